What follows belongs to an exercise in optimizing a design on an open flow for small area; a production flow would make more cautious choices. Where RTL was checked, it was by simulation tests only, not by an equivalence proof against the original. Runs are listed by start time; runs that overlapped did not see each other's results, and the first one shown may already differ from the original design. Not every run is shown, and edits may drop behaviour that the tests do not exercise. For runs 3 to 6, only the layout was checked, not whether the RTL still works.

==> flow/design.v <==
module tsb_report_engine (
    input  wire       clk,
    input  wire       rst_n,        
    input  wire       fin_valid,
    output wire       fin_ready,
    input  wire [7:0] fin_data,
    input  wire       fin_req,      
    input  wire       fin_err,      
    output wire       out_valid,
    input  wire       out_ready,
    output wire [7:0] out_data,
    output wire       out_last
);
    reg  [175:0] ring;          
    reg  [4:0]   pos;           
    reg  [7:0]   buf_q;         
    reg          full;          
    reg          sending;       
    reg          in_body;       
    reg  [5:0]   seq;
    reg  [4:0]   tip;
    reg  [2:0]   touch_num;
    reg  [2:0]   rec_left;      
    reg  [2:0]   dropped;
    reg  [1:0]   outcome;
    reg          rep;           
    reg          scan_add;      
    reg          scan_clr;      
    reg          carry;
    wire [2:0] grp = seq[5:3];
    wire [2:0] ob  = seq[2:0];
    wire [7:0] head   = ring[175:168];
    wire       at_slo = (pos == 5'd28);
    wire       at_shi = (pos == 5'd29);
    wire [7:0] head_m = (scan_clr && (at_slo || at_shi)) ? 8'd0 : head;
    wire [8:0] head_sum = {1'b0, head_m}
                        + ((at_slo && scan_add) ? 9'd125 : 9'd0)
                        + {8'd0, at_shi && carry};
    wire [7:0] rin = head_sum[7:0];
    wire       match = (pos == {seq[5:3], seq[1:0]});
    wire cid_ok  = ~&grp;
    wire is_last = rep ? (seq == 6'o43) : (seq == 6'o76);
    assign fin_ready = !sending && !full && (in_body || !scan_add);
    assign out_valid = sending && full;
    assign out_data  = buf_q;
    assign out_last  = is_last;
    wire fin_hs  = fin_valid && fin_ready;
    wire out_hs  = out_valid && out_ready;
    wire wr      = in_body && full && match;
    wire need_ring = !ob[2] && !(grp == 3'd7 && ob[1]);
    wire ld        = sending && !full && (!need_ring || match);
    reg  [7:0] pkt_byte;
    always @(*) begin
        if (grp == 3'd7) begin
            case (ob)
            3'd6:    pkt_byte = {2'b00, dropped, rep, outcome};
            3'd7:    pkt_byte = 8'd1;
            3'd2:    pkt_byte = {5'd0, touch_num};
            default: pkt_byte = rin;
            endcase
        end else begin
            case (ob)
            3'd6:    pkt_byte = {5'd0, grp};
            3'd7:    pkt_byte = {7'd0, tip[grp]};
            default: pkt_byte = tip[grp] ? rin : 8'd0;
            endcase
        end
    end
    wire [3:0] hdr_count = fin_data[3:0];
    wire       hdr_ok    = !fin_err && fin_data[7] && (hdr_count <= 4'd5);
    wire       hdr_cor   = !fin_err && fin_data[7] && (hdr_count > 4'd5);
    wire [2:0] hdr_tn    = hdr_ok ? hdr_count[2:0] : 3'd0;
    always @(posedge clk)
        ring <= {ring[167:0], wr ? buf_q : rin};
    always @(posedge clk) begin
        if (!rst_n)
            pos <= 5'd28;
        else if (pos == 5'd19)
            pos <= 5'd28;
        else if (pos == 5'd29)
            pos <= 5'd0;
        else
            pos <= pos + 5'd1;
    end
    always @(posedge clk)
        carry <= head_sum[8];
    always @(posedge clk) begin
        if (!rst_n) begin
            sending  <= 1'b0;
            in_body  <= 1'b0;
            full     <= 1'b0;
            scan_add <= 1'b0;
            scan_clr <= 1'b1;
        end else begin
            if (at_slo)
                scan_add <= 1'b0;
            if (at_shi)
                scan_clr <= 1'b0;
            if (fin_hs && !in_body) begin
                scan_add  <= 1'b1;
                outcome   <= fin_err ? 2'd3 : !fin_data[7] ? 2'd1 :
                             hdr_cor ? 2'd2 : 2'd0;
                rep       <= fin_req && !hdr_cor;
                touch_num <= hdr_tn;
                rec_left  <= hdr_tn;
                dropped   <= 3'd0;
                tip       <= 5'd0;
                if (hdr_tn == 3'd0) begin
                    sending <= 1'b1;
                    seq     <= 6'o76;
                end else begin
                    in_body <= 1'b1;
                    seq[2:0] <= 3'd7;
                end
            end else if (fin_hs) begin
                if (ob == 3'd7) begin
                    if (fin_data[3:0] < 4'd5) begin
                        seq[5:3] <= fin_data[2:0];
                        tip[fin_data[2:0]] <= 1'b1;
                    end else begin
                        seq[5:3] <= 3'd7;
                        if (rep)
                            dropped <= dropped + 3'd1;
                    end
                    seq[2:0] <= 3'd0;
                end else if (!ob[2] && cid_ok) begin
                    buf_q <= fin_data;
                    full  <= 1'b1;
                end else begin
                    seq[2:0] <= ob + 3'd1;
                    if (ob == 3'd6) begin
                        rec_left <= rec_left - 3'd1;
                        if (rec_left == 3'd1) begin
                            in_body <= 1'b0;
                            sending <= 1'b1;
                            seq     <= 6'o76;
                        end
                    end
                end
            end
            if (wr) begin
                full     <= 1'b0;
                seq[2:0] <= ob + 3'd1;
            end
            if (ld) begin
                buf_q <= pkt_byte;
                full  <= 1'b1;
            end
            if (out_hs) begin
                full <= 1'b0;
                if (is_last)
                    sending <= 1'b0;
                else if (ob == 3'd3 || (grp == 3'd7 && ob == 3'd2))
                    seq <= {grp + 3'd1, 3'd6};
                else
                    seq[2:0] <= ob + 3'd1;
            end
        end
    end
endmodule
==> flow/run.sh <==
#!/bin/bash
# synth_recipe.tcl (not shown) runs the flow's synth.tcl, then flattens the netlist and writes it again
# the make line also repeats each setting of config.mk as NAME=value (left out here)
make -C /OpenROAD-flow-scripts/flow DESIGN_CONFIG=/design/flow/config.mk WORK_HOME=/design/flow/orfs CLKGATE_MAP_FILE= SYNTH_SCRIPT=/design/flow/synth_recipe.tcl finish
==> flow/config.mk <==
export PLATFORM = sky130hd
export DESIGN_NAME = tsb_report_engine
export DESIGN_NICKNAME = tsb_report_engine
export VERILOG_FILES = /design/flow/design.v
export SDC_FILE = /design/flow/constraint.sdc
export NUM_CORES = 4
export LEC_CHECK = 0
export CAP_MARGIN = 20
export CORE_MARGIN = 2
export CORE_UTILIZATION = 40
export SLEW_MARGIN = 20
==> flow/constraint.sdc <==
create_clock -name core_clock -period 10.0 [get_ports {clk}]
set_input_delay 2.0000 -clock core_clock [delete_from_list [all_inputs] [get_ports {clk}]]
set_output_delay 2.0000 -clock core_clock [all_outputs]
set_load 0.01 [all_outputs]
==> summary.txt, run 1 <==
outcome=timing/DRC/antenna clean; initial antenna violation count=0; RSZ-0062 raised after global routing=no; top post-synthesis cells by area=dfxtp_1, edfxtp_1, ha_1; asr flop ratio synth=0%; clk latency of the worst-skew pair=about 0.48 ns; Synth-to-Final Area Change=16.5%; post-route cell area=between 7000 and 8000 um^2; fin. max-slew vios=0; Core Region=16500 um^2; CP arrival=2.58 ns; largest net degree at the start of global routing=20; crit path max-delay cell type=edfxtp_1; TritonRoute pass-1 iters=4; first-pass GRT wire length=18.4 mm; Hold-fix buffers, CTS=0; Post-synth EDFFs=31; Hold Violations, Final=0; Worst-Margin Slew=0.841 ns; DRT antenna net count=0; vias in the first global route=approximately 3.5k; Total Wirelength=11.1 mm; number of nets in the layout=569; drt wl/cell=roughly 15 um; Area after DPL=roughly 7100 um^2; post-CTS setup buffers=0; Cells after Synth=503; critical path peak fanout=14; critical setup path kind=reg -> out; die area=17700 um^2; CP Cell Sequence=or4b_1, mux2i_1, and3_2, clkdlybuf4s50_1; Die Width=133 um; Achievable Freq=218 MHz; Netlist Area Pre-Place=6680 um^2; pre-CTS setup slack=4.87 ns; Diodes inserted=0; die height=133 um; cell taking the most area after synthesis=dfxtp_1; Mean Syn Cell Area=13.3 um^2; Vias=3620; post-cts sizing count=0; GPL Wtd Cong=0.842; Final Setup Violations=0; Cell Count, Final, Fillers Out=765; top cells by count, synth=dfxtp_1, edfxtp_1, a21oi_1; Worst Skew=0.00541 ns; worst setup margin=5.42 ns; CTS Buf Count=21; area share of the largest cell type after synthesis=56.1%; Remaining Overflow, GRT=0; top-count cell post-synth=dfxtp_1; fin crit share=~46%; Post-DP HPWL=7.44 mm; Worst slew margin=43.8%; Synth Register Bits=218; Total Routing Usage GR=12.9%; layout cell share with drive strength beyond 1=10.3%; clk slew on worst S/H paths=0.06 ns; I/O Buffers=24; placed cell count=between 700 and 800; Fillers=1451; Ys Warns=1; max-cap violations=0; sequential-to-total area share from yosys stat=between 70% and 80%; Remaining DRCs=0; Starting Density=40.6%; Mapped Nets=between 500 and 600; via density per instance=4.73; row cnt=47; initial DRC count=267; CTS tree=built; Max stage delay on crit path=0.61 ns; H-tree depth=1; CTS root buffer=clkbuf_16; library cells used by synthesis=67; HP Class=reg -> reg; clk buf depth=3; I/O pin cnt=25; CP Launch Type=flip-flop; TNS Setup=0 ns; Crit. End Element=output pin; Req. time, crit path=roughly 8 ns; final worst path period need=between 4 and 5 ns; clk sinks=between 200 and 250; Top FF cell, synth=dfxtp_1
## worst paths after layout
| check | end | start | cells after the start | slack (ns) |
|---|---|---|---|---|
| worst max register to register | buf_q[4] | pos[1] | 13 | 6.90 |
| worst max-delay path | out_last | seq[2] | 4 | 5.42 |
| worst min-delay path | ring[126] | ring[118] | 0 | 0.32 |
| worst min register to register | ring[126] | ring[118] | 0 | 0.32 |
## logic make-up (layout without fill, tap and decap cells)
family,count (synthesis),count (layout),share of synthesized area (%)
DFF,218,218,70.0
buffers and inverters,34,76,2.44
adders and majority gates,24,24,4.61
and+or+nand+nor,107,107,9.20
muxes,15,15,2.68
AOI/OAI and AO/OA,91,91,9.24
xor gates and xnor gates,14,14,1.84
## metal layers
| layer | global-route usage, % | routed length (um) |
|---|---|---|
| met1 | 18.2 | 5540 |
| met2 | 19.9 | 4950 |
| met3 | 2.59 | 346 |
| met4 | 4.26 | 306 |
| met5 | 0 | 0 |
## state kept, by name, summed over array words and instances, names as in the netlist, 3 cells and up
signal / count
ring: 176
buf_q: 8
seq: 6
pos: 5
tip: 5
dropped: 3
rec_left: 3
touch_num: 3
## critical path: cells and delay by family, from the launching register on
family                 cells  cell delay [ns]
buffers and inverters      1             0.55
flip-flops                 1             0.61
multiplexers               1             0.19
AND/OR/NAND/NOR            2             0.75
## cell type report
cell class              count  area [um^2]  area share (%)
inverters                  15         56.3           0.724
clock inverters             8         53.8           0.692
clock buffers              29          637            8.19
well taps                 220          275            3.54
multi-input cells         251         1840            23.7
flip-flops and latches    218         4670            60.1
repair buffers             24          240            3.09
## through the flow
stage	utilization, %	hold WS (ns)
after floorplan	-	0.310
after global placement	43.0	0.310
after detailed placement	43.0	0.312
after CTS	47.2	0.324
after global routing	47.2	0.325
final	47.2	0.323
## layout by cell type (no fill, tap or decap), drive strengths merged, types with 3 or more instances in the layout
master         Yosys  routed
o21ai             14      14
and2              12      12
nor4               3       3
and3               5       5
xnor2              6       6
nor2              21      21
mux2i              4       4
a21o               3       3
nand2b             5       5
nor2b              7       7
o31ai              4       4
clkbuf            14      29
inv               15      19
xor2               8       8
edfxtp            31      31
clkinv             0       4
nand2             22      22
nor3b              3       3
a22oi              3       3
o211ai             4       4
a22o               4       4
nand3b             3       3
nor3               7       7
a21oi             28      28
nand3              4       4
or3                3       3
mux2              10      10
a31oi              7       7
clkdlybuf4s50      0      24
ha                23      23
dfxtp            187     187
a21boi             3       3
Power of run 1 is not shown: the default activity estimate is doubtful for this run.
==> run 2: changes to the inputs <==
--- a/flow/config.mk
+++ b/flow/config.mk
@@ -7,5 +7,8 @@
 export LEC_CHECK = 0
+export ABC_AREA = 1
 export CAP_MARGIN = 20
 export CORE_MARGIN = 2
-export CORE_UTILIZATION = 40
+export CORE_UTILIZATION = 60
+export CTS_BUF_LIST = sky130_fd_sc_hd__clkbuf_8
+export CTS_CLUSTER_SIZE = 30
 export SLEW_MARGIN = 20
==> run 2 against run 1 <==
Still clean on timing, DRC and antenna. Clock skew up 0.025 ns. Synthesized cell count up 19%. Final area up 0.66%. Register-to-register slack better by 0.11 ns. Maximum frequency up 8.6%. Global-route usage up 7.5 points. Worst setup slack better by 0.36 ns. Via count up 12%. Hold slack worse by 0.0036 ns. Critical endpoint unchanged.
==> summary.txt, run 2 <==
drt wl/cell=14.1 um; top post-synthesis cells by area=dfxtp_1, edfxtp_1, nand2_1; Remaining DRCs=0; TNS Setup=0 ns; initial antenna violation count=0; post-cts sizing count=0; Hold-fix buffers, CTS=0; final worst path period need=between 4 and 5 ns; Mapped Nets=639; critical setup path kind=reg -> out; hold path start=ring[6]; outcome=timing/DRC/antenna clean; Worst-Margin Slew=0.792 ns; CTS root buffer=clkbuf_8; Post-synth EDFFs=31; I/O Buffers=24; r2r endpoint=buf_q[4]; reg2reg start=pos[0]; max reg flops=roughly 180; Post-DP HPWL=7.87 mm; Starting Density=61.6%; Max stage delay on crit path=0.54 ns; Hold Path Stages=0; die height=110 um; area of the multi-input gates=1670 um^2; Synth Register Bits=218; Total Routing Usage GR=between 20% and 30%; asr flop ratio synth=0%; Hold Violations, Final=0; CTS Buf Count=34; Netlist Area Pre-Place=6680 um^2; HP Class=reg -> reg; fin. max-slew vios=0; sequential-to-total area share from yosys stat=between 60% and 70%; r2r worst-path depth=16; Remaining Overflow, GRT=0; Achievable Freq=237 MHz; initial DRC count=352; Synth-to-Final Area Change=17.2%; Diodes inserted=0; most common cell after layout, fill and taps aside=dfxtp_1; Buf/Inv on CP=2; max-cap violations=0; largest net degree at the start of global routing=16; kind of cell adding the most delay to the critical path=buffers and inverters; top-count cell post-synth=dfxtp_1; I/O pin cnt=25; via density per instance=4.97; fin crit share=42.2%; CTS tree=built; clk buf depth=3; CP arrival=2.22 ns; Crit. End Element=output pin; H-tree depth=2; Final Setup Violations=0; crit path max-delay cell type=edfxtp_1; top cells by count, synth=dfxtp_1, nand2_1, inv_1; critical path peak fanout=9; die area=roughly 12000 um^2; GPL Wtd Cong=just under 0.9; Die Width=110 um; CP Launch Type=flip-flop; library cells used by synthesis=42; DRT antenna net count=0; number of nets in the layout=~690; CP Cell Sequence=nor2_1, nand4_1, nand2_1, nand3_1, inv_1, clkdlybuf4s50_1; most frequent cells in the layout=dfxtp_1, nand2_1, inv_1, clkbuf_8, nor2_1; Ys Warns=1; Total Wirelength=11.6 mm; Largest regs=ring (176), buf_q (8), seq (6); first-pass GRT wire length=18.9 mm; FF+latch area=~4700 um^2; layout cell share with drive strength beyond 1=10.9%; row cnt=38; Fin Hold WS=approximately 0.32 ns; Req. time, crit path=8.00 ns; RSZ-0062 raised after global routing=no; area share of the largest cell type after synthesis=56.0%; TritonRoute pass-1 iters=7; clk slew on worst S/H paths=0.06 ns; fin util=72.2%; Reg with most FFs=ring; Top FF cell, synth=dfxtp_1; clk sinks=218; cell taking the most area after synthesis=dfxtp_1; Fillers=771; R2R Setup Slk=around 7 ns; vias in the first global route=4026; Cells after Synth=601; post-CTS setup buffers=0; Core Region=approximately 11000 um^2; hold path endpoint=ring[14]; Worst slew margin=approximately 47%; Worst Skew=roughly 0.03 ns; Vias=4072; Mean Syn Cell Area=about 11 um^2; clk latency of the worst-skew pair=0.50 ns
run 2: per-stage QoR:
step	setup WS [ns]	instances	instance area [um^2]
floorplan	6.68	601	6680
finish	5.78	820	7830
CTS	5.77	820	7830
detailed placement	5.80	760	7060
global route	5.68	820	7830
global placement	5.94	760	7060
run 2: how the worst max path moves through the flow:
stage | start | to | slack (ns) | cells past startpoint
2_1_floorplan | fin_data[1] | seq[3] | 6.68 | 9
3_3_place_gp | fin_data[0] | seq[0] | 5.94 | 12
3_5_place_dp | fin_data[0] | seq[0] | 5.80 | 12
4_1_cts | seq[3] | out_last | 5.77 | 6
5_1_grt | seq[3] | out_last | 5.68 | 6
6_report | seq[3] | out_last | 5.78 | 6
run 2: area by class of cell:
type	instances	area share, %
multi-input cells	300	21.4
clock buffers	40	7.03
repair buffers	24	3.07
flip-flops and latches	218	59.7
well taps	140	2.24
clock inverters	20	2.83
inverters	78	3.74
run 2: metal layers:
layer  GRT usage, %  part of all wire [%]  vias to the layer above
met3           5.10                   6.3                       23
li1               -                     -                     2058
met5              0                     0                        -
met1           27.1                    46                     1862
met4           8.50                   1.9                        0
met2           31.8                    45                      129
run 2: cells by family (layout without fill, tap and decap cells):
logic type / Yosys count / after routing / share of synthesized area [%]
adder cells (fa/ha/maj): 24 / 24 / 4.61
flip-flops: 218 / 218 / 70.0
AO/OA/AOI/OAI: 74 / 74 / 6.40
XOR/XNOR: 11 / 11 / 1.44
AND/OR/NAND/NOR: 191 / 191 / 12.6
buffers and inverters: 83 / 162 / 4.98
Power of run 2 is not shown: the default activity estimate is doubtful for this run.
==> run 3: changes to the inputs <==
--- a/flow/design.v
+++ b/flow/design.v
@@ -13,3 +13,4 @@
 );
-    reg  [175:0] ring;          
+    reg  [159:0] ring;          
+    reg  [19:0]  sring;         
     reg  [4:0]   pos;           
@@ -26,3 +27,4 @@
     reg          rep;           
-    reg          scan_add;      
+    reg          scan_pend;     
+    reg          scan_act;      
     reg          scan_clr;      
@@ -31,14 +33,18 @@
     wire [2:0] ob  = seq[2:0];
-    wire [7:0] head   = ring[175:168];
-    wire       at_slo = (pos == 5'd28);
-    wire       at_shi = (pos == 5'd29);
-    wire [7:0] head_m = (scan_clr && (at_slo || at_shi)) ? 8'd0 : head;
-    wire [8:0] head_sum = {1'b0, head_m}
-                        + ((at_slo && scan_add) ? 9'd125 : 9'd0)
-                        + {8'd0, at_shi && carry};
-    wire [7:0] rin = head_sum[7:0];
-    wire       match = (pos == {seq[5:3], seq[1:0]});
+    wire [7:0] head   = ring[159:152];
+    wire       at0    = (pos == 5'd0);
+    wire       at19   = (pos == 5'd19);
+    wire sbit  = sring[19] && !scan_clr;
+    wire kbit  = scan_act && (pos[4:3] == 2'd0) && (pos[2:0] != 3'd1) && (pos[2:0] != 3'd7);
+    wire cin   = carry && !at0;
+    wire ssum  = sbit ^ kbit ^ cin;
+    wire scout = (sbit & kbit) | (sbit & cin) | (kbit & cin);
+    wire [7:0] scan_byte = {sring[0], sring[1], sring[2], sring[3],
+                            sring[4], sring[5], sring[6], sring[7]};
+    wire hdr     = (grp == 3'd7);
+    wire [4:0] target = hdr ? {ob[0], !ob[0], 3'd0} : {grp, ob[1:0]};
+    wire match   = (pos == target);
     wire cid_ok  = ~&grp;
     wire is_last = rep ? (seq == 6'o43) : (seq == 6'o76);
-    assign fin_ready = !sending && !full && (in_body || !scan_add);
+    assign fin_ready = !sending && !full && (in_body || !scan_pend);
     assign out_valid = sending && full;
@@ -49,7 +55,7 @@
     wire wr      = in_body && full && match;
-    wire need_ring = !ob[2] && !(grp == 3'd7 && ob[1]);
-    wire ld        = sending && !full && (!need_ring || match);
+    wire need_ring = !ob[2] && !(hdr && ob[1]);
+    wire ld        = sending && !full && (!need_ring || (match && !scan_pend));
     reg  [7:0] pkt_byte;
     always @(*) begin
-        if (grp == 3'd7) begin
+        if (hdr) begin
             case (ob)
@@ -58,3 +64,3 @@
             3'd2:    pkt_byte = {5'd0, touch_num};
-            default: pkt_byte = rin;
+            default: pkt_byte = scan_byte;
             endcase
@@ -64,3 +70,3 @@
             3'd7:    pkt_byte = {7'd0, tip[grp]};
-            default: pkt_byte = tip[grp] ? rin : 8'd0;
+            default: pkt_byte = tip[grp] ? head : 8'd0;
             endcase
@@ -72,10 +78,11 @@
     wire [2:0] hdr_tn    = hdr_ok ? hdr_count[2:0] : 3'd0;
-    always @(posedge clk)
-        ring <= {ring[167:0], wr ? buf_q : rin};
+    always @(posedge clk) begin
+        ring  <= {ring[151:0], wr ? buf_q : head};
+        sring <= {sring[18:0], ssum};
+        carry <= scout;
+    end
     always @(posedge clk) begin
         if (!rst_n)
-            pos <= 5'd28;
-        else if (pos == 5'd19)
-            pos <= 5'd28;
-        else if (pos == 5'd29)
+            pos <= 5'd0;
+        else if (at19)
             pos <= 5'd0;
@@ -84,18 +91,18 @@
     end
-    always @(posedge clk)
-        carry <= head_sum[8];
     always @(posedge clk) begin
         if (!rst_n) begin
-            sending  <= 1'b0;
-            in_body  <= 1'b0;
-            full     <= 1'b0;
-            scan_add <= 1'b0;
-            scan_clr <= 1'b1;
+            sending   <= 1'b0;
+            in_body   <= 1'b0;
+            full      <= 1'b0;
+            scan_pend <= 1'b0;
+            scan_act  <= 1'b0;
+            scan_clr  <= 1'b1;
         end else begin
-            if (at_slo)
-                scan_add <= 1'b0;
-            if (at_shi)
-                scan_clr <= 1'b0;
+            if (at19) begin
+                scan_act  <= scan_pend;
+                scan_pend <= 1'b0;
+                scan_clr  <= 1'b0;
+            end
             if (fin_hs && !in_body) begin
-                scan_add  <= 1'b1;
+                scan_pend <= 1'b1;
                 outcome   <= fin_err ? 2'd3 : !fin_data[7] ? 2'd1 :
@@ -152,3 +159,3 @@
                     sending <= 1'b0;
-                else if (ob == 3'd3 || (grp == 3'd7 && ob == 3'd2))
+                else if (ob == 3'd3 || (hdr && ob == 3'd2))
                     seq <= {grp + 3'd1, 3'd6};
--- a/flow/config.mk
+++ b/flow/config.mk
@@ -10,5 +10,6 @@
 export CORE_MARGIN = 2
-export CORE_UTILIZATION = 60
-export CTS_BUF_LIST = sky130_fd_sc_hd__clkbuf_8
-export CTS_CLUSTER_SIZE = 30
+export CORE_UTILIZATION = 40
+export CTS_BUF_LIST = sky130_fd_sc_hd__clkbuf_16
+export CTS_CLUSTER_DIAMETER = 80
+export CTS_CLUSTER_SIZE = 35
 export SLEW_MARGIN = 20
==> run 3 against run 2 <==
Still clean on timing, DRC and antenna. Die area rose by 47%. Critical path depth fell by 2. Via count fell by 3.7%. First-iteration DRC count fell by 25%. Flip-flop and latch count rose by 5.
==> summary.txt, run 3 <==
Mapped Nets=630; asr flop ratio synth=0%; Post-synth EDFFs=31; TritonRoute pass-1 iters=5; area of the multi-input gates=1550 um^2; Synth-to-Final Area Change=14.0%; reg2reg start=seq[3]; CP arrival=2.23 ns; CTS Buf Count=12; Post-DP HPWL=around 8.2 mm; top cells by count, synth=dfxtp_1, nand2_1, inv_1; Crit. Startpoint=seq[3]; clk slew on worst S/H paths=roughly 0.11 ns; library cells used by synthesis=36; Total Routing Usage GR=13.7%; RSZ-0062 raised after global routing=no; critical path peak fanout=9; GPL Wtd Cong=0.905; initial DRC count=265; Worst slew margin=57.1%; Reg with most FFs=ring; Req. time, crit path=8.00 ns; R2R Setup Slk=6.55 ns; most frequent cells in the layout=dfxtp_1, nand2_1, inv_1, nor2_1, nand3_1; via density per instance=around 4.6; crit path max-delay cell type=clkdlybuf4s50_1; met3 routed WL=588 um; kind of cell adding the most delay to the critical path=buffers and inverters; Cells after Synth=between 500 and 600; first-pass GRT wire length=between 15 and 20 mm; cell taking the most area after synthesis=dfxtp_1; top post-synthesis cells by area=dfxtp_1, edfxtp_1, nand2_1; FF+latch area=4770 um^2; clk buf depth=3; outcome=timing/DRC/antenna clean; TNS Setup=0 ns; row cnt=47; Achievable Freq=236 MHz; Worst-Margin Slew=approximately 0.64 ns; Hold Violations, Final=0; Core Region=16300 um^2; Diodes inserted=0; post-cts sizing count=0; worst setup margin=between 5 and 6 ns; Hold Path Stages=0; CTS root buffer=clkbuf_16; initial antenna violation count=0; Synth Register Bits=223; Fillers=between 1.5k and 2k; post-CTS setup buffers=0; layout cell share with drive strength beyond 1=between 5 and 6%; Hold-fix buffers, CTS=0; H-tree depth=1; critical setup path kind=reg -> out; largest net degree at the start of global routing=36; max reg flops=160; WP depth=4; Final Setup Violations=0; max-cap violations=0; r2r worst-path depth=12; fin. max-slew vios=0; sequential-to-total area share from yosys stat=72.2%; Worst Skew=0.0267 ns; Area after DPL=7090 um^2; WL met2=5.22 mm; clk latency of the worst-skew pair=0.48 ns; number of nets in the layout=between 600 and 700; most common cell after layout, fill and taps aside=dfxtp_1; HP Class=reg -> reg; I/O pin cnt=25; drt wl/cell=13.9 um; I/O Buffers=24; die area=17600 um^2; Netlist Area Pre-Place=6620 um^2; post-route cell area=7540 um^2; Crit. End Element=output pin; pre-CTS setup slack=5.74 ns; fin crit share=42.3%; CTS tree=built; Remaining DRCs=0; clk sinks=between 200 and 250; vias in the first global route=about 3.8k; Total Wirelength=between 10 and 15 mm; uppermost routed layer=met4; top-count cell post-synth=dfxtp_1; Mean Syn Cell Area=around 11 um^2; Ys Warns=1; Max stage delay on crit path=~0.58 ns; Worst Setup EP=out_last; Vias=slightly below 4k; area share of the largest cell type after synthesis=58.1%; wire length on met1=5.74 mm; final worst path period need=4.23 ns; Largest regs=ring (160), sring (20), buf_q (8); CP Cell Sequence=nor2_1, nand4_1, a21oi_1, clkdlybuf4s50_1; r2r endpoint=buf_q[1]; Die Width=133 um; Starting Density=40.5%; CP Launch Type=flip-flop; Remaining Overflow, GRT=0; DRT antenna net count=0; Buf/Inv on CP=1; die height=~130 um; Top FF cell, synth=dfxtp_1
## run 3: cell count changes in the layout (fill, tap and decap cells not counted), sizes merged, moves of 6 or more
cell / change
nand3: +17
clkbuf: -27
nand2: +19
ha: -6
inv: -16
## run 3: how the worst min path moves through the flow
stage | start | endpoint | slack [ns]
finish | ring[98] | ring[106] | 0.33
global route | ring[137] | ring[145] | 0.34
CTS | sring[11] | sring[12] | 0.33
detailed placement | ring[149] | ring[157] | 0.31
global placement | ring[0] | ring[8] | 0.31
floorplan | ring[92] | ring[100] | 0.31
## run 3: area by class of cell
class / count / area share, %
multi-input cells: 301 / 20.5
well taps: 220 / 3.65
repair buffers: 24 / 3.18
clock buffers: 13 / 4.31
clock inverters: 5 / 1.68
inverters: 68 / 3.38
flip-flops and latches: 223 / 63.3
## run 3: cells by family after synthesis
group / Yosys count / synth area share, %
xor gates and xnor gates: 3 / 0.397
adders and majority gates: 18 / 3.52
buffers and inverters: 74 / 4.46
and+or+nand+nor: 222 / 14.6
AOI/OAI and AO/OA: 58 / 4.82
DFF: 223 / 72.2
## run 3: per-layer routing
metal  track usage, %  vias up
li1                 -     1974
met1             19.2     1827
met2             21.4      100
met3             2.57       19
met4             4.36        0
met5                0        -
## run 3: metrics by stage
step | hold WS, ns | util [%] | instances
floorplan | 0.310 | - | 598
global placement | 0.311 | 43.4 | 836
detailed placement | 0.312 | 43.4 | 836
CTS | 0.332 | 46.1 | 854
global route | 0.339 | 46.1 | 854
finish | 0.328 | 46.1 | 854
Power of run 3 is not shown: the default activity estimate is doubtful for this run.
==> run 4: changes to the inputs <==
--- a/flow/config.mk
+++ b/flow/config.mk
@@ -11,5 +11,5 @@
 export CORE_UTILIZATION = 40
-export CTS_BUF_LIST = sky130_fd_sc_hd__clkbuf_16
-export CTS_CLUSTER_DIAMETER = 80
-export CTS_CLUSTER_SIZE = 35
+export CTS_BUF_LIST = sky130_fd_sc_hd__clkbuf_8
+export CTS_CLUSTER_DIAMETER = 60
+export CTS_CLUSTER_SIZE = 20
 export SLEW_MARGIN = 20
==> run 4 against run 3 <==
Synthesized cell count did not move. Die area did not move. Clock skew fell by 0.0047 ns. Worst setup slack got worse by 0.013 ns. Global-route usage rose by 0.096 points. Utilization fell by 0.82 points. Critical endpoint unchanged. Largest cell class unchanged. Highest routed layer unchanged.
==> summary.txt, run 4 <==
outcome=timing/DRC/antenna clean; Max stage delay on crit path=0.58 ns; crit path max-delay cell type=clkdlybuf4s50_1; die area=17600 um^2; fin. max-slew vios=0; TNS Setup=0 ns; DRT antenna net count=0; Post-DP HPWL=8.16 mm; GPL Wtd Cong=0.905; Ys Warns=1; top-count cell post-synth=dfxtp_1; critical path peak fanout=9; Post-synth EDFFs=31; Mean Syn Cell Area=11.1 um^2; die height=133 um; HP Class=reg -> reg; Hold Violations, Final=0; clk latency of the worst-skew pair=approximately 0.50 ns; Netlist Area Pre-Place=6620 um^2; max-cap violations=0; area share of the largest cell type after synthesis=58.1%; Hold-fix buffers, CTS=0; Worst-Margin Slew=0.640 ns; row cnt=47; Final Setup Violations=0; CTS tree=built; sequential-to-total area share from yosys stat=72.2%; clk slew on worst S/H paths=about 0.11 ns; clk sinks=223; Area after DPL=about 7100 um^2; Reg with most FFs=ring; Worst slew margin=57.2%; initial DRC count=approximately 280; FF+latch area=4770 um^2; Core Region=16300 um^2; vias in the first global route=around 3.8k; most common cell after layout, fill and taps aside=dfxtp_1; Req. time, crit path=8.00 ns; most frequent cells in the layout=dfxtp_1, nand2_1, inv_1, nor2_1, nand3_1; TritonRoute pass-1 iters=5; Total Wirelength=11.9 mm; kind of cell adding the most delay to the critical path=buffers and inverters; library cells used by synthesis=36; CP Launch Type=flip-flop; clk buf depth=3; drt wl/cell=13.9 um; CP Cell Sequence=nor2_1, nand4_1, a21oi_1, clkdlybuf4s50_1; area of the multi-input gates=1550 um^2; top post-synthesis cells by area=dfxtp_1, edfxtp_1, nand2_1; H-tree depth=1; max reg flops=160; Remaining Overflow, GRT=0; Buf/Inv on CP=1; cell taking the most area after synthesis=dfxtp_1; I/O Buffers=24; initial antenna violation count=0; Synth-to-Final Area Change=12.0%; top cells by count, synth=dfxtp_1, nand2_1, inv_1; CTS root buffer=clkbuf_8; asr flop ratio synth=0%; Crit. End Element=output pin; Vias=3968; post-cts sizing count=0; CP arrival=2.24 ns; via density per instance=4.61; Worst Skew=approximately 0.022 ns; Synth Register Bits=between 200 and 250; number of nets in the layout=roughly 670; Starting Density=40.5%; Largest regs=ring (160), sring (20), buf_q (8); Top FF cell, synth=dfxtp_1; Cells after Synth=598; post-route cell area=7410 um^2; Remaining DRCs=0; layout cell share with drive strength beyond 1=under 10%; fin crit share=42.4%; largest net degree at the start of global routing=22; I/O pin cnt=25; first-pass GRT wire length=19.5 mm; RSZ-0062 raised after global routing=no; Total Routing Usage GR=13.8%; Fillers=~1.5k; Mapped Nets=630; final worst path period need=roughly 4.2 ns; Achievable Freq=around 240 MHz; Die Width=133 um; post-CTS setup buffers=0; critical setup path kind=reg -> out; Diodes inserted=0; CTS Buf Count=17
[run 4: changes by cell type in the layout (fill, tap and decap cells not counted), sizes merged]
cell	change
inv	+3
clkbuf	+5
clkinv	-2
[run 4: final timing paths]
check,start,depth (start not counted),end,slack [ns]
setup / recovery,seq[3],4,out_last,5.76
hold reg to reg,sring[12],0,sring[13],0.33
setup reg to reg,seq[3],12,buf_q[0],6.56
hold / removal,sring[12],0,sring[13],0.33
[run 4: stage by stage]
| stage | setup WS, ns | instances | hold WS (ns) | utilization [%] |
|---|---|---|---|---|
| final | 5.76 | 860 | 0.330 | 45.3 |
| after global routing | 5.64 | 860 | 0.327 | 45.3 |
| after CTS | 5.74 | 860 | 0.329 | 45.3 |
| after detailed placement | 5.74 | 836 | 0.312 | 43.4 |
| after global placement | 5.87 | 836 | 0.311 | 43.4 |
| after floorplan | 6.67 | 598 | 0.310 | - |
[run 4: logic make-up after synthesis]
group                      count (synthesis)  share of synthesized area (%)
DFF                                      223                           72.2
and+or+nand+nor                          222                           14.6
buffers and inverters                     74                           4.46
AOI/OAI and AO/OA                         58                           4.82
adders and majority gates                 18                           3.52
xor gates and xnor gates                   3                          0.397
[run 4: layer usage]
metal,vias up,routed length (um),GRT usage [%]
met4,0,476,6.21
met3,37,576,2.30
met5,-,0,0
met2,119,5160,21.1
li1,1988,-,-
met1,1824,5700,19.2
[run 4: final cells by class]
class | instances | area share (%)
flip-flops and latches | 223 | 64.4
multi-input cells | 301 | 20.9
well taps | 220 | 3.71
inverters | 68 | 3.44
clock buffers | 18 | 3.34
repair buffers | 24 | 3.24
clock inverters | 6 | 0.946
Power of run 4 is not shown: the default activity estimate is doubtful for this run.
==> run 5: changes to the inputs <==
--- a/flow/config.mk
+++ b/flow/config.mk
@@ -11,5 +11,5 @@
 export CORE_UTILIZATION = 40
-export CTS_BUF_LIST = sky130_fd_sc_hd__clkbuf_8
+export CTS_BUF_LIST = sky130_fd_sc_hd__clkbuf_8 sky130_fd_sc_hd__clkbuf_4
 export CTS_CLUSTER_DIAMETER = 60
-export CTS_CLUSTER_SIZE = 20
+export CTS_CLUSTER_SIZE = 22
 export SLEW_MARGIN = 20
==> run 5 against run 4 <==
Utilization increased by 0.16 points. Largest cell class unchanged. Die area unchanged. Highest routed layer unchanged. Critical endpoint unchanged. First-iteration DRC count grew 11%. Maximum frequency down 0.48%.
==> summary.txt, run 5 <==
top post-synthesis cells by area=dfxtp_1, edfxtp_1, nand2_1; Compound-Gate Fraction of Synth Area=4.82%; most common cell after layout, fill and taps aside=dfxtp_1; Core Region=around 16000 um^2; CP arrival=2.26 ns; largest family of logic cells by synthesized area=simple AND/OR/NAND/NOR gates; area share of the largest cell type after synthesis=58.1%; Largest regs=ring (160), sring (20), buf_q (8); Total Routing Usage GR=13.7%; layout cell share with drive strength beyond 1=6.71%; Mapped Nets=630; clk sinks=roughly 220; DRT antenna net count=0; Final Setup Violations=0; sequential-to-total area share from yosys stat=72.2%; Max stage delay on crit path=0.58 ns; Starting Density=roughly two fifths; Total Wirelength=11.9 mm; critical path peak fanout=9; clk slew on worst S/H paths=between 0.1 and 0.15 ns; Vias=3954; top-count cell post-synth=dfxtp_1; post-cts sizing count=0; Netlist Area Pre-Place=6620 um^2; TNS Setup=0 ns; CTS root buffer=clkbuf_8; Synth-to-Final Area Change=12.4%; Reg with most FFs=ring; Die Width=roughly 130 um; most frequent cells in the layout=dfxtp_1, nand2_1, inv_1, nor2_1, nand3_1; via density per instance=4.59; Achievable Freq=235 MHz; fin. max-slew vios=0; Worst-Margin Slew=0.618 ns; Buf/Inv on CP=1; Adder-Cell Fraction of Synth Area=3.52%; initial antenna violation count=0; Crit. End Element=output pin; top cells by count, synth=dfxtp_1, nand2_1, inv_1; cell taking the most area after synthesis=dfxtp_1; Remaining DRCs=0; Post-synth EDFFs=31; max reg flops=160; Ys Warns=1; outcome=timing/DRC/antenna clean; Top FF cell, synth=dfxtp_1; GPL Wtd Cong=about 0.9; initial DRC count=313; CTS Buf Count=17; clk latency of the worst-skew pair=0.51 ns; crit path max-delay cell type=clkdlybuf4s50_1; die area=17600 um^2; mux cell area share after synthesis=0%; Hold Violations, Final=0; number of nets in the layout=~670; I/O pin cnt=25; simple-gate share of the synthesized area=14.6%; die height=133 um; max-cap violations=0; row cnt=47; Cells after Synth=598; clk buf depth=3; Req. time, crit path=around 8 ns; Hold-fix buffers, CTS=0; Post-DP HPWL=8.16 mm; final worst path period need=approximately 4.3 ns; CP Cell Sequence=nor2_1, nand4_1, a21oi_1, clkdlybuf4s50_1; asr flop ratio synth=0%; Worst Skew=0.0327 ns; CTS tree=built; RSZ-0062 raised after global routing=no; CP Launch Type=flip-flop; largest net degree at the start of global routing=24; H-tree depth=1; Diodes inserted=0; Worst slew margin=roughly three fifths; kind of cell adding the most delay to the critical path=buffers and inverters; HP Class=reg -> reg; Remaining Overflow, GRT=0; TritonRoute pass-1 iters=5; post-synthesis xor/xnor area fraction=less than 1%; drt wl/cell=13.8 um; I/O Buffers=24; post-CTS setup buffers=0; fin crit share=42.6%; library cells used by synthesis=36; Synth Register Bits=223; Mean Syn Cell Area=11.1 um^2; first-pass GRT wire length=19.4 mm; critical setup path kind=reg -> out; vias in the first global route=3864
run 5: per-stage QoR:
step | instance area (um^2) | util [%] | setup WS (ns) | hold slack (ns) | cells
after detailed placement | 7090 | 43.4 | 5.74 | 0.312 | 836
final | 7440 | 45.5 | 5.74 | 0.329 | 861
after CTS | 7440 | 45.5 | 5.71 | 0.327 | 861
after floorplan | 6620 | - | 6.67 | 0.310 | 598
after global placement | 7090 | 43.4 | 5.87 | 0.311 | 836
after global routing | 7440 | 45.5 | 5.62 | 0.327 | 861
run 5: worst reg2reg max path, delay by kind of cell, from the launching register on:
kind | cells | cell delay (ns)
AO/OA/AOI/OAI | 1 | 0.53
flip-flops | 1 | 0.58
AND/OR/NAND/NOR | 8 | 0.96
buffers and inverters | 1 | 0.30
adder cells (fa/ha/maj) | 2 | 0.74
run 5: cell families (layout without fill, tap and decap cells):
kind of cell,count (synthesis),count (layout)
xor gates and xnor gates,3,3
DFF,223,223
and+or+nand+nor,222,222
AOI/OAI and AO/OA,58,58
adders and majority gates,18,18
buffers and inverters,74,117
run 5: area by class of cell:
cell class | instances | area [um^2]
fillers | 1532 | 8910
flip-flops and latches | 223 | 4770
multi-input cells | 301 | 1550
well taps | 220 | 275
inverters | 68 | 255
clock buffers | 18 | 241
repair buffers | 24 | 240
clock inverters | 7 | 103
run 5: per-layer routing:
layer / share of wire [%] / GRT usage (%) / up-vias / wire length (um)
li1: - / - / 1985 / -
met1: 48 / 19.0 / 1818 / 5680
met2: 44 / 21.1 / 122 / 5190
met3: 4.9 / 2.49 / 29 / 577
met4: 3.7 / 6.21 / 0 / 437
met5: 0 / 0 / - / 0
run 5: final timing paths:
check	startpoint	slack, ns	cells past startpoint	endpoint
setup reg to reg	seq[3]	6.52	12	buf_q[0]
hold / removal	sring[10]	0.33	0	sring[11]
setup / recovery	seq[3]	5.74	4	out_last
hold reg to reg	sring[10]	0.33	0	sring[11]
Power of run 5 is not shown: the default activity estimate is doubtful for this run.
==> run 6: changes to the inputs <==
--- a/flow/design.v
+++ b/flow/design.v
@@ -19,3 +19,2 @@
     reg          sending;       
-    reg          in_body;       
     reg  [5:0]   seq;
@@ -44,7 +43,8 @@
     wire hdr     = (grp == 3'd7);
-    wire [4:0] target = hdr ? {ob[0], !ob[0], 3'd0} : {grp, ob[1:0]};
+    wire in_body = !sending && (grp != 3'd6);
+    wire [4:0] target = hdr ? {ob[1:0], 3'd0} : {grp, ob[1:0]};
     wire match   = (pos == target);
     wire cid_ok  = ~&grp;
-    wire is_last = rep ? (seq == 6'o43) : (seq == 6'o76);
-    assign fin_ready = !sending && !full && (in_body || !scan_pend);
+    wire is_last = rep ? (seq == 6'o43) : (seq == 6'o77);
+    assign fin_ready = !sending && !full;
     assign out_valid = sending && full;
@@ -55,4 +55,4 @@
     wire wr      = in_body && full && match;
-    wire need_ring = !ob[2] && !(hdr && ob[1]);
-    wire ld        = sending && !full && (!need_ring || (match && !scan_pend));
+    wire need_ring = hdr ? (ob[1] ^ ob[0]) : !ob[2];
+    wire ld        = sending && !full && !scan_pend && (!need_ring || match);
     reg  [7:0] pkt_byte;
@@ -61,5 +61,5 @@
             case (ob)
-            3'd6:    pkt_byte = {2'b00, dropped, rep, outcome};
-            3'd7:    pkt_byte = 8'd1;
-            3'd2:    pkt_byte = {5'd0, touch_num};
+            3'd7:    pkt_byte = {2'b00, dropped, rep, outcome};
+            3'd0:    pkt_byte = 8'd1;
+            3'd3:    pkt_byte = {5'd0, touch_num};
             default: pkt_byte = scan_byte;
@@ -94,3 +94,3 @@
             sending   <= 1'b0;
-            in_body   <= 1'b0;
+            seq[5:3]  <= 3'd6;
             full      <= 1'b0;
@@ -116,6 +116,5 @@
                     sending <= 1'b1;
-                    seq     <= 6'o76;
+                    seq     <= 6'o77;
                 end else begin
-                    in_body <= 1'b1;
-                    seq[2:0] <= 3'd7;
+                    seq     <= 6'o77;
                 end
@@ -140,5 +139,4 @@
                         if (rec_left == 3'd1) begin
-                            in_body <= 1'b0;
                             sending <= 1'b1;
-                            seq     <= 6'o76;
+                            seq     <= 6'o77;
                         end
@@ -157,5 +155,7 @@
                 full <= 1'b0;
-                if (is_last)
-                    sending <= 1'b0;
-                else if (ob == 3'd3 || (hdr && ob == 3'd2))
+                if (is_last) begin
+                    sending  <= 1'b0;
+                    seq[5:3] <= 3'd6;
+                end
+                else if (ob == 3'd3)
                     seq <= {grp + 3'd1, 3'd6};
==> flow/flow/run.sh (new file) <==
#!/bin/bash
# Standard ORFS layout with two changes: a small buffer on each port, and a
# clock tree of clkbuf_8 leaf buffers for clusters of up to 20 registers,
# without dummy loads.
set -euo pipefail
bash standard.sh \
  "BUFFER_PORTS_ARGS=-buffer_cell sky130_fd_sc_hd__buf_1" \
  "CTS_ARGS=-sink_clustering_enable -repair_clock_nets -sink_clustering_size 20 -sink_clustering_max_diameter 60 -buf_list sky130_fd_sc_hd__clkbuf_8 -dont_use_dummy_load" \
  finish > flow_make.log 2>&1
==> flow/standard.sh (new file) <==
#!/bin/bash
# synth_recipe.tcl (not shown) runs the flow's synth.tcl, then flattens the netlist and writes it again
# the make line also repeats each setting of config.mk as NAME=value (left out here)
make -C /OpenROAD-flow-scripts/flow DESIGN_CONFIG=/design/flow/config.mk WORK_HOME=/design/flow/orfs CLKGATE_MAP_FILE= SYNTH_SCRIPT=/design/flow/synth_recipe.tcl "${@:-finish}"
--- a/flow/config.mk
+++ b/flow/config.mk
@@ -11,5 +11,2 @@
 export CORE_UTILIZATION = 40
-export CTS_BUF_LIST = sky130_fd_sc_hd__clkbuf_8 sky130_fd_sc_hd__clkbuf_4
-export CTS_CLUSTER_DIAMETER = 60
-export CTS_CLUSTER_SIZE = 22
 export SLEW_MARGIN = 20
removed: flow/run.sh
==> run 6 against run 5 <==
Global-route usage is 0.086 points higher. Count of clock-buffer cells in the layout unchanged. Synthesized cell count fell by 1.2%. Non-clock buffer count unchanged. Flip-flop and latch count fell by 1. Utilization is 1.6 points lower. Register-to-register slack improved by 0.08 ns. Clock skew is 0.061 ns higher. Maximum frequency is 16% higher. Sequential share of layout area up 1.6 points.
==> summary.txt, run 6 <==
GPL Wtd Cong=0.880; RSZ-0062 raised after global routing=no; area share of the largest cell type after synthesis=~60%; Hold Violations, Final=0; number of nets in the layout=662; Top FF cell, synth=dfxtp_1; die height=133 um; Total Routing Usage GR=about 14%; TNS Setup=0 ns; Total Wirelength=12.0 mm; Worst slew margin=47.8%; Adder-Cell Fraction of Synth Area=3.90%; drt wl/cell=14.2 um; Synth Register Bits=222; outcome=timing/DRC/antenna clean; CP arrival=1.67 ns; Compound-Gate Fraction of Synth Area=4.98%; CP Launch Type=flip-flop; max-cap violations=0; Achievable Freq=about 270 MHz; Final Setup Violations=0; post-cts sizing count=0; Starting Density=40.4%; H-tree depth=1; Post-synth EDFFs=28; Die Width=133 um; Mapped Nets=625; clk sinks=~220; crit path max-delay cell type=edfxtp_1; Synth-to-Final Area Change=8.59%; top post-synthesis cells by area=dfxtp_1, edfxtp_1, nand2_1; most common cell after layout, fill and taps aside=dfxtp_1; post-CTS setup buffers=0; Reg with most FFs=ring; I/O Buffers=24; clk buf depth=3; layout cell share with drive strength beyond 1=6.71%; HP Class=reg -> reg; Post-DP HPWL=8.31 mm; library cells used by synthesis=34; final worst path period need=approximately 3.7 ns; most frequent cells in the layout=dfxtp_1, nand2_1, inv_1, nor2_1, nand3_1; Netlist Area Pre-Place=around 6600 um^2; row cnt=47; Cells after Synth=591; fin crit share=36.7%; vias in the first global route=3804; fin. max-slew vios=0; Mean Syn Cell Area=11.2 um^2; Ys Warns=1; Remaining DRCs=0; top cells by count, synth=dfxtp_1, nand2_1, inv_1; I/O pin cnt=25; first-pass GRT wire length=between 15 and 20 mm; CTS root buffer=clkbuf_8; max reg flops=160; Hold-fix buffers, CTS=0; Vias=3813; Worst Skew=0.0933 ns; clk slew on worst S/H paths=about 0.11 ns; largest net degree at the start of global routing=21; CTS Buf Count=18; Largest regs=ring (160), sring (20), buf_q (8); Diodes inserted=0; post-synthesis xor/xnor area fraction=0.397%; Crit. End Element=output pin; clk latency of the worst-skew pair=roughly 0.53 ns; initial DRC count=approximately 200; via density per instance=4.51; sequential-to-total area share from yosys stat=between 70% and 80%; TritonRoute pass-1 iters=5; R2R Setup Slk=6.60 ns; CP Cell Sequence=ha_1, nand4_2, inv_1, buf_1; Worst-Margin Slew=0.783 ns; die area=roughly 18000 um^2; simple-gate share of the synthesized area=15.3%; CTS tree=built; Core Region=~16000 um^2; Req. time, crit path=8.00 ns; DRT antenna net count=0; critical path peak fanout=6; top-count cell post-synth=dfxtp_1; cell taking the most area after synthesis=dfxtp_1; initial antenna violation count=0; critical setup path kind=reg -> out; largest family of logic cells by synthesized area=simple AND/OR/NAND/NOR gates; asr flop ratio synth=0%; Max stage delay on crit path=between 0.4 and 0.5 ns; Remaining Overflow, GRT=0; Buf/Inv on CP=2; kind of cell adding the most delay to the critical path=flip-flops; mux cell area share after synthesis=0%
## run 6: logic make-up after synthesis
| logic type | count (synthesis) |
|---|---|
| AOI/OAI and AO/OA | 57 |
| xor gates and xnor gates | 3 |
| adders and majority gates | 20 |
| buffers and inverters | 66 |
| DFF | 222 |
| and+or+nand+nor | 223 |
## run 6: per-stage QoR
| step | util, % | instance area [um^2] | hold slack, ns | cells | setup WS [ns] |
|---|---|---|---|---|---|
| after global routing | 43.9 | 7180 | 0.269 | 846 | 6.20 |
| after detailed placement | 42.4 | 6930 | 0.312 | 828 | 6.28 |
| after floorplan | - | 6610 | 0.310 | 591 | 6.80 |
| after global placement | 42.4 | 6930 | 0.312 | 828 | 6.33 |
| final | 43.9 | 7180 | 0.271 | 846 | 6.33 |
| after CTS | 43.9 | 7180 | 0.273 | 846 | 6.31 |
## run 6: final cells by class
| class | count | area, um^2 |
|---|---|---|
| Clock buffer | 18 | 248 |
| Inverter | 59 | 221 |
| Fill cell | 1613 | 9170 |
| Sequential cell | 222 | 4720 |
| Multi-Input combinational cell | 303 | 1620 |
| Timing Repair Buffer | 24 | 90.1 |
| Tap cell | 220 | 275 |
## run 6: metal layers
metal / global-route usage [%] / part of all wire, %
met5: 0 / 0
met4: 6.09 / 3.3
met1: 19.0 / 49
met2: 21.6 / 44
met3: 2.30 / 3.9
## run 6: final timing paths
kind | depth (start not counted) | endpoint | from
setup / recovery | 4 | out_last | seq[0]
hold / removal | 0 | sring[10] | sring[9]
setup reg to reg | 12 | buf_q[0] | seq[4]
hold reg to reg | 0 | sring[10] | sring[9]
Power of run 6 is not shown: the default activity estimate is doubtful for this run.
==> run 7: changes to the inputs <==
--- a/flow/design.v
+++ b/flow/design.v
@@ -54,5 +54,5 @@
     wire out_hs  = out_valid && out_ready;
-    wire wr      = in_body && full && match;
+    wire wr      = in_body && full && match && !scan_pend;
     wire need_ring = hdr ? (ob[1] ^ ob[0]) : !ob[2];
-    wire ld        = sending && !full && !scan_pend && (!need_ring || match);
+    wire ld        = sending && !full && !scan_pend && !scan_act && (!need_ring || match);
     reg  [7:0] pkt_byte;
@@ -70,3 +70,3 @@
             3'd7:    pkt_byte = {7'd0, tip[grp]};
-            default: pkt_byte = tip[grp] ? head : 8'd0;
+            default: pkt_byte = head;
             endcase
@@ -79,3 +79,3 @@
     always @(posedge clk) begin
-        ring  <= {ring[151:0], wr ? buf_q : head};
+        ring  <= {ring[151:0], wr ? buf_q : scan_act ? 8'd0 : head};
         sring <= {sring[18:0], ssum};
--- a/flow/config.mk
+++ b/flow/config.mk
@@ -10,3 +10,3 @@
 export CORE_MARGIN = 2
-export CORE_UTILIZATION = 40
+export CORE_UTILIZATION = 60
 export SLEW_MARGIN = 20
==> run 7 against run 6 <==
Hold slack improved by 0.038 ns. Count of clock-buffer cells in the layout is 2 lower. Still clean on timing, DRC and antenna. First-iteration DRC count up 7.5%. Clock skew is 0.044 ns lower. Flip-flop and latch count unchanged. Critical path type unchanged. Largest cell class unchanged. Die area shrank 33%. Maximum frequency decreased by 3.7%.
==> summary.txt, run 7 <==
outcome=timing/DRC/antenna clean; most common cell after layout, fill and taps aside=dfxtp_1; Hold Violations, Final=0; via density per instance=5.01; Cells after Synth=579; placed cell count=between 700 and 800; CP Launch Type=flip-flop; top post-synthesis cells by area=dfxtp_1, edfxtp_1, nand2_1; Worst Skew=slightly below 0.05 ns; Post-synth EDFFs=28; number of nets in the layout=647; CTS tree=built; Final Setup Violations=0; area share of the largest cell type after synthesis=just under 60%; critical setup path kind=reg -> out; initial antenna violation count=0; Req. time, crit path=about 8.0 ns; Total Wirelength=11.2 mm; top cells by count, synth=dfxtp_1, nand2_1, inv_1; Diodes inserted=0; Vias=3759; GPL Wtd Cong=between 0.9 and 1; cell taking the most area after synthesis=dfxtp_1; clk latency of the worst-skew pair=0.48 ns; I/O Buffers=24; CTS Buf Count=16; top-count cell post-synth=dfxtp_1; library cells used by synthesis=39; fin crit share=38.1%; Starting Density=61.1%; Ys Warns=1; RSZ-0062 raised after global routing=no; fin. max-slew vios=0; die area=11800 um^2; Worst-Margin Slew=0.708 ns; layout cell share with drive strength beyond 1=6.87%; largest net degree at the start of global routing=21; Fin Hold WS=0.309 ns; most frequent cells in the layout=dfxtp_1, nand2_1, inv_1, nand3_1; CTS root buffer=clkbuf_8; first-pass GRT wire length=~18 mm; fin util=65.0%; CP arrival=roughly 1.8 ns; HP Class=reg -> reg; row cnt=38; die height=approximately 110 um; Die Width=approximately 110 um; Top FF cell, synth=dfxtp_1; H-tree depth=1; Hold-fix buffers, CTS=0; Netlist Area Pre-Place=6590 um^2; asr flop ratio synth=0%; Remaining Overflow, GRT=0; Post-DP HPWL=just under 8 mm; final worst path period need=3.81 ns; clk slew on worst S/H paths=0.11 ns; critical path peak fanout=11; Core Region=about 11000 um^2; max-cap violations=0; Synth Register Bits=roughly 220; sequential-to-total area share from yosys stat=71.7%; I/O pin cnt=25; Fillers=869; TritonRoute pass-1 iters=6; Mapped Nets=613; Achievable Freq=262 MHz; Largest regs=ring (160), sring (20), buf_q (8); Remaining DRCs=0; DRT antenna net count=0; max reg flops=160; TNS Setup=0 ns; Cell Count, Final, Fillers Out=751; Mean Syn Cell Area=between 10 and 15 um^2; initial DRC count=216; clk buf depth=3; drt wl/cell=14.9 um; Crit. End Element=output pin; post-CTS setup buffers=0; Synth-to-Final Area Change=6.49%; post-cts sizing count=0; Reg with most FFs=ring; clk sinks=222; Total Routing Usage GR=between 15 and 20%; vias in the first global route=3646; Worst slew margin=52.8%
## run 7: path summary, 6_finish.rpt
check / startpoint / to / slack, ns / depth (start not counted)
max: seq[3] / out_last / 6.19 / 5
min: sring[8] / sring[9] / 0.31 / 0
max reg2reg: seq[3] / buf_q[0] / 6.81 / 10
min reg2reg: sring[8] / sring[9] / 0.31 / 0
## run 7: worst max-delay path, stage by stage (launching register included)
cell and delay (ns):
dfxtp_1 0.58, inv_1 0.20, o22ai_1 0.18, nand3_1 0.16, inv_1 0.10, buf_1 0.15
## run 7: area by class of cell
class                   count  area, um^2  area share, %
flip-flops and latches    222        4720           67.3
multi-input cells         283        1560           22.2
inverters                  66         248           3.53
clock buffers              16         220           3.14
well taps                 140         175           2.50
repair buffers             24        90.1           1.28
## run 7: layer usage
layer	vias to the layer above	share of wire [%]	GRT usage, %
met1	1725	49	27.3
met2	94	43	30.7
met5	-	0	0
met3	24	4.8	3.83
met4	0	2.5	6.78
li1	1916	-	-
## run 7: kinds of logic (layout without fill, tap and decap cells)
group           count (synthesis)  count (layout)  share of synthesized area, %
compound gates                 77              77                          7.06
xor+xnor                        3               3                         0.399
fa+ha+maj                      20              20                          3.91
buf+inv                        74             106                          4.63
flops                         222             222                          71.7
simple gates                  183             183                          12.3
## run 7: metrics by stage
stage | instance area, um^2 | setup WS [ns]
finish | 7020 | 6.19
floorplan | 6590 | 6.91
global route | 7020 | 5.99
detailed placement | 6800 | 6.34
global placement | 6800 | 6.45
CTS | 7020 | 6.17
Power of run 7 is not shown: the default activity estimate is doubtful for this run.
==> run 8: changes to the inputs <==
==> flow/flow/run.sh (replaced) <==
#!/bin/bash
# Standard ORFS layout (standard.sh) with these changes:
#   - synthesis: flow/synth.tcl, the standard synthesis with a stronger
#     area-oriented ABC script (flow/abc_area.script);
#   - a buf_1 on each port instead of clkdlybuf4s50_1;
#   - a clock tree of clkbuf_8 leaf buffers for clusters of up to 20
#     registers, without dummy loads.
# The make output goes to flow_make.log; ORFS's per-step logs stay under orfs/logs.
set -euo pipefail
work=$(pwd)
bash standard.sh \
  "OWN_WORK=$work" \
  "OWN_ABC_SCRIPT=$work/flow/abc_area.script" \
  "SYNTH_SCRIPT=$work/flow/synth.tcl" \
  "BUFFER_PORTS_ARGS=-buffer_cell sky130_fd_sc_hd__buf_1" \
  "CTS_ARGS=-sink_clustering_enable -repair_clock_nets -sink_clustering_size 20 -sink_clustering_max_diameter 60 -buf_list sky130_fd_sc_hd__clkbuf_8 -dont_use_dummy_load" \
  finish > flow_make.log 2>&1
==> flow/flow/abc_area.script (new file) <==
strash
dc2
&get -n
&deepsyn -T 60
&put
strash
&get -n
&dch -f
&nf -R 1000
&put
==> flow/flow/synth.tcl (new file) <==
# The standard synthesis (synth_recipe.tcl, sourced unchanged) with two
# changes to its combinational mapping only:
#   - ABC runs flow/abc_area.script instead of ORFS's abc_area.script;
#   - adders are left to ABC instead of being extracted into ha/fa cells.
# Flip-flop mapping, flattening and renaming are the standard ones, so the
# registers keep the standard synthesis's names and cell types.
proc extract_fa {args} { }
proc abc {args} {
  set i [lsearch -exact $args -script]
  if { $i >= 0 } {
    set args [lreplace $args $i [expr {$i + 1}] -script $::env(OWN_ABC_SCRIPT)]
  }
  yosys abc {*}$args
}
source $::env(OWN_WORK)/synth_recipe.tcl
==> run 8 against run 7 <==
Area after synthesis is 10% lower. Clock skew is 0.011 ns lower. Die area is 9.6% lower. Critical path type unchanged. Largest cell class unchanged.
==> summary.txt, run 8 <==
outcome=timing/DRC/antenna clean; sequential-to-total area share from yosys stat=79.6%; H-tree depth=1; Total Routing Usage GR=approximately 18%; most common cell after layout, fill and taps aside=dfxtp_1; RSZ-0062 raised after global routing=no; asr flop ratio synth=0%; die height=103 um; clk latency of the worst-skew pair=0.48 ns; die area=~11000 um^2; max reg flops=160; CTS Buf Count=15; top-count cell post-synth=dfxtp_1; top cells by count, synth=dfxtp_1, nand2_1, nor2_1; clk sinks=222; post-cts sizing count=0; I/O Buffers=24; Total Wirelength=9.58 mm; row cnt=36; worst setup margin=5.80 ns; Top FF cell, synth=dfxtp_1; Core Region=9680 um^2; Hold-fix buffers, CTS=0; initial antenna violation count=0; Fillers=733; Netlist Area Pre-Place=5930 um^2; fin util=66.4%; Req. time, crit path=8.00 ns; most frequent cells in the layout=dfxtp_1, nand2_1, nor2_1, edfxtp_1, buf_1; post-CTS setup buffers=0; Synth Register Bits=222; Worst Skew=0.0384 ns; critical path peak fanout=11; Ys Warns=1; layout cell share with drive strength beyond 1=3.76%; Worst-Margin Slew=0.772 ns; Starting Density=between 60 and 70%; Reg with most FFs=ring; Hold Path Stages=0; Vias=3233; GPL Wtd Cong=0.914; CP Launch Type=flip-flop; CP arrival=2.20 ns; cell taking the most area after synthesis=dfxtp_1; clk buf depth=3; top post-synthesis cells by area=dfxtp_1, edfxtp_1, nand2_1; critical setup path kind=reg -> out; initial DRC count=185; fin. max-slew vios=0; Remaining Overflow, GRT=0; clk slew on worst S/H paths=0.11 ns; first-pass GRT wire length=15.1 mm; Largest regs=ring (160), sring (20), buf_q (8); vias in the first global route=3019; pre-CTS setup slack=6.26 ns; Remaining DRCs=0; Hold Violations, Final=0; Cells after Synth=around 440; I/O pin cnt=25; library cells used by synthesis=43; TNS Setup=0 ns; FF+latch area=approximately 4700 um^2; number of nets in the layout=495; largest net degree at the start of global routing=21; DRT antenna net count=0; via density per instance=~5.3; Achievable Freq=238 MHz; CTS tree=built; Mapped Nets=~450; Post-synth EDFFs=28; HP Class=reg -> reg; area share of the largest cell type after synthesis=65.5%; TritonRoute pass-1 iters=5; final worst path period need=4.20 ns; Post-DP HPWL=about 6.5 mm; area of the multi-input gates=between 1000 and 1500 um^2; Synth-to-Final Area Change=8.31%; max-cap violations=0; Worst slew margin=48.5%; Die Width=103 um; R2R Setup Slk=6.96 ns; Final Setup Violations=0; Mean Syn Cell Area=13.5 um^2; drt wl/cell=15.7 um; CTS root buffer=clkbuf_8; fin crit share=42.0%; Diodes inserted=0; r2r worst-path depth=9; Crit. End Element=output pin
## run 8: cell count changes after synthesis, sizes merged, moves of 5 or more
cell and delta:
nand3 -21, nand2 -74, clkinv +11, inv -65, o31ai +5, o21ai -16, ha -19, nand2b +5
a21oi -8, buf -7, nor3 +9, xor2 +7, a22o +5
## run 8: routing by layer
layer	GRT usage, %	wire length [um]
met5	0	0
met1	27.3	4800
met4	5.26	199
met3	3.49	476
met2	27.5	4110
## run 8: worst paths after layout
| path | startpoint | to |
|---|---|---|
| setup / recovery | seq[4] | out_last |
| hold / removal | sring[6] | sring[7] |
| setup reg to reg | seq[4] | buf_q[5] |
| hold reg to reg | sring[6] | sring[7] |
## run 8: worst max-delay path, cell delays in order, from the launching register on
cell and delay (ns):
dfxtp_1 0.58, nand3_1 0.36, o31ai_1 0.59, buf_1 0.20
## run 8: cell type report
cell class	count	share of cell area, %
timing repair buffer	26	1.64
multi-input combinational	204	18.3
sequential	222	73.5
tap	133	2.59
clock buffer	15	3.21
inverter	12	0.701
## run 8: cell families (layout without fill, tap and decap cells)
group	after synthesis	after routing	share of synthesized area, %
flops	222	222	79.6
buf+inv	12	53	0.759
compound gates	79	79	8.79
fa+ha+maj	1	1	0.169
xor+xnor	13	13	1.92
simple gates	110	110	8.56
mux	1	1	0.169
## run 8: stage by stage
stage | instance area [um^2] | cells | hold WS, ns
final | 6430 | 612 | 0.325
after global routing | 6430 | 612 | 0.319
after CTS | 6430 | 612 | 0.315
after detailed placement | 6220 | 597 | 0.312
after global placement | 6210 | 597 | 0.310
after floorplan | 5930 | 438 | 0.310
Power of run 8 is not shown: the default activity estimate is doubtful for this run.
==> run 9: changes to the inputs <==
--- a/flow/design.v
+++ b/flow/design.v
@@ -21,3 +21,2 @@
     reg  [4:0]   tip;
-    reg  [2:0]   touch_num;
     reg  [2:0]   rec_left;      
@@ -38,3 +37,5 @@
     wire cin   = carry && !at0;
-    wire ssum  = sbit ^ kbit ^ cin;
+    wire tn_slot = scan_act && pos[4];
+    wire tn_bit  = !pos[1] ? rec_left[{1'b0, pos[0]}] : (!pos[0] && rec_left[2]);
+    wire ssum  = tn_slot ? tn_bit : (sbit ^ kbit ^ cin);
     wire scout = (sbit & kbit) | (sbit & cin) | (kbit & cin);
@@ -44,3 +45,4 @@
     wire in_body = !sending && (grp != 3'd6);
-    wire [4:0] target = hdr ? {ob[1:0], 3'd0} : {grp, ob[1:0]};
+    wire [4:0] target = hdr ? {ob[1] & !ob[0], !ob[1] & ob[0], ob[1] & ob[0], 2'd0}
+                            : {grp, ob[1:0]};
     wire match   = (pos == target);
@@ -48,3 +50,3 @@
     wire is_last = rep ? (seq == 6'o43) : (seq == 6'o77);
-    assign fin_ready = !sending && !full;
+    assign fin_ready = !sending && !full && (!in_body || !(scan_pend || scan_act));
     assign out_valid = sending && full;
@@ -55,3 +57,3 @@
     wire wr      = in_body && full && match && !scan_pend;
-    wire need_ring = hdr ? (ob[1] ^ ob[0]) : !ob[2];
+    wire need_ring = hdr ? (ob[1] | ob[0]) : !ob[2];
     wire ld        = sending && !full && !scan_pend && !scan_act && (!need_ring || match);
@@ -63,3 +65,3 @@
             3'd0:    pkt_byte = 8'd1;
-            3'd3:    pkt_byte = {5'd0, touch_num};
+            3'd3:    pkt_byte = {4'd0, scan_byte[3:0]};
             default: pkt_byte = scan_byte;
@@ -110,3 +112,2 @@
                 rep       <= fin_req && !hdr_cor;
-                touch_num <= hdr_tn;
                 rec_left  <= hdr_tn;
@@ -124,3 +125,2 @@
                         seq[5:3] <= fin_data[2:0];
-                        tip[fin_data[2:0]] <= 1'b1;
                     end else begin
@@ -146,2 +146,3 @@
             if (wr) begin
+                tip[grp] <= 1'b1;
                 full     <= 1'b0;
==> flow/flow/abc_area.script (replaced) <==
strash
dc2
&get -n
&deepsyn -T 60
&put
strash
&get -n
&dch -f
&nf -R 1000
&put
strash
&get -n
&dch -f
&nf -R 1000
&put
==> run 9 against run 8 <==
Sequential share of layout area decreased by 0.17 points. Flip-flop and latch count decreased by 3. Final area decreased by 1.7%. Area after synthesis decreased by 1.8%. Maximum frequency increased by 1.5%. Critical endpoint unchanged. Worst setup slack improved by 0.062 ns. First-iteration DRC count increased by 7.6%. Global-route usage increased by 1.3 points. Register-to-register slack got worse by 0.84 ns. Count of clock-buffer cells in the layout increased by 1. Non-clock buffer count unchanged. Clock skew increased by 0.0024 ns.
==> summary.txt, run 9 <==
most common cell after layout, fill and taps aside=dfxtp_1; CTS Buf Count=16; CTS root buffer=clkbuf_8; Hold-fix buffers, CTS=0; die area=10500 um^2; pre-CTS setup slack=~6.2 ns; library cells used by synthesis=37; Mean Syn Cell Area=about 13 um^2; post-CTS setup buffers=0; Cells after Synth=about 430; Compound-Gate Fraction of Synth Area=a little under a tenth; Ys Warns=1; Hold Violations, Final=0; Post-synth EDFFs=25; DRT antenna net count=0; Worst Skew=0.0408 ns; Largest regs=ring (160), sring (20), buf_q (8); Worst slew margin=51.6%; I/O pin cnt=25; simple-gate share of the synthesized area=8.31%; WP depth=4; Top FF cell, synth=dfxtp_1; CP Cell Sequence=and3_1, nand2_1, o21ai_0, buf_1; Reg with most FFs=ring; layout cell share with drive strength beyond 1=4.22%; largest net degree at the start of global routing=21; Achievable Freq=242 MHz; HP Class=reg -> reg; max-cap violations=0; top-count cell post-synth=dfxtp_1; post-cts sizing count=0; worst setup margin=5.86 ns; CP arrival=2.14 ns; clk sinks=between 200 and 250; via density per instance=5.30; Diodes inserted=0; final worst path period need=4.14 ns; Synth-to-Final Area Change=8.46%; kind of cell adding the most delay to the critical path=simple AND/OR/NAND/NOR gates; cell taking the most area after synthesis=dfxtp_1; initial DRC count=199; die height=103 um; I/O Buffers=24; number of nets in the layout=490; top post-synthesis cells by area=dfxtp_1, edfxtp_1, nor2_1; crit path max-delay cell type=dfxtp_1; Post-DP HPWL=6.76 mm; most frequent cells in the layout=dfxtp_1, nor2_1, nand2_1, edfxtp_1, buf_1; Buf/Inv on CP=1; CTS tree=built; critical path peak fanout=12; Remaining Overflow, GRT=0; Fin Hold WS=0.305 ns; Netlist Area Pre-Place=between 5000 and 6000 um^2; Mapped Nets=446; sequential-to-total area share from yosys stat=79.6%; TNS Setup=0 ns; r2r worst-path depth=10; Core Region=9330 um^2; Remaining DRCs=0; top cells by count, synth=dfxtp_1, nor2_1, nand2_1; largest family of logic cells by synthesized area=compound AO/OA/AOI/OAI gates; Total Wirelength=roughly 9.9 mm; outcome=timing/DRC/antenna clean; clk latency of the worst-skew pair=approximately 0.48 ns; Adder-Cell Fraction of Synth Area=0.172%; clk slew on worst S/H paths=roughly 0.1 ns; critical setup path kind=reg -> out; fin crit share=41.4%; H-tree depth=1; Crit. End Element=output pin; Worst-Margin Slew=0.707 ns; post-synthesis xor/xnor area fraction=1.35%; vias in the first global route=3041; Max stage delay on crit path=approximately 0.54 ns; clk buf depth=3; Req. time, crit path=8.00 ns; TritonRoute pass-1 iters=5; GPL Wtd Cong=around 0.94; max reg flops=160; fin. max-slew vios=0; drt wl/cell=16.5 um; Synth Register Bits=about 220; first-pass GRT wire length=15.7 mm; initial antenna violation count=0; area share of the largest cell type after synthesis=66.7%; RSZ-0062 raised after global routing=no; Starting Density=62.5%; CP Launch Type=flip-flop; fin util=67.7%; Final Setup Violations=0; Hold Path Stages=0; row cnt=35; asr flop ratio synth=0%; Vias=around 3.2k; mux cell area share after synthesis=0.387%; Total Routing Usage GR=19.6%; Die Width=103 um
-- run 9: cell count changes after synthesis, sizes merged, moves of 3 or more --
| cell | delta |
|---|---|
| nor2 | +7 |
| a22oi | +6 |
| nand3 | -6 |
| a21oi | -5 |
| o31ai | -4 |
| a32o | +3 |
| edfxtp | -3 |
| nand2 | +3 |
| nand2b | -3 |
| xor2 | -3 |
-- run 9: logic make-up after synthesis --
| kind of cell | Yosys count |
|---|---|
| simple gates | 110 |
| fa+ha+maj | 1 |
| xor+xnor | 9 |
| flops | 219 |
| mux | 1 |
| buf+inv | 12 |
| compound gates | 80 |
-- run 9: layer usage --
layer	global-route usage (%)	vias to the layer above	wire [um]	share of wire, %
li1	-	1581	-	-
met1	28.7	1499	4710	47
met2	29.8	97	4370	44
met3	3.46	19	627	6.3
met4	6.46	0	246	2.5
met5	0	-	0	0
-- run 9: worst paths after layout --
path	startpoint	slack [ns]	endpoint
worst max-delay path	seq[3]	5.86	out_last
worst min-delay path	ring[1]	0.30	ring[9]
worst max register to register	seq[3]	6.12	buf_q[1]
worst min register to register	ring[1]	0.30	ring[9]
-- run 9: metrics by stage --
stage                     instance area [um^2]  std cells
after CTS                                 6320        603
after floorplan                           5830        432
after global placement                    6100        587
after global routing                      6320        603
final                                     6320        603
after detailed placement                  6100        587
-- run 9: layout make-up --
type / instances / area, um^2
tap: 129 / 161
multi-input combinational: 201 / 1150
inverter: 12 / 45.0
clock buffer: 16 / 220
timing repair buffer: 26 / 105
fill: 669 / 3010
sequential: 219 / 4630
Power of run 9 is not shown: the default activity estimate is doubtful for this run.
==> run 10: changes to the inputs <==
--- a/flow/flow/run.sh
+++ b/flow/flow/run.sh
@@ -15,3 +15,3 @@
   "BUFFER_PORTS_ARGS=-buffer_cell sky130_fd_sc_hd__buf_1" \
-  "CTS_ARGS=-sink_clustering_enable -repair_clock_nets -sink_clustering_size 20 -sink_clustering_max_diameter 60 -buf_list sky130_fd_sc_hd__clkbuf_8 -dont_use_dummy_load" \
+  "CTS_ARGS=-sink_clustering_enable -repair_clock_nets -sink_clustering_size 10 -sink_clustering_max_diameter 40 -buf_list sky130_fd_sc_hd__clkbuf_4 -dont_use_dummy_load" \
   finish > flow_make.log 2>&1
==> run 10 against run 9 <==
Still clean on timing, DRC and antenna. Global-route usage up 0.38 points. Non-clock buffer count unchanged. Count of clock-buffer cells in the layout grew 11.
==> summary.txt, run 10 <==
TNS Setup=0 ns; clk buf depth=3; sequential-to-total area share from yosys stat=79.6%; TritonRoute pass-1 iters=5; largest family of logic cells by synthesized area=compound AO/OA/AOI/OAI gates; vias in the first global route=roughly 3.1k; Post-synth EDFFs=25; cell taking the most area after synthesis=dfxtp_1; CP Cell Sequence=and3_1, nand2_1, o21ai_0, buf_1; final worst path period need=approximately 4.2 ns; Post-DP HPWL=6.76 mm; clk sinks=219; Synth-to-Final Area Change=8.16%; top-count cell post-synth=dfxtp_1; Worst slew margin=50.4%; simple-gate share of the synthesized area=8.31%; Final Setup Violations=0; Total Wirelength=9.97 mm; DRT antenna net count=0; CP arrival=2.23 ns; Worst Skew=0.0789 ns; CTS root buffer=clkbuf_4; Achievable Freq=237 MHz; Vias=3229; Core Region=slightly above 9000 um^2; fin crit share=42.3%; Synth Register Bits=219; top post-synthesis cells by area=dfxtp_1, edfxtp_1, nor2_1; top cells by count, synth=dfxtp_1, nor2_1, nand2_1; die area=10500 um^2; drt wl/cell=roughly 16 um; Worst-Margin Slew=0.725 ns; RSZ-0062 raised after global routing=no; mux cell area share after synthesis=0.387%; most common cell after layout, fill and taps aside=dfxtp_1; kind of cell adding the most delay to the critical path=simple AND/OR/NAND/NOR gates; Largest regs=ring (160), sring (20), buf_q (8); I/O Buffers=24; Remaining DRCs=0; critical path peak fanout=12; largest net degree at the start of global routing=20; post-CTS setup buffers=0; GPL Wtd Cong=0.942; Buf/Inv on CP=1; die height=103 um; Max stage delay on crit path=between 0.5 and 0.6 ns; Ys Warns=1; post-synthesis xor/xnor area fraction=1.35%; area share of the largest cell type after synthesis=66.7%; Cells after Synth=432; Netlist Area Pre-Place=5830 um^2; CP Launch Type=flip-flop; fin. max-slew vios=0; Crit. End Element=output pin; layout cell share with drive strength beyond 1=6.39%; max-cap violations=0; clk slew on worst S/H paths=0.09 ns; via density per instance=5.26; asr flop ratio synth=0%; CTS Buf Count=27; Remaining Overflow, GRT=0; Die Width=103 um; number of nets in the layout=501; Mapped Nets=446; H-tree depth=1; Compound-Gate Fraction of Synth Area=9.45%; crit path max-delay cell type=dfxtp_1; outcome=timing/DRC/antenna clean; initial DRC count=235; Reg with most FFs=ring; Diodes inserted=0; max reg flops=160; Adder-Cell Fraction of Synth Area=0.172%; first-pass GRT wire length=16.0 mm; critical setup path kind=reg -> out; clk latency of the worst-skew pair=approximately 0.61 ns; Starting Density=62.5%; HP Class=reg -> reg; I/O pin cnt=25; initial antenna violation count=0; row cnt=35; CTS tree=built; Req. time, crit path=8.00 ns; Hold Violations, Final=0; Total Routing Usage GR=20.0%; Hold-fix buffers, CTS=0; Fin Hold WS=approximately 0.29 ns; post-cts sizing count=0; Top FF cell, synth=dfxtp_1; most frequent cells in the layout=dfxtp_1, nor2_1, nand2_1, clkbuf_4, edfxtp_1; library cells used by synthesis=37; Mean Syn Cell Area=13.5 um^2
[run 10: cell counts after synthesis]
Identical to the previous run, type by type.
[run 10: cell type report]
type	instances	area, um^2
inverter	12	45.0
fill	682	3030
sequential	219	4630
tap	129	161
multi-input combinational	201	1150
clock buffer	27	203
timing repair buffer	26	105
[run 10: cells by family (layout without fill, tap and decap cells)]
family | Yosys count | after routing
AOI/OAI and AO/OA | 80 | 80
xor gates and xnor gates | 9 | 9
adders and majority gates | 1 | 1
buffers and inverters | 12 | 65
DFF | 219 | 219
muxes | 1 | 1
and+or+nand+nor | 110 | 110
[run 10: layer usage]
metal / part of all wire (%) / GRT usage, % / wire (um) / vias up
met1: 48 / 28.9 / 4740 / 1484
met2: 44 / 30.5 / 4360 / 110
met4: 1.9 / 5.95 / 189 / 0
met3: 6.8 / 4.41 / 676 / 17
li1: - / - / - / 1618
met5: 0 / 0 / 0 / -
[run 10: final timing paths]
path,from,to,slack [ns],cells past startpoint
worst max-delay path,seq[5],out_last,5.77,4
worst min-delay path,ring[28],ring[36],0.29,0
worst max register to register,seq[5],buf_q[0],6.10,10
worst min register to register,ring[28],ring[36],0.29,0
[run 10: metrics by stage]
| stage | std cells | cell area (um^2) | worst slack [ns] | util (%) |
|---|---|---|---|---|
| finish | 614 | 6300 | 5.77 | 67.6 |
| global placement | 587 | 6100 | 6.27 | 65.4 |
| detailed placement | 587 | 6100 | 6.17 | 65.4 |
| floorplan | 432 | 5830 | 6.28 | - |
| CTS | 614 | 6300 | 5.72 | 67.6 |
| global route | 614 | 6300 | 5.56 | 67.6 |
Power of run 10 is not shown: the default activity estimate is doubtful for this run.
==> run 11: changes to the inputs <==
==> flow/design.v (replaced) <==
module tsb_report_engine (
    input  wire       clk,
    input  wire       rst_n,        
    input  wire       fin_valid,
    output wire       fin_ready,
    input  wire [7:0] fin_data,
    input  wire       fin_req,      
    input  wire       fin_err,      
    output wire       out_valid,
    input  wire       out_ready,
    output wire [7:0] out_data,
    output wire       out_last
);
    reg  [159:0] ring;          
    reg  [19:0]  sring;         
    reg  [4:0]   pos;           
    reg  [7:0]   buf_q;         
    reg          full;          
    reg          sending;       
    reg  [2:0]   grp;
    reg  [2:0]   ob;
    reg  [4:0]   tip;
    reg  [2:0]   rec_left;      
    reg  [2:0]   dropped;
    reg  [1:0]   outcome;
    reg          rep;           
    reg          scan_pend;     
    reg          scan_act;      
    reg          scan_clr;      
    reg          carry;
    wire [7:0] head = ring[159:152];
    wire       at0  = (pos == 5'd0);
    wire       at19 = (pos == 5'd19);
    wire sbit    = sring[19] && !scan_clr;
    wire kbit    = scan_act && (pos[4:3] == 2'd0) && (pos[2:0] != 3'd1) && (pos[2:0] != 3'd7);
    wire cin     = carry && !at0;
    wire tn_slot = scan_act && pos[4];
    wire tn_bit  = !pos[1] ? rec_left[{1'b0, pos[0]}] : (!pos[0] && rec_left[2]);
    wire ssum    = tn_slot ? tn_bit : (sbit ^ kbit ^ cin);
    wire scout   = (sbit & kbit) | (sbit & cin) | (kbit & cin);
    wire [7:0] scan_byte = {sring[0], sring[1], sring[2], sring[3],
                            sring[4], sring[5], sring[6], sring[7]};
    wire hdr     = (grp == 3'd7);
    wire in_body = !sending && (grp != 3'd6);
    wire busy    = scan_pend || scan_act;
    wire [4:0] target = hdr ? {ob[1] & !ob[0], !ob[1] & ob[0], ob[1] & ob[0], 2'd0}
                            : {grp, ob[1:0]};
    wire match   = (pos == target);
    wire cid_ok  = ~&grp;
    wire is_last = rep ? (grp == 3'd4 && ob == 3'd3) : (grp == 3'd7 && ob == 3'd7);
    assign fin_ready = !sending && !full && (!in_body || !busy);
    assign out_valid = sending && full;
    assign out_data  = buf_q;
    assign out_last  = is_last;
    wire fin_hs   = fin_valid && fin_ready;
    wire out_hs   = out_valid && out_ready;
    wire hdr_hs   = fin_hs && !in_body;                  
    wire id_hs    = fin_hs && in_body && (ob == 3'd7);   
    wire crd_hs   = fin_hs && in_body && !ob[2] && cid_ok;  
    wire skip_hs  = fin_hs && in_body && (ob != 3'd7) && !(!ob[2] && cid_ok);
    wire rec_end  = fin_hs && in_body && (ob == 3'd6);
    wire id_ok    = (fin_data[3:0] < 4'd5);
    wire [3:0] hdr_count = fin_data[3:0];
    wire       hdr_ok    = !fin_err && fin_data[7] && (hdr_count <= 4'd5);
    wire       hdr_cor   = !fin_err && fin_data[7] && (hdr_count > 4'd5);
    wire [2:0] hdr_tn    = hdr_ok ? hdr_count[2:0] : 3'd0;
    wire frame_end = (hdr_hs && hdr_tn == 3'd0) || (rec_end && rec_left == 3'd1);
    wire wr       = in_body && full && match;
    wire need_ring = hdr ? (ob[1] | ob[0]) : !ob[2];
    wire ld        = sending && !full && !busy && (!need_ring || match);
    wire grp_end   = out_hs && !is_last && (ob == 3'd3);
    reg  [7:0] pkt_byte;
    always @(*) begin
        if (hdr) begin
            case (ob)
            3'd7:    pkt_byte = {2'b00, dropped, rep, outcome};
            3'd0:    pkt_byte = 8'd1;
            3'd3:    pkt_byte = {4'd0, scan_byte[3:0]};
            default: pkt_byte = scan_byte;
            endcase
        end else begin
            case (ob)
            3'd6:    pkt_byte = {5'd0, grp};
            3'd7:    pkt_byte = {7'd0, tip[grp]};
            default: pkt_byte = head;
            endcase
        end
    end
    always @(posedge clk) begin
        ring  <= {ring[151:0], wr ? buf_q : scan_act ? 8'd0 : head};
        sring <= {sring[18:0], ssum};
        carry <= scout;
    end
    always @(posedge clk) begin
        if (!rst_n || at19)
            pos <= 5'd0;
        else
            pos <= pos + 5'd1;
    end
    wire       drop_inc   = id_hs && !id_ok && rep;
    wire [4:0] tip_set    = {5{wr}} & (5'b00001 << grp);
    wire [2:0] rec_borrow = {rec_end & !rec_left[1] & !rec_left[0],
                             rec_end & !rec_left[0], rec_end};
    wire       ob_adv     = skip_hs || wr || out_hs;
    wire [2:0] ob_carry   = {ob_adv & ob[1] & ob[0], ob_adv & ob[0], ob_adv};
    always @(posedge clk) begin
        rec_left <= hdr_hs ? hdr_tn : (rec_left ^ rec_borrow);
        tip      <= {5{!hdr_hs}} & (tip | tip_set);
        dropped  <= {3{!hdr_hs}} & (dropped ^ {drop_inc & dropped[1] & dropped[0],
                                               drop_inc & dropped[0], drop_inc});
        ob       <= hdr_hs  ? 3'd7 :
                    id_hs   ? 3'd0 :
                    grp_end ? 3'd6 : (ob ^ ob_carry);
        if (hdr_hs) begin
            outcome <= fin_err ? 2'd3 : !fin_data[7] ? 2'd1 : hdr_cor ? 2'd2 : 2'd0;
            rep     <= fin_req && !hdr_cor;
        end
        if (crd_hs)
            buf_q <= fin_data;
        else if (ld)
            buf_q <= pkt_byte;
    end
    always @(posedge clk) begin
        if (!rst_n) begin
            sending   <= 1'b0;
            grp       <= 3'd6;
            full      <= 1'b0;
            scan_pend <= 1'b0;
            scan_act  <= 1'b0;
            scan_clr  <= 1'b1;
        end else begin
            if (at19) begin
                scan_act  <= scan_pend;
                scan_pend <= 1'b0;
                scan_clr  <= 1'b0;
            end
            if (hdr_hs)
                scan_pend <= 1'b1;
            if (hdr_hs || rec_end)
                grp <= 3'd7;
            else if (id_hs)
                grp <= id_ok ? fin_data[2:0] : 3'd7;
            else if (out_hs && is_last)
                grp <= 3'd6;
            else if (grp_end)
                grp <= grp + 3'd1;
            if (frame_end)
                sending <= 1'b1;
            else if (out_hs && is_last)
                sending <= 1'b0;
            if (crd_hs || ld)
                full <= 1'b1;
            else if (wr || out_hs)
                full <= 1'b0;
        end
    end
endmodule
--- a/flow/flow/run.sh
+++ b/flow/flow/run.sh
@@ -15,3 +15,3 @@
   "BUFFER_PORTS_ARGS=-buffer_cell sky130_fd_sc_hd__buf_1" \
-  "CTS_ARGS=-sink_clustering_enable -repair_clock_nets -sink_clustering_size 10 -sink_clustering_max_diameter 40 -buf_list sky130_fd_sc_hd__clkbuf_4 -dont_use_dummy_load" \
+  "CTS_ARGS=-sink_clustering_enable -repair_clock_nets -sink_clustering_size 20 -sink_clustering_max_diameter 60 -buf_list sky130_fd_sc_hd__clkbuf_8 -dont_use_dummy_load" \
   finish > flow_make.log 2>&1
==> run 11 against run 10 <==
Cell count down 6.7%. Count of clock-buffer cells in the layout decreased by 12. Maximum frequency decreased by 1.3%. Register-to-register slack better by 0.31 ns. Critical path type unchanged. Critical endpoint unchanged.
==> summary.txt, run 11 <==
clk sinks=219; TritonRoute pass-1 iters=5; HP Class=reg -> reg; final worst path period need=approximately 4.3 ns; Crit. Startpoint=ob[0]; Cells after Synth=423; top post-synthesis cells by area=dfxtp_1, edfxtp_1, nand2_1; Final Setup Violations=0; Hold Violations, Final=0; fin crit share=42.9%; max reg flops=160; sequential-to-total area share from yosys stat=a little under 80%; Post-DP HPWL=6.30 mm; Worst Skew=0.0642 ns; Req. time, crit path=8.00 ns; area share of the largest cell type after synthesis=73.4%; clk latency of the worst-skew pair=0.48 ns; clk buf depth=3; R2R Setup Slk=around 6.4 ns; initial antenna violation count=0; Mean Syn Cell Area=approximately 13 um^2; critical setup path kind=reg -> out; Total Routing Usage GR=about a fifth; clk slew on worst S/H paths=between 0.1 and 0.15 ns; CP Launch Type=flip-flop; GPL Wtd Cong=roughly 0.89; critical path peak fanout=12; number of nets in the layout=478; Die Width=101 um; Worst-Margin Slew=0.714 ns; vias in the first global route=2986; Mapped Nets=between 400 and 500; Netlist Area Pre-Place=about 5700 um^2; asr flop ratio synth=0%; DRT antenna net count=0; Core Region=9200 um^2; top-count cell post-synth=dfxtp_1; Worst Setup EP=out_last; Vias=3109; Top FF cell, synth=dfxtp_1; library cells used by synthesis=42; I/O pin cnt=25; Crit. End Element=output pin; Ys Warns=1; TNS Setup=0 ns; Reg with most FFs=ring; Synth-to-Final Area Change=7.68%; CP arrival=2.29 ns; H-tree depth=1; layout cell share with drive strength beyond 1=3.25%; CTS tree=built; most frequent cells in the layout=dfxtp_1, nand2_1, nor2_1, buf_1, o21ai_0; Starting Density=61.6%; via density per instance=approximately 5.4; fin. max-slew vios=0; CTS root buffer=clkbuf_8; reg2reg start=grp[1]; r2r worst-path depth=12; outcome=timing/DRC/antenna clean; cell taking the most area after synthesis=dfxtp_1; post-cts sizing count=0; first-pass GRT wire length=15.3 mm; Remaining Overflow, GRT=0; CTS Buf Count=15; initial DRC count=between 200 and 250; Post-synth EDFFs=11; Hold-fix buffers, CTS=0; Achievable Freq=233 MHz; drt wl/cell=~17 um; largest net degree at the start of global routing=21; max-cap violations=0; Synth Register Bits=219; Remaining DRCs=0; Diodes inserted=0; Worst slew margin=52.2%; RSZ-0062 raised after global routing=no; top cells by count, synth=dfxtp_1, nand2_1, nor2_1; Total Wirelength=9.64 mm; most common cell after layout, fill and taps aside=dfxtp_1; die area=10200 um^2; r2r endpoint=ob[2]; I/O Buffers=24; row cnt=35; die height=101 um; Largest regs=ring (160), sring (20), buf_q (8); post-CTS setup buffers=0
[run 11: final cells by class]
class	instances	area (um^2)
Clock buffer	15	206
Fill cell	691	3090
Multi-Input combinational cell	193	1130
Sequential cell	219	4490
Timing Repair Buffer	24	90.1
Inverter	11	41.3
Tap cell	111	139
[run 11: layer usage]
| layer | vias to the layer above | wire length [um] | part of all wire, % | global-route usage (%) |
|---|---|---|---|---|
| li1 | 1544 | - | - | - |
| met1 | 1478 | 4750 | 49 | 28.6 |
| met2 | 77 | 4290 | 44 | 29.7 |
| met3 | 10 | 508 | 5.3 | 4.00 |
| met4 | 0 | 100 | 1.0 | 4.57 |
| met5 | - | 0 | 0 | 0 |
[run 11: critical path, cell delays in order, from the launching register on]
cell and delay (ns):
dfxtp_1 0.60, nand3_1 0.21, nor2_1 0.44, clkinv_1 0.14, o32ai_1 0.22, buf_1 0.19
[run 11: metrics by stage]
| step | hold slack [ns] | worst slack [ns] | utilization, % | area, um^2 | cells |
|---|---|---|---|---|---|
| final | 0.287 | 5.71 | 66.4 | 6100 | 573 |
| after global routing | 0.294 | 5.48 | 66.4 | 6100 | 573 |
| after CTS | 0.274 | 5.68 | 66.4 | 6100 | 573 |
| after detailed placement | 0.312 | 5.88 | 64.1 | 5900 | 558 |
| after global placement | 0.311 | 6.01 | 64.1 | 5900 | 558 |
| after floorplan | 0.310 | 6.37 | - | 5670 | 423 |
[run 11: worst min path at each step]
stage	from	to	slack [ns]	depth (start not counted)
5_1_grt	sring[8]	sring[9]	0.29	0
3_5_place_dp	ring[8]	ring[16]	0.31	0
2_1_floorplan	ring[92]	ring[100]	0.31	0
3_3_place_gp	ring[143]	ring[151]	0.31	0
4_1_cts	sring[8]	sring[9]	0.27	0
6_report	sring[8]	sring[9]	0.29	0
[run 11: cell families (layout without fill, tap and decap cells)]
family | after synthesis | in the layout | share of synthesized area (%)
flops | 219 | 219 | 79.3
simple gates | 104 | 104 | 8.43
compound gates | 77 | 77 | 9.69
xor+xnor | 11 | 11 | 1.70
buf+inv | 11 | 50 | 0.728
mux | 1 | 1 | 0.177
Power of run 11 is not shown: the default activity estimate is doubtful for this run.
==> run 12: changes to the inputs <==
--- a/flow/flow/run.sh
+++ b/flow/flow/run.sh
@@ -15,3 +15,3 @@
   "BUFFER_PORTS_ARGS=-buffer_cell sky130_fd_sc_hd__buf_1" \
-  "CTS_ARGS=-sink_clustering_enable -repair_clock_nets -sink_clustering_size 20 -sink_clustering_max_diameter 60 -buf_list sky130_fd_sc_hd__clkbuf_8 -dont_use_dummy_load" \
+  "CTS_ARGS=-sink_clustering_enable -repair_clock_nets -sink_clustering_size 10 -sink_clustering_max_diameter 40 -buf_list sky130_fd_sc_hd__clkbuf_4 -dont_use_dummy_load" \
   finish > flow_make.log 2>&1
==> run 12 against run 11 <==
Largest cell class unchanged. Die area did not move. Clock skew fell by 0.012 ns. Still clean on timing, DRC and antenna. Global-route usage rose by 0.21 points. Worst setup slack got worse by 0.070 ns.
==> summary.txt, run 12 <==
outcome=timing/DRC/antenna clean; top-count cell post-synth=dfxtp_1; die height=just over 100 um; Synth Register Bits=219; clk latency of the worst-skew pair=0.59 ns; Remaining Overflow, GRT=0; I/O pin cnt=25; Hold Violations, Final=0; Starting Density=61.6%; Crit. End Element=output pin; Buf/Inv on CP=2; Remaining DRCs=0; TritonRoute pass-1 iters=5; Cells after Synth=~420; Diodes inserted=0; Top FF cell, synth=dfxtp_1; Worst-Margin Slew=0.723 ns; cell taking the most area after synthesis=dfxtp_1; row cnt=35; I/O Buffers=24; CTS Buf Count=27; HP Class=reg -> reg; die area=a little over 10000 um^2; TNS Setup=0 ns; CP arrival=2.36 ns; fin. max-slew vios=0; kind of cell adding the most delay to the critical path=simple AND/OR/NAND/NOR gates; R2R Setup Slk=6.41 ns; Total Routing Usage GR=19.6%; Synth-to-Final Area Change=7.61%; Post-synth EDFFs=11; Hold-fix buffers, CTS=0; Core Region=between 9000 and 10000 um^2; Req. time, crit path=~8.0 ns; Worst Skew=roughly 0.052 ns; H-tree depth=1; Fillers=702; critical setup path kind=reg -> out; Final Setup Violations=0; layout cell share with drive strength beyond 1=5.70%; Adder-Cell Fraction of Synth Area=0%; crit path max-delay cell type=dfxtp_1; critical path peak fanout=12; post-cts sizing count=0; via density per instance=5.41; final worst path period need=4.36 ns; most frequent cells in the layout=dfxtp_1, nand2_1, clkbuf_4, nor2_1, buf_1; Max stage delay on crit path=0.59 ns; fin crit share=43.6%; Mean Syn Cell Area=13.4 um^2; initial DRC count=~190; simple-gate share of the synthesized area=8.43%; top post-synthesis cells by area=dfxtp_1, edfxtp_1, nand2_1; drt wl/cell=roughly 17 um; initial antenna violation count=0; GPL Wtd Cong=0.894; first-pass GRT wire length=15.5 mm; number of nets in the layout=490; RSZ-0062 raised after global routing=no; asr flop ratio synth=0%; vias in the first global route=roughly 3.1k; largest family of logic cells by synthesized area=compound AO/OA/AOI/OAI gates; max-cap violations=0; DRT antenna net count=0; most common cell after layout, fill and taps aside=dfxtp_1; library cells used by synthesis=42; Largest regs=ring (160), sring (20), buf_q (8); Total Wirelength=9.67 mm; Post-DP HPWL=6.30 mm; clk sinks=~220; Vias=3164; sequential-to-total area share from yosys stat=79.3%; CTS root buffer=clkbuf_4; Worst slew margin=51.6%; top cells by count, synth=dfxtp_1, nand2_1, nor2_1; largest net degree at the start of global routing=15; Ys Warns=1; post-synthesis xor/xnor area fraction=1.70%; CTS tree=built; max reg flops=160; mux cell area share after synthesis=0.177%; Compound-Gate Fraction of Synth Area=under 10%; CP Cell Sequence=nand3_1, nor2_1, clkinv_1, o32ai_1, buf_1; clk slew on worst S/H paths=0.09 ns; Mapped Nets=about 440; Achievable Freq=approximately 230 MHz; post-CTS setup buffers=0; Netlist Area Pre-Place=5670 um^2; Reg with most FFs=ring; CP Launch Type=flip-flop; clk buf depth=3; Die Width=101 um; area share of the largest cell type after synthesis=73.4%
## run 12: cell counts after synthesis
Identical to the previous run, type by type.
## run 12: cell type report
cell class              instances  area, um^2  area share (%)
well taps                     111         139            2.28
flip-flops and latches        219        4490            73.7
repair buffers                 24        90.1            1.48
clock buffers                  27         203            3.32
inverters                      11        41.3           0.677
multi-input cells             193        1130            18.6
## run 12: per-stage QoR
stage / worst slack, ns / area [um^2] / util, % / hold slack (ns) / std cells
final: 5.64 / 6100 / 66.3 / 0.303 / 585
after global placement: 6.01 / 5900 / 64.1 / 0.311 / 558
after detailed placement: 5.88 / 5900 / 64.1 / 0.312 / 558
after floorplan: 6.37 / 5670 / - / 0.310 / 423
after CTS: 5.57 / 6100 / 66.3 / 0.269 / 585
after global routing: 5.37 / 6100 / 66.3 / 0.289 / 585
## run 12: final timing paths
kind	from	to	cells past startpoint
worst max-delay path	ob[0]	out_last	5
worst min-delay path	sring[8]	sring[9]	0
worst max register to register	grp[1]	ob[2]	12
worst min register to register	sring[8]	sring[9]	0
## run 12: kinds of logic after synthesis
kind of cell    count (synthesis)
xor+xnor                       11
simple gates                  104
mux                             1
buf+inv                        11
flops                         219
compound gates                 77
## run 12: worst register-to-register path, stage by stage (launching register included)
cell,delay (ns)
dfxtp_1,0.61
nand2_1,0.24
nor2_1,0.37
o21ai_0,0.19
o21ai_0,0.29
xor2_1,0.10
nor2_1,0.20
and4b_1,0.60
a21oi_1,0.15
o21ai_0,0.26
nand3_1,0.20
a21oi_1,0.17
o21ai_0,0.11
## run 12: per-layer routing
layer  GRT usage (%)  up-vias  routed length (um)
met1            28.2     1501                4720
met3            4.07       16                 426
li1                -     1578                   -
met2            30.0       69                4380
met5               0        -                   0
met4            6.34        0                 150
Power of run 12 is not shown: the default activity estimate is doubtful for this run.
==> run 13: changes to the inputs <==
--- a/flow/flow/run.sh
+++ b/flow/flow/run.sh
@@ -15,3 +15,3 @@
   "BUFFER_PORTS_ARGS=-buffer_cell sky130_fd_sc_hd__buf_1" \
-  "CTS_ARGS=-sink_clustering_enable -repair_clock_nets -sink_clustering_size 10 -sink_clustering_max_diameter 40 -buf_list sky130_fd_sc_hd__clkbuf_4 -dont_use_dummy_load" \
+  "CTS_ARGS=-sink_clustering_enable -repair_clock_nets -sink_clustering_size 20 -sink_clustering_max_diameter 60 -buf_list sky130_fd_sc_hd__clkbuf_8 -dont_use_dummy_load" \
   finish > flow_make.log 2>&1
--- a/flow/config.mk
+++ b/flow/config.mk
@@ -10,3 +10,3 @@
 export CORE_MARGIN = 2
-export CORE_UTILIZATION = 60
+export CORE_UTILIZATION = 75
 export SLEW_MARGIN = 20
==> run 13 against run 12 <==
Still clean on timing, DRC and antenna. Synthesized cell count unchanged. Global-route usage is 9.1 points higher. Worst setup slack worse by 0.10 ns. First-iteration DRC count is 52% higher. Flip-flop and latch count is the same. Die area down 19%. Critical path type unchanged. Largest cell class unchanged. Highest routed layer unchanged.
==> summary.txt, run 13 <==
Req. time, crit path=8.00 ns; Reg with most FFs=ring; CP Launch Type=flip-flop; top-count cell post-synth=dfxtp_1; Mean Syn Cell Area=13.4 um^2; crit path max-delay cell type=dfxtp_1; Largest regs=ring (160), sring (20), buf_q (8); Cells after Synth=423; HP Class=reg -> reg; Hold Violations, Final=0; Remaining DRCs=0; library cells used by synthesis=between 40 and 50; drt wl/cell=19.9 um; GPL Wtd Cong=0.926; Netlist Area Pre-Place=between 5000 and 6000 um^2; Achievable Freq=around 220 MHz; Diodes inserted=0; Worst-Margin Slew=0.732 ns; Post-DP HPWL=7.03 mm; worst setup margin=5.54 ns; clk sinks=~220; clk latency of the worst-skew pair=0.49 ns; outcome=timing/DRC/antenna clean; Starting Density=between 70% and 80%; row cnt=31; Post-synth EDFFs=11; Hold-fix buffers, CTS=0; Top FF cell, synth=dfxtp_1; Total Routing Usage GR=28.6%; initial DRC count=282; Die Width=90.9 um; Core Region=between 7000 and 8000 um^2; clk slew on worst S/H paths=0.12 ns; Worst slew margin=51.0%; I/O Buffers=24; top cells by count, synth=dfxtp_1, nand2_1, nor2_1; layout cell share with drive strength beyond 1=3.04%; initial antenna violation count=0; TritonRoute pass-1 iters=7; max-cap violations=0; Crit. End Element=output pin; Vias=3335; post-route cell area=6080 um^2; H-tree depth=1; final worst path period need=4.46 ns; critical setup path kind=reg -> out; Worst Skew=0.0267 ns; area of the multi-input gates=1130 um^2; die height=90.9 um; Final Setup Violations=0; I/O pin cnt=25; Total Wirelength=approximately 11 mm; number of nets in the layout=roughly 480; Fillers=404; cell taking the most area after synthesis=dfxtp_1; asr flop ratio synth=0%; Ys Warns=1; CTS tree=built; most frequent cells in the layout=dfxtp_1, nand2_1, nor2_1, buf_1, o21ai_0; DRT antenna net count=0; Max stage delay on crit path=between 0.6 and 0.7 ns; first-pass GRT wire length=18.2 mm; most common cell after layout, fill and taps aside=dfxtp_1; largest net degree at the start of global routing=21; Remaining Overflow, GRT=0; fin. max-slew vios=0; CP Cell Sequence=nand3_1, nor2_1, clkinv_1, o32ai_1, buf_1; fin crit share=approximately 45%; pre-CTS setup slack=5.76 ns; sequential-to-total area share from yosys stat=79.3%; area share of the largest cell type after synthesis=between 70% and 80%; die area=8270 um^2; via density per instance=5.96; Synth-to-Final Area Change=7.17%; top post-synthesis cells by area=dfxtp_1, edfxtp_1, nand2_1; clk buf depth=3; Area after DPL=5880 um^2; FF+latch area=between 4000 and 5000 um^2; RSZ-0062 raised after global routing=no; post-CTS setup buffers=0; vias in the first global route=roughly 3.3k; critical path peak fanout=14; TNS Setup=0 ns; Synth Register Bits=219; max reg flops=160; CTS root buffer=clkbuf_8; CTS Buf Count=14; CP arrival=roughly 2.5 ns; post-cts sizing count=0; Mapped Nets=437
==> run 13: cell type report <==
cell class / count / area share [%]
inverter: 11 / 0.680
sequential: 219 / 74.0
timing repair buffer: 24 / 1.48
tap: 99 / 2.04
clock buffer: 14 / 3.17
multi-input combinational: 193 / 18.7
==> run 13: path summary, 6_finish.rpt <==
| check | from | slack [ns] | cells past startpoint | to |
|---|---|---|---|---|
| setup / recovery | grp[1] | 5.54 | 5 | out_last |
| hold / removal | ring[6] | 0.33 | 0 | ring[14] |
| setup reg to reg | grp[1] | 6.23 | 12 | ob[2] |
| hold reg to reg | ring[6] | 0.33 | 0 | ring[14] |
==> run 13: logic make-up (layout without fill, tap and decap cells) <==
kind of cell | count (synthesis) | after routing | synth area share, %
multiplexers | 1 | 1 | 0.177
buffers and inverters | 11 | 49 | 0.728
XOR/XNOR | 11 | 11 | 1.70
flip-flops | 219 | 219 | 79.3
AO/OA/AOI/OAI | 77 | 77 | 9.69
AND/OR/NAND/NOR | 104 | 104 | 8.43
==> run 13: critical path: cells and delay by family (launching register included) <==
family                 cells  cell delay (ns)
AOI/OAI and AO/OA          1             0.26
buffers and inverters      2             0.34
and+or+nand+nor            2             0.72
DFF                        1             0.66
==> run 13: metal layers <==
metal	track usage [%]	share of wire [%]	wire (um)	up-vias
met2	47.5	48	5330	170
met3	4.07	7.1	790	35
li1	-	-	-	1541
met4	11.1	3.7	414	0
met5	0	0	0	-
met1	38.6	41	4620	1589
==> run 13: per-stage QoR <==
stage	std cells	hold WS, ns	utilization [%]
3_3_place_gp	546	0.312	80.7
3_5_place_dp	546	0.312	80.7
4_1_cts	560	0.331	83.3
5_1_grt	560	0.340	83.3
6_report	560	0.329	83.3
2_1_floorplan	423	0.310	-
Power of run 13 is not shown: the default activity estimate is doubtful for this run.
==> run 14: changes to the inputs <==
--- a/flow/design.v
+++ b/flow/design.v
@@ -26,5 +26,6 @@
     reg          rep;           
-    reg          scan_pend;     
-    reg          scan_act;      
-    reg          scan_clr;      
+    reg  [1:0]   rev;
+    wire scan_pend = (rev == 2'd1);
+    wire scan_act  = (rev == 2'd2);
+    wire scan_clr  = (rev == 2'd3);
     reg          carry;
@@ -44,3 +45,3 @@
     wire in_body = !sending && (grp != 3'd6);
-    wire busy    = scan_pend || scan_act;
+    wire busy    = (rev != 2'd0);
     wire [4:0] target = hdr ? {ob[1] & !ob[0], !ob[1] & ob[0], ob[1] & ob[0], 2'd0}
@@ -50,3 +51,3 @@
     wire is_last = rep ? (grp == 3'd4 && ob == 3'd3) : (grp == 3'd7 && ob == 3'd7);
-    assign fin_ready = !sending && !full && (!in_body || !busy);
+    assign fin_ready = !sending && !full && !busy;
     assign out_valid = sending && full;
@@ -127,13 +128,8 @@
             full      <= 1'b0;
-            scan_pend <= 1'b0;
-            scan_act  <= 1'b0;
-            scan_clr  <= 1'b1;
+            rev       <= 2'd3;
         end else begin
-            if (at19) begin
-                scan_act  <= scan_pend;
-                scan_pend <= 1'b0;
-                scan_clr  <= 1'b0;
-            end
             if (hdr_hs)
-                scan_pend <= 1'b1;
+                rev <= 2'd1;
+            else if (at19)
+                rev <= scan_pend ? 2'd2 : 2'd0;
             if (hdr_hs || rec_end)
--- a/flow/config.mk
+++ b/flow/config.mk
@@ -10,3 +10,3 @@
 export CORE_MARGIN = 2
-export CORE_UTILIZATION = 75
+export CORE_UTILIZATION = 60
 export SLEW_MARGIN = 20
==> run 14 against run 13 <==
Area after synthesis shrank 0.15%. Global-route usage shrank 9.7 points. Register-to-register slack improved by 0.90 ns. Critical path depth stayed put. Die area increased by 24%. Utilization shrank 17 points. Count of clock-buffer cells in the layout increased by 1. Via count down 5.9%. Critical path type unchanged. Critical endpoint unchanged. Largest cell class unchanged.
==> summary.txt, run 14 <==
Largest regs=ring (160), sring (20), buf_q (8); max-cap violations=0; Ys Warns=1; H-tree depth=1; pre-CTS setup slack=around 6.4 ns; clk buf depth=3; RSZ-0062 raised after global routing=no; vias in the first global route=3007; fin crit share=40.5%; reg2reg start=grp[0]; post-cts sizing count=0; Remaining DRCs=0; Req. time, crit path=8.00 ns; top cells by count, synth=dfxtp_1, nand2_1, nor2_1; worst setup margin=5.95 ns; Post-DP HPWL=6.21 mm; HP Class=reg -> reg; layout cell share with drive strength beyond 1=under 10%; Diodes inserted=0; Fillers=~710; Core Region=9200 um^2; r2r worst-path depth=13; Crit. Startpoint=grp[0]; Fin Hold WS=0.318 ns; asr flop ratio synth=0%; via density per instance=5.38; I/O Buffers=24; Cells after Synth=432; drt wl/cell=16.1 um; Synth Register Bits=~220; largest net degree at the start of global routing=21; initial DRC count=188; top post-synthesis cells by area=dfxtp_1, edfxtp_1, nand2_1; Worst-Margin Slew=0.861 ns; CTS root buffer=clkbuf_8; die height=101 um; critical setup path kind=reg -> out; most frequent cells in the layout=dfxtp_1, nand2_1, nor2_1, buf_1, o21ai_0; Mapped Nets=446; die area=10200 um^2; Total Wirelength=9.39 mm; Top FF cell, synth=dfxtp_1; CP arrival=2.05 ns; GPL Wtd Cong=0.882; Starting Density=about three fifths; Achievable Freq=247 MHz; outcome=timing/DRC/antenna clean; r2r endpoint=ob[2]; post-CTS setup buffers=0; Final Setup Violations=0; CP Launch Type=flip-flop; clk latency of the worst-skew pair=around 0.48 ns; Synth-to-Final Area Change=7.94%; DRT antenna net count=0; top-count cell post-synth=dfxtp_1; Worst slew margin=42.2%; critical path peak fanout=14; clk slew on worst S/H paths=0.11 ns; TritonRoute pass-1 iters=7; clk sinks=218; max reg flops=160; Mean Syn Cell Area=13.1 um^2; CTS tree=built; first-pass GRT wire length=15.1 mm; CTS Buf Count=15; hold path start=ring[147]; Reg with most FFs=ring; Hold-fix buffers, CTS=0; Crit. End Element=output pin; Remaining Overflow, GRT=0; fin. max-slew vios=0; Die Width=around 100 um; sequential-to-total area share from yosys stat=79.0%; TNS Setup=0 ns; Post-synth EDFFs=11; number of nets in the layout=488; R2R Setup Slk=7.13 ns; most common cell after layout, fill and taps aside=dfxtp_1; FF+latch area=roughly 4500 um^2; Worst Setup EP=out_last; initial antenna violation count=0; area of the multi-input gates=1160 um^2; Total Routing Usage GR=18.9%; row cnt=35; area share of the largest cell type after synthesis=73.2%; Worst Skew=0.0573 ns; final worst path period need=between 4 and 5 ns; library cells used by synthesis=39; Netlist Area Pre-Place=about 5700 um^2; I/O pin cnt=25; Hold Violations, Final=0; Vias=3139; cell taking the most area after synthesis=dfxtp_1
==> run 14: changes by cell type after synthesis, moves of 3 or more <==
cell | previous run | this run
a21o_1 | 3 | 0
a222oi_1 | 7 | 3
a22oi_1 | 1 | 4
a31oi_1 | 3 | 7
and2_0 | 3 | 7
clkinv_1 | 11 | 8
nand2_1 | 39 | 36
nand3_1 | 8 | 13
nor2_1 | 25 | 32
nor2b_1 | 3 | 6
nor3_1 | 9 | 13
o21ai_0 | 17 | 22
xor2_1 | 5 | 2
==> run 14: stage by stage <==
step | cells | instance area [um^2] | utilization (%)
after CTS | 583 | 6110 | 66.4
after global placement | 568 | 5900 | 64.2
after global routing | 583 | 6110 | 66.4
after detailed placement | 568 | 5900 | 64.2
after floorplan | 432 | 5660 | -
final | 583 | 6110 | 66.4
==> run 14: kinds of logic after synthesis <==
group,share of synthesized area (%)
flip-flops,79.0
AND/OR/NAND/NOR,10.5
AO/OA/AOI/OAI,8.47
buffers and inverters,0.531
XOR/XNOR,0.928
multiplexers,0.575
==> run 14: worst min path at each step <==
stage | to | slack (ns) | cells past startpoint
after floorplan | ring[100] | 0.31 | 0
after global placement | ring[75] | 0.31 | 0
after detailed placement | ring[69] | 0.31 | 0
after CTS | ring[15] | 0.32 | 0
after global routing | sring[9] | 0.34 | 0
final | ring[155] | 0.32 | 0
==> run 14: critical path: stages, from the launching register on <==
cell and delay, ns:
dfxtp_1 0.63, nand3_1 0.31, o21ai_0 0.24, nand3_1 0.12, nor2_1 0.13, buf_1 0.17
==> run 14: layout make-up <==
cell class / count / share of cell area (%)
tap: 111 / 2.27
clock buffer: 15 / 3.38
inverter: 8 / 0.492
sequential: 218 / 73.2
multi-input combinational: 206 / 19.0
timing repair buffer: 25 / 1.60
==> run 14: layer usage <==
layer / share of wire (%) / vias up / track usage [%]
met4: 3.4 / 0 / 7.80
met2: 43 / 67 / 28.5
met3: 3.8 / 21 / 3.11
li1: - / 1570 / -
met1: 49 / 1481 / 27.4
met5: 0 / - / 0
Power of run 14 is not shown: the default activity estimate is doubtful for this run.
==> run 15: changes to the inputs <==
--- a/flow/design.v
+++ b/flow/design.v
@@ -95,6 +95,7 @@
     always @(posedge clk) begin
+        pos[1:0] <= rst_n ? pos[1:0] + 2'd1 : 2'd0;
         if (!rst_n || at19)
-            pos <= 5'd0;
-        else
-            pos <= pos + 5'd1;
+            pos[4:2] <= 3'd0;
+        else if (pos[1:0] == 2'd3)
+            pos[4:2] <= pos[4:2] + 3'd1;
     end
==> run 15 against run 14 <==
Worst setup slack lost 0.40 ns. Final area shrank 0.20%. Critical path depth is the same. Via count shrank 1.7%. Utilization shrank 0.14 points. Flip-flop and latch count is the same. Maximum frequency shrank 9.0%. Cell count shrank 2.2%. Register-to-register slack lost 0.94 ns. Synthesized cell count shrank 2.8%. Sequential share of layout area grew 0.15 points. Die area is essentially flat. Critical endpoint unchanged.
==> summary.txt, run 15 <==
reg2reg start=grp[0]; Req. time, crit path=~8 ns; Post-DP HPWL=6.32 mm; cell taking the most area after synthesis=dfxtp_1; most common cell after layout, fill and taps aside=dfxtp_1; fin crit share=44.5%; GPL Wtd Cong=0.935; TNS Setup=0 ns; max reg flops=160; Worst slew margin=41.4%; Cell Count, Final, Fillers Out=570; Core Region=~9200 um^2; Fillers=697; Starting Density=61.5%; CTS tree=built; HP Class=reg -> reg; drt wl/cell=16.5 um; Synth-to-Final Area Change=7.79%; Post-synth EDFFs=11; Total Routing Usage GR=19.2%; initial DRC count=241; top cells by count, synth=dfxtp_1, nand2_1, a21oi_1, nor2_1, nand3_1; Largest regs=ring (160), sring (20), buf_q (8); largest net degree at the start of global routing=21; Worst Skew=0.0352 ns; I/O Buffers=24; clk slew on worst S/H paths=0.11 ns; sequential-to-total area share from yosys stat=79.1%; final worst path period need=4.45 ns; critical path peak fanout=17; CTS Buf Count=15; Diodes inserted=0; fin. max-slew vios=0; post-cts sizing count=0; Total Wirelength=9.39 mm; Ys Warns=1; Hold Violations, Final=0; top post-synthesis cells by area=dfxtp_1, edfxtp_1, nand2_1; clk latency of the worst-skew pair=about 0.47 ns; layout cell share with drive strength beyond 1=3.49%; Cells after Synth=420; Die Width=a little over 100 um; Crit. Startpoint=grp[0]; Remaining DRCs=0; Reg with most FFs=ring; FF+latch area=4470 um^2; asr flop ratio synth=0%; first-pass GRT wire length=15.4 mm; r2r worst-path depth=12; clk sinks=218; Mean Syn Cell Area=13.5 um^2; CTS root buffer=clkbuf_8; initial antenna violation count=0; via density per instance=5.41; number of nets in the layout=approximately 480; most frequent cells in the layout=dfxtp_1, nand2_1, buf_1, nor2_1, a21oi_1; outcome=timing/DRC/antenna clean; Worst Setup EP=out_last; Crit. End Element=output pin; CP arrival=2.45 ns; Remaining Overflow, GRT=0; Mapped Nets=434; DRT antenna net count=0; area of the multi-input gates=about 1200 um^2; vias in the first global route=a little over 3k; Synth Register Bits=218; Hold-fix buffers, CTS=0; post-CTS setup buffers=0; library cells used by synthesis=39; clk buf depth=3; RSZ-0062 raised after global routing=no; placed cell count=approximately 560; die area=10200 um^2; Top FF cell, synth=dfxtp_1; critical setup path kind=reg -> out; I/O pin cnt=25; Netlist Area Pre-Place=between 5000 and 6000 um^2; H-tree depth=1; area share of the largest cell type after synthesis=73.3%; Vias=3086; r2r endpoint=ob[2]; Achievable Freq=225 MHz; TritonRoute pass-1 iters=5; Final Setup Violations=0; R2R Setup Slk=6.19 ns; die height=just over 100 um; row cnt=35; CP Launch Type=flip-flop; Worst-Margin Slew=0.871 ns; max-cap violations=0; top-count cell post-synth=dfxtp_1
-- run 15: cell count changes after synthesis, moves of 4 or more --
cell / delta
o21ai_0: -13
nor2_1: -11
a21oi_1: +8
a31oi_1: -5
nand2_1: -5
a21o_1: +4
a221o_1: +4
-- run 15: stage by stage --
step                      area (um^2)  hold WS, ns  util [%]  setup slack [ns]
final                            6100        0.324      66.3              5.55
after global placement           5890        0.311      64.0              5.85
after global routing             6100        0.325      66.3              5.35
after CTS                        6090        0.324      66.2              5.57
after floorplan                  5660        0.310         -              6.32
after detailed placement         5890        0.312      64.0              5.71
-- run 15: worst min path at each step --
stage | startpoint | end | slack, ns | depth (start not counted)
floorplan | ring[92] | ring[100] | 0.31 | 0
global placement | ring[101] | ring[109] | 0.31 | 0
detailed placement | ring[35] | ring[43] | 0.31 | 0
CTS | sring[6] | sring[7] | 0.32 | 0
global route | sring[6] | sring[7] | 0.33 | 0
finish | sring[6] | sring[7] | 0.32 | 0
-- run 15: cells by family after synthesis --
| group | count (synthesis) | share of synthesized area [%] |
|---|---|---|
| DFF | 218 | 79.1 |
| AOI/OAI and AO/OA | 79 | 9.93 |
| adders and majority gates | 1 | 0.177 |
| buffers and inverters | 9 | 0.597 |
| and+or+nand+nor | 103 | 8.65 |
| xor gates and xnor gates | 10 | 1.55 |
-- run 15: area by class of cell --
cell class	count	share of cell area, %
sequential	218	73.4
multi-input combinational	193	18.9
clock buffer	15	3.39
tap	111	2.28
timing repair buffer	24	1.48
inverter	9	0.554
-- run 15: layer usage --
layer | share of wire, % | routed length, um | up-vias | GRT usage [%]
li1 | - | - | 1534 | -
met1 | 48 | 4510 | 1444 | 28.4
met2 | 44 | 4110 | 86 | 29.0
met3 | 5.7 | 533 | 22 | 3.54
met4 | 2.5 | 236 | 0 | 5.82
met5 | 0 | 0 | - | 0
-- run 15: worst max-delay path, stage by stage, from the launching register on --
cell	delay, ns
dfxtp_1	0.67
nand3_1	0.36
nor2_1	0.46
clkinv_1	0.13
o32ai_1	0.20
buf_1	0.19
Power of run 15 is not shown: the default activity estimate is doubtful for this run.
==> run 16: changes to the inputs <==
--- a/flow/design.v
+++ b/flow/design.v
@@ -22,5 +22,4 @@
     reg  [4:0]   tip;
-    reg  [2:0]   rec_left;      
+    reg  [2:0]   rec_left;
     reg  [2:0]   dropped;
-    reg  [1:0]   outcome;
     reg          rep;           
@@ -38,3 +37,3 @@
     wire tn_slot = scan_act && pos[4];
-    wire tn_bit  = !pos[1] ? rec_left[{1'b0, pos[0]}] : (!pos[0] && rec_left[2]);
+    wire tn_bit  = !pos[1] ? rec_left[{1'b0, pos[0]}] : (pos[0] ? sending : rec_left[2]);
     wire ssum    = tn_slot ? tn_bit : (sbit ^ kbit ^ cin);
@@ -67,5 +66,6 @@
     wire [2:0] hdr_tn    = hdr_ok ? hdr_count[2:0] : 3'd0;
+    wire [1:0] hdr_code  = fin_err ? 2'd3 : !fin_data[7] ? 2'd1 : 2'd2;
     wire frame_end = (hdr_hs && hdr_tn == 3'd0) || (rec_end && rec_left == 3'd1);
     wire wr       = in_body && full && match;
-    wire need_ring = hdr ? (ob[1] | ob[0]) : !ob[2];
+    wire need_ring = hdr ? (ob != 3'd0) : !ob[2];
     wire ld        = sending && !full && !busy && (!need_ring || match);
@@ -76,5 +76,5 @@
             case (ob)
-            3'd7:    pkt_byte = {2'b00, dropped, rep, outcome};
+            3'd7:    pkt_byte = {2'b00, dropped, rep, scan_byte[1:0] & {2{scan_byte[3]}}};
             3'd0:    pkt_byte = 8'd1;
-            3'd3:    pkt_byte = {4'd0, scan_byte[3:0]};
+            3'd3:    pkt_byte = {5'd0, scan_byte[2:0] & {3{!scan_byte[3]}}};
             default: pkt_byte = scan_byte;
@@ -108,3 +108,4 @@
     always @(posedge clk) begin
-        rec_left <= hdr_hs ? hdr_tn : (rec_left ^ rec_borrow);
+        rec_left <= hdr_hs ? (hdr_ok ? hdr_count[2:0] : {1'b0, hdr_code})
+                           : (rec_left ^ rec_borrow);
         tip      <= {5{!hdr_hs}} & (tip | tip_set);
@@ -116,3 +117,2 @@
         if (hdr_hs) begin
-            outcome <= fin_err ? 2'd3 : !fin_data[7] ? 2'd1 : hdr_cor ? 2'd2 : 2'd0;
             rep     <= fin_req && !hdr_cor;
==> run 16 against run 15 <==
Register-to-register slack better by 0.69 ns. Via count is 0.58% lower. Count of clock-buffer cells in the layout is the same. Utilization decreased by 0.38 points. Cell count shrank 0.53%. First-iteration DRC count down 37%. Worst setup slack better by 0.23 ns. Routed wire length is 2.7% lower. Hold slack lost 0.014 ns. Largest cell class unchanged. Global-route usage shrank 0.48 points.
==> summary.txt, run 16 <==
first-pass GRT wire length=14.9 mm; Synth-to-Final Area Change=7.90%; post-route cell area=between 6000 and 7000 um^2; clk sinks=216; fin. max-slew vios=0; Worst Skew=about 0.047 ns; Remaining DRCs=0; CP Launch Type=flip-flop; asr flop ratio synth=0%; Ys Warns=1; library cells used by synthesis=42; I/O Buffers=24; CTS Buf Count=15; Mean Syn Cell Area=about 13 um^2; r2r worst-path depth=12; most frequent cells in the layout=dfxtp_1, nand2_1, nor2_1, buf_1, a21oi_1; r2r endpoint=ob[2]; Hold-fix buffers, CTS=0; top post-synthesis cells by area=dfxtp_1, edfxtp_1, a21oi_1; layout cell share with drive strength beyond 1=between 3 and 4%; die height=101 um; fin crit share=42.2%; most common cell after layout, fill and taps aside=dfxtp_1; TNS Setup=0 ns; hold path start=sring[8]; Crit. End Element=output pin; CTS tree=built; RSZ-0062 raised after global routing=no; Reg with most FFs=ring; top cells by count, synth=dfxtp_1, nand2_1, nor2_1; largest net degree at the start of global routing=21; via density per instance=about 5.4; drt wl/cell=between 15 and 20 um; Netlist Area Pre-Place=5590 um^2; Synth Register Bits=216; Cells after Synth=417; R2R Setup Slk=6.88 ns; row cnt=35; number of nets in the layout=472; area share of the largest cell type after synthesis=between 70% and 80%; critical setup path kind=reg -> out; final worst path period need=between 4 and 5 ns; max-cap violations=0; post-cts sizing count=0; CTS root buffer=clkbuf_8; CP arrival=2.22 ns; clk latency of the worst-skew pair=0.48 ns; cell taking the most area after synthesis=dfxtp_1; initial antenna violation count=0; critical path peak fanout=14; max reg flops=between 150 and 200; TritonRoute pass-1 iters=4; Largest regs=ring (160), sring (20), buf_q (8); Core Region=9150 um^2; clk buf depth=3; sequential-to-total area share from yosys stat=78.9%; vias in the first global route=2986; Req. time, crit path=approximately 8 ns; Remaining Overflow, GRT=0; Hold Violations, Final=0; Diodes inserted=0; Post-synth EDFFs=9; Starting Density=61.1%; Mapped Nets=between 400 and 500; Die Width=101 um; Total Wirelength=9.14 mm; reg2reg start=ob[0]; Achievable Freq=237 MHz; Top FF cell, synth=dfxtp_1; Vias=3068; H-tree depth=1; HP Class=reg -> reg; Post-DP HPWL=6.05 mm; outcome=timing/DRC/antenna clean; initial DRC count=between 150 and 200; Worst-Margin Slew=0.946 ns; GPL Wtd Cong=0.882; Total Routing Usage GR=18.8%; post-CTS setup buffers=0; clk slew on worst S/H paths=0.10 ns; Worst slew margin=36.5%; Hold Path Stages=0; hold path endpoint=sring[9]; Area after DPL=5830 um^2; Final Setup Violations=0; DRT antenna net count=0; top-count cell post-synth=dfxtp_1; die area=around 10000 um^2; I/O pin cnt=25
-- run 16: area by class of cell --
class                      count  area, um^2
tap                          111         139
timing repair buffer          24        90.1
fill                         705        3120
sequential                   216        4410
inverter                       6        22.5
clock buffer                  15         206
multi-input combinational    195        1160
-- run 16: how the worst max path moves through the flow --
stage                         start        to  slack, ns  cells after the start
after detailed placement  fin_valid  buf_q[5]       6.00                      6
after CTS                    grp[1]  out_last       5.82                      5
final                        grp[1]  out_last       5.78                      5
after global routing         grp[1]  out_last       5.59                      5
after global placement    fin_valid  buf_q[5]       6.14                      6
after floorplan           fin_valid  buf_q[5]       6.21                      5
-- run 16: metrics by stage --
stage                     util [%]  setup slack [ns]  instances  hold WS [ns]
after global routing          65.9              5.59        567         0.314
after global placement        63.7              6.14        552         0.310
after detailed placement      63.7              6.00        552         0.312
after CTS                     65.9              5.82        567         0.302
final                         65.9              5.78        567         0.309
after floorplan                  -              6.21        417         0.310
-- run 16: per-layer routing --
layer	part of all wire [%]	GRT usage, %
met5	0	0
met3	4.5	3.68
met2	45	29.6
met1	49	26.6
met4	2.4	5.37
-- run 16: logic make-up (layout without fill, tap and decap cells) --
group / Yosys count / count (layout) / synth area share, %
mux: 2 / 2 / 0.582
flops: 216 / 216 / 78.9
xor+xnor: 7 / 7 / 1.10
simple gates: 102 / 102 / 8.70
compound gates: 84 / 84 / 10.3
buf+inv: 6 / 45 / 0.403
-- run 16: critical path, stage by stage (launching register included) --
cell      delay [ns]
dfxtp_1         0.61
nand3_1         0.24
nor2_1          0.36
clkinv_1        0.12
o32ai_1         0.23
buf_1           0.20
Power of run 16 is not shown: the default activity estimate is doubtful for this run.
==> run 17: changes to the inputs <==
--- a/flow/design.v
+++ b/flow/design.v
@@ -76,3 +76,3 @@
             case (ob)
-            3'd7:    pkt_byte = {2'b00, dropped, rep, scan_byte[1:0] & {2{scan_byte[3]}}};
+            3'd7:    pkt_byte = {2'b00, dropped & {3{rep}}, rep, scan_byte[1:0] & {2{scan_byte[3]}}};
             3'd0:    pkt_byte = 8'd1;
@@ -101,3 +101,3 @@
     end
-    wire       drop_inc   = id_hs && !id_ok && rep;
+    wire       drop_inc   = id_hs && !id_ok;
     wire [4:0] tip_set    = {5{wr}} & (5'b00001 << grp);
==> run 17 against run 16 <==
Worst setup slack improved by 0.33 ns. Register-to-register slack improved by 0.03 ns. First-iteration DRC count decreased by 7.2%.
==> summary.txt, run 17 <==
area share of the largest cell type after synthesis=about three quarters; Die Width=roughly 100 um; Synth-to-Final Area Change=8.19%; CTS tree=built; Total Wirelength=9.03 mm; asr flop ratio synth=0%; die height=100 um; Post-synth EDFFs=9; Synth Register Bits=216; initial antenna violation count=0; number of nets in the layout=~470; Mapped Nets=426; Cells after Synth=approximately 400; row cnt=35; Top FF cell, synth=dfxtp_1; clk slew on worst S/H paths=0.11 ns; reg2reg start=rev[1]; pre-CTS setup slack=5.73 ns; Hold-fix buffers, CTS=0; H-tree depth=1; post-CTS setup buffers=0; GRT met1 Usage=27.1%; I/O pin cnt=25; layout cell share with drive strength beyond 1=4.20%; max-cap violations=0; fin crit share=38.9%; Starting Density=60.9%; r2r endpoint=buf_q[1]; fin. max-slew vios=0; post-route cell area=6000 um^2; outcome=timing/DRC/antenna clean; Remaining Overflow, GRT=0; vias in the first global route=2953; Ys Warns=1; cell taking the most area after synthesis=dfxtp_1; Remaining DRCs=0; Area after DPL=5790 um^2; Reg with most FFs=ring; via density per instance=5.41; largest net degree at the start of global routing=21; top cells by count, synth=dfxtp_1, nand2_1, a21oi_1; fin util=65.9%; Final Setup Violations=0; critical setup path kind=reg -> out; top post-synthesis cells by area=dfxtp_1, edfxtp_1, a21oi_1; top-count cell post-synth=dfxtp_1; library cells used by synthesis=42; hold path endpoint=sring[11]; critical path peak fanout=11; drt wl/cell=16.0 um; Vias=slightly above 3k; HP Class=reg -> reg; CP Cell Sequence=nand3_1, o32ai_1, buf_1; RSZ-0062 raised after global routing=no; I/O Buffers=24; Hold Violations, Final=0; TNS Setup=0 ns; Worst Skew=0.0499 ns; Total Routing Usage GR=18.4%; Achievable Freq=257 MHz; most common cell after layout, fill and taps aside=dfxtp_1; most frequent cells in the layout=dfxtp_1, nand2_1, a21oi_1, buf_1, nor2_1; Diodes inserted=0; Post-DP HPWL=6.01 mm; Netlist Area Pre-Place=5550 um^2; hold path start=sring[10]; Fillers=696; met2 usage=roughly 28%; clk buf depth=3; max reg flops=160; Worst-Margin Slew=0.823 ns; GR Util met3=3.90%; CTS Buf Count=15; die area=10000 um^2; sequential-to-total area share from yosys stat=about four fifths; GPL Wtd Cong=approximately 0.9; CTS root buffer=clkbuf_8; initial DRC count=142; CP arrival=1.89 ns; Max stage delay on crit path=roughly 0.55 ns; Crit. End Element=output pin; CP Launch Type=flip-flop; clk latency of the worst-skew pair=0.47 ns; r2r worst-path depth=6; first-pass GRT wire length=14.6 mm; final worst path period need=3.89 ns; Hold Path Stages=0; post-cts sizing count=0; GRT busiest layer=met2; crit path max-delay cell type=dfxtp_1; Largest regs=ring (160), sring (20), buf_q (8); Core Region=9110 um^2; clk sinks=approximately 220; worst setup margin=6.11 ns; Req. time, crit path=about 8 ns; TritonRoute pass-1 iters=5; Mean Syn Cell Area=13.5 um^2; Worst slew margin=44.6%; R2R Setup Slk=6.91 ns; DRT antenna net count=0
-- run 17: changes by cell type in the layout (fill, tap and decap cells not counted), moves of 3 or more --
cell / previous run / this run
a221o_1: 4 / 0
a222oi_1: 1 / 6
a31oi_1: 6 / 3
clkinv_1: 6 / 9
nand2_1: 28 / 31
nand4_1: 5 / 2
nor2_1: 25 / 20
o21ai_0: 12 / 17
or3_1: 3 / 0
-- run 17: critical path, delay by kind of cell (launching register included) --
family	cells	cell delay, ns
compound gates	1	0.42
buf+inv	1	0.20
flops	1	0.55
simple gates	1	0.27
-- run 17: cell type report --
cell class | instances | area [um^2] | share of cell area, %
repair buffers | 25 | 97.6 | 1.63
inverters | 9 | 33.8 | 0.563
multi-input cells | 187 | 1110 | 18.5
well taps | 111 | 139 | 2.31
clock buffers | 15 | 206 | 3.44
flip-flops and latches | 216 | 4410 | 73.5
-- run 17: kinds of logic (layout without fill, tap and decap cells) --
group / after synthesis / after routing / synth area share, %
multiplexers: 1 / 1 / 0.406
AND/OR/NAND/NOR: 91 / 91 / 7.60
AO/OA/AOI/OAI: 88 / 88 / 10.7
XOR/XNOR: 7 / 7 / 1.11
buffers and inverters: 9 / 49 / 0.609
flip-flops: 216 / 216 / 79.6
-- run 17: routing by layer --
layer | up-vias | part of all wire (%)
met5 | - | 0
met4 | 0 | 1.5
met3 | 12 | 5.4
met2 | 89 | 44
met1 | 1425 | 49
li1 | 1521 | -
-- run 17: worst max path at each step --
stage                         start       end  depth (start not counted)
after floorplan           fin_valid  buf_q[6]                          5
after global placement    fin_valid  buf_q[7]                          6
after detailed placement  fin_valid  buf_q[4]                          6
after CTS                     ob[0]  out_last                          3
after global routing          ob[0]  out_last                          3
final                         ob[0]  out_last                          3
-- run 17: through the flow --
step / std cells / hold slack, ns
floorplan: 412 / 0.310
global placement: 548 / 0.311
detailed placement: 548 / 0.312
CTS: 563 / 0.314
global route: 563 / 0.311
finish: 563 / 0.313
Power of run 17 is not shown: the default activity estimate is doubtful for this run.
==> run 18: changes to the inputs <==
--- a/flow/config.mk
+++ b/flow/config.mk
@@ -10,3 +10,3 @@
 export CORE_MARGIN = 2
-export CORE_UTILIZATION = 60
+export CORE_UTILIZATION = 75
 export SLEW_MARGIN = 20
==> run 18 against run 17 <==
Routed wire length rose by 22%. Synthesized cell count did not move. Utilization rose by 17 points. Cell count fell by 2.3%. Clock skew fell by 0.032 ns. Hold slack improved by 0.0091 ns. Via count rose by 7.0%. Sequential share of layout area rose by 0.35 points. Area after synthesis did not move. Maximum frequency fell by 2.8%.
==> summary.txt, run 18 <==
max-cap violations=0; I/O pin cnt=25; Synth Register Bits=216; top cells by count, synth=dfxtp_1, nand2_1, a21oi_1; clk slew on worst S/H paths=0.11 ns; most frequent cells in the layout=dfxtp_1, nand2_1, a21oi_1, buf_1, nor2_1; CTS Buf Count=14; fin crit share=between 40% and 50%; CTS tree=built; Mean Syn Cell Area=13.5 um^2; row cnt=31; die area=8100 um^2; first-pass GRT wire length=17.7 mm; CP arrival=about 2 ns; Hold-fix buffers, CTS=0; DRT antenna net count=0; die height=90.0 um; number of nets in the layout=467; initial antenna violation count=0; Achievable Freq=250 MHz; Remaining Overflow, GRT=0; Final Setup Violations=0; Cells after Synth=412; HP Class=reg -> reg; library cells used by synthesis=between 40 and 50; via density per instance=approximately 5.9; Starting Density=between 70% and 80%; critical setup path kind=reg -> out; Netlist Area Pre-Place=5550 um^2; Worst Skew=0.0176 ns; vias in the first global route=3358; Post-DP HPWL=7.21 mm; Mapped Nets=between 400 and 500; I/O Buffers=24; post-CTS setup buffers=0; Worst slew margin=between 40 and 50%; Hold Violations, Final=0; top-count cell post-synth=dfxtp_1; Remaining DRCs=0; TritonRoute pass-1 iters=6; clk latency of the worst-skew pair=0.47 ns; RSZ-0062 raised after global routing=no; GPL Wtd Cong=slightly above 0.9; max reg flops=160; CTS root buffer=clkbuf_8; asr flop ratio synth=0%; Top FF cell, synth=dfxtp_1; Total Routing Usage GR=28.4%; clk buf depth=3; Reg with most FFs=ring; area share of the largest cell type after synthesis=74.7%; drt wl/cell=about 20 um; CP Launch Type=flip-flop; Die Width=90.0 um; Core Region=7210 um^2; Post-synth EDFFs=9; Vias=3259; clk sinks=216; Total Wirelength=11.0 mm; Diodes inserted=0; outcome=timing/DRC/antenna clean; Fin Hold WS=0.322 ns; cell taking the most area after synthesis=dfxtp_1; Req. time, crit path=8.00 ns; critical path peak fanout=11; Crit. End Element=output pin; initial DRC count=323; final worst path period need=4.00 ns; Synth-to-Final Area Change=7.67%; Worst-Margin Slew=0.785 ns; TNS Setup=0 ns; most common cell after layout, fill and taps aside=dfxtp_1; top post-synthesis cells by area=dfxtp_1, edfxtp_1, a21oi_1; H-tree depth=1; Ys Warns=1; post-cts sizing count=0; fin. max-slew vios=0; Largest regs=ring (160), sring (20), buf_q (8); largest net degree at the start of global routing=21; layout cell share with drive strength beyond 1=3.99%; sequential-to-total area share from yosys stat=just under 80%
[run 18: cell counts after synthesis]
No cell type changed its count.
[run 18: area by class of cell]
class	instances	area, um^2
clock buffer	14	193
fill	388	1240
inverter	9	33.8
multi-input combinational	187	1110
sequential	216	4410
tap	99	124
timing repair buffer	25	97.6
[run 18: cell families (layout without fill, tap and decap cells)]
kind of cell    Yosys count  in the layout  share of synthesized area (%)
mux                       1              1                          0.406
buf+inv                   9             48                          0.609
simple gates             91             91                           7.60
flops                   216            216                           79.6
xor+xnor                  7              7                           1.11
compound gates           88             88                           10.7
[run 18: worst max-delay path: stages, from the launching register on]
cell,delay (ns)
dfxtp_1,0.61
nand3_1,0.30
o32ai_1,0.44
buf_1,0.19
[run 18: path summary, 6_finish.rpt]
check	start	endpoint	slack (ns)	cells after the start
hold / removal	ring[8]	ring[16]	0.32	0
setup / recovery	ob[0]	out_last	6.00	3
hold reg to reg	ring[8]	ring[16]	0.32	0
setup reg to reg	ob[0]	ob[2]	6.68	11
[run 18: metal layers]
layer  vias up  GRT usage [%]  wire length (um)
li1       1518              -                 -
met1      1524           38.2              4480
met2       176           46.9              5300
met3        41           4.36               808
met4         0           11.3               403
met5         -              0                 0
[run 18: metrics by stage]
step           std cells  worst slack [ns]  area (um^2)  utilization, %
6_report             550              6.00         5970            82.8
5_1_grt              550              5.94         5970            82.8
4_1_cts              550              6.04         5970            82.7
3_5_place_dp         536              5.79         5780            80.1
3_3_place_gp         536              5.90         5780            80.1
2_1_floorplan        412              6.31         5550               -
Power of run 18 is not shown: the default activity estimate is doubtful for this run.
==> run 19: changes to the inputs <==
--- a/flow/flow/run.sh
+++ b/flow/flow/run.sh
@@ -15,3 +15,3 @@
   "BUFFER_PORTS_ARGS=-buffer_cell sky130_fd_sc_hd__buf_1" \
-  "CTS_ARGS=-sink_clustering_enable -repair_clock_nets -sink_clustering_size 20 -sink_clustering_max_diameter 60 -buf_list sky130_fd_sc_hd__clkbuf_8 -dont_use_dummy_load" \
+  "CTS_ARGS=-repair_clock_nets -buf_list sky130_fd_sc_hd__clkbuf_8 -dont_use_dummy_load" \
   finish > flow_make.log 2>&1
--- a/flow/config.mk
+++ b/flow/config.mk
@@ -10,3 +10,3 @@
 export CORE_MARGIN = 2
-export CORE_UTILIZATION = 75
+export CORE_UTILIZATION = 60
 export SLEW_MARGIN = 20
==> run 19 against run 18 <==
Register-to-register slack better by 0.23 ns. Critical path depth is the same. Routed wire length fell by 18%. Sequential share of layout area fell by 0.69 points. Die area increased by 24%. Flip-flop and latch count unchanged. Clock skew is 0.019 ns higher. Hold slack got worse by 0.029 ns. Via count fell by 4.5%. Global-route usage shrank 9.3 points. Critical path type unchanged. Area after synthesis unchanged. Cell count increased by 2.7%.
==> summary.txt, run 19 <==
Diodes inserted=0; Mapped Nets=about 430; R2R Setup Slk=6.91 ns; fin. max-slew vios=0; hold path start=ring[149]; Final Setup Violations=0; WL met2=3.99 mm; Total Routing Usage GR=19.1%; Post-synth EDFFs=9; initial DRC count=roughly 160; Achievable Freq=around 260 MHz; cell taking the most area after synthesis=dfxtp_1; I/O Buffers=24; Vias=3111; pre-CTS setup slack=between 5 and 6 ns; critical setup path kind=reg -> out; sequential-to-total area share from yosys stat=79.6%; library cells used by synthesis=42; Largest regs=ring (160), sring (20), buf_q (8); Remaining DRCs=0; TritonRoute pass-1 iters=6; Crit. Startpoint=ob[0]; number of nets in the layout=470; CP arrival=about 1.9 ns; Die Width=between 100 and 150 um; most common cell after layout, fill and taps aside=dfxtp_1; CP Launch Type=flip-flop; row cnt=35; Reg with most FFs=ring; TNS Setup=0 ns; top-count cell post-synth=dfxtp_1; top cells by count, synth=dfxtp_1, nand2_1, a21oi_1; RSZ-0062 raised after global routing=no; Netlist Area Pre-Place=5550 um^2; vias in the first global route=approximately 3.0k; max reg flops=160; first-pass GRT wire length=14.6 mm; GPL Wtd Cong=0.885; drt wl/cell=15.9 um; largest net degree at the start of global routing=24; HP Class=reg -> reg; Mean Syn Cell Area=between 10 and 15 um^2; area share of the largest cell type after synthesis=74.7%; Synth Register Bits=216; I/O pin cnt=25; Worst Skew=0.0368 ns; uppermost routed layer=met4; Starting Density=approximately three fifths; Hold Violations, Final=0; initial antenna violation count=0; CTS Buf Count=17; layout cell share with drive strength beyond 1=under 10%; Total Wirelength=8.99 mm; die height=100 um; Ys Warns=1; Req. time, crit path=about 8.0 ns; CTS tree=built; max-cap violations=0; Worst-Margin Slew=0.785 ns; clk sinks=approximately 220; reg2reg start=rev[1]; via density per instance=5.51; Worst slew margin=47.2%; CTS root buffer=clkbuf_8; critical path peak fanout=11; clk latency of the worst-skew pair=around 0.44 ns; Core Region=9110 um^2; Remaining Overflow, GRT=0; Top FF cell, synth=dfxtp_1; outcome=timing/DRC/antenna clean; Hold-fix buffers, CTS=0; fin crit share=39.0%; most frequent cells in the layout=dfxtp_1, nand2_1, a21oi_1, buf_1, nor2_1; asr flop ratio synth=0%; H-tree depth=4; Post-DP HPWL=6.01 mm; wire length on met1=4.33 mm; DRT antenna net count=0; final worst path period need=just under 4 ns; clk slew on worst S/H paths=0.11 ns; Cells after Synth=between 400 and 500; top post-synthesis cells by area=dfxtp_1, edfxtp_1, a21oi_1; Synth-to-Final Area Change=8.68%; post-cts sizing count=0; worst setup margin=just over 6 ns; die area=10000 um^2; post-CTS setup buffers=0; Crit. End Element=output pin; met3 routed WL=500 um; clk buf depth=2
run 19: cells by family after synthesis:
kind of cell,after synthesis,share of synthesized area (%)
AOI/OAI and AO/OA,88,10.7
buffers and inverters,9,0.609
muxes,1,0.406
xor gates and xnor gates,7,1.11
and+or+nand+nor,91,7.60
DFF,216,79.6
run 19: path summary, 6_finish.rpt:
path | depth (start not counted) | end
max | 3 | out_last
min | 0 | ring[157]
max reg2reg | 6 | buf_q[1]
min reg2reg | 0 | ring[157]
run 19: layer usage:
metal / track usage (%) / vias to the layer above
li1: - / 1524
met4: 7.59 / 0
met5: 0 / -
met3: 4.87 / 17
met1: 27.0 / 1472
met2: 28.4 / 98
run 19: critical path, cell delays in order (launching register included):
cell and delay [ns]:
dfxtp_1 0.55, nand3_1 0.28, o32ai_1 0.43, buf_1 0.20
run 19: final cells by class:
type / instances / area (um^2)
Timing Repair Buffer: 25 / 97.6
Fill cell: 693 / 3080
Inverter: 9 / 33.8
Multi-Input combinational cell: 187 / 1110
Tap cell: 111 / 139
Clock buffer: 17 / 234
Sequential cell: 216 / 4410
run 19: metrics by stage:
stage | area (um^2) | std cells | utilization (%) | hold WS [ns]
6_report | 6030 | 565 | 66.2 | 0.294
2_1_floorplan | 5550 | 412 | - | 0.310
4_1_cts | 6020 | 565 | 66.1 | 0.290
5_1_grt | 6030 | 565 | 66.2 | 0.285
3_5_place_dp | 5790 | 548 | 63.6 | 0.312
3_3_place_gp | 5790 | 548 | 63.6 | 0.311
Power of run 19 is not shown: the default activity estimate is doubtful for this run.
==> run 20: changes to the inputs <==
--- a/flow/flow/run.sh
+++ b/flow/flow/run.sh
@@ -15,3 +15,3 @@
   "BUFFER_PORTS_ARGS=-buffer_cell sky130_fd_sc_hd__buf_1" \
-  "CTS_ARGS=-repair_clock_nets -buf_list sky130_fd_sc_hd__clkbuf_8 -dont_use_dummy_load" \
+  "CTS_ARGS=-sink_clustering_enable -repair_clock_nets -sink_clustering_size 20 -sink_clustering_max_diameter 60 -buf_list sky130_fd_sc_hd__clkbuf_8 -dont_use_dummy_load -root_buf sky130_fd_sc_hd__clkbuf_4 -tree_buf sky130_fd_sc_hd__clkbuf_4" \
   finish > flow_make.log 2>&1
==> run 20 against run 19 <==
Still clean on timing, DRC and antenna. Synthesized cell count unchanged. Flip-flop and latch count stayed put. Sequential share of layout area grew 0.57 points. Area after synthesis is the same. First-iteration DRC count down 29%. Die area stayed put. Clock skew increased by 0.030 ns. Utilization shrank 0.51 points. Global-route usage shrank 0.70 points. Cell count decreased by 0.35%. Worst setup slack got worse by 0.069 ns.
==> summary.txt, run 20 <==
outcome=timing/DRC/antenna clean; GPL Wtd Cong=0.885; final worst path period need=3.97 ns; Post-DP HPWL=6.01 mm; Remaining DRCs=0; HP Class=reg -> reg; Hold-fix buffers, CTS=0; TritonRoute pass-1 iters=7; max-cap violations=0; Worst slew margin=50.4%; post-cts sizing count=0; Total Wirelength=9.00 mm; via density per instance=5.45; Vias=3071; Fin Hold WS=0.311 ns; Mean Syn Cell Area=13.5 um^2; top post-synthesis cells by area=dfxtp_1, edfxtp_1, a21oi_1; most common cell after layout, fill and taps aside=dfxtp_1; CTS Buf Count=15; wire length on met1=about 4.4 mm; max reg flops=160; Post-synth EDFFs=9; I/O Buffers=24; library cells used by synthesis=42; H-tree depth=1; Worst-Margin Slew=0.738 ns; critical path peak fanout=11; drt wl/cell=16.0 um; Cells after Synth=approximately 410; Achievable Freq=252 MHz; CTS tree=built; CP Launch Type=flip-flop; vias in the first global route=2963; Diodes inserted=0; top-count cell post-synth=dfxtp_1; post-CTS setup buffers=0; fin. max-slew vios=0; most frequent cells in the layout=dfxtp_1, nand2_1, a21oi_1, buf_1, nor2_1; crit path max-delay cell type=dfxtp_1; met3 routed WL=between 400 and 500 um; Cell Count, Final, Fillers Out=563; worst setup margin=6.03 ns; fin crit share=about two fifths; CP Cell Sequence=nand3_1, o32ai_1, buf_1; CTS root buffer=clkbuf_4; Total Routing Usage GR=18.4%; I/O pin cnt=25; Die Width=100 um; WL met2=3.97 mm; Top FF cell, synth=dfxtp_1; Netlist Area Pre-Place=5550 um^2; DRT antenna net count=0; critical setup path kind=reg -> out; cell taking the most area after synthesis=dfxtp_1; first-pass GRT wire length=14.6 mm; Hold Violations, Final=0; Final Setup Violations=0; pre-CTS setup slack=5.73 ns; Synth Register Bits=about 220; Worst Skew=0.0671 ns; Max stage delay on crit path=~0.55 ns; kind of cell adding the most delay to the critical path=flip-flops; initial DRC count=115; Reg with most FFs=ring; initial antenna violation count=0; area share of the largest cell type after synthesis=approximately 75%; asr flop ratio synth=0%; Crit. End Element=output pin; row cnt=35; Largest regs=ring (160), sring (20), buf_q (8); uppermost routed layer=met4; Synth-to-Final Area Change=7.85%; Req. time, crit path=8.00 ns; RSZ-0062 raised after global routing=no; number of nets in the layout=468; TNS Setup=0 ns; Core Region=9110 um^2; die height=100 um; Ys Warns=1; clk buf depth=3; sequential-to-total area share from yosys stat=79.6%; largest net degree at the start of global routing=21; Buf/Inv on CP=1; clk latency of the worst-skew pair=0.55 ns; die area=10000 um^2; placed cell count=548; layout cell share with drive strength beyond 1=4.20%; Remaining Overflow, GRT=0; clk sinks=between 200 and 250; Mapped Nets=roughly 430; clk slew on worst S/H paths=0.11 ns; Starting Density=60.9%; CP arrival=around 2.0 ns; top cells by count, synth=dfxtp_1, nand2_1, a21oi_1
==> run 20: cell counts after synthesis <==
No cell type changed its count.
==> run 20: worst paths after layout <==
path,slack (ns),end,start,cells past startpoint
min,0.31,ring[35],ring[27],0
min reg2reg,0.31,ring[35],ring[27],0
max reg2reg,6.98,buf_q[1],rev[1],6
max,6.03,out_last,ob[0],3
==> run 20: layout make-up <==
cell class / count / area [um^2]
flip-flops and latches: 216 / 4410
repair buffers: 25 / 97.6
fillers: 695 / 3130
inverters: 9 / 33.8
well taps: 111 / 139
multi-input cells: 187 / 1110
clock buffers: 15 / 188
==> run 20: metrics by stage <==
stage          cell area, um^2  utilization [%]
4_1_cts                   5980             65.6
3_5_place_dp              5790             63.6
2_1_floorplan             5550                -
3_3_place_gp              5790             63.6
6_report                  5980             65.7
5_1_grt                   5980             65.7
==> run 20: worst register-to-register path, cell delays in order, from the launching register on <==
cell and delay (ns):
dfxtp_1 0.39, nor4_1 0.69, nand3_1 0.31, nor3_2 0.60, nor2_1 0.27, a222oi_1 0.31, o21ai_0 0.13
==> run 20: logic make-up (layout without fill, tap and decap cells) <==
family | Yosys count | count (layout) | synth area share (%)
AOI/OAI and AO/OA | 88 | 88 | 10.7
and+or+nand+nor | 91 | 91 | 7.60
DFF | 216 | 216 | 79.6
muxes | 1 | 1 | 0.406
xor gates and xnor gates | 7 | 7 | 1.11
buffers and inverters | 9 | 49 | 0.609
==> run 20: layer usage <==
metal,up-vias,GRT usage [%]
li1,1518,-
met4,0,4.85
met2,86,28.3
met5,-,0
met3,15,3.48
met1,1452,27.1
Power of run 20 is not shown: the default activity estimate is doubtful for this run.
==> run 21: changes to the inputs <==
--- a/flow/flow/run.sh
+++ b/flow/flow/run.sh
@@ -6,3 +6,3 @@
 #   - a clock tree of clkbuf_8 leaf buffers for clusters of up to 20
-#     registers, without dummy loads.
+#     registers, clkbuf_4 above them, without dummy loads.
 # The make output goes to flow_make.log; ORFS's per-step logs stay under orfs/logs.
==> run 21 against run 20 <==
Still clean. Synthesized cell count unchanged. Flip-flop and latch count unchanged. First-iteration DRC count unchanged. Clock skew unchanged. Final area unchanged. Hold slack unchanged. Highest routed layer unchanged.
==> summary.txt, run 21 <==
Ys Warns=1; WL met2=3.97 mm; max reg flops=160; initial antenna violation count=0; DRT antenna net count=0; Netlist Area Pre-Place=approximately 5500 um^2; clk buf depth=3; max-cap violations=0; CP Launch Type=flip-flop; met3 routed WL=485 um; H-tree depth=1; die height=between 100 and 150 um; Die Width=100 um; most frequent cells in the layout=dfxtp_1, nand2_1, a21oi_1, buf_1, nor2_1; Hold-fix buffers, CTS=0; top post-synthesis cells by area=dfxtp_1, edfxtp_1, a21oi_1; I/O pin cnt=25; Synth-to-Final Area Change=7.85%; Final Setup Violations=0; CTS tree=built; largest net degree at the start of global routing=21; Starting Density=60.9%; row cnt=35; Cells after Synth=412; Total Wirelength=around 9 mm; TNS Setup=0 ns; Mapped Nets=around 430; CTS Buf Count=15; critical path peak fanout=11; HP Class=reg -> reg; TritonRoute pass-1 iters=7; Worst-Margin Slew=0.738 ns; uppermost routed layer=met4; I/O Buffers=24; Vias=3071; area share of the largest cell type after synthesis=around 75%; Total Routing Usage GR=18.4%; first-pass GRT wire length=14.6 mm; via density per instance=approximately 5.5; asr flop ratio synth=0%; Diodes inserted=0; cell taking the most area after synthesis=dfxtp_1; RSZ-0062 raised after global routing=no; top-count cell post-synth=dfxtp_1; Hold Violations, Final=0; Top FF cell, synth=dfxtp_1; most common cell after layout, fill and taps aside=dfxtp_1; Worst Skew=0.0671 ns; clk sinks=216; CTS root buffer=clkbuf_4; sequential-to-total area share from yosys stat=between 70% and 80%; Core Region=9110 um^2; post-cts sizing count=0; GPL Wtd Cong=0.885; Req. time, crit path=8.00 ns; initial DRC count=115; top cells by count, synth=dfxtp_1, nand2_1, a21oi_1; Mean Syn Cell Area=13.5 um^2; Worst slew margin=50.4%; layout cell share with drive strength beyond 1=under 10%; number of nets in the layout=468; wire length on met1=4.36 mm; clk latency of the worst-skew pair=0.55 ns; Post-synth EDFFs=9; fin crit share=39.7%; Post-DP HPWL=~6 mm; Largest regs=ring (160), sring (20), buf_q (8); outcome=timing/DRC/antenna clean; Synth Register Bits=216; critical setup path kind=reg -> out; Remaining Overflow, GRT=0; die area=10000 um^2; drt wl/cell=approximately 16 um; CP arrival=roughly 2.0 ns; vias in the first global route=2963; Remaining DRCs=0; Achievable Freq=about 250 MHz; fin. max-slew vios=0; clk slew on worst S/H paths=0.11 ns; post-CTS setup buffers=0; Reg with most FFs=ring; Crit. End Element=output pin; final worst path period need=~4 ns; library cells used by synthesis=42
[run 21: path summary, 6_finish.rpt]
kind / startpoint / depth (start not counted) / slack (ns) / endpoint
setup reg to reg: rev[1] / 6 / 6.98 / buf_q[1]
hold reg to reg: ring[27] / 0 / 0.31 / ring[35]
hold / removal: ring[27] / 0 / 0.31 / ring[35]
setup / recovery: ob[0] / 3 / 6.03 / out_last
[run 21: cell type report]
| cell class | instances | area, um^2 |
|---|---|---|
| inverters | 9 | 33.8 |
| well taps | 111 | 139 |
| multi-input cells | 187 | 1110 |
| repair buffers | 25 | 97.6 |
| clock buffers | 15 | 188 |
| fillers | 695 | 3130 |
| flip-flops and latches | 216 | 4410 |
[run 21: kinds of logic after synthesis]
| family | after synthesis | share of synthesized area (%) |
|---|---|---|
| multiplexers | 1 | 0.406 |
| AND/OR/NAND/NOR | 91 | 7.60 |
| XOR/XNOR | 7 | 1.11 |
| buffers and inverters | 9 | 0.609 |
| AO/OA/AOI/OAI | 88 | 10.7 |
| flip-flops | 216 | 79.6 |
[run 21: routing by layer]
metal | GRT usage, % | vias to the layer above
met4 | 4.85 | 0
met5 | 0 | -
li1 | - | 1518
met2 | 28.3 | 86
met1 | 27.1 | 1452
met3 | 3.48 | 15
[run 21: per-stage QoR]
step | hold WS (ns) | std cells | instance area, um^2 | worst slack [ns] | utilization (%)
after global placement | 0.311 | 548 | 5790 | 5.84 | 63.6
after floorplan | 0.310 | 412 | 5550 | 6.31 | -
final | 0.311 | 563 | 5980 | 6.03 | 65.7
after detailed placement | 0.312 | 548 | 5790 | 5.73 | 63.6
after global routing | 0.306 | 563 | 5980 | 5.91 | 65.7
after CTS | 0.302 | 563 | 5980 | 6.04 | 65.6
[run 21: critical path, cell delays in order (launching register included)]
cell	delay (ns)
dfxtp_1	0.55
nand3_1	0.27
o32ai_1	0.42
buf_1	0.20
Power of run 21 is not shown: the default activity estimate is doubtful for this run.

[separate check: timing with driven ports]
Ports are ideal in the flow. The routed layouts listed here were re-timed in OpenROAD.
Step 1 (the two cells are an assumption about what drives the block):
set clk [get_ports {clk}]
set_driving_cell -lib_cell sky130_fd_sc_hd__clkbuf_16 $clk
set_driving_cell -lib_cell sky130_fd_sc_hd__buf_2 [delete_from_list [all_inputs] $clk]
Step 2 adds t to the input delays and takes it off the output delays; t is the mean of the earliest and latest rising clock arrival at the registers after step 1. Input paths then give back, and output paths get back, about the clock's delay inside the block.
Slacks: ideal ports / drivers / drivers and shift; pairs: ideal ports / drivers.
run | t (ns) | slack for setup (ns) | clock arrival spread, ns | worst register clock-pin slew, ns | cell pins on the clock port's net
run 1 | 0.519 | 5.422 / 5.382 / 5.186 | 0.005 / 0.006 | 0.06 / 0.06 | 1
run 2 | 0.520 | 5.784 / 5.750 / 5.782 | 0.031 / 0.031 | 0.07 / 0.07 | 1
run 3 | 0.502 | 5.771 / 5.731 / 5.720 | 0.030 / 0.029 | 0.12 / 0.12 | 1
run 4 | 0.523 | 5.758 / 5.722 / 5.715 | 0.022 / 0.022 | 0.11 / 0.11 | 1
run 5 | 0.532 | 5.738 / 5.702 / 5.727 | 0.033 / 0.033 | 0.13 / 0.13 | 1
run 6 | 0.520 | 6.327 / 6.290 / 6.195 | 0.094 / 0.093 | 0.12 / 0.12 | 1
run 7 | 0.490 | 6.186 / 6.153 / 6.298 | 0.049 / 0.050 | 0.11 / 0.11 | 1
run 8 | 0.492 | 5.802 / 5.767 / 6.259 | 0.038 / 0.038 | 0.11 / 0.11 | 1
run 9 | 0.500 | 5.864 / 5.829 / 6.121 | 0.041 / 0.041 | 0.11 / 0.11 | 1
run 10 | 0.603 | 5.772 / 5.738 / 6.104 | 0.079 / 0.079 | 0.11 / 0.11 | 1
run 11 | 0.483 | 5.715 / 5.680 / 5.815 | 0.066 / 0.066 | 0.11 / 0.11 | 1
run 12 | 0.599 | 5.644 / 5.612 / 5.818 | 0.055 / 0.055 | 0.11 / 0.11 | 1
run 13 | 0.516 | 5.540 / 5.504 / 5.556 | 0.030 / 0.029 | 0.12 / 0.12 | 1
run 14 | 0.482 | 5.950 / 5.917 / 6.362 | 0.058 / 0.058 | 0.11 / 0.11 | 1
run 15 | 0.487 | 5.551 / 5.520 / 6.007 | 0.035 / 0.036 | 0.11 / 0.11 | 1
run 16 | 0.494 | 5.782 / 5.747 / 6.077 | 0.047 / 0.046 | 0.11 / 0.11 | 1
run 17 | 0.478 | 6.108 / 6.074 / 6.031 | 0.051 / 0.051 | 0.11 / 0.11 | 1
run 18 | 0.499 | 5.998 / 5.964 / 6.039 | 0.019 / 0.019 | 0.12 / 0.12 | 1
run 19 | 0.448 | 6.102 / 6.071 / 5.972 | 0.048 / 0.048 | 0.11 / 0.11 | 1
run 20 | 0.550 | 6.033 / 6.002 / 6.026 | 0.068 / 0.067 | 0.11 / 0.11 | 1
run 21 | 0.550 | 6.033 / 6.002 / 6.026 | 0.068 / 0.067 | 0.11 / 0.11 | 1
After both steps setup and hold are still met in every run listed. For run 1, which loses most, drivers alone change the setup slack by -0.040 ns; drivers and shift together by -0.236 ns.
